From an optimization exercise on the open Yosys and OpenROAD flow, aimed at small area; shortcuts taken in it are not production practice. RTL that was checked went through simulation tests only; none was proved equivalent to the original. Runs are listed by start time; runs that overlapped did not see each other's results, and the first one shown may already differ from the original design. Not every run is shown, and edits may drop behaviour that the tests do not exercise. The RTL of runs 5 to 7, 15 and 18 was laid out without a check of its function.

==> design/flow/design.v <==
module dstu_mac_pad (
    input  wire        clk,
    input  wire        rst,
    input  wire [1:0]  macsel,
    input  wire        cmd_valid,
    output wire        cmd_ready,
    input  wire [31:0] cmd_word,
    input  wire [31:0] cmd_arg0,
    input  wire [31:0] cmd_arg1,
    input  wire [31:0] cmd_arg2,
    output reg         rsp_valid,
    output reg  [2:0]  rsp_err,
    output wire [31:0] rsp_ret,
    input  wire [2:0]  sr_sel,
    output reg  [31:0] sr_data,
    output wire [31:0] kb_addr,
    input  wire [7:0]  kb_data,
    output wire [31:0] ib_addr,
    input  wire [7:0]  ib_data,
    output wire        ob_we,
    output wire [31:0] ob_addr,
    output wire [7:0]  ob_data,
    output wire [1:0]  eng_cfg,
    input  wire [7:0]  eng_blklen,
    output wire        eng_abs_valid,
    output reg  [7:0]  eng_abs_byte,
    input  wire        eng_abs_ready,
    output wire        eng_reset,
    output wire        eng_final,
    input  wire        eng_dig_valid,
    input  wire [7:0]  eng_dig_byte,
    output wire        eng_dig_ready
);
    localparam [31:0] ALG_ID  = 32'h44535455;    
    localparam integer KEY_MAX = 64;
    localparam [1:0] UNINIT = 2'd0, KEYED = 2'd1, STALE = 2'd2, CFGFAULT = 2'd3;
    localparam [2:0] E_OK = 3'd0, E_CFG = 3'd1, E_STATE = 3'd2, E_LEN = 3'd3, E_ILL = 3'd4;
    localparam [7:0] OP_INIT = 8'h01, OP_UPDB = 8'h02, OP_UPDM = 8'h03, OP_FINAL = 8'h04,
                     OP_RESET = 8'h05, OP_GETSIZE = 8'h06, OP_GETNAME = 8'h07;
    localparam [3:0] S_IDLE     = 4'd0,
                     S_DIV      = 4'd1,
                     S_INIT_RD  = 4'd2,
                     S_INIT_ABS = 4'd3,
                     S_UPDB     = 4'd4,
                     S_UPDM_RD  = 4'd5,
                     S_UPDM_ABS = 4'd6,
                     S_FIN_PAD  = 4'd7,
                     S_FIN_KEY  = 4'd8,
                     S_FIN_FIN  = 4'd9,
                     S_FIN_DIG  = 4'd10,
                     S_FIN_WR   = 4'd11;
    reg  [3:0]  state;
    reg  [1:0]  fsm;
    reg  [1:0]  cfg;           
    reg  [6:0]  macsize;
    reg  [63:0] cnt;
    reg  [6:0]  klen;
    reg  [7:0]  ikey [0:KEY_MAX-1];
    reg  [31:0] ret;
    reg  [2:0]  err;
    reg  [3:0]  sticky;
    reg  [7:0]  op;
    reg  [31:0] arg0, arg1, arg2;
    reg  [31:0] idx;           
    reg  [6:0]  key_len;       
    reg  [8:0]  plen;          
    reg  [8:0]  extra;         
    reg  [7:0]  hold;          
    reg         eng_reset_q;
    reg  [63:0] div_x;
    reg  [8:0]  div_rem;
    reg  [6:0]  div_cnt;
    wire [8:0]  blk = {1'b0, eng_blklen};
    wire [7:0]  c_opc = cmd_word[7:0];
    wire [7:0]  c_mod = cmd_word[15:8];
    wire [15:0] c_rsv = cmd_word[31:16];
    wire c_legal = (c_rsv == 16'd0) &&
                   ((c_opc == OP_INIT) ||
                    ((c_opc >= OP_UPDB) && (c_opc <= OP_GETNAME) && (c_mod == 8'd0)));
    wire [32:0] c_upd_end = {1'b0, cmd_arg1} + {1'b0, cmd_arg2};
    wire [32:0] c_fin_end = {1'b0, cmd_arg1} + {26'd0, macsize};
    reg  [2:0]  c_err;
    always @(*) begin
        c_err = E_OK;
        if (!c_legal)
            c_err = E_ILL;
        else if (fsm == CFGFAULT)
            c_err = E_CFG;
        else begin
            case (c_opc)
                OP_INIT:  if (c_mod != 8'd0 || cmd_arg0 > KEY_MAX) c_err = E_CFG;
                OP_UPDB:  if (fsm != KEYED) c_err = E_STATE;
                OP_UPDM:  if (c_upd_end > {1'b0, cmd_arg0}) c_err = E_LEN;
                          else if (fsm != KEYED) c_err = E_STATE;
                OP_FINAL: if (c_fin_end > {1'b0, cmd_arg0}) c_err = E_LEN;
                          else if (fsm != KEYED) c_err = E_STATE;
                default:  c_err = E_OK;
            endcase
        end
    end
    wire [8:0]  pk_f    = plen - 9'd12;
    wire [8:0]  pk_i    = idx[8:0];
    wire [31:0] pk_bits = {22'd0, key_len, 3'b000};
    reg  [7:0]  pk_byte;
    always @(*) begin
        if (pk_i >= pk_f && pk_i < pk_f + 9'd4) begin
            case (pk_i - pk_f)
                9'd0:    pk_byte = pk_bits[7:0];
                9'd1:    pk_byte = pk_bits[15:8];
                9'd2:    pk_byte = pk_bits[23:16];
                default: pk_byte = pk_bits[31:24];
            endcase
        end else if (pk_i == {2'b00, key_len})
            pk_byte = 8'h80;
        else if (pk_i < {2'b00, key_len})
            pk_byte = kb_data;
        else
            pk_byte = 8'h00;
    end
    wire [8:0]  pb_g    = extra - 9'd12;
    wire [8:0]  pb_i    = idx[8:0];
    wire [63:0] pb_bits = {cnt[60:0], 3'b000};
    reg  [7:0]  pb_byte;
    always @(*) begin
        if (pb_i >= pb_g && pb_i < pb_g + 9'd8) begin
            case (pb_i - pb_g)
                9'd0:    pb_byte = pb_bits[7:0];
                9'd1:    pb_byte = pb_bits[15:8];
                9'd2:    pb_byte = pb_bits[23:16];
                9'd3:    pb_byte = pb_bits[31:24];
                9'd4:    pb_byte = pb_bits[39:32];
                9'd5:    pb_byte = pb_bits[47:40];
                9'd6:    pb_byte = pb_bits[55:48];
                default: pb_byte = pb_bits[63:56];
            endcase
        end else if (pb_i == 9'd0)
            pb_byte = 8'h80;
        else
            pb_byte = 8'h00;
    end
    assign cmd_ready     = (state == S_IDLE);
    assign rsp_ret       = ret;
    assign kb_addr       = idx;
    assign ib_addr       = arg1 + idx;
    assign ob_we         = (state == S_FIN_WR);
    assign ob_addr       = arg1 + idx;
    assign ob_data       = hold;
    assign eng_cfg       = cfg;
    assign eng_reset     = rst | eng_reset_q;
    assign eng_final     = (state == S_FIN_FIN);
    assign eng_dig_ready = (state == S_FIN_DIG);
    assign eng_abs_valid = (state == S_INIT_ABS) || (state == S_UPDB) || (state == S_UPDM_ABS) ||
                           (state == S_FIN_PAD)  || (state == S_FIN_KEY);
    always @(*) begin
        case (state)
            S_INIT_ABS: eng_abs_byte = pk_byte;
            S_UPDB:     eng_abs_byte = arg0[7:0];
            S_UPDM_ABS: eng_abs_byte = ib_data;
            S_FIN_PAD:  eng_abs_byte = pb_byte;
            S_FIN_KEY:  eng_abs_byte = ikey[idx[5:0]];
            default:    eng_abs_byte = 8'h00;
        endcase
    end
    always @(*) begin
        case (sr_sel)
            3'd0:    sr_data = {20'd0, sticky, 1'b0, err, 1'b0, ~cmd_ready, fsm};
            3'd1:    sr_data = ret;
            3'd2:    sr_data = {25'd0, macsize};
            3'd3:    sr_data = {24'd0, eng_blklen};
            3'd4:    sr_data = cnt[31:0];
            3'd5:    sr_data = cnt[63:32];
            3'd6:    sr_data = {25'd0, klen};
            default: sr_data = 32'd0;
        endcase
    end
    wire abs_fire = eng_abs_valid && eng_abs_ready;
    task respond(input [2:0] code);
        begin
            err       <= code;
            rsp_valid <= 1'b1;
            rsp_err   <= code;
            case (code)
                E_CFG:   sticky[0] <= 1'b1;
                E_STATE: sticky[1] <= 1'b1;
                E_LEN:   sticky[2] <= 1'b1;
                E_ILL:   sticky[3] <= 1'b1;
                default: ;
            endcase
            state     <= S_IDLE;
        end
    endtask
    always @(posedge clk) begin
        if (rst) begin
            state       <= S_IDLE;
            cfg         <= macsel;
            case (macsel)
                2'b00:   begin macsize <= 7'd32; fsm <= UNINIT;   end
                2'b01:   begin macsize <= 7'd48; fsm <= UNINIT;   end
                2'b10:   begin macsize <= 7'd64; fsm <= UNINIT;   end
                default: begin macsize <= 7'd0;  fsm <= CFGFAULT; end
            endcase
            cnt         <= 64'd0;
            klen        <= 7'd0;
            ret         <= 32'd0;
            err         <= E_OK;
            sticky      <= 4'd0;
            rsp_valid   <= 1'b0;
            rsp_err     <= E_OK;
            eng_reset_q <= 1'b1;
            idx         <= 32'd0;
            arg1        <= 32'd0;
        end else begin
            rsp_valid   <= 1'b0;
            eng_reset_q <= 1'b0;
            case (state)
                S_IDLE: begin
                    if (cmd_valid) begin
                        op   <= c_opc;
                        arg0 <= cmd_arg0;
                        arg1 <= cmd_arg1;
                        arg2 <= cmd_arg2;
                        idx  <= 32'd0;
                        if (c_err != E_OK)
                            respond(c_err);
                        else begin
                            case (c_opc)
                                OP_INIT: begin
                                    key_len <= cmd_arg0[6:0];
                                    div_x   <= {57'd0, cmd_arg0[6:0]};
                                    div_rem <= 9'd0;
                                    div_cnt <= 7'd0;
                                    state   <= S_DIV;
                                end
                                OP_UPDB:
                                    state <= S_UPDB;
                                OP_UPDM:
                                    if (cmd_arg2 == 32'd0)
                                        respond(E_OK);
                                    else
                                        state <= S_UPDM_RD;
                                OP_FINAL: begin
                                    div_x   <= cnt;
                                    div_rem <= 9'd0;
                                    div_cnt <= 7'd0;
                                    state   <= S_DIV;
                                end
                                OP_RESET: begin
                                    cnt         <= 64'd0;
                                    eng_reset_q <= 1'b1;
                                    if (fsm == KEYED)
                                        fsm <= STALE;
                                    respond(E_OK);
                                end
                                OP_GETSIZE: begin
                                    ret <= {25'd0, macsize};
                                    respond(E_OK);
                                end
                                default: begin   
                                    ret <= ALG_ID;
                                    respond(E_OK);
                                end
                            endcase
                        end
                    end
                end
                S_DIV: begin
                    if (div_cnt == 7'd64) begin
                        if (op == OP_INIT) begin
                            plen  <= {2'b00, key_len} - div_rem + blk;
                            state <= S_INIT_RD;
                        end else begin
                            if (blk - div_rem < 9'd12)
                                extra <= blk;
                            else
                                extra <= blk - div_rem;
                            state <= S_FIN_PAD;
                        end
                    end else begin
                        if ({div_rem[7:0], div_x[63]} >= blk)
                            div_rem <= {div_rem[7:0], div_x[63]} - blk;
                        else
                            div_rem <= {div_rem[7:0], div_x[63]};
                        div_x   <= {div_x[62:0], 1'b0};
                        div_cnt <= div_cnt + 7'd1;
                    end
                end
                S_INIT_RD:
                    state <= S_INIT_ABS;
                S_INIT_ABS: begin
                    if (abs_fire) begin
                        if (idx[8:0] < {2'b00, key_len})
                            ikey[idx[5:0]] <= ~kb_data;
                        if (idx[8:0] == plen - 9'd1) begin
                            klen <= key_len;
                            cnt  <= 64'd0;
                            fsm  <= KEYED;
                            respond(E_OK);
                        end else begin
                            idx   <= idx + 32'd1;
                            state <= S_INIT_RD;
                        end
                    end
                end
                S_UPDB: begin
                    if (abs_fire) begin
                        cnt <= cnt + 64'd1;
                        respond(E_OK);
                    end
                end
                S_UPDM_RD:
                    state <= S_UPDM_ABS;
                S_UPDM_ABS: begin
                    if (abs_fire) begin
                        cnt <= cnt + 64'd1;
                        if (idx == arg2 - 32'd1)
                            respond(E_OK);
                        else begin
                            idx   <= idx + 32'd1;
                            state <= S_UPDM_RD;
                        end
                    end
                end
                S_FIN_PAD: begin
                    if (abs_fire) begin
                        if (idx[8:0] == extra - 9'd1) begin
                            idx   <= 32'd0;
                            state <= (klen == 7'd0) ? S_FIN_FIN : S_FIN_KEY;
                        end else
                            idx <= idx + 32'd1;
                    end
                end
                S_FIN_KEY: begin
                    if (abs_fire) begin
                        if (idx[6:0] == klen - 7'd1) begin
                            idx   <= 32'd0;
                            state <= S_FIN_FIN;
                        end else
                            idx <= idx + 32'd1;
                    end
                end
                S_FIN_FIN: begin
                    cnt   <= 64'd0;
                    state <= S_FIN_DIG;
                end
                S_FIN_DIG: begin
                    if (eng_dig_valid) begin
                        hold  <= eng_dig_byte;
                        state <= S_FIN_WR;
                    end
                end
                S_FIN_WR: begin
                    if (idx[6:0] == macsize - 7'd1) begin
                        ret <= {25'd0, macsize};
                        fsm <= STALE;
                        respond(E_OK);
                    end else begin
                        idx   <= idx + 32'd1;
                        state <= S_FIN_DIG;
                    end
                end
                default:
                    state <= S_IDLE;
            endcase
        end
    end
endmodule
==> design/flow/run.sh <==
#!/bin/bash
# synth_recipe.tcl (not shown) runs the flow's synth.tcl, then flattens the netlist and writes it again
# the make line also repeats each setting of config.mk as NAME=value (left out here)
make -C /OpenROAD-flow-scripts/flow DESIGN_CONFIG=/design/flow/config.mk WORK_HOME=/design/flow/orfs CLKGATE_MAP_FILE= SYNTH_SCRIPT=/design/flow/synth_recipe.tcl finish
==> design/flow/config.mk <==
export PLATFORM = sky130hd
export DESIGN_NAME = dstu_mac_pad
export DESIGN_NICKNAME = dstu_mac_pad
export VERILOG_FILES = /design/flow/design.v
export SDC_FILE = /design/flow/constraint.sdc
export NUM_CORES = 4
export LEC_CHECK = 0
export CAP_MARGIN = 20
export CORE_MARGIN = 2
export CORE_UTILIZATION = 40
export SLEW_MARGIN = 20
==> design/flow/constraint.sdc <==
create_clock -name core_clock -period 10.0 [get_ports {clk}]
set_input_delay 2.0000 -clock core_clock [delete_from_list [all_inputs] [get_ports {clk}]]
set_output_delay 2.0000 -clock core_clock [all_outputs]
set_load 0.01 [all_outputs]
==> results of run 1 <==
## cell type report
class	count	area [um2]
diodes	3	7.507
clock buffers	114	2457
clock inverters	52	474.2
fillers	10322	60600
inverters	186	705.7
multi-input cells	2756	20820
flip-flops and latches	838	23590
well taps	1512	1892
repair buffers	391	3799
## cell families after synthesis
group,after synthesis
compound gates,679
xor+xnor,243
fa+ha+maj,225
buf+inv,428
flops,838
mux,242
other cells,1
simple gates,1349
## state kept, by name (all words and copies together) (netlist names), 7 cells and up, named ones only
| signal | count |
|---|---|
| klen | 7 |
| extra | 9 |
| arg1 | 32 |
| op | 8 |
| div_cnt | 7 |
| hold | 8 |
| idx | 32 |
| key_len | 7 |
| ikey | 512 |
| arg2 | 32 |
| arg0 | 8 |
| div_x | 64 |
| cnt | 64 |
| div_rem | 9 |
| plen | 9 |
## critical path, delay by kind of cell
kind,cells,cell delay [ns]
adders and majority gates,3,0.72
and+or+nand+nor,8,1.75
AOI/OAI and AO/OA,10,3.43
buffers and inverters,3,0.87
## per-stage QoR
| stage | cells | setup WS [ns] |
|---|---|---|
| floorplan | 4022 | 0.5702 |
| global placement | 5683 | 1.044 |
| detailed placement | 5683 | 0.9470 |
| CTS | 5849 | 1.627 |
| global route | 5850 | 1.116 |
| finish | 5852 | 1.501 |
## cell usage after synthesis, drive strengths merged, types with 9 or more instances
| master | instances | area share |
|---|---|---|
| edfxtp | 680 | 0.44 |
| nand2 | 381 | 0.031 |
| nor2 | 299 | 0.024 |
| a21oi | 213 | 0.023 |
| ha | 211 | 0.057 |
| inv | 183 | 0.015 |
| xnor2 | 176 | 0.033 |
| mux4 | 170 | 0.083 |
| dfxtp | 158 | 0.069 |
| nand3 | 154 | 0.017 |
| clkbuf | 143 | 0.012 |
| o21ai | 113 | 0.012 |
| buf | 99 | 0.014 |
| nor3 | 91 | 0.0099 |
| nor4 | 86 | 0.012 |
| xor2 | 67 | 0.013 |
| nand4 | 63 | 0.0085 |
| mux2i | 50 | 0.011 |
| o31ai | 43 | 0.0070 |
| and3 | 42 | 0.0058 |
| nand2b | 40 | 0.0054 |
| a21o | 38 | 0.0062 |
| nor2b | 34 | 0.0046 |
| a31oi | 31 | 0.0042 |
| a211oi | 29 | 0.0047 |
| or4 | 29 | 0.0048 |
| or3 | 27 | 0.0037 |
| o21a | 25 | 0.0041 |
| and2 | 22 | 0.0030 |
| mux2 | 22 | 0.0054 |
| a22oi | 21 | 0.0034 |
| o21bai | 21 | 0.0034 |
| o211ai | 20 | 0.0033 |
| nand3b | 15 | 0.0024 |
| fa | 14 | 0.0061 |
| nor3b | 14 | 0.0024 |
| a2111oi | 13 | 0.0027 |
| or2 | 13 | 0.0018 |
| and4 | 12 | 0.0023 |
| nor4b | 11 | 0.0021 |
| a211o | 9 | 0.0017 |
| a222oi | 9 | 0.0020 |
## metal layers
metal	vias up	routed length [um]
li1	15598	-
met1	17153	62450
met2	1488	69100
met3	268	11930
met4	8	6047
met5	-	49
## worst max-delay path by stage
stage | start | endpoint | slack, ns | cells past startpoint
floorplan | cmd_arg1[0] | div_x[0] | 0.57 | 22
global placement | cmd_arg2[0] | div_x[49] | 1.04 | 24
detailed placement | cmd_arg2[0] | div_x[48] | 0.95 | 24
CTS | cmd_arg2[0] | div_x[43] | 1.63 | 24
global route | cmd_arg1[0] | div_x[17] | 1.12 | 24
finish | cmd_arg1[0] | div_x[17] | 1.50 | 24
==> flow_summary.toml, run 1 <==
[worst_setup_path]
setup.worst_path.start_class = "input pin"
delay_of_the_slowest_critical_path_stage_ns = 0.68
slowest_stage = "sky130_fd_sc_hd__nor4_1"
worstPathCellList = "clkdlybuf4s50_1 > ha_1 > inv_1 > fa_1 > nor2b_1 > o31ai_1 > a2111oi_0 > o31ai_1 > a211oi_1 > or2_2 > a311o_1 > a2111oi_0 > nand3b_1 > ha_1 > a21oi_1 > nor2b_1 > nor3_1 > nand2_1 > a211oi_1 > o211ai_1 > nor4_1 > a31oi_1 > nor2_4 > buf_12"
cp_max_fo = 64
critical_path_class = "input pin to register"
r2r_slack_ns = 3.56
critical_path.reg2reg.startpoint = "macsize[4]"
worstReg2RegEnd = "div_x[17]"
worstSetupEndpointType = "register"
worstPathArrival_ns = 8.85
worstRegToRegCells = 20
worst_ep_required_time_ns = 10.35

[synthesis]
yosys_warnings = 1
synth.lib_cells_used.distinct = 90
main_combinational_cell_family_by_area_after_synthesis = "simple AND/OR/NAND/NOR gates"
synth_top_flop_cell = "sky130_fd_sc_hd__edfxtp_1"
synth-seq-area-share = 0.5110
postSynthCellCount = 4005
yosys.area_share.adder = 0.06327
synthMuxAreaShare = 0.09917
count_of_flip_flops_with_a_built_in_enable_after_synthesis = 680
synthXorXnorAreaFrac = 0.04611
post_synth_instance_area_um2 = 46150
register_bit_count_reported_by_yosys = 838
async_reset_ff_frac = 0
syn_area_per_cell_um2 = 11.52
synth_simple_gate_area_share = 0.1437
synth_compound_gate_area_share = 0.09610

[grt]
global_route.peak_usage_layer = "met2"
grt_max_degree = 77
grt_antenna_before_repair = 5
use_met2 = 0.3988
grt_pass1_wl_um = 218000
grt_pass1_vias = 32846
gr-usage-met1 = 0.3385
gr-total-overflow = 0
met3_routing_resource_usage_after_global_routing = 0.03890
grt.total_usage = 0.2486

[sta]
part_of_the_cycle_the_worst_path_needs = 0.8499
finalClockSkew_ns = 0.05862
final_max_slew_viol_count = 0
timing_worst_slew_pin_value_ns = 1.236
max-slew-margin-rel = 0.1682
achievable-frequency_ghz = 0.1177
finalWorstPathRequiredPeriod_ns = 8.499
rsz0062_at_grt = "no"
hold_viol_final = 0
setup_violations = 0
final.setup.tns_ns = 0
hold-worst-slack_ns = 0.4586

[placement]
placedInstanceArea_um2 = 50790
place.gp.congestion = 0.9759
dp_hpwl_um = 109500
total_of_buffers_placed_on_input_and_output_ports = 339

[layout]
layout-drive-gt1-share = 0.09892
final_common_cell = "sky130_fd_sc_hd__edfxtp_1"
fin_area_um2 = 53750
finalCoreUtilization = 0.4701
flow.area_growth_from_synthesis_pct = 16.45
design.final.nets = 4660
layout.cells.most_common_list = "sky130_fd_sc_hd__edfxtp_1 (680), sky130_fd_sc_hd__nand2_1 (380), sky130_fd_sc_hd__clkdlybuf4s50_1 (337), sky130_fd_sc_hd__nor2_1 (297), sky130_fd_sc_hd__a21oi_1 (213)"

[clocking]
h-tree-depth = 3
hold_fix_buffers_at_cts = 0
clkSinkCount = 838
clock_tree.buffer_depth = 3
tritoncts = "done"
postCtsSetupBuffers = 0
clk-insertion-delay-late_ns = 0.70
cts.root.buffer_cell = "sky130_fd_sc_hd__clkbuf_16"
clock_buffer_count_from_cts = 92
cts.reportedPaths.clkPinSlew_ns = 0.06
post_cts.resized_instances = 0

[outcome]
run_status = "no timing/DRC/antenna violations"

[floorplan]
io-pin-count = 358
coreArea_um2 = 114300
dieHeight_um = 343.7
core.rowCount = 124
die_x_um = 343.7
dieArea_um2 = 118100
initial_core_util = 0.4036

[detailed_routing]
antenna_left = 0
wire_per_inst_um = 25.56
routed_wirelength_um = 149600
vias_per_cell = 5.898
via_count = 34515
drt-pass1-iter-count = 6
detail_route.drc_violations = 0
drtIter0Drc = 3640

[min_path]
worst_hold_startpoint = "arg1[5]"
holdPathEnd = "arg1[5]"
worstHoldPathType = "register to register"
whs_path_depth = 2

[flow_run]
max_cap_viol_count = 0
Power of run 1 is not shown: the default activity estimate is doubtful for this run.
==> run 2, diff against run 1 <==
==> design/flow/design.v (replaced) <==
module dstu_mac_pad (
    input  wire        clk,
    input  wire        rst,
    input  wire [1:0]  macsel,
    input  wire        cmd_valid,
    output wire        cmd_ready,
    input  wire [31:0] cmd_word,
    input  wire [31:0] cmd_arg0,
    input  wire [31:0] cmd_arg1,
    input  wire [31:0] cmd_arg2,
    output wire        rsp_valid,
    output wire [2:0]  rsp_err,
    output wire [31:0] rsp_ret,
    input  wire [2:0]  sr_sel,
    output reg  [31:0] sr_data,
    output wire [31:0] kb_addr,
    input  wire [7:0]  kb_data,
    output wire [31:0] ib_addr,
    input  wire [7:0]  ib_data,
    output wire        ob_we,
    output wire [31:0] ob_addr,
    output wire [7:0]  ob_data,
    output wire [1:0]  eng_cfg,
    input  wire [7:0]  eng_blklen,
    output wire        eng_abs_valid,
    output reg  [7:0]  eng_abs_byte,
    input  wire        eng_abs_ready,
    output wire        eng_reset,
    output wire        eng_final,
    input  wire        eng_dig_valid,
    input  wire [7:0]  eng_dig_byte,
    output wire        eng_dig_ready
);
    localparam [31:0] ALG_ID  = 32'h44535455;    
    localparam [1:0] UNINIT = 2'd0, KEYED = 2'd1, STALE = 2'd2;
    localparam [2:0] E_OK = 3'd0, E_CFG = 3'd1, E_STATE = 3'd2, E_LEN = 3'd3, E_ILL = 3'd4;
    localparam [7:0] OP_INIT = 8'h01, OP_UPDB = 8'h02, OP_UPDM = 8'h03, OP_FINAL = 8'h04,
                     OP_RESET = 8'h05, OP_GETSIZE = 8'h06, OP_GETNAME = 8'h07;
    localparam [3:0] S_IDLE  = 4'd0,
                     S_RSP   = 4'd1,     
                     S_RST   = 4'd2,     
                     S_IWAIT = 4'd3,     
                     S_ILOAD = 4'd4,     
                     S_IRD   = 4'd5,
                     S_IABS  = 4'd6,
                     S_URD   = 4'd7,
                     S_UABS  = 4'd8,
                     S_UPDB  = 4'd9,
                     S_FPAD0 = 4'd10,    
                     S_FPAD  = 4'd11,
                     S_FKEY  = 4'd12,
                     S_FFIN  = 4'd13,
                     S_FDIG  = 4'd14;
    reg  [3:0]  state;
    reg  [1:0]  fsm;
    reg  [1:0]  cfg;           
    reg  [63:0] cnt;
    reg  [6:0]  klen;
    reg  [1:0]  ret_sel;       
    reg  [2:0]  err;
    reg  [3:0]  sticky;
    reg  [31:0] a;             
    reg  [31:0] e;             
    reg  [7:0]  dc;            
    reg  [5:0]  ph;            
    reg  [511:0] ring;         
    wire        cfgfault = (cfg == 2'd3);
    wire [6:0]  macsize  = {cfg == 2'd2, ~cfg[1], cfg == 2'd1, 4'd0};
    wire [1:0]  fsm_rd   = fsm | {2{cfgfault}};
    wire [7:0]  c_opc = cmd_word[7:0];
    wire [7:0]  c_mod = cmd_word[15:8];
    wire [15:0] c_rsv = cmd_word[31:16];
    wire c_legal = (c_rsv == 16'd0) &&
                   ((c_opc == OP_INIT) ||
                    ((c_opc >= OP_UPDB) && (c_opc <= OP_GETNAME) && (c_mod == 8'd0)));
    wire        c_updm = (c_opc[2:0] == 3'd3);
    wire [31:0] c_addend = c_updm ? cmd_arg2 : {25'd0, macsize};
    wire [32:0] c_end = {1'b0, cmd_arg1} + {1'b0, c_addend};
    wire        c_lenerr = c_end > {1'b0, cmd_arg0};
    wire        keyed = (fsm == KEYED);
    reg  [2:0]  c_err;
    always @(*) begin
        c_err = E_OK;
        if (!c_legal)
            c_err = E_ILL;
        else if (cfgfault)
            c_err = E_CFG;
        else begin
            case (c_opc[2:0])
                3'd1: if (c_mod != 8'd0 || cmd_arg0 > 32'd64) c_err = E_CFG;
                3'd2: if (!keyed) c_err = E_STATE;
                3'd3, 3'd4:
                      if (c_lenerr) c_err = E_LEN;
                      else if (!keyed) c_err = E_STATE;
                default: c_err = E_OK;
            endcase
        end
    end
    wire [8:0]  ii      = a[8:0];
    wire        i_lt_l  = (ii < {2'b00, klen});
    wire        i_eq_l  = (ii == {2'b00, klen});
    wire [9:0]  blk_end = {1'b0, ii} + {2'b00, dc};        
    wire        pk_fld  = (dc >= 8'd9) && (dc <= 8'd12) && (blk_end > {3'b000, klen});
    reg  [7:0]  pk_byte;
    always @(*) begin
        if (pk_fld) begin
            case (dc[1:0])
                2'd0:    pk_byte = {klen[4:0], 3'b000};       
                2'd3:    pk_byte = {6'd0, klen[6:5]};         
                default: pk_byte = 8'h00;
            endcase
        end else if (i_eq_l)
            pk_byte = 8'h80;
        else if (i_lt_l)
            pk_byte = kb_data;
        else
            pk_byte = 8'h00;
    end
    wire        pb_fld  = (dc >= 8'd5) && (dc <= 8'd12);
    reg  [7:0]  pb_v;
    always @(*) begin
        case (dc[3:0])
            4'd12:   pb_v = {cnt[4:0], 3'b000};
            4'd11:   pb_v = cnt[12:5];
            4'd10:   pb_v = cnt[20:13];
            4'd9:    pb_v = cnt[28:21];
            4'd8:    pb_v = cnt[36:29];
            4'd7:    pb_v = cnt[44:37];
            4'd6:    pb_v = cnt[52:45];
            default: pb_v = cnt[60:53];
        endcase
    end
    wire [7:0]  pb_byte = pb_fld ? pb_v : ((state == S_FPAD0) ? 8'h80 : 8'h00);
    reg  [7:0]  key_byte;
    always @(*) begin
        case (ph[5:4])
            2'd0:    key_byte = ring[7:0];
            2'd1:    key_byte = ring[16*8+7:16*8];
            2'd2:    key_byte = ring[32*8+7:32*8];
            default: key_byte = ring[48*8+7:48*8];
        endcase
    end
    wire at_end = (a == e);
    assign cmd_ready     = (state == S_IDLE);
    assign rsp_valid     = (state == S_RSP);
    assign rsp_err       = err;
    assign rsp_ret       = (ret_sel == 2'd2) ? ALG_ID :
                           (ret_sel == 2'd1) ? {25'd0, macsize} : 32'd0;
    assign kb_addr       = {25'd0, a[6:0]};
    assign ib_addr       = a;
    assign ob_addr       = a;
    assign ob_data       = eng_dig_byte;
    assign eng_dig_ready = (state == S_FDIG) && !at_end;
    assign ob_we         = eng_dig_ready && eng_dig_valid;
    assign eng_cfg       = cfg;
    assign eng_reset     = rst | (state == S_RST);
    assign eng_final     = (state == S_FFIN);
    wire key_rdy = (ph[3:0] == 4'd2) && (dc != 8'd0);
    assign eng_abs_valid = (state == S_IABS) || (state == S_UABS) || (state == S_UPDB) ||
                           (state == S_FPAD0) || (state == S_FPAD) ||
                           ((state == S_FKEY) && key_rdy);
    always @(*) begin
        case (state)
            S_IABS:          eng_abs_byte = pk_byte;
            S_UABS:          eng_abs_byte = ib_data;
            S_UPDB:          eng_abs_byte = a[7:0];
            S_FPAD0, S_FPAD: eng_abs_byte = pb_byte;
            default:         eng_abs_byte = key_byte;
        endcase
    end
    always @(*) begin
        case (sr_sel)
            3'd0:    sr_data = {20'd0, sticky, 1'b0, err, 1'b0, ~cmd_ready, fsm_rd};
            3'd1:    sr_data = rsp_ret;
            3'd2:    sr_data = {25'd0, macsize};
            3'd3:    sr_data = {24'd0, eng_blklen};
            3'd4:    sr_data = cnt[31:0];
            3'd5:    sr_data = cnt[63:32];
            3'd6:    sr_data = {25'd0, klen};
            default: sr_data = 32'd0;
        endcase
    end
    wire abs_fire = eng_abs_valid && eng_abs_ready;
    wire dc_last  = (dc == 8'd1);
    wire [7:0] dc_dec = dc - 8'd1;
    always @(posedge clk)
        ring <= {ring[503:0], (state == S_ILOAD) ? ~kb_data : ring[511:504]};
    always @(posedge clk) begin
        if (rst)
            ph <= 6'd0;
        else if (!((state == S_FKEY) && abs_fire))
            ph <= ph + 6'd1;
    end
    task respond(input [2:0] code);
        begin
            err   <= code;
            case (code)
                E_CFG:   sticky[0] <= 1'b1;
                E_STATE: sticky[1] <= 1'b1;
                E_LEN:   sticky[2] <= 1'b1;
                E_ILL:   sticky[3] <= 1'b1;
                default: ;
            endcase
            state <= S_RSP;
        end
    endtask
    always @(posedge clk) begin
        if (rst) begin
            state   <= S_IDLE;
            cfg     <= macsel;
            fsm     <= UNINIT;
            cnt     <= 64'd0;
            klen    <= 7'd0;
            ret_sel <= 2'd0;
            err     <= E_OK;
            sticky  <= 4'd0;
        end else begin
            case (state)
                S_IDLE: begin
                    a <= {cmd_arg1[31:8], (c_opc[2:0] == 3'd2) ? cmd_arg0[7:0] : cmd_arg1[7:0]};
                    e <= c_end[31:0];
                    if (cmd_valid) begin
                        if (c_err != E_OK)
                            respond(c_err);
                        else begin
                            case (c_opc[2:0])
                                3'd1: begin      
                                    klen  <= cmd_arg0[6:0];
                                    cnt   <= 64'd0;
                                    fsm   <= KEYED;
                                    dc    <= eng_blklen;
                                    state <= S_IWAIT;
                                end
                                3'd2:            
                                    state <= S_UPDB;
                                3'd3:            
                                    state <= S_URD;
                                3'd4: begin      
                                    ret_sel <= 2'd1;
                                    fsm     <= STALE;
                                    if (dc < 8'd12)
                                        dc <= eng_blklen;
                                    state   <= S_FPAD0;
                                end
                                3'd5: begin      
                                    cnt   <= 64'd0;
                                    if (keyed)
                                        fsm <= STALE;
                                    err   <= E_OK;
                                    state <= S_RST;
                                end
                                3'd6: begin      
                                    ret_sel <= 2'd1;
                                    respond(E_OK);
                                end
                                default: begin   
                                    ret_sel <= 2'd2;
                                    respond(E_OK);
                                end
                            endcase
                        end
                    end
                end
                S_RSP:
                    state <= S_IDLE;
                S_RST:
                    state <= S_RSP;
                S_IWAIT: begin
                    a[8:0] <= 9'd0;
                    if (ph == 6'd63)
                        state <= S_ILOAD;
                end
                S_ILOAD: begin
                    if (a[6]) begin
                        a[8:0] <= 9'd0;
                        state  <= S_IRD;
                    end else
                        a[8:0] <= a[8:0] + 9'd1;
                end
                S_IRD:
                    state <= S_IABS;
                S_IABS: begin
                    if (abs_fire) begin
                        dc <= dc_last ? eng_blklen : dc_dec;
                        if (dc_last && !i_lt_l)
                            respond(E_OK);
                        else begin
                            a[8:0] <= a[8:0] + 9'd1;
                            state  <= S_IRD;
                        end
                    end
                end
                S_UPDB: begin
                    if (abs_fire) begin
                        cnt <= cnt + 64'd1;
                        dc  <= dc_last ? eng_blklen : dc_dec;
                        respond(E_OK);
                    end
                end
                S_URD: begin
                    if (at_end)
                        respond(E_OK);
                    else
                        state <= S_UABS;
                end
                S_UABS: begin
                    if (abs_fire) begin
                        cnt   <= cnt + 64'd1;
                        dc    <= dc_last ? eng_blklen : dc_dec;
                        a     <= a + 32'd1;
                        state <= S_URD;
                    end
                end
                S_FPAD0, S_FPAD: begin
                    if (abs_fire) begin
                        if (dc_last) begin
                            dc    <= {1'b0, klen};
                            state <= S_FKEY;
                        end else begin
                            dc    <= dc_dec;
                            state <= S_FPAD;
                        end
                    end
                end
                S_FKEY: begin
                    if (dc == 8'd0)
                        state <= S_FFIN;
                    else if (abs_fire)
                        dc <= dc_dec;
                end
                S_FFIN: begin
                    cnt   <= 64'd0;
                    state <= S_FDIG;
                end
                S_FDIG: begin
                    if (at_end)
                        respond(E_OK);
                    else if (eng_dig_valid)
                        a <= a + 32'd1;
                end
                default:
                    state <= S_IDLE;
            endcase
        end
    end
endmodule
==> run 2 against run 1 <==
Net effect: critical path depth is 2 higher; global-route usage decreased by 2.1 points; area after synthesis is 46% lower; final cell count fell by 41%; clock-buffer cell count down 14; final area shrank 43%; clock skew is 0.034 ns lower; die area is 46% lower; core utilization up 2.3 points; maximum frequency down 4.4%; first-iteration DRC count is 56% lower; critical endpoint is now dc[0]; largest cell class unchanged.
==> flow_summary.toml, run 2 <==
[synthesis]
postSynthCellCount = 2309
synth.cells.most_frequent = "sky130_fd_sc_hd__dfxtp_1 (604), sky130_fd_sc_hd__nor2_1 (165), sky130_fd_sc_hd__a21oi_1 (140), sky130_fd_sc_hd__nand2_1 (123), sky130_fd_sc_hd__o21ai_0 (101)"
synth_top_flop_cell = "sky130_fd_sc_hd__dfxtp_1"
synth-seq-area-share = 0.5762
post_synth_instance_area_um2 = 24840
synth_top_area_frac = 0.4868
syn_area_per_cell_um2 = 10.76
synth.largest_area_cell = "sky130_fd_sc_hd__dfxtp_1"
async_reset_ff_frac = 0
count_of_flip_flops_with_a_built_in_enable_after_synthesis = 74
yosys-top-cells-area = "sky130_fd_sc_hd__dfxtp_1 (49%), sky130_fd_sc_hd__edfxtp_1 (8.9%), sky130_fd_sc_hd__ha_1 (4.8%)"
count_leader_synth = "sky130_fd_sc_hd__dfxtp_1"
yosys_warnings = 1
synth.lib_cells_used.distinct = 80
register_bit_count_reported_by_yosys = 678

[detailed_routing]
via_count = 18080
vias_per_cell = 5.242
wire_per_inst_um = 21.46
drtIter0Drc = 1589
antenna_left = 0
drt-pass1-iter-count = 6
routed_wirelength_um = 74030
detail_route.drc_violations = 0

[clocking]
clkSinkCount = 678
tritoncts = "done"
clock_tree.buffer_depth = 3
clock_buffer_count_from_cts = 67
clk-insertion-delay-late_ns = 0.60
h-tree-depth = 3
hold_fix_buffers_at_cts = 0
cts.reportedPaths.clkPinSlew_ns = 0.06
post_cts.resized_instances = 0
postCtsSetupBuffers = 0
cts.root.buffer_cell = "sky130_fd_sc_hd__clkbuf_16"

[worst_setup_path]
slowest_stage = "sky130_fd_sc_hd__clkdlybuf4s50_1"
worstSetupEndpointType = "register"
worstPathArrival_ns = 9.19
worstReg2RegEnd = "dc[0]"
cp_max_fo = 22
critical_path_class = "input pin to register"
setup.worst_path.start_class = "input pin"
critical_path.reg2reg.startpoint = "cfg[1]"
delay_of_the_slowest_critical_path_stage_ns = 0.68
worst_ep_required_time_ns = 10.30
worst_setup_path_endpoint = "dc[0]"
crit_start = "cmd_word[0]"
worstRegToRegCells = 23
r2r_slack_ns = 3.05

[layout]
final_common_cell = "sky130_fd_sc_hd__dfxtp_1"
fill_cells = 5494
layout.cells.most_common_list = "sky130_fd_sc_hd__dfxtp_1 (604), sky130_fd_sc_hd__clkdlybuf4s50_1 (297), sky130_fd_sc_hd__nor2_1 (161), sky130_fd_sc_hd__a21oi_1 (139), sky130_fd_sc_hd__nand2_1 (123)"
multi_input_comb_area_um2 = 9314
design.final.nets = 2825
flow.area_growth_from_synthesis_pct = 22.33
area.sequential_um2 = 14310
layout-drive-gt1-share = 0.06130
largest_register_ff_count = 512

[floorplan]
dieArea_um2 = 64110
initial_core_util = 0.4033
io-pin-count = 358
coreArea_um2 = 61600
dieHeight_um = 253.2
core.rowCount = 91
die_x_um = 253.2

[grt]
gr-total-overflow = 0
grt_antenna_before_repair = 2
grt_pass1_vias = 17349
grt.total_usage = 0.2279
grt_max_degree = 60
grt_pass1_wl_um = 109500

[sta]
timing_worst_slew_pin_value_ns = 1.161
rsz0062_at_grt = "no"
finalClockSkew_ns = 0.02483
finalWorstPathRequiredPeriod_ns = 8.889
part_of_the_cycle_the_worst_path_needs = 0.8889
hold-worst-slack_ns = 0.3026
hold_viol_final = 0
setup_violations = 0
final_max_slew_viol_count = 0
max-slew-margin-rel = 0.2191
final.setup.tns_ns = 0
achievable-frequency_ghz = 0.1125

[placement]
place.gp.congestion = 0.9517
dp_hpwl_um = 54930
total_of_buffers_placed_on_input_and_output_ports = 298

[flow_run]
max_cap_viol_count = 0

[min_path]
worstHoldPathType = "register to register"
worst_hold_startpoint = "ring[33]"

[outcome]
run_status = "no timing/DRC/antenna violations"
==> run 2: per-layer routing <==
| layer | global-route usage | wire length [um] | vias to the layer above |
|---|---|---|---|
| met5 | 0 | 0 | - |
| met4 | 0.07642 | 2172 | 0 |
| met3 | 0.04091 | 4740 | 118 |
| met2 | 0.3566 | 32940 | 724 |
| met1 | 0.3173 | 34170 | 8715 |
| li1 | - | - | 8523 |
==> run 2: stage by stage <==
step                setup slack (ns)    util  instance area (um2)  std cells
finish                         1.111  0.4933                30390       3449
global route                  0.4826  0.4933                30390       3449
CTS                            1.251  0.4931                30380       3447
global placement              0.7670  0.4566                28130       3326
detailed placement            0.6544  0.4566                28130       3326
floorplan                      1.919       -                25000       2351
==> run 2: final cells by class <==
class | instances | area share
Multi-Input combinational cell | 1404 | 0.3065
Tap cell | 837 | 0.03446
Antenna cell | 2 | 0.0001647
Sequential cell | 678 | 0.4710
Timing Repair Buffer | 317 | 0.1027
Inverter | 90 | 0.01112
Clock buffer | 100 | 0.06526
Clock inverter | 21 | 0.008770
==> run 2: cells by family (layout without fill, tap and decap cells) <==
logic type,Yosys count,in the layout,share of synthesized area
adders and majority gates,97,97,0.04946
other,1,45,0.0001510
AOI/OAI and AO/OA,465,465,0.1224
DFF,678,678,0.5762
and+or+nand+nor,626,626,0.1278
muxes,42,42,0.02141
buffers and inverters,269,528,0.05636
xor gates and xnor gates,131,131,0.04619
==> run 2: how the worst min path moves through the flow <==
stage,end,depth (start not counted),slack (ns)
2_1_floorplan,ring[100],0,0.31
3_3_place_gp,ring[482],0,0.31
3_5_place_dp,ring[149],0,0.31
4_1_cts,ring[460],0,0.31
5_1_grt,ring[84],0,0.32
6_report,ring[41],0,0.30
==> run 2: critical path: cells and delay by family <==
family                   cells  cell delay [ns]
XOR/XNOR                     1             0.20
adder cells (fa/ha/maj)      2             0.73
buffers and inverters        3             1.18
AO/OA/AOI/OAI               13             3.33
AND/OR/NAND/NOR              7             1.72
Power of run 2 is not shown: the default activity estimate is doubtful for this run.
==> run 3, diff against run 2 <==
--- a/design/flow/config.mk
+++ b/design/flow/config.mk
@@ -5,6 +5,7 @@
 export SDC_FILE = /design/flow/constraint.sdc
 export NUM_CORES = 4
 export LEC_CHECK = 0
+export ABC_AREA = 1
 export CAP_MARGIN = 20
 export CORE_MARGIN = 2
 export CORE_UTILIZATION = 40
==> run 3 against run 2 <==
Net effect: sequential cell count unchanged; critical path depth up 9; first-iteration DRC count up 17%; synthesized cell count up 29%.
==> flow_summary.toml, run 3 <==
[outcome]
run_status = "no timing/DRC/antenna violations"

[layout]
design.final.nets = 3508
largest_register_ff_count = 512
final_common_cell = "sky130_fd_sc_hd__dfxtp_1"
flow.area_growth_from_synthesis_pct = 21.66
layout.cells.most_common_list = "sky130_fd_sc_hd__dfxtp_1 (604), sky130_fd_sc_hd__nand2_1 (496), sky130_fd_sc_hd__inv_1 (336), sky130_fd_sc_hd__nor2_1 (334), sky130_fd_sc_hd__clkdlybuf4s50_1 (297)"
layout-drive-gt1-share = 0.05217
fill_cells = 6295

[sta]
part_of_the_cycle_the_worst_path_needs = 0.8224
timing_worst_slew_pin_value_ns = 0.9909
finalWorstPathRequiredPeriod_ns = 8.224
setup_ws_ns = 1.776
hold_viol_final = 0
final_max_slew_viol_count = 0
rsz0062_at_grt = "no"
hold-worst-slack_ns = 0.2946
max-slew-margin-rel = 0.3387
final.setup.tns_ns = 0
achievable-frequency_ghz = 0.1216
finalClockSkew_ns = 0.03044
setup_violations = 0

[grt]
grt_pass1_vias = 20241
grt_pass1_wl_um = 123000
gr-total-overflow = 0
grt_max_degree = 68
grt_antenna_before_repair = 2
grt.total_usage = 0.2393

[clocking]
clk-insertion-delay-late_ns = 0.63
cts.reportedPaths.clkPinSlew_ns = 0.06
hold_fix_buffers_at_cts = 0
tritoncts = "done"
clock_tree.buffer_depth = 3
postCtsSetupBuffers = 0
clkSinkCount = 678
post_cts.resized_instances = 0
h-tree-depth = 3
cts.root.buffer_cell = "sky130_fd_sc_hd__clkbuf_16"
clock_buffer_count_from_cts = 70

[worst_setup_path]
worstPathArrival_ns = 8.67
worstSetupEndpointType = "register"
critical_path.most_common_cell = "sky130_fd_sc_hd__nand2_1"
critical_path_class = "input pin to register"
slowest_stage = "sky130_fd_sc_hd__clkdlybuf4s50_1"
delay_of_the_slowest_critical_path_stage_ns = 0.60
worst_ep_required_time_ns = 10.45
cp_max_fo = 67
critPathBufInv = 5
worst_path_dominant_cell_family = "simple AND/OR/NAND/NOR gates"
setup.worst_path.start_class = "input pin"

[min_path]
worstHoldPathType = "register to register"

[synthesis]
synth-seq-area-share = 0.5404
post_synth_instance_area_um2 = 26490
synth.largest_area_cell = "sky130_fd_sc_hd__dfxtp_1"
postSynthCellCount = 2978
count_leader_synth = "sky130_fd_sc_hd__dfxtp_1"
synth_top_flop_cell = "sky130_fd_sc_hd__dfxtp_1"
synth.cells.most_frequent = "sky130_fd_sc_hd__dfxtp_1 (604), sky130_fd_sc_hd__nand2_1 (498), sky130_fd_sc_hd__inv_1 (336), sky130_fd_sc_hd__nor2_1 (336), sky130_fd_sc_hd__a21oi_1 (167)"
register_bit_count_reported_by_yosys = 678
count_of_flip_flops_with_a_built_in_enable_after_synthesis = 74
syn_area_per_cell_um2 = 8.894
synth_top_area_frac = 0.4565
async_reset_ff_frac = 0
yosys_warnings = 1
synth.lib_cells_used.distinct = 58
yosys-top-cells-area = "sky130_fd_sc_hd__dfxtp_1 (46%), sky130_fd_sc_hd__edfxtp_1 (8.4%), sky130_fd_sc_hd__nand2_1 (7.1%)"

[placement]
worst_slack_at_placement_ns = 1.265
place.gp.congestion = 1.017
dp_hpwl_um = 62970
total_of_buffers_placed_on_input_and_output_ports = 298

[detailed_routing]
via_count = 21142
detail_route.drc_violations = 0
routed_wirelength_um = 83000
drt-pass1-iter-count = 7
drtIter0Drc = 1856
wire_per_inst_um = 19.94
vias_per_cell = 5.080
antenna_left = 0

[floorplan]
coreArea_um2 = 65630
die_x_um = 261.3
dieArea_um2 = 68290
core.rowCount = 94
initial_core_util = 0.4036
io-pin-count = 358
dieHeight_um = 261.3

[flow_run]
max_cap_viol_count = 0
run 3: cell types whose count changed after synthesis, moves of 67 or more:
cell / before / now
sky130_fd_sc_hd__nand4_1: 40 / 107
sky130_fd_sc_hd__xnor2_1: 92 / 18
sky130_fd_sc_hd__nor2_1: 165 / 336
sky130_fd_sc_hd__nand2_1: 123 / 498
sky130_fd_sc_hd__inv_1: 89 / 336
sky130_fd_sc_hd__xor2_1: 39 / 121
run 3: cells by family after synthesis:
group | synth area share
buf+inv | 0.08844
fa+ha+maj | 0.04639
flops | 0.5404
other cells | 0.0001416
compound gates | 0.09132
simple gates | 0.1873
xor+xnor | 0.04597
run 3: final timing paths:
path              slack, ns   startpoint  cells after the start   endpoint
setup reg to reg       3.91       cfg[1]                     36    cnt[46]
setup / recovery       1.78  cmd_word[2]                     35    cnt[46]
hold reg to reg        0.29    ring[182]                      0  ring[190]
hold / removal         0.29    ring[182]                      0  ring[190]
run 3: final cells by class:
| class | count | area (um2) | share of cell area |
|---|---|---|---|
| Timing Repair Buffer | 312 | 3083 | 0.09567 |
| Multi-Input combinational cell | 1831 | 10020 | 0.3108 |
| Inverter | 348 | 1306 | 0.04054 |
| Clock buffer | 101 | 2086 | 0.06473 |
| Tap cell | 864 | 1081 | 0.03355 |
| Clock inverter | 27 | 335.3 | 0.01041 |
| Antenna cell | 1 | 2.502 | 0.00007766 |
| Sequential cell | 678 | 14310 | 0.4442 |
run 3: per-stage QoR:
| step | instance area [um2] | instances | util |
|---|---|---|---|
| 6_report | 32220 | 4162 | 0.4910 |
| 5_1_grt | 32220 | 4161 | 0.4910 |
| 4_1_cts | 32220 | 4161 | 0.4910 |
| 3_5_place_dp | 29800 | 4033 | 0.4541 |
| 3_3_place_gp | 29800 | 4033 | 0.4541 |
| 2_1_floorplan | 26640 | 3020 | - |
run 3: metal layers:
metal / share of wire / up-vias / routed length, um / track usage
met2: 0.46 / 738 / 37980 / 0.3821
met5: 0 / - / 0 / 0
met1: 0.44 / 9984 / 36640 / 0.3212
li1: - / 10240 / - / -
met3: 0.061 / 180 / 5058 / 0.04065
met4: 0.040 / 0 / 3320 / 0.09943
Power of run 3 is not shown: the default activity estimate is doubtful for this run.
==> run 4, diff against run 3 <==
==> design/flow/flow/run.sh (new file) <==
#!/bin/bash
# Standard ORFS layout with two changes in how the layout is built:
#  * port buffers use the smallest buffer cell (buf_1) instead of the
#    default pick;
#  * clock tree synthesis without dummy loads, with a smaller buffer list.
# Each tool's output lands in orfs/logs/...; the make output goes to flow.log.
set -euo pipefail
export BUFFER_PORTS_ARGS="-buffer_cell sky130_fd_sc_hd__buf_1"
export CTS_ARGS="-sink_clustering_enable -repair_clock_nets -dont_use_dummy_load -buf_list {sky130_fd_sc_hd__clkbuf_4 sky130_fd_sc_hd__clkbuf_8}"
bash standard.sh finish > flow.log 2>&1
==> design/flow/standard.sh (new file) <==
#!/bin/bash
# synth_recipe.tcl (not shown) runs the flow's synth.tcl, then flattens the netlist and writes it again
# the make line also repeats each setting of config.mk as NAME=value (left out here)
make -C /OpenROAD-flow-scripts/flow DESIGN_CONFIG=/design/flow/config.mk WORK_HOME=/design/flow/orfs CLKGATE_MAP_FILE= SYNTH_SCRIPT=/design/flow/synth_recipe.tcl "${@:-finish}"
removed: design/flow/run.sh
==> run 4 against run 3 <==
Net effect: critical path type unchanged; clock-buffer cell count up 4; area after synthesis stayed put; final area shrank 8.7%; global-route usage down 0.33 points; register-to-register slack improved by 0.02 ns; wire length is 0.30% lower.
==> flow_summary.toml, run 4 <==
[outcome]
run_status = "no timing/DRC/antenna violations"

[sta]
timing_worst_slew_pin_value_ns = 0.9597
rsz0062_at_grt = "no"
max-slew-margin-rel = 0.3578
hold_viol_final = 0
final_max_slew_viol_count = 0
final.setup.tns_ns = 0
finalClockSkew_ns = 0.07964
finalWorstPathRequiredPeriod_ns = 7.763
achievable-frequency_ghz = 0.1288
setup_ws_ns = 2.237
setup_violations = 0
part_of_the_cycle_the_worst_path_needs = 0.7763

[clocking]
postCtsSetupBuffers = 0
cts.root.buffer_cell = "sky130_fd_sc_hd__clkbuf_8"
h-tree-depth = 3
clk-insertion-delay-late_ns = 0.69
cts.reportedPaths.clkPinSlew_ns = 0.06
clkSinkCount = 678
clock_buffer_count_from_cts = 105
hold_fix_buffers_at_cts = 0
post_cts.resized_instances = 0
clock_tree.buffer_depth = 3
tritoncts = "done"

[placement]
dp_hpwl_um = 62410
total_of_buffers_placed_on_input_and_output_ports = 298
place.gp.congestion = 1.022
placedInstanceArea_um2 = 27960
worst_slack_at_placement_ns = 1.176

[layout]
design.final.nets = 3546
largest_register_ff_count = 512
flow.area_growth_from_synthesis_pct = 11.10
layout.cells.most_common_list = "sky130_fd_sc_hd__dfxtp_1 (604), sky130_fd_sc_hd__nand2_1 (496), sky130_fd_sc_hd__inv_1 (336), sky130_fd_sc_hd__nor2_1 (334), sky130_fd_sc_hd__buf_1 (297)"
area.sequential_um2 = 14310
fill_cells = 6595
final_common_cell = "sky130_fd_sc_hd__dfxtp_1"
layout-drive-gt1-share = 0.05127
multi_input_comb_area_um2 = 10020
fin_area_um2 = 29420

[synthesis]
yosys-top-cells-area = "sky130_fd_sc_hd__dfxtp_1 (46%), sky130_fd_sc_hd__edfxtp_1 (8.4%), sky130_fd_sc_hd__nand2_1 (7.1%)"
register_bit_count_reported_by_yosys = 678
yosys_warnings = 1
synth.cells.most_frequent = "sky130_fd_sc_hd__dfxtp_1 (604), sky130_fd_sc_hd__nand2_1 (498), sky130_fd_sc_hd__inv_1 (336), sky130_fd_sc_hd__nor2_1 (336), sky130_fd_sc_hd__a21oi_1 (167)"
count_of_flip_flops_with_a_built_in_enable_after_synthesis = 74
count_leader_synth = "sky130_fd_sc_hd__dfxtp_1"
post_synth_instance_area_um2 = 26490
synth.largest_area_cell = "sky130_fd_sc_hd__dfxtp_1"
synth_top_area_frac = 0.4565
async_reset_ff_frac = 0
postSynthCellCount = 2978
synth.lib_cells_used.distinct = 58
synth-seq-area-share = 0.5404
synth_top_flop_cell = "sky130_fd_sc_hd__dfxtp_1"
syn_area_per_cell_um2 = 8.894

[flow_run]
max_cap_viol_count = 0

[worst_setup_path]
r2r_slack_ns = 3.93
worstSetupEndpointType = "register"
worstRegToRegCells = 32
crit_start = "cmd_word[2]"
critical_path.reg2reg.startpoint = "cfg[1]"
worst_setup_path_endpoint = "cnt[46]"
setup.worst_path.start_class = "input pin"
slowest_stage = "sky130_fd_sc_hd__fa_1"
critical_path_class = "input pin to register"
cp_max_fo = 33
delay_of_the_slowest_critical_path_stage_ns = 0.41
worstPathArrival_ns = 8.24
worst_ep_required_time_ns = 10.48
worstReg2RegEnd = "cnt[46]"
critical_path.most_common_cell = "sky130_fd_sc_hd__nand2_1"

[detailed_routing]
detail_route.drc_violations = 0
via_count = 21306
wire_per_inst_um = 19.98
routed_wirelength_um = 82750
antenna_left = 0
vias_per_cell = 5.144
drt-pass1-iter-count = 6
drtIter0Drc = 1932

[floorplan]
io-pin-count = 358
initial_core_util = 0.4036
core.rowCount = 94
dieHeight_um = 261.3
die_x_um = 261.3
coreArea_um2 = 65630
dieArea_um2 = 68290

[grt]
grt_max_degree = 64
grt.total_usage = 0.2360
grt_pass1_wl_um = 121200
grt_pass1_vias = 20053
grt_antenna_before_repair = 2
gr-total-overflow = 0

[min_path]
worstHoldPathType = "register to register"
run 4: final cells by class:
type	count	area share
flip-flops and latches	678	0.4865
clock buffers	105	0.04911
repair buffers	315	0.04282
well taps	864	0.03674
diodes	1	0.00008504
multi-input cells	1831	0.3404
inverters	348	0.04439
run 4: worst min-delay path by stage:
stage / start / endpoint / cells after the start
floorplan: ring[92] / ring[100] / 0
global placement: ring[173] / ring[181] / 0
detailed placement: ring[111] / ring[119] / 0
CTS: ring[215] / ring[223] / 0
global route: ring[215] / ring[223] / 0
finish: ring[215] / ring[223] / 0
run 4: cell families after synthesis:
| logic type | after synthesis | synth area share |
|---|---|---|
| AO/OA/AOI/OAI | 411 | 0.09132 |
| other | 1 | 0.0001416 |
| AND/OR/NAND/NOR | 1141 | 0.1873 |
| buffers and inverters | 511 | 0.08844 |
| XOR/XNOR | 139 | 0.04597 |
| adder cells (fa/ha/maj) | 97 | 0.04639 |
| flip-flops | 678 | 0.5404 |
run 4: critical path: cells and delay by family:
family,cells,cell delay (ns)
compound gates,6,0.98
simple gates,20,2.82
buf+inv,6,1.29
xor+xnor,1,0.21
fa+ha+maj,3,0.89
run 4: metal layers:
metal | GRT usage | vias up | share of wire
li1 | - | 10249 | -
met1 | 0.3176 | 10063 | 0.44
met2 | 0.3707 | 816 | 0.45
met3 | 0.04733 | 176 | 0.070
met4 | 0.09738 | 2 | 0.039
met5 | 0 | - | 0.00016
run 4: stage by stage:
stage | hold slack (ns) | util | instances
after CTS | 0.2496 | 0.4480 | 4140
after detailed placement | 0.3121 | 0.4260 | 4035
after global routing | 0.2637 | 0.4483 | 4141
after floorplan | 0.3096 | - | 3020
after global placement | 0.3096 | 0.4260 | 4035
final | 0.2602 | 0.4484 | 4142
Power of run 4 is not shown: the default activity estimate is doubtful for this run.
==> run 5, diff against run 4 <==
--- a/design/flow/design.v
+++ b/design/flow/design.v
@@ -182,15 +182,64 @@
     end
     wire abs_fire = eng_abs_valid && eng_abs_ready;
     wire dc_last  = (dc == 8'd1);
-    wire [7:0] dc_dec = dc - 8'd1;
+    wire dc_zero  = (dc == 8'd0);
+    wire st_idle  = (state == S_IDLE);
+    wire st_iwait = (state == S_IWAIT);
+    wire st_iload = (state == S_ILOAD);
+    wire st_iabs  = (state == S_IABS);
+    wire st_uabs  = (state == S_UABS);
+    wire st_updb  = (state == S_UPDB);
+    wire st_fpad  = (state == S_FPAD0) || (state == S_FPAD);
+    wire st_fkey  = (state == S_FKEY);
+    wire st_ffin  = (state == S_FFIN);
+    wire st_fdig  = (state == S_FDIG);
+    wire acc      = st_idle && cmd_valid;
+    wire acc_ok   = acc && (c_err == E_OK);
+    wire [2:0] op = c_opc[2:0];
+    wire msg_fire = abs_fire && (st_uabs || st_updb);
     always @(posedge clk)
-        ring <= {ring[503:0], (state == S_ILOAD) ? ~kb_data : ring[511:504]};
+        ring <= {ring[503:0], st_iload ? ~kb_data : ring[511:504]};
     always @(posedge clk) begin
         if (rst)
             ph <= 6'd0;
-        else if (!((state == S_FKEY) && abs_fire))
+        else if (!(st_fkey && abs_fire))
             ph <= ph + 6'd1;
     end
+    wire cnt_clr = rst || st_ffin || (acc_ok && ((op == 3'd1) || (op == 3'd5)));
+    wire [63:0] cnt_inc = cnt + 64'd1;
+    always @(posedge clk) begin
+        if (cnt_clr)
+            cnt <= 64'd0;
+        else if (msg_fire)
+            cnt <= cnt_inc;
+    end
+    wire a_clr = st_iwait || (st_iload && a[6]);
+    wire a_inc = st_iload || ((st_iabs || st_uabs) && abs_fire) || ob_we;
+    wire [31:0] a_plus = a + 32'd1;
+    always @(posedge clk) begin
+        if (st_idle)
+            a <= {cmd_arg1[31:8], (op == 3'd2) ? cmd_arg0[7:0] : cmd_arg1[7:0]};
+        else if (a_clr)
+            a[8:0] <= 9'd0;
+        else if (a_inc)
+            a <= a_plus;
+    end
+    always @(posedge clk)
+        if (st_idle)
+            e <= c_end[31:0];
+    wire dc_ld_b = (acc_ok && ((op == 3'd1) || ((op == 3'd4) && (dc < 8'd12)))) ||
+                   (dc_last && abs_fire && (st_iabs || st_uabs || st_updb));
+    wire dc_ld_k = dc_last && abs_fire && st_fpad;
+    wire dc_dec  = abs_fire && (st_iabs || st_uabs || st_updb || st_fpad || st_fkey);
+    wire [7:0] dc_minus = dc - 8'd1;
+    always @(posedge clk) begin
+        if (dc_ld_b)
+            dc <= eng_blklen;
+        else if (dc_ld_k)
+            dc <= {1'b0, klen};
+        else if (dc_dec)
+            dc <= dc_minus;
+    end
     task respond(input [2:0] code);
         begin
             err   <= code;
@@ -209,7 +258,6 @@
             state   <= S_IDLE;
             cfg     <= macsel;
             fsm     <= UNINIT;
-            cnt     <= 64'd0;
             klen    <= 7'd0;
             ret_sel <= 2'd0;
             err     <= E_OK;
@@ -217,18 +265,14 @@
         end else begin
             case (state)
                 S_IDLE: begin
-                    a <= {cmd_arg1[31:8], (c_opc[2:0] == 3'd2) ? cmd_arg0[7:0] : cmd_arg1[7:0]};
-                    e <= c_end[31:0];
                     if (cmd_valid) begin
                         if (c_err != E_OK)
                             respond(c_err);
                         else begin
-                            case (c_opc[2:0])
+                            case (op)
                                 3'd1: begin      
                                     klen  <= cmd_arg0[6:0];
-                                    cnt   <= 64'd0;
                                     fsm   <= KEYED;
-                                    dc    <= eng_blklen;
                                     state <= S_IWAIT;
                                 end
                                 3'd2:            
@@ -238,12 +282,9 @@
                                 3'd4: begin      
                                     ret_sel <= 2'd1;
                                     fsm     <= STALE;
-                                    if (dc < 8'd12)
-                                        dc <= eng_blklen;
                                     state   <= S_FPAD0;
                                 end
                                 3'd5: begin      
-                                    cnt   <= 64'd0;
                                     if (keyed)
                                         fsm <= STALE;
                                     err   <= E_OK;
@@ -265,79 +306,43 @@
                     state <= S_IDLE;
                 S_RST:
                     state <= S_RSP;
-                S_IWAIT: begin
-                    a[8:0] <= 9'd0;
+                S_IWAIT:
                     if (ph == 6'd63)
                         state <= S_ILOAD;
-                end
-                S_ILOAD: begin
-                    if (a[6]) begin
-                        a[8:0] <= 9'd0;
-                        state  <= S_IRD;
-                    end else
-                        a[8:0] <= a[8:0] + 9'd1;
-                end
+                S_ILOAD:
+                    if (a[6])
+                        state <= S_IRD;
                 S_IRD:
                     state <= S_IABS;
-                S_IABS: begin
+                S_IABS:
                     if (abs_fire) begin
-                        dc <= dc_last ? eng_blklen : dc_dec;
                         if (dc_last && !i_lt_l)
                             respond(E_OK);
-                        else begin
-                            a[8:0] <= a[8:0] + 9'd1;
-                            state  <= S_IRD;
-                        end
+                        else
+                            state <= S_IRD;
                     end
-                end
-                S_UPDB: begin
-                    if (abs_fire) begin
-                        cnt <= cnt + 64'd1;
-                        dc  <= dc_last ? eng_blklen : dc_dec;
+                S_UPDB:
+                    if (abs_fire)
                         respond(E_OK);
-                    end
-                end
-                S_URD: begin
+                S_URD:
                     if (at_end)
                         respond(E_OK);
                     else
                         state <= S_UABS;
-                end
-                S_UABS: begin
-                    if (abs_fire) begin
-                        cnt   <= cnt + 64'd1;
-                        dc    <= dc_last ? eng_blklen : dc_dec;
-                        a     <= a + 32'd1;
+                S_UABS:
+                    if (abs_fire)
                         state <= S_URD;
-                    end
-                end
-                S_FPAD0, S_FPAD: begin
-                    if (abs_fire) begin
-                        if (dc_last) begin
-                            dc    <= {1'b0, klen};
-                            state <= S_FKEY;
-                        end else begin
-                            dc    <= dc_dec;
-                            state <= S_FPAD;
-                        end
-                    end
-                end
-                S_FKEY: begin
-                    if (dc == 8'd0)
+                S_FPAD0, S_FPAD:
+                    if (abs_fire)
+                        state <= dc_last ? S_FKEY : S_FPAD;
+                S_FKEY:
+                    if (dc_zero)
                         state <= S_FFIN;
-                    else if (abs_fire)
-                        dc <= dc_dec;
-                end
-                S_FFIN: begin
-                    cnt   <= 64'd0;
+                S_FFIN:
                     state <= S_FDIG;
-                end
-                S_FDIG: begin
+                S_FDIG:
                     if (at_end)
                         respond(E_OK);
-                    else if (eng_dig_valid)
-                        a <= a + 32'd1;
-                end
                 default:
                     state <= S_IDLE;
             endcase
==> design/flow/flow/run.sh (replaced) <==
#!/bin/bash
# Standard ORFS layout (standard.sh) with two changes in how the
# layout is built:
#  * port buffers use the smallest buffer cell (buf_1);
#  * clock tree synthesis without dummy loads, with larger sink clusters.
# ORFS writes each tool's log under orfs/logs/; make's output goes to flow.log.
set -euo pipefail
export BUFFER_PORTS_ARGS="-buffer_cell sky130_fd_sc_hd__buf_1"
export CTS_ARGS="-sink_clustering_enable -repair_clock_nets -dont_use_dummy_load -buf_list {sky130_fd_sc_hd__clkbuf_16} -sink_clustering_size 30 -sink_clustering_max_diameter 100"
bash standard.sh finish > flow.log 2>&1
--- a/design/flow/config.mk
+++ b/design/flow/config.mk
@@ -5,7 +5,6 @@
 export SDC_FILE = /design/flow/constraint.sdc
 export NUM_CORES = 4
 export LEC_CHECK = 0
-export ABC_AREA = 1
 export CAP_MARGIN = 20
 export CORE_MARGIN = 2
 export CORE_UTILIZATION = 40
==> run 5 against run 4 <==
Net effect: die area fell by 6.4%; setup slack worse by 0.46 ns; synthesized cell count down 24%; wire length decreased by 15%; sequential cell count is the same; global-route usage is 2.4 points lower; via count shrank 18%; highest routed layer unchanged.
==> flow_summary.toml, run 5 <==
[outcome]
run_status = "no timing/DRC/antenna violations"

[floorplan]
io-pin-count = 358
dieHeight_um = 252.8
core.rowCount = 91
die_x_um = 252.8
dieArea_um2 = 63930
initial_core_util = 0.4028
coreArea_um2 = 61480

[worst_setup_path]
critPathBufInv = 3
worstPathArrival_ns = 8.56
critical_path_class = "input pin to register"
setup.worst_path.start_class = "input pin"
slowest_stage = "sky130_fd_sc_hd__nor2b_2"
worstSetupEndpointType = "register"
worst_path_dominant_cell_family = "compound AO/OA/AOI/OAI gates"
delay_of_the_slowest_critical_path_stage_ns = 0.94
worst_ep_required_time_ns = 10.34
worstPathCellList = "buf_1 > nor2b_2 > buf_4 > and3_1 > ha_1 > a2111oi_0 > nor3_1 > nand3_1 > a2111oi_2 > o21ai_0 > a21oi_1 > o41ai_1 > xnor2_1 > ha_1 > a21o_1 > a21o_1 > nor2_1 > o221ai_1 > o21ai_0 > a31oi_2 > buf_4 > o31a_1 > mux2_4"
cp_max_fo = 29

[sta]
max-slew-margin-rel = 0.2859
rsz0062_at_grt = "no"
achievable-frequency_ghz = 0.1216
final.setup.tns_ns = 0
setup_ws_ns = 1.777
setup_violations = 0
final_max_slew_viol_count = 0
hold_viol_final = 0
finalClockSkew_ns = 0.07628
timing_worst_slew_pin_value_ns = 1.066
part_of_the_cycle_the_worst_path_needs = 0.8223
finalWorstPathRequiredPeriod_ns = 8.223

[synthesis]
register_bit_count_reported_by_yosys = 678
count_leader_synth = "sky130_fd_sc_hd__dfxtp_1"
post_synth_instance_area_um2 = 24770
yosys-top-cells-area = "sky130_fd_sc_hd__dfxtp_1 (49%), sky130_fd_sc_hd__edfxtp_1 (9.0%), sky130_fd_sc_hd__ha_1 (4.8%)"
async_reset_ff_frac = 0
synth.largest_area_cell = "sky130_fd_sc_hd__dfxtp_1"
count_of_flip_flops_with_a_built_in_enable_after_synthesis = 74
postSynthCellCount = 2270
synth-seq-area-share = 0.5779
synth.cells.most_frequent = "sky130_fd_sc_hd__dfxtp_1 (604), sky130_fd_sc_hd__nor2_1 (165), sky130_fd_sc_hd__nand2_1 (147), sky130_fd_sc_hd__buf_4 (102), sky130_fd_sc_hd__xor2_1 (100)"
syn_area_per_cell_um2 = 10.91
yosys_warnings = 1
synth_top_flop_cell = "sky130_fd_sc_hd__dfxtp_1"
synth_top_area_frac = 0.4882
synth.lib_cells_used.distinct = 82

[clocking]
clkSinkCount = 678
hold_fix_buffers_at_cts = 0
clock_tree.buffer_depth = 3
postCtsSetupBuffers = 0
cts.reportedPaths.clkPinSlew_ns = 0.10
h-tree-depth = 1
tritoncts = "done"
clock_buffer_count_from_cts = 28
cts.root.buffer_cell = "sky130_fd_sc_hd__clkbuf_16"
clk-insertion-delay-late_ns = 0.62
post_cts.resized_instances = 0

[grt]
grt_antenna_before_repair = 13
grt_max_degree = 65
grt_pass1_vias = 16053
grt_pass1_wl_um = 102200
grt.total_usage = 0.2121
gr-total-overflow = 0

[detailed_routing]
antenna_left = 0
drtIter0Drc = 1683
vias_per_cell = 5.351
via_count = 17466
drt-pass1-iter-count = 8
wire_per_inst_um = 21.53
detail_route.drc_violations = 0
routed_wirelength_um = 70270

[min_path]
worstHoldPathType = "register to register"

[layout]
finalCoreUtilization = 0.4357
layout-drive-gt1-share = 0.03639
largest_register_ff_count = 512
fill_cells = 5868
design.final.nets = 2743
layout.cells.most_common_list = "sky130_fd_sc_hd__dfxtp_1 (604), sky130_fd_sc_hd__buf_1 (297), sky130_fd_sc_hd__nor2_1 (165), sky130_fd_sc_hd__nand2_1 (147), sky130_fd_sc_hd__xor2_1 (100)"
flow.area_growth_from_synthesis_pct = 8.153
final_common_cell = "sky130_fd_sc_hd__dfxtp_1"

[placement]
dp_hpwl_um = 54020
worst_slack_at_placement_ns = 1.137
place.gp.congestion = 0.9525
total_of_buffers_placed_on_input_and_output_ports = 298

[flow_run]
max_cap_viol_count = 0
run 5: cell types whose count changed after synthesis, sizes merged, moves of 22 or more:
| cell | change |
|---|---|
| and3 | +48 |
| mux2i | +29 |
| nor2 | -180 |
| a21oi | -80 |
| xnor2 | +51 |
| nand4 | -73 |
| nand2 | -354 |
| nand2b | +26 |
| o22ai | -22 |
| nor3 | -24 |
| inv | -267 |
run 5: layer usage:
layer  part of all wire  vias up  GRT usage  routed length [um]
met5             0.0018        -          0                 124
met4              0.027       18    0.05427                1899
met3              0.079      109    0.03886                5533
met2               0.43      698     0.3188               30110
met1               0.46     8440     0.3126               32600
li1                   -     8201          -                   -
run 5: cell families after synthesis:
family / Yosys count / share of synthesized area
simple gates: 623 / 0.1252
compound gates: 391 / 0.1056
buf+inv: 262 / 0.05612
xor+xnor: 169 / 0.05976
flops: 678 / 0.5779
other cells: 1 / 0.0001514
fa+ha+maj: 98 / 0.05011
mux: 48 / 0.02506
run 5: layout make-up:
type                    instances  area (um2)  area share
flip-flops and latches        678       14310      0.5344
multi-input cells            1372        9234      0.3447
repair buffers                315        1247     0.04657
well taps                     790       988.4     0.03690
clock buffers                  28       700.7     0.02616
inverters                      80       300.3     0.01121
diodes                          1       2.502  0.00009342
run 5: stage by stage:
stage                     cell area [um2]  std cells  hold WS [ns]
after floorplan                     24930       2312        0.3096
after global placement              26070       3234        0.3098
after detailed placement            26070       3234        0.3121
after CTS                           26770       3262        0.2794
after global routing                26790       3264        0.2807
final                               26790       3264        0.2792
run 5: final timing paths:
kind | start | endpoint | slack (ns) | depth (start not counted)
hold / removal | ring[312] | ring[320] | 0.28 | 0
hold reg to reg | ring[312] | ring[320] | 0.28 | 0
setup / recovery | cmd_word[0] | dc[0] | 1.78 | 23
setup reg to reg | cfg[1] | dc[0] | 3.62 | 21
Power of run 5 is not shown: the default activity estimate is doubtful for this run.
==> run 6, diff against run 5 <==
==> design/flow/flow/run.sh (replaced) <==
#!/bin/bash
# Standard ORFS layout (standard.sh) with two changes in how the
# layout is built:
#  * port buffers use the smallest buffer cell (buf_1);
#  * clock tree synthesis without dummy loads, with larger sink clusters.
# ORFS writes each tool's log under orfs/logs/; make's output goes to flow.log.
set -euo pipefail
export BUFFER_PORTS_ARGS="-buffer_cell sky130_fd_sc_hd__buf_1"
export CTS_ARGS="-sink_clustering_enable -repair_clock_nets -dont_use_dummy_load -buf_list {sky130_fd_sc_hd__clkbuf_8 sky130_fd_sc_hd__clkbuf_16} -sink_clustering_size 20 -sink_clustering_max_diameter 80"
export RECOVER_POWER=100
bash standard.sh finish > flow.log 2>&1
==> run 6 against run 5 <==
Net effect: the layout now fails its checks (max-capacitance violations, max-slew violations); final cell count up 0.46%; maximum frequency down 6.5%; critical path depth unchanged; sequential share of layout area down 0.66 points; die area unchanged; non-clock buffer count down 1; register-to-register slack worse by 0.45 ns; core utilization up 0.54 points; sequential cell count unchanged; clock-buffer cell count up 16; worst hold slack better by 0.0019 ns; synthesized cell count unchanged; largest cell class unchanged.
==> flow_summary.toml, run 6 <==
[placement]
place.gp.congestion = 0.9525
dp_hpwl_um = 54020
total_of_buffers_placed_on_input_and_output_ports = 298

[min_path]
worstHoldPathType = "register to register"
whs_path_depth = 0
holdPathEnd = "ring[377]"
worst_hold_startpoint = "ring[369]"

[layout]
layout-drive-gt1-share = 0.03416
final_common_cell = "sky130_fd_sc_hd__dfxtp_1"
largest_register_ff_count = 512
design.final.nets = 2758
layout.cells.most_common_list = "sky130_fd_sc_hd__dfxtp_1 (604), sky130_fd_sc_hd__buf_1 (293), sky130_fd_sc_hd__nor2_1 (166), sky130_fd_sc_hd__nand2_1 (147), sky130_fd_sc_hd__xor2_1 (100)"
flow.area_growth_from_synthesis_pct = 9.498

[synthesis]
yosys.area_share.adder = 0.05011
synth_simple_gate_area_share = 0.1252
yosys_warnings = 1
synth_compound_gate_area_share = 0.1056
register_bit_count_reported_by_yosys = 678
synthXorXnorAreaFrac = 0.05976
synth.lib_cells_used.distinct = 82
main_combinational_cell_family_by_area_after_synthesis = "simple AND/OR/NAND/NOR gates"
synthMuxAreaShare = 0.02506
post_synth_instance_area_um2 = 24770
synth_top_flop_cell = "sky130_fd_sc_hd__dfxtp_1"
syn_area_per_cell_um2 = 10.91
count_leader_synth = "sky130_fd_sc_hd__dfxtp_1"
synth_top_area_frac = 0.4882
count_of_flip_flops_with_a_built_in_enable_after_synthesis = 74
synth.cells.most_frequent = "sky130_fd_sc_hd__dfxtp_1 (604), sky130_fd_sc_hd__nor2_1 (165), sky130_fd_sc_hd__nand2_1 (147), sky130_fd_sc_hd__buf_4 (102), sky130_fd_sc_hd__xor2_1 (100)"
synth-seq-area-share = 0.5779
async_reset_ff_frac = 0
postSynthCellCount = 2270
synth.largest_area_cell = "sky130_fd_sc_hd__dfxtp_1"
yosys-top-cells-area = "sky130_fd_sc_hd__dfxtp_1 (49%), sky130_fd_sc_hd__edfxtp_1 (9.0%), sky130_fd_sc_hd__ha_1 (4.8%)"

[worst_setup_path]
worstPathCellList = "clkbuf_1 > nor2b_1 > clkbuf_1 > and3_1 > ha_1 > o211ai_1 > o21ai_0 > o2111ai_1 > o21ai_0 > a21oi_1 > o22ai_1 > a31oi_1 > xnor2_1 > ha_1 > nand4_1 > nor2_1 > o21ai_0 > o221ai_1 > o21ai_0 > a31oi_2 > buf_4 > o31a_1 > mux2_1"
worstRegToRegCells = 10
worstSetupEndpointType = "register"
crit_start = "cmd_word[0]"
worstPathArrival_ns = 9.08
worstReg2RegEnd = "cnt[36]"
r2r_slack_ns = 3.17
worst_ep_required_time_ns = 10.28
cp_max_fo = 29
worst_path_dominant_cell_family = "compound AO/OA/AOI/OAI gates"
setup.worst_path.start_class = "input pin"
critPathBufInv = 3
critical_path_class = "input pin to register"
critical_path.most_common_cell = "sky130_fd_sc_hd__o21ai_0"
slowest_stage = "sky130_fd_sc_hd__nor2b_1"
critical_path.reg2reg.startpoint = "state[3]"
delay_of_the_slowest_critical_path_stage_ns = 1.47

[sta]
achievable-frequency_ghz = 0.1137
final.setup.tns_ns = 0
max-slew-margin-rel = -0.9639
finalClockSkew_ns = 0.06769
part_of_the_cycle_the_worst_path_needs = 0.8797
finalWorstPathRequiredPeriod_ns = 8.797
hold_viol_final = 0
timing_worst_slew_pin_value_ns = 2.946
rsz0062_at_grt = "no"
setup_violations = 0
final_max_slew_viol_count = 218
hold-worst-slack_ns = 0.2811

[detailed_routing]
routed_wirelength_um = 70650
via_count = 17651
wire_per_inst_um = 21.55
detail_route.drc_violations = 0
drtIter0Drc = 1631
vias_per_cell = 5.383
drt-pass1-iter-count = 8
antenna_left = 0

[outcome]
run_status = "failed layout checks"
so.violations = "max-capacitance violations, max-slew violations"

[grt]
gr-total-overflow = 0
grt.total_usage = 0.2146
grt_pass1_wl_um = 102900
grt_pass1_vias = 16294
grt_max_degree = 65
grt_antenna_before_repair = 14

[floorplan]
core.rowCount = 91
dieHeight_um = 252.8
coreArea_um2 = 61480
die_x_um = 252.8
io-pin-count = 358
initial_core_util = 0.4028
dieArea_um2 = 63930

[clocking]
h-tree-depth = 2
clock_tree.buffer_depth = 3
postCtsSetupBuffers = 0
post_cts.resized_instances = 0
tritoncts = "done"
hold_fix_buffers_at_cts = 0
clk-insertion-delay-late_ns = 0.60
clock_buffer_count_from_cts = 44
cts.root.buffer_cell = "sky130_fd_sc_hd__clkbuf_16"
clkSinkCount = 678
cts.reportedPaths.clkPinSlew_ns = 0.08

[flow_run]
max_cap_viol_count = 5
run 6: worst max path at each step:
| stage | end | slack (ns) | cells past startpoint |
|---|---|---|---|
| 6_report | dc[0] | 1.20 | 23 |
| 3_3_place_gp | dc[3] | 1.43 | 22 |
| 4_1_cts | dc[6] | 1.67 | 22 |
| 3_5_place_dp | dc[1] | 1.14 | 22 |
| 5_1_grt | dc[6] | 0.78 | 22 |
| 2_1_floorplan | dc[0] | 2.68 | 23 |
run 6: stage by stage:
stage               utilization  setup WS [ns]  instance area, um2  instances
detailed placement       0.4240          1.137               26070       3234
floorplan                     -          2.677               24930       2312
finish                   0.4411          1.203               27120       3279
global route             0.4411         0.7758               27120       3279
global placement         0.4240          1.432               26070       3234
CTS                      0.4419          1.666               27170       3278
run 6: cell type report:
class | instances | area [um2]
diodes | 1 | 2.502
clock buffers | 44 | 1101
fillers | 5861 | 34360
inverters | 80 | 300.3
multi-input cells | 1372 | 9204
flip-flops and latches | 678 | 14310
well taps | 790 | 988.4
repair buffers | 314 | 1210
run 6: logic make-up after synthesis:
logic type | after synthesis
other | 1
xor gates and xnor gates | 169
buffers and inverters | 262
AOI/OAI and AO/OA | 391
and+or+nand+nor | 623
adders and majority gates | 98
muxes | 48
DFF | 678
run 6: metal layers:
metal | track usage | vias up | wire length (um)
li1 | - | 8224 | -
met1 | 0.3111 | 8517 | 32080
met2 | 0.3188 | 768 | 30230
met3 | 0.04523 | 124 | 6229
met4 | 0.06661 | 18 | 2004
met5 | 0 | - | 114
Power of run 6 is not shown: the default activity estimate is doubtful for this run.
==> run 7, diff against run 6 <==
--- a/design/flow/design.v
+++ b/design/flow/design.v
@@ -206,13 +206,14 @@
             ph <= ph + 6'd1;
     end
     wire cnt_clr = rst || st_ffin || (acc_ok && ((op == 3'd1) || (op == 3'd5)));
-    wire [63:0] cnt_inc = cnt + 64'd1;
-    always @(posedge clk) begin
-        if (cnt_clr)
-            cnt <= 64'd0;
-        else if (msg_fire)
-            cnt <= cnt_inc;
-    end
+    wire [63:0] cnt_ones;                    
+    assign cnt_ones[0] = 1'b1;
+    genvar gi;
+    generate for (gi = 1; gi < 64; gi = gi + 1) begin : g_cones
+        assign cnt_ones[gi] = cnt_ones[gi-1] & cnt[gi-1];
+    end endgenerate
+    always @(posedge clk)
+        cnt <= (cnt ^ (cnt_ones & {64{msg_fire}})) & {64{~cnt_clr}};
     wire a_clr = st_iwait || (st_iload && a[6]);
     wire a_inc = st_iload || ((st_iabs || st_uabs) && abs_fire) || ob_we;
     wire [31:0] a_plus = a + 32'd1;
==> design/flow/flow/run.sh (replaced) <==
#!/bin/bash
# Layout flow: the standard ORFS flow (standard.sh) with these changes in
# how the layout is built:
#  * synthesis: the standard script, but Yosys's abc runs its default
#    area-oriented mapping script instead of ORFS's speed script (the
#    registers come out of dfflibmap before abc, so they are unchanged);
#  * port buffers use the smallest buffer cell (buf_1);
#  * clock tree synthesis without dummy loads, clkbuf_16 with larger clusters.
# ORFS writes each tool's log under orfs/logs/; make's output goes to flow.log.
set -euo pipefail
here=$(pwd)
cat flow/abc_plain.tcl synth_recipe.tcl > "$here/synth_area.tcl"
export BUFFER_PORTS_ARGS="-buffer_cell sky130_fd_sc_hd__buf_1"
export CTS_ARGS="-sink_clustering_enable -repair_clock_nets -dont_use_dummy_load -buf_list {sky130_fd_sc_hd__clkbuf_16} -sink_clustering_size 25 -sink_clustering_max_diameter 100"
bash standard.sh SYNTH_SCRIPT="$here/synth_area.tcl" finish > flow.log 2>&1
==> design/flow/flow/abc_plain.tcl (new file) <==
# Run Yosys's abc with its default mapping script: drop the -script, -D and
# -constr arguments that ORFS's synth.tcl passes, keep the liberty and
# dont_use arguments.
proc abc {args} {
  set keep {}
  set skip 0
  foreach a $args {
    if {$skip} { set skip 0; continue }
    if {$a in {-script -D -constr}} { set skip 1; continue }
    lappend keep $a
  }
  yosys abc {*}$keep
}
==> run 7 against run 6 <==
Net effect: now clean on timing, DRC and antenna; die area down 6.9%; critical path type unchanged; via count down 10%; area after synthesis shrank 7.0%; clock-buffer cell count is 10 lower; non-clock buffer count grew 49; first-iteration DRC count down 26%; clock skew fell by 0.016 ns; sequential cell count unchanged; global-route usage decreased by 1.8 points.
==> flow_summary.toml, run 7 <==
[outcome]
run_status = "no timing/DRC/antenna violations"

[layout]
largest_register_ff_count = 512
layout.cells.most_common_list = "sky130_fd_sc_hd__dfxtp_1 (604), sky130_fd_sc_hd__buf_1 (298), sky130_fd_sc_hd__nor2_1 (138), sky130_fd_sc_hd__nand2_1 (116), sky130_fd_sc_hd__a21oi_1 (105)"
layout-drive-gt1-share = 0.05558
flow.area_growth_from_synthesis_pct = 13.05
area.sequential_um2 = 14310
design.final.nets = 2625
multi_input_comb_area_um2 = 7925
fin_area_um2 = 26040
final_common_cell = "sky130_fd_sc_hd__dfxtp_1"
fill_cells = 5342

[synthesis]
count_leader_synth = "sky130_fd_sc_hd__dfxtp_1"
synth.lib_cells_used.distinct = 59
synth_top_area_frac = 0.5250
count_of_flip_flops_with_a_built_in_enable_after_synthesis = 74
synth-seq-area-share = 0.6215
yosys-top-cells-area = "sky130_fd_sc_hd__dfxtp_1 (53%), sky130_fd_sc_hd__edfxtp_1 (9.6%), sky130_fd_sc_hd__ha_1 (5.1%)"
post_synth_instance_area_um2 = 23030
synth.cells.most_frequent = "sky130_fd_sc_hd__dfxtp_1 (604), sky130_fd_sc_hd__nor2_1 (138), sky130_fd_sc_hd__a21oi_1 (125), sky130_fd_sc_hd__nand2_1 (117), sky130_fd_sc_hd__buf_4 (100)"
synth_top_flop_cell = "sky130_fd_sc_hd__dfxtp_1"
syn_area_per_cell_um2 = 11.41
async_reset_ff_frac = 0
yosys_warnings = 1
postSynthCellCount = 2018
synth.largest_area_cell = "sky130_fd_sc_hd__dfxtp_1"
register_bit_count_reported_by_yosys = 678

[worst_setup_path]
critical_path.reg2reg.startpoint = "cfg[1]"
worstSetupEndpointType = "register"
crit_start = "cmd_word[2]"
worst_ep_required_time_ns = 10.30
critical_path.most_common_cell = "sky130_fd_sc_hd__o21bai_1"
worstPathArrival_ns = 9.72
delay_of_the_slowest_critical_path_stage_ns = 0.41
slowest_stage = "sky130_fd_sc_hd__fa_1"
setup.worst_path.start_class = "input pin"
cp_max_fo = 9
critical_path_class = "input pin to register"

[floorplan]
dieHeight_um = 243.9
coreArea_um2 = 56600
dieArea_um2 = 59510
initial_core_util = 0.4069
io-pin-count = 358
core.rowCount = 87
die_x_um = 243.9

[sta]
max-slew-margin-rel = 0.2686
achievable-frequency_ghz = 0.1062
hold_viol_final = 0
setup_violations = 0
part_of_the_cycle_the_worst_path_needs = 0.9420
finalWorstPathRequiredPeriod_ns = 9.420
finalClockSkew_ns = 0.05190
final_max_slew_viol_count = 0
timing_worst_slew_pin_value_ns = 1.089
setup_ws_ns = 0.5803

[clocking]
h-tree-depth = 2
cts.root.buffer_cell = "sky130_fd_sc_hd__clkbuf_16"
clock_buffer_count_from_cts = 34
clkSinkCount = 678
tritoncts = "done"
hold_fix_buffers_at_cts = 0
cts.reportedPaths.clkPinSlew_ns = 0.09
clk-insertion-delay-late_ns = 0.57
clock_tree.buffer_depth = 3

[min_path]
worst_hold_startpoint = "ring[292]"
worstHoldPathType = "register to register"

[detailed_routing]
routed_wirelength_um = 60700
wire_per_inst_um = 19.47
drt-pass1-iter-count = 6
detail_route.drc_violations = 0
antenna_left = 0
via_count = 15870
drtIter0Drc = 1199
vias_per_cell = 5.091

[placement]
place.gp.congestion = 0.9078
placedInstanceArea_um2 = 25070
worst_slack_at_placement_ns = -0.3953
total_of_buffers_placed_on_input_and_output_ports = 298
dp_hpwl_um = 45810

[flow_run]
max_cap_viol_count = 0

[grt]
gr-total-overflow = 0
grt_antenna_before_repair = 7
grt_pass1_vias = 15234
grt.total_usage = 0.1968
grt_pass1_wl_um = 90330
grt_max_degree = 54
-- run 7: cell count changes in the layout (fill, tap and decap cells not counted), moves of 26 or more --
cell                       before  now
sky130_fd_sc_hd__buf_4          8   62
sky130_fd_sc_hd__inv_1         80    0
sky130_fd_sc_hd__and2_0         3   54
sky130_fd_sc_hd__o21ai_0       98   61
sky130_fd_sc_hd__clkinv_1       0   91
sky130_fd_sc_hd__nand3_1       69   24
sky130_fd_sc_hd__and3_1        50   24
sky130_fd_sc_hd__xor2_1       100   30
sky130_fd_sc_hd__nand2_1      147  116
sky130_fd_sc_hd__nor2_1       166  138
-- run 7: layer usage --
layer	up-vias	track usage	part of all wire	wire, um
met5	-	0	0.00058	35
met4	6	0.06151	0.026	1553
met3	99	0.02908	0.058	3551
met2	500	0.3254	0.47	28480
met1	7593	0.2657	0.45	27090
li1	7672	-	-	-
-- run 7: logic make-up after synthesis --
family,after synthesis,share of synthesized area
other cells,1,0.0001628
flops,678,0.6215
compound gates,381,0.1095
simple gates,550,0.1213
fa+ha+maj,96,0.05281
buf+inv,192,0.04759
xor+xnor,103,0.03917
mux,17,0.007878
-- run 7: worst paths after layout --
check / to / depth (start not counted) / slack (ns)
min reg2reg: ring[300] / 0 / 0.27
max reg2reg: dc[5] / 43 / 1.96
min: ring[300] / 0 / 0.27
max: dc[5] / 47 / 0.58
-- run 7: through the flow --
step / cells / TNS, ns / hold slack, ns / utilization
2_1_floorplan: 2060 / 0 / 0.3096 / -
3_3_place_gp: 3078 / -22.45 / 0.3099 / 0.4429
3_5_place_dp: 3078 / -28.58 / 0.3121 / 0.4429
4_1_cts: 3112 / 0 / 0.2708 / 0.4579
5_1_grt: 3116 / -2.768 / 0.2624 / 0.4599
6_report: 3117 / 0 / 0.2662 / 0.4599
-- run 7: area by class of cell --
class,instances,share of cell area
Sequential cell,678,0.5498
Multi-Input combinational cell,1190,0.3044
Timing Repair Buffer,363,0.06315
Tap cell,756,0.03633
Clock buffer,34,0.03268
Inverter,92,0.01326
Antenna cell,4,0.0003845
-- run 7: timing repair --
| action | CTS | global route |
|---|---|---|
| setup endpoints to repair | 0 | 101 |
| resized for setup | 0 | 23 |
| setup buffers | 0 | 1 |
-- run 7: critical path, delay by kind of cell --
kind | cells | cell delay (ns)
AO/OA/AOI/OAI | 36 | 5.53
adder cells (fa/ha/maj) | 3 | 0.90
AND/OR/NAND/NOR | 3 | 0.45
buffers and inverters | 3 | 0.35
multiplexers | 1 | 0.31
XOR/XNOR | 1 | 0.15
Power of run 7 is not shown: the default activity estimate is doubtful for this run.
==> run 8, diff against run 7 <==
--- a/design/flow/design.v
+++ b/design/flow/design.v
@@ -99,8 +99,9 @@
     wire [8:0]  ii      = a[8:0];
     wire        i_lt_l  = (ii < {2'b00, klen});
     wire        i_eq_l  = (ii == {2'b00, klen});
-    wire [9:0]  blk_end = {1'b0, ii} + {2'b00, dc};        
-    wire        pk_fld  = (dc >= 8'd9) && (dc <= 8'd12) && (blk_end > {3'b000, klen});
+    wire [6:0]  blk_end = {1'b0, ii[5:0]} + {3'b000, dc[3:0]};
+    wire        pk_fld  = (dc[7:4] == 4'd0) && (dc[3:0] >= 4'd9) && (dc[3:0] <= 4'd12) &&
+                          (!i_lt_l || (blk_end > klen));
     reg  [7:0]  pk_byte;
     always @(*) begin
         if (pk_fld) begin
==> run 8 against run 7 <==
Net effect: setup slack improved by 0.17 ns; sequential share of layout area rose by 0.65 points; core utilization fell by 0.45 points; clock-buffer cell count did not move; non-clock buffer count fell by 13; synthesized cell count rose by 0.20%; first-iteration DRC count rose by 7.5%; area after synthesis fell by 0.55%; clock skew rose by 0.0079 ns; critical endpoint is now dc[0].
==> flow_summary.toml, run 8 <==
[synthesis]
synth_top_area_frac = 0.5280
async_reset_ff_frac = 0
synthMuxAreaShare = 0.003824
synthXorXnorAreaFrac = 0.04283
yosys_warnings = 1
synth_top_flop_cell = "sky130_fd_sc_hd__dfxtp_1"
synth_simple_gate_area_share = 0.1208
synth.largest_area_cell = "sky130_fd_sc_hd__dfxtp_1"
synth.lib_cells_used.distinct = 59
count_leader_synth = "sky130_fd_sc_hd__dfxtp_1"
register_bit_count_reported_by_yosys = 678
synth-seq-area-share = 0.6250
syn_area_per_cell_um2 = 11.33
synth_compound_gate_area_share = 0.1079
postSynthCellCount = 2022
main_combinational_cell_family_by_area_after_synthesis = "simple AND/OR/NAND/NOR gates"
count_of_flip_flops_with_a_built_in_enable_after_synthesis = 74
yosys-top-cells-area = "sky130_fd_sc_hd__dfxtp_1 (53%), sky130_fd_sc_hd__edfxtp_1 (9.7%), sky130_fd_sc_hd__ha_1 (5.0%)"
synth.cells.most_frequent = "sky130_fd_sc_hd__dfxtp_1 (604), sky130_fd_sc_hd__nor2_1 (150), sky130_fd_sc_hd__a21oi_1 (127), sky130_fd_sc_hd__nand2_1 (118), sky130_fd_sc_hd__buf_4 (100)"
yosys.area_share.adder = 0.05146
post_synth_instance_area_um2 = 22900

[sta]
timing_worst_slew_pin_value_ns = 1.078
max-slew-margin-rel = 0.2795
achievable-frequency_ghz = 0.1081
finalWorstPathRequiredPeriod_ns = 9.247
finalClockSkew_ns = 0.05979
hold_viol_final = 0
setup_violations = 0
setup_ws_ns = 0.7528
part_of_the_cycle_the_worst_path_needs = 0.9247
final_max_slew_viol_count = 0

[clocking]
clock_tree.buffer_depth = 3
cts.root.buffer_cell = "sky130_fd_sc_hd__clkbuf_16"
h-tree-depth = 2
post_cts.resized_instances = 0
clock_buffer_count_from_cts = 34
clkSinkCount = 678
postCtsSetupBuffers = 0
tritoncts = "done"
clk-insertion-delay-late_ns = 0.58
cts.reportedPaths.clkPinSlew_ns = 0.09
hold_fix_buffers_at_cts = 0

[layout]
layout.cells.most_common_list = "sky130_fd_sc_hd__dfxtp_1 (604), sky130_fd_sc_hd__buf_1 (298), sky130_fd_sc_hd__nor2_1 (150), sky130_fd_sc_hd__nand2_1 (117), sky130_fd_sc_hd__a21oi_1 (116)"
fin_area_um2 = 25730
final_common_cell = "sky130_fd_sc_hd__dfxtp_1"
design.final.nets = 2613
finalCoreUtilization = 0.4554
flow.area_growth_from_synthesis_pct = 12.35
largest_register_ff_count = 512
layout-drive-gt1-share = 0.04600
fill_cells = 5290

[detailed_routing]
routed_wirelength_um = 60150
wire_per_inst_um = 19.37
antenna_left = 0
via_count = 15886
drt-pass1-iter-count = 7
detail_route.drc_violations = 0
vias_per_cell = 5.116
drtIter0Drc = 1289

[placement]
total_of_buffers_placed_on_input_and_output_ports = 298
place.gp.congestion = 0.9289
dp_hpwl_um = 45500
worst_slack_at_placement_ns = -0.05829
placedInstanceArea_um2 = 24800

[floorplan]
dieHeight_um = 243.3
coreArea_um2 = 56500
initial_core_util = 0.4054
dieArea_um2 = 59190
io-pin-count = 358
die_x_um = 243.3
core.rowCount = 87

[worst_setup_path]
delay_of_the_slowest_critical_path_stage_ns = 0.40
setup.worst_path.start_class = "input pin"
worstSetupEndpointType = "register"
worstPathArrival_ns = 9.55
worst_ep_required_time_ns = 10.30
cp_max_fo = 8
slowest_stage = "sky130_fd_sc_hd__a2111o_1"
critical_path.most_common_cell = "sky130_fd_sc_hd__o21bai_1"
critical_path_class = "input pin to register"

[grt]
gr-total-overflow = 0
grt.total_usage = 0.1982
grt_pass1_vias = 15207
grt_antenna_before_repair = 2
grt_max_degree = 68
grt_pass1_wl_um = 90200

[flow_run]
max_cap_viol_count = 0

[outcome]
run_status = "no timing/DRC/antenna violations"

[min_path]
worstHoldPathType = "register to register"
## run 8: critical path, delay by kind of cell
family | cells | cell delay [ns]
AOI/OAI and AO/OA | 29 | 4.69
muxes | 1 | 0.32
and+or+nand+nor | 9 | 1.21
adders and majority gates | 2 | 0.55
buffers and inverters | 4 | 0.60
xor gates and xnor gates | 1 | 0.18
## run 8: per-stage QoR
| step | TNS, ns | hold WS, ns | instances |
|---|---|---|---|
| floorplan | 0 | 0.3096 | 2064 |
| global placement | 0 | 0.3103 | 3069 |
| detailed placement | -0.4767 | 0.3121 | 3069 |
| CTS | 0 | 0.2993 | 3103 |
| global route | -0.006421 | 0.2991 | 3105 |
| finish | 0 | 0.2953 | 3105 |
## run 8: worst paths after layout
path               startpoint   endpoint  slack, ns  cells after the start
hold reg to reg     ring[301]  ring[309]       0.30                      0
setup / recovery  cmd_word[1]      dc[0]       0.75                     46
setup reg to reg       cfg[1]      dc[0]       2.23                     42
hold / removal      ring[301]  ring[309]       0.30                      0
## run 8: final cells by class
class,instances,area (um2),area share
Tap cell,756,945.9,0.03676
Timing Repair Buffer,350,1521,0.05913
Sequential cell,678,14310,0.5563
Inverter,93,349.1,0.01357
Multi-Input combinational cell,1193,7746,0.3011
Antenna cell,1,2.502,0.00009726
Clock buffer,34,850.8,0.03307
## run 8: cells by family after synthesis
logic type / Yosys count
DFF: 678
xor gates and xnor gates: 112
and+or+nand+nor: 559
muxes: 8
adders and majority gates: 93
AOI/OAI and AO/OA: 378
buffers and inverters: 193
other: 1
## run 8: routing by layer
layer	part of all wire	wire [um]	track usage	vias up
met2	0.44	26670	0.3054	600
met5	0.00018	11	0	-
li1	-	-	-	7627
met3	0.076	4566	0.04274	89
met4	0.028	1656	0.06117	2
met1	0.45	27250	0.2780	7568
Power of run 8 is not shown: the default activity estimate is doubtful for this run.
==> run 9, diff against run 8 <==
--- a/design/flow/config.mk
+++ b/design/flow/config.mk
@@ -7,5 +7,5 @@
 export LEC_CHECK = 0
 export CAP_MARGIN = 20
 export CORE_MARGIN = 2
-export CORE_UTILIZATION = 40
+export CORE_UTILIZATION = 60
 export SLEW_MARGIN = 20
==> run 9 against run 8 <==
Net effect: highest routed layer is now met4; clock-buffer cell count shrank 3; core utilization up 22 points; sequential cell count is the same; critical path type unchanged; final area decreased by 1.4%; clock skew fell by 0.0099 ns; wire length decreased by 6.2%; critical path depth up 1; sequential share of layout area is 0.79 points higher; final cell count shrank 8.0%; setup slack got worse by 0.23 ns.
==> flow_summary.toml, run 9 <==
[flow_run]
max_cap_viol_count = 0

[worst_setup_path]
slowest_stage = "sky130_fd_sc_hd__a2111o_1"
worstRegToRegCells = 41
setup.worst_path.start_class = "input pin"
cp_max_fo = 9
worst_ep_required_time_ns = 10.32
critical_path_class = "input pin to register"
worstSetupEndpointType = "register"
critical_path.most_common_cell = "sky130_fd_sc_hd__o21bai_1"
delay_of_the_slowest_critical_path_stage_ns = 0.39
worstPathArrival_ns = 9.79

[synthesis]
syn_area_per_cell_um2 = 11.33
synth_top_area_frac = 0.5280
postSynthCellCount = 2022
synth-seq-area-share = 0.6250
synth.cells.most_frequent = "sky130_fd_sc_hd__dfxtp_1 (604), sky130_fd_sc_hd__nor2_1 (150), sky130_fd_sc_hd__a21oi_1 (127), sky130_fd_sc_hd__nand2_1 (118), sky130_fd_sc_hd__buf_4 (100)"
count_of_flip_flops_with_a_built_in_enable_after_synthesis = 74
synth_top_flop_cell = "sky130_fd_sc_hd__dfxtp_1"
synth.largest_area_cell = "sky130_fd_sc_hd__dfxtp_1"
register_bit_count_reported_by_yosys = 678
synth.lib_cells_used.distinct = 59
count_leader_synth = "sky130_fd_sc_hd__dfxtp_1"
post_synth_instance_area_um2 = 22900
yosys-top-cells-area = "sky130_fd_sc_hd__dfxtp_1 (53%), sky130_fd_sc_hd__edfxtp_1 (9.7%), sky130_fd_sc_hd__ha_1 (5.0%)"
async_reset_ff_frac = 0
yosys_warnings = 1

[grt]
grt_max_degree = 38
grt_antenna_before_repair = 0
grt_pass1_wl_um = 84310
gr-total-overflow = 0
grt.total_usage = 0.2781
grt_pass1_vias = 14890

[clocking]
cts.root.buffer_cell = "sky130_fd_sc_hd__clkbuf_16"
h-tree-depth = 1
clkSinkCount = 678
hold_fix_buffers_at_cts = 0
clk-insertion-delay-late_ns = 0.61
cts.reportedPaths.clkPinSlew_ns = 0.09
clock_tree.buffer_depth = 3
tritoncts = "done"
clock_buffer_count_from_cts = 31

[sta]
hold_viol_final = 0
achievable-frequency_ghz = 0.1055
timing_worst_slew_pin_value_ns = 1.145
part_of_the_cycle_the_worst_path_needs = 0.9478
final.setup.tns_ns = 0
final_max_slew_viol_count = 0
finalClockSkew_ns = 0.04984
max-slew-margin-rel = 0.2348
setup_violations = 0
finalWorstPathRequiredPeriod_ns = 9.478

[layout]
final_common_cell = "sky130_fd_sc_hd__dfxtp_1"
layout-drive-gt1-share = 0.04474
flow.area_growth_from_synthesis_pct = 10.77
finalCoreUtilization = 0.6735
area.sequential_um2 = 14310
antennaDiodeCount = 0
fill_cells = 2909
largest_register_ff_count = 512
layout.cells.most_common_list = "sky130_fd_sc_hd__dfxtp_1 (604), sky130_fd_sc_hd__buf_1 (298), sky130_fd_sc_hd__nor2_1 (150), sky130_fd_sc_hd__nand2_1 (117), sky130_fd_sc_hd__a21oi_1 (116)"
multi_input_comb_area_um2 = 7735
fin_area_um2 = 25370
design.final.nets = 2612

[detailed_routing]
antenna_left = 0
routed_wirelength_um = 56430
wire_per_inst_um = 19.75
via_count = 15802
vias_per_cell = 5.529
drt-pass1-iter-count = 7
detail_route.drc_violations = 0
drtIter0Drc = 1256

[floorplan]
core.rowCount = 71
dieHeight_um = 199.4
dieArea_um2 = 39750
die_x_um = 199.4
io-pin-count = 358
initial_core_util = 0.6080
coreArea_um2 = 37670

[min_path]
worstHoldPathType = "register to register"
whs_path_depth = 0

[placement]
dp_hpwl_um = 42020
place.gp.congestion = 0.9496
total_of_buffers_placed_on_input_and_output_ports = 298
placedInstanceArea_um2 = 24530

[outcome]
run_status = "no timing/DRC/antenna violations"
run 9: final timing paths:
kind,from,endpoint,slack (ns)
hold / removal,ring[103],ring[111],0.32
setup reg to reg,cfg[1],dc[4],1.95
setup / recovery,cmd_word[0],dc[4],0.52
hold reg to reg,ring[103],ring[111],0.32
run 9: critical path, delay by kind of cell:
kind	cells	cell delay, ns
adders and majority gates	2	0.54
and+or+nand+nor	9	1.25
buffers and inverters	5	0.77
muxes	1	0.31
xor gates and xnor gates	1	0.18
AOI/OAI and AO/OA	29	4.69
run 9: layout make-up:
| type | instances | share of cell area |
|---|---|---|
| Sequential cell | 678 | 0.5642 |
| Multi-Input combinational cell | 1193 | 0.3049 |
| Timing Repair Buffer | 352 | 0.06135 |
| Clock buffer | 31 | 0.03058 |
| Tap cell | 511 | 0.02520 |
| Inverter | 93 | 0.01376 |
run 9: what timing repair did:
action | 4_1_cts | 5_1_grt
endpoints found under the setup margin | 0 | 92
endpoints found under the hold margin | 0 | 0
setup buffers | 0 | 0
gates resized for setup | 0 | 13
run 9: kinds of logic after synthesis:
logic type               synth area share
flip-flops                         0.6250
AND/OR/NAND/NOR                    0.1208
AO/OA/AOI/OAI                      0.1079
buffers and inverters             0.04802
XOR/XNOR                          0.04283
adder cells (fa/ha/maj)           0.05146
multiplexers                     0.003824
other                           0.0001637
run 9: metal layers:
layer,up-vias,wire [um],GRT usage
li1,7614,-,-
met2,633,25910,0.4576
met1,7461,24370,0.3749
met3,94,4206,0.04270
met4,0,1952,0.09849
met5,-,0,0
run 9: through the flow:
step,hold WS (ns),worst slack (ns),cells
after floorplan,0.3096,0.1838,2064
after global placement,0.3105,-0.04286,2825
after detailed placement,0.3121,-0.1971,2825
after CTS,0.3122,0.3791,2856
after global routing,0.3192,-0.05851,2858
final,0.3221,0.5220,2858
Power of run 9 is not shown: the default activity estimate is doubtful for this run.
==> run 10, diff against run 9 <==
--- a/design/flow/flow/run.sh
+++ b/design/flow/flow/run.sh
@@ -11,5 +11,5 @@
 here=$(pwd)
 cat flow/abc_plain.tcl synth_recipe.tcl > "$here/synth_area.tcl"
 export BUFFER_PORTS_ARGS="-buffer_cell sky130_fd_sc_hd__buf_1"
-export CTS_ARGS="-sink_clustering_enable -repair_clock_nets -dont_use_dummy_load -buf_list {sky130_fd_sc_hd__clkbuf_16} -sink_clustering_size 25 -sink_clustering_max_diameter 100"
+export CTS_ARGS="-sink_clustering_enable -repair_clock_nets -dont_use_dummy_load -buf_list {sky130_fd_sc_hd__clkbuf_8} -sink_clustering_size 14 -sink_clustering_max_diameter 60"
 bash standard.sh SYNTH_SCRIPT="$here/synth_area.tcl" finish > flow.log 2>&1
==> run 10 against run 9 <==
Net effect: wire length hardly changed; register-to-register slack hardly changed; global-route usage is 0.32 points higher; critical endpoint unchanged; highest routed layer unchanged.
==> flow_summary.toml, run 10 <==
[placement]
placed_cells = 2825
place.gp.congestion = 0.9496
total_of_buffers_placed_on_input_and_output_ports = 298
dp_hpwl_um = 42020
worst_slack_at_placement_ns = -0.1971

[sta]
finalClockSkew_ns = 0.1110
setup_ws_ns = 0.5832
max-slew-margin-rel = 0.2728
hold_viol_final = 0
finalWorstPathRequiredPeriod_ns = 9.417
final_max_slew_viol_count = 0
part_of_the_cycle_the_worst_path_needs = 0.9417
timing_worst_slew_pin_value_ns = 1.087
setup_violations = 0
achievable-frequency_ghz = 0.1062

[synthesis]
count_of_flip_flops_with_a_built_in_enable_after_synthesis = 74
synth.lib_cells_used.distinct = 59
synth.cells.most_frequent = "sky130_fd_sc_hd__dfxtp_1 (604), sky130_fd_sc_hd__nor2_1 (150), sky130_fd_sc_hd__a21oi_1 (127), sky130_fd_sc_hd__nand2_1 (118), sky130_fd_sc_hd__buf_4 (100)"
yosys_warnings = 1
synth-seq-area-share = 0.6250
async_reset_ff_frac = 0
syn_area_per_cell_um2 = 11.33
postSynthCellCount = 2022
synth.largest_area_cell = "sky130_fd_sc_hd__dfxtp_1"
post_synth_instance_area_um2 = 22900
synth_top_flop_cell = "sky130_fd_sc_hd__dfxtp_1"
count_leader_synth = "sky130_fd_sc_hd__dfxtp_1"
register_bit_count_reported_by_yosys = 678
yosys-top-cells-area = "sky130_fd_sc_hd__dfxtp_1 (53%), sky130_fd_sc_hd__edfxtp_1 (9.7%), sky130_fd_sc_hd__ha_1 (5.0%)"
synth_top_area_frac = 0.5280

[layout]
finalCoreUtilization = 0.6741
largest_register_ff_count = 512
design.final.nets = 2639
area.sequential_um2 = 14310
layout-drive-gt1-share = 0.05560
fill_cells = 2966
layout.cells.most_common_list = "sky130_fd_sc_hd__dfxtp_1 (604), sky130_fd_sc_hd__buf_1 (298), sky130_fd_sc_hd__nor2_1 (150), sky130_fd_sc_hd__nand2_1 (117), sky130_fd_sc_hd__a21oi_1 (116)"
layout.cells.non_filler = 2885
final_common_cell = "sky130_fd_sc_hd__dfxtp_1"
antennaDiodeCount = 0
flow.area_growth_from_synthesis_pct = 10.87
multi_input_comb_area_um2 = 7735

[floorplan]
dieHeight_um = 199.4
die_x_um = 199.4
core.rowCount = 71
io-pin-count = 358
initial_core_util = 0.6080
dieArea_um2 = 39750
coreArea_um2 = 37670

[worst_setup_path]
slowest_stage = "sky130_fd_sc_hd__a2111o_1"
critical_path.most_common_cell = "sky130_fd_sc_hd__o21bai_1"
delay_of_the_slowest_critical_path_stage_ns = 0.39
critical_path_class = "input pin to register"
worst_ep_required_time_ns = 10.33
worst_path_dominant_cell_family = "compound AO/OA/AOI/OAI gates"
cp_max_fo = 9
worstPathArrival_ns = 9.74
r2r_slack_ns = 1.95
critPathBufInv = 5
worstSetupEndpointType = "register"
setup.worst_path.start_class = "input pin"

[grt]
grt.total_usage = 0.2813
grt_max_degree = 38
grt_antenna_before_repair = 0
grt_pass1_vias = 15139
gr-total-overflow = 0
grt_pass1_wl_um = 84660

[detailed_routing]
routed_wirelength_um = 56430
via_count = 15923
antenna_left = 0
drt-pass1-iter-count = 8
drtIter0Drc = 1285
detail_route.drc_violations = 0
vias_per_cell = 5.519
wire_per_inst_um = 19.56

[clocking]
clk-insertion-delay-late_ns = 0.68
cts.root.buffer_cell = "sky130_fd_sc_hd__clkbuf_8"
cts.reportedPaths.clkPinSlew_ns = 0.08
h-tree-depth = 2
tritoncts = "done"
clock_tree.buffer_depth = 3
clkSinkCount = 678
clock_buffer_count_from_cts = 58
postCtsSetupBuffers = 0

[flow_run]
max_cap_viol_count = 0

[outcome]
run_status = "no timing/DRC/antenna violations"

[min_path]
worstHoldPathType = "register to register"
-- run 10: worst paths after layout --
check         startpoint         to  cells past startpoint
max          cmd_word[0]      dc[4]                     47
min            ring[445]  ring[453]                      0
max reg2reg       cfg[1]      dc[4]                     41
min reg2reg    ring[445]  ring[453]                      0
-- run 10: logic make-up (layout without fill, tap and decap cells) --
logic type / Yosys count / count (layout) / share of synthesized area
other: 1 / 43 / 0.0001637
muxes: 8 / 8 / 0.003824
AOI/OAI and AO/OA: 378 / 378 / 0.1079
xor gates and xnor gates: 112 / 112 / 0.04283
buffers and inverters: 193 / 503 / 0.04802
and+or+nand+nor: 559 / 559 / 0.1208
adders and majority gates: 93 / 93 / 0.05146
DFF: 678 / 678 / 0.6250
-- run 10: stage by stage --
step                      hold slack, ns  instance area, um2  setup TNS, ns
after floorplan                   0.3096               23070              0
after global placement            0.3105               24530        -0.3421
after detailed placement          0.3121               24530         -6.394
after CTS                         0.2644               25330              0
after global routing              0.2866               25390       -0.04550
final                             0.2767               25390              0
-- run 10: per-layer routing --
metal,part of all wire,GRT usage,vias to the layer above
met5,0,0,-
met4,0.036,0.1136,0
met3,0.081,0.05840,101
met2,0.46,0.4541,685
met1,0.42,0.3712,7471
li1,-,-,7666
-- run 10: area by class of cell --
cell class / count / share of cell area
Multi-Input combinational cell: 1193 / 0.3046
Inverter: 93 / 0.01375
Timing Repair Buffer: 352 / 0.06130
Sequential cell: 678 / 0.5637
Tap cell: 511 / 0.02518
Clock buffer: 58 / 0.03144
-- run 10: timing repair --
| action | 4_1_cts | 5_1_grt |
|---|---|---|
| setup endpoints to repair | 0 | 90 |
| hold buffers | 0 | 0 |
| gates resized for setup | 0 | 13 |
Power of run 10 is not shown: the default activity estimate is doubtful for this run.
==> run 11, diff against run 10 <==
--- a/design/flow/flow/run.sh
+++ b/design/flow/flow/run.sh
@@ -11,5 +11,5 @@
 here=$(pwd)
 cat flow/abc_plain.tcl synth_recipe.tcl > "$here/synth_area.tcl"
 export BUFFER_PORTS_ARGS="-buffer_cell sky130_fd_sc_hd__buf_1"
-export CTS_ARGS="-sink_clustering_enable -repair_clock_nets -dont_use_dummy_load -buf_list {sky130_fd_sc_hd__clkbuf_8} -sink_clustering_size 14 -sink_clustering_max_diameter 60"
+export CTS_ARGS="-sink_clustering_enable -repair_clock_nets -dont_use_dummy_load -buf_list {sky130_fd_sc_hd__clkbuf_16} -sink_clustering_size 25 -sink_clustering_max_diameter 100"
 bash standard.sh SYNTH_SCRIPT="$here/synth_area.tcl" finish > flow.log 2>&1
==> design/flow/flow/abc_plain.tcl (replaced) <==
# Run Yosys's abc with its default mapping script, but with the mapper's
# delay relaxation raised so it favours area: drop the -script, -D and
# -constr arguments that ORFS's synth.tcl passes, keep the liberty and
# dont_use arguments.
proc abc {args} {
  set keep {}
  set skip 0
  foreach a $args {
    if {$skip} { set skip 0; continue }
    if {$a in {-script -D -constr}} { set skip 1; continue }
    lappend keep $a
  }
  yosys abc -script "+strash;&get,-n;&fraig,-x;&put;scorr;dc2;dretime;strash;&get,-n;&dch,-f;&nf,-R,1000;&put" {*}$keep
}
==> run 11 against run 10 <==
Net effect: critical endpoint is now klen[5]; clock skew down 0.060 ns; final area about the same; non-clock buffer count up 21; still clean; largest cell class unchanged; area after synthesis down 0.72%; synthesized cell count down 0.79%; critical path depth down 1.
==> flow_summary.toml, run 11 <==
[floorplan]
io-pin-count = 358
dieArea_um2 = 39470
initial_core_util = 0.6065
dieHeight_um = 198.7
coreArea_um2 = 37490
core.rowCount = 71
die_x_um = 198.7

[min_path]
worst_hold_startpoint = "ring[160]"
worstHoldPathType = "register to register"
holdPathEnd = "ring[168]"
whs_path_depth = 0

[worst_setup_path]
worstRegToRegCells = 48
worst_ep_required_time_ns = 10.51
r2r_slack_ns = 0.64
worstSetupEndpointType = "register"
cp_max_fo = 14
critical_path_class = "input pin to register"
slowest_stage = "sky130_fd_sc_hd__o32a_1"
setup.worst_path.start_class = "input pin"
delay_of_the_slowest_critical_path_stage_ns = 0.38
worstPathArrival_ns = 9.96
critical_path.reg2reg.startpoint = "state[3]"
worstReg2RegEnd = "cnt[63]"

[sta]
finalClockSkew_ns = 0.05098
hold_viol_final = 0
part_of_the_cycle_the_worst_path_needs = 0.9442
final_max_slew_viol_count = 0
max-slew-margin-rel = 0.3282
setup_violations = 0
timing_worst_slew_pin_value_ns = 1.003
finalWorstPathRequiredPeriod_ns = 9.442
achievable-frequency_ghz = 0.1059
setup_ws_ns = 0.5579
hold-worst-slack_ns = 0.3039

[flow_run]
max_cap_viol_count = 0

[clocking]
cts.root.buffer_cell = "sky130_fd_sc_hd__clkbuf_16"
clock_tree.buffer_depth = 3
hold_fix_buffers_at_cts = 0
h-tree-depth = 1
clkSinkCount = 678
tritoncts = "done"
post_cts.resized_instances = 0
clock_buffer_count_from_cts = 31
postCtsSetupBuffers = 0
clk-insertion-delay-late_ns = 0.62
cts.reportedPaths.clkPinSlew_ns = 0.10

[synthesis]
synth_top_area_frac = 0.5318
postSynthCellCount = 2006
register_bit_count_reported_by_yosys = 678
synth-seq-area-share = 0.6295
synth.cells.most_frequent = "sky130_fd_sc_hd__dfxtp_1 (604), sky130_fd_sc_hd__nor2_1 (143), sky130_fd_sc_hd__a21oi_1 (128), sky130_fd_sc_hd__nand2_1 (118), sky130_fd_sc_hd__buf_4 (100)"
async_reset_ff_frac = 0
count_of_flip_flops_with_a_built_in_enable_after_synthesis = 74
synth.lib_cells_used.distinct = 52
yosys-top-cells-area = "sky130_fd_sc_hd__dfxtp_1 (53%), sky130_fd_sc_hd__edfxtp_1 (9.8%), sky130_fd_sc_hd__ha_1 (5.0%)"
syn_area_per_cell_um2 = 11.34
post_synth_instance_area_um2 = 22740
count_leader_synth = "sky130_fd_sc_hd__dfxtp_1"
yosys_warnings = 1
synth_top_flop_cell = "sky130_fd_sc_hd__dfxtp_1"
synth.largest_area_cell = "sky130_fd_sc_hd__dfxtp_1"

[placement]
dp_hpwl_um = 42430
placedInstanceArea_um2 = 24510
total_of_buffers_placed_on_input_and_output_ports = 298
worst_slack_at_placement_ns = -0.2302
placed_cells = 2830
place.gp.congestion = 0.9795

[detailed_routing]
detail_route.drc_violations = 0
drt-pass1-iter-count = 6
wire_per_inst_um = 20.42
vias_per_cell = 5.525
antenna_left = 0
drtIter0Drc = 1251
via_count = 15840
routed_wirelength_um = 58540

[layout]
fin_area_um2 = 25400
design.final.nets = 2617
layout.cells.non_filler = 2867
layout.cells.most_common_list = "sky130_fd_sc_hd__dfxtp_1 (604), sky130_fd_sc_hd__buf_1 (298), sky130_fd_sc_hd__nor2_1 (142), sky130_fd_sc_hd__a21oi_1 (121), sky130_fd_sc_hd__nand2_1 (117)"
flow.area_growth_from_synthesis_pct = 11.69
largest_register_ff_count = 512
fill_cells = 2979
layout-drive-gt1-share = 0.05655
final_common_cell = "sky130_fd_sc_hd__dfxtp_1"

[grt]
grt_pass1_vias = 14964
grt_pass1_wl_um = 85840
grt.total_usage = 0.2877
grt_antenna_before_repair = 5
grt_max_degree = 73
gr-total-overflow = 0

[outcome]
run_status = "no timing/DRC/antenna violations"
run 11: cell types whose count changed after synthesis, moves of 7 or more:
| cell | before | now |
|---|---|---|
| sky130_fd_sc_hd__and3_1 | 29 | 62 |
| sky130_fd_sc_hd__and4_1 | 14 | 4 |
| sky130_fd_sc_hd__and2_0 | 56 | 29 |
| sky130_fd_sc_hd__nor2_1 | 150 | 143 |
| sky130_fd_sc_hd__o31ai_1 | 9 | 2 |
run 11: layout make-up:
type / count / area (um2) / area share
clock buffer: 31 / 775.7 / 0.03055
sequential: 678 / 14310 / 0.5636
tap: 511 / 639.4 / 0.02518
inverter: 87 / 326.6 / 0.01286
timing repair buffer: 373 / 1709 / 0.06730
multi-input combinational: 1183 / 7621 / 0.3001
antenna: 4 / 10.01 / 0.0003941
run 11: metrics by stage:
stage          setup TNS [ns]  utilization
6_report                    0       0.6774
5_1_grt               -0.3823       0.6774
3_3_place_gp          -0.1760       0.6539
3_5_place_dp           -4.251       0.6539
4_1_cts                     0       0.6746
2_1_floorplan        -0.09580            -
run 11: kinds of logic after synthesis:
kind of cell             share of synthesized area
flip-flops                                  0.6295
AND/OR/NAND/NOR                             0.1201
AO/OA/AOI/OAI                               0.1054
buffers and inverters                      0.04738
XOR/XNOR                                   0.04468
adder cells (fa/ha/maj)                    0.05184
multiplexers                             0.0008805
other                                    0.0001649
run 11: worst max-delay path by stage:
stage	from	end	slack, ns
2_1_floorplan	eng_abs_ready	cnt[63]	-0.1
3_3_place_gp	cmd_word[1]	dc[0]	-0.02
3_5_place_dp	cmd_word[1]	dc[1]	-0.23
4_1_cts	cmd_word[1]	dc[1]	0.30
5_1_grt	cmd_word[1]	dc[3]	-0.03
6_report	cmd_word[1]	klen[5]	0.56
run 11: critical path: cells and delay by family:
family	cells	cell delay [ns]
compound gates	29	5.01
xor+xnor	1	0.18
fa+ha+maj	2	0.57
buf+inv	4	0.61
simple gates	10	1.59
run 11: metal layers:
metal | vias up | global-route usage | share of wire
met5 | - | 0 | 0.00022
met4 | 2 | 0.07573 | 0.026
met3 | 93 | 0.04883 | 0.080
met2 | 673 | 0.4718 | 0.47
met1 | 7471 | 0.3969 | 0.42
li1 | 7601 | - | -
Power of run 11 is not shown: the default activity estimate is doubtful for this run.
==> run 12, diff against run 11 <==
--- a/design/flow/design.v
+++ b/design/flow/design.v
@@ -96,12 +96,11 @@
             endcase
         end
     end
-    wire [8:0]  ii      = a[8:0];
-    wire        i_lt_l  = (ii < {2'b00, klen});
-    wire        i_eq_l  = (ii == {2'b00, klen});
-    wire [6:0]  blk_end = {1'b0, ii[5:0]} + {3'b000, dc[3:0]};
+    wire [7:0]  kr      = e[7:0];
+    wire        i_lt_l  = !kr[7] && (kr[6:0] != 7'd0);
+    wire        i_eq_l  = (kr == 8'd0);
     wire        pk_fld  = (dc[7:4] == 4'd0) && (dc[3:0] >= 4'd9) && (dc[3:0] <= 4'd12) &&
-                          (!i_lt_l || (blk_end > klen));
+                          (!i_lt_l || ((kr[6:4] == 3'd0) && (kr[3:0] < dc[3:0])));
     reg  [7:0]  pk_byte;
     always @(*) begin
         if (pk_fld) begin
@@ -229,6 +228,10 @@
     always @(posedge clk)
         if (st_idle)
             e <= c_end[31:0];
+        else if (st_iwait)
+            e[7:0] <= {1'b0, klen};
+        else if (st_iabs && abs_fire && !kr[7])
+            e[7:0] <= kr - 8'd1;
     wire dc_ld_b = (acc_ok && ((op == 3'd1) || ((op == 3'd4) && (dc < 8'd12)))) ||
                    (dc_last && abs_fire && (st_iabs || st_uabs || st_updb));
     wire dc_ld_k = dc_last && abs_fire && st_fpad;
==> design/flow/flow/abc_plain.tcl (replaced) <==
# Run Yosys's abc with its default mapping script: drop the -script, -D and
# -constr arguments that ORFS's synth.tcl passes, keep the liberty and
# dont_use arguments.
proc abc {args} {
  set keep {}
  set skip 0
  foreach a $args {
    if {$skip} { set skip 0; continue }
    if {$a in {-script -D -constr}} { set skip 1; continue }
    lappend keep $a
  }
  yosys abc {*}$keep
}
==> run 12 against run 11 <==
Net effect: worst hold slack improved by 0.0015 ns; final cell count shrank 0.80%; final area down 0.97%; synthesized cell count is 0.30% lower; core utilization fell by 0.49 points; still clean on timing, DRC and antenna; clock-buffer cell count stayed put; sequential cell count is the same.
==> flow_summary.toml, run 12 <==
[synthesis]
synth_top_area_frac = 0.5336
synthMuxAreaShare = 0.005301
synth_top_flop_cell = "sky130_fd_sc_hd__dfxtp_1"
synth-seq-area-share = 0.6317
count_leader_synth = "sky130_fd_sc_hd__dfxtp_1"
async_reset_ff_frac = 0
count_of_flip_flops_with_a_built_in_enable_after_synthesis = 74
synth.lib_cells_used.distinct = 51
syn_area_per_cell_um2 = 11.33
synthXorXnorAreaFrac = 0.03865
post_synth_instance_area_um2 = 22660
yosys-top-cells-area = "sky130_fd_sc_hd__dfxtp_1 (53%), sky130_fd_sc_hd__edfxtp_1 (9.8%), sky130_fd_sc_hd__ha_1 (4.3%)"
synth.largest_area_cell = "sky130_fd_sc_hd__dfxtp_1"
yosys.area_share.adder = 0.04340
postSynthCellCount = 2000
synth_compound_gate_area_share = 0.1089
yosys_warnings = 1
main_combinational_cell_family_by_area_after_synthesis = "simple AND/OR/NAND/NOR gates"
register_bit_count_reported_by_yosys = 678
synth_simple_gate_area_share = 0.1247
synth.cells.most_frequent = "sky130_fd_sc_hd__dfxtp_1 (604), sky130_fd_sc_hd__nor2_1 (153), sky130_fd_sc_hd__a21oi_1 (136), sky130_fd_sc_hd__nand2_1 (113), sky130_fd_sc_hd__buf_4 (100)"

[clocking]
cts.root.buffer_cell = "sky130_fd_sc_hd__clkbuf_16"
clkSinkCount = 678
clk-insertion-delay-late_ns = 0.61
cts.reportedPaths.clkPinSlew_ns = 0.10
clock_buffer_count_from_cts = 31
h-tree-depth = 1
tritoncts = "done"
clock_tree.buffer_depth = 3

[layout]
layout.cells.most_common_list = "sky130_fd_sc_hd__dfxtp_1 (604), sky130_fd_sc_hd__buf_1 (297), sky130_fd_sc_hd__nor2_1 (152), sky130_fd_sc_hd__a21oi_1 (127), sky130_fd_sc_hd__nand2_1 (113)"
largest_register_ff_count = 512
layout-drive-gt1-share = 0.04762
final_common_cell = "sky130_fd_sc_hd__dfxtp_1"
design.final.nets = 2581
flow.area_growth_from_synthesis_pct = 10.99
layout.cells.non_filler = 2844

[floorplan]
core.rowCount = 71
die_x_um = 198.3
initial_core_util = 0.6059
io-pin-count = 358
dieArea_um2 = 39340
coreArea_um2 = 37400
dieHeight_um = 198.3

[grt]
grt_max_degree = 70
gr-total-overflow = 0
gr-usage-met1 = 0.3698
grt_pass1_wl_um = 81940
grt.total_usage = 0.2736
grt_pass1_vias = 14488
use_met2 = 0.4489
global_route.peak_usage_layer = "met2"
grt_antenna_before_repair = 8
met3_routing_resource_usage_after_global_routing = 0.05416

[sta]
part_of_the_cycle_the_worst_path_needs = 0.9362
hold_viol_final = 0
timing_worst_slew_pin_value_ns = 1.112
max-slew-margin-rel = 0.2528
achievable-frequency_ghz = 0.1068
final.setup.tns_ns = 0
setup_violations = 0
finalClockSkew_ns = 0.02271
final_max_slew_viol_count = 0
finalWorstPathRequiredPeriod_ns = 9.362

[worst_setup_path]
setup.worst_path.start_class = "input pin"
worstSetupEndpointType = "register"
delay_of_the_slowest_critical_path_stage_ns = 0.37
critical_path.most_common_cell = "sky130_fd_sc_hd__o21bai_1"
worst_ep_required_time_ns = 10.36
critical_path_class = "input pin to register"
cp_max_fo = 9
slowest_stage = "sky130_fd_sc_hd__a2111oi_2"
worstPathArrival_ns = 9.72

[detailed_routing]
drt-pass1-iter-count = 6
routed_wirelength_um = 55590
detail_route.drc_violations = 0
wire_per_inst_um = 19.54
drtIter0Drc = 1283
antenna_left = 0
vias_per_cell = 5.568
via_count = 15834

[placement]
place.gp.congestion = 0.9430
dp_hpwl_um = 41650
total_of_buffers_placed_on_input_and_output_ports = 298
placed_cells = 2809

[flow_run]
max_cap_viol_count = 0

[outcome]
run_status = "no timing/DRC/antenna violations"

[min_path]
worstHoldPathType = "register to register"
## run 12: cell count changes after synthesis, moves of 9 or more
| cell | previous run | this run |
|---|---|---|
| sky130_fd_sc_hd__and4_1 | 4 | 17 |
| sky130_fd_sc_hd__ha_1 | 91 | 77 |
| sky130_fd_sc_hd__nor2_1 | 143 | 153 |
| sky130_fd_sc_hd__o21ai_0 | 76 | 67 |
| sky130_fd_sc_hd__xnor2_1 | 81 | 72 |
## run 12: per-layer routing
layer / routed length (um) / share of wire / vias up
met2: 25900 / 0.47 / 573
met1: 23840 / 0.43 / 7527
met5: 71 / 0.0013 / -
met4: 1525 / 0.027 / 10
met3: 4242 / 0.076 / 111
li1: - / - / 7613
## run 12: final timing paths
path                                   from         to  slack, ns  cells after the start
worst max-delay path            cmd_word[1]      dc[6]       0.64                     48
worst min-delay path              ring[326]  ring[334]       0.31                      0
worst max register to register       cfg[1]      dc[6]       1.92                     43
worst min register to register    ring[326]  ring[334]       0.31                      0
## run 12: critical path, delay by kind of cell
family / cells / cell delay (ns)
fa+ha+maj: 2 / 0.53
mux: 1 / 0.33
buf+inv: 3 / 0.43
simple gates: 9 / 1.45
xor+xnor: 1 / 0.12
compound gates: 32 / 4.82
## run 12: cell families after synthesis
kind of cell	count (synthesis)
compound gates	380
xor+xnor	100
flops	678
other cells	1
buf+inv	185
fa+ha+maj	78
mux	11
simple gates	567
## run 12: stage by stage
stage | hold WS, ns | util | area, um2 | setup WS (ns)
2_1_floorplan | 0.3096 | - | 22840 | 0.01244
3_3_place_gp | 0.3097 | 0.6503 | 24320 | -0.01241
3_5_place_dp | 0.3121 | 0.6503 | 24320 | -0.2713
4_1_cts | 0.3088 | 0.6710 | 25100 | 0.3554
5_1_grt | 0.3077 | 0.6723 | 25150 | -0.04629
6_report | 0.3054 | 0.6725 | 25150 | 0.6381
## run 12: area by class of cell
class | instances | area, um2
Timing Repair Buffer | 358 | 1580
Tap cell | 511 | 639.4
Clock buffer | 31 | 775.7
Antenna cell | 2 | 5.005
Multi-Input combinational cell | 1179 | 7517
Fill cell | 2939 | 12250
Inverter | 85 | 319.1
Sequential cell | 678 | 14310
## run 12: repair_timing
item,4_1_cts,5_1_grt
setup buffers,0,1
hold buffers,0,0
gates resized for setup,0,11
endpoints found under the setup margin,0,94
Power of run 12 is not shown: the default activity estimate is doubtful for this run.
==> run 13, diff against run 12 <==
--- a/design/flow/config.mk
+++ b/design/flow/config.mk
@@ -5,7 +5,7 @@
 export SDC_FILE = /design/flow/constraint.sdc
 export NUM_CORES = 4
 export LEC_CHECK = 0
-export CAP_MARGIN = 20
+export CAP_MARGIN = 5
 export CORE_MARGIN = 2
 export CORE_UTILIZATION = 60
-export SLEW_MARGIN = 20
+export SLEW_MARGIN = 5
==> run 13 against run 12 <==
Net effect: synthesized cell count unchanged; maximum frequency is 0.12% lower; worst hold slack gained 0.0032 ns; first-iteration DRC count is 1.4% lower; final area is essentially flat; sequential cell count did not move; setup slack worse by 0.011 ns; area after synthesis stayed put; global-route usage unchanged; core utilization barely moved; final cell count did not move.
==> flow_summary.toml, run 13 <==
[outcome]
run_status = "no timing/DRC/antenna violations"

[synthesis]
async_reset_ff_frac = 0
count_of_flip_flops_with_a_built_in_enable_after_synthesis = 74
synth-seq-area-share = 0.6317
post_synth_instance_area_um2 = 22660
synth.largest_area_cell = "sky130_fd_sc_hd__dfxtp_1"
postSynthCellCount = 2000
synth_top_flop_cell = "sky130_fd_sc_hd__dfxtp_1"
synth.cells.most_frequent = "sky130_fd_sc_hd__dfxtp_1 (604), sky130_fd_sc_hd__nor2_1 (153), sky130_fd_sc_hd__a21oi_1 (136), sky130_fd_sc_hd__nand2_1 (113), sky130_fd_sc_hd__buf_4 (100)"
synth.lib_cells_used.distinct = 51
count_leader_synth = "sky130_fd_sc_hd__dfxtp_1"
synth_top_area_frac = 0.5336
syn_area_per_cell_um2 = 11.33
register_bit_count_reported_by_yosys = 678
yosys-top-cells-area = "sky130_fd_sc_hd__dfxtp_1 (53%), sky130_fd_sc_hd__edfxtp_1 (9.8%), sky130_fd_sc_hd__ha_1 (4.3%)"
yosys_warnings = 1

[clocking]
clock_tree.buffer_depth = 3
clkSinkCount = 678
h-tree-depth = 1
clk-insertion-delay-late_ns = 0.61
hold_fix_buffers_at_cts = 0
cts.root.buffer_cell = "sky130_fd_sc_hd__clkbuf_16"
cts.reportedPaths.clkPinSlew_ns = 0.10
clock_buffer_count_from_cts = 31
tritoncts = "done"

[detailed_routing]
drt-pass1-iter-count = 9
drtIter0Drc = 1265
antenna_left = 0
vias_per_cell = 5.581
detail_route.drc_violations = 0
via_count = 15873
routed_wirelength_um = 55800
wire_per_inst_um = 19.62

[sta]
hold_viol_final = 0
part_of_the_cycle_the_worst_path_needs = 0.9373
final_max_slew_viol_count = 0
final.setup.tns_ns = 0
hold-worst-slack_ns = 0.3086
finalWorstPathRequiredPeriod_ns = 9.373
finalClockSkew_ns = 0.02251
setup_violations = 0
max-slew-margin-rel = 0.2413
timing_worst_slew_pin_value_ns = 1.136
setup_ws_ns = 0.6272
achievable-frequency_ghz = 0.1067

[grt]
grt_max_degree = 70
gr-total-overflow = 0
grt.total_usage = 0.2736
grt_pass1_vias = 14488
grt_antenna_before_repair = 8
grt_pass1_wl_um = 81940

[worst_setup_path]
critical_path.most_common_cell = "sky130_fd_sc_hd__o21bai_1"
setup.worst_path.start_class = "input pin"
cp_max_fo = 9
slowest_stage = "sky130_fd_sc_hd__a2111oi_2"
worst_ep_required_time_ns = 10.36
worstSetupEndpointType = "register"
critical_path_class = "input pin to register"
worstPathArrival_ns = 9.73
delay_of_the_slowest_critical_path_stage_ns = 0.36

[floorplan]
dieHeight_um = 198.3
die_x_um = 198.3
coreArea_um2 = 37400
initial_core_util = 0.6059
io-pin-count = 358
core.rowCount = 71
dieArea_um2 = 39340

[flow_run]
max_cap_viol_count = 0

[layout]
largest_register_ff_count = 512
fill_cells = 2937
layout-drive-gt1-share = 0.04678
final_common_cell = "sky130_fd_sc_hd__dfxtp_1"
design.final.nets = 2580
finalCoreUtilization = 0.6723
flow.area_growth_from_synthesis_pct = 10.97
layout.cells.most_common_list = "sky130_fd_sc_hd__dfxtp_1 (604), sky130_fd_sc_hd__buf_1 (297), sky130_fd_sc_hd__nor2_1 (152), sky130_fd_sc_hd__a21oi_1 (127), sky130_fd_sc_hd__nand2_1 (113)"

[min_path]
worstHoldPathType = "register to register"

[placement]
dp_hpwl_um = 41650
place.gp.congestion = 0.9430
worst_slack_at_placement_ns = -0.2713
total_of_buffers_placed_on_input_and_output_ports = 298
-- run 13: cell types whose count changed in the layout (fill, tap and decap cells not counted) --
cell / previous run / this run
sky130_fd_sc_hd__clkbuf_2: 2 / 1
sky130_fd_sc_hd__diode_2: 2 / 3
sky130_fd_sc_hd__nor2b_1: 10 / 11
sky130_fd_sc_hd__nor2b_2: 1 / 0
-- run 13: cell type report --
class,count,area (um2),area share
clock buffers,31,775.7,0.03085
diodes,3,7.507,0.0002986
flip-flops and latches,678,14310,0.5692
well taps,511,639.4,0.02543
multi-input cells,1179,7515,0.2989
inverters,85,319.1,0.01269
repair buffers,357,1575,0.06265
-- run 13: per-stage QoR --
stage	instance area [um2]	cells
after floorplan	22840	2042
after global routing	25140	2841
after detailed placement	24320	2809
after CTS	25100	2840
after global placement	24320	2809
final	25150	2844
-- run 13: what timing repair did --
item	in CTS	in global routing
endpoints found under the setup margin	0	94
setup buffers	0	1
gates resized for setup	0	11
-- run 13: cell families (layout without fill, tap and decap cells) --
kind of cell	after synthesis	in the layout	synth area share
AO/OA/AOI/OAI	380	380	0.1089
AND/OR/NAND/NOR	567	567	0.1247
buffers and inverters	185	473	0.04721
other	1	46	0.0001655
adder cells (fa/ha/maj)	78	78	0.04340
flip-flops	678	678	0.6317
XOR/XNOR	100	100	0.03865
multiplexers	11	11	0.005301
-- run 13: critical path, delay by kind of cell --
family          cells  cell delay (ns)
mux                 1             0.33
buf+inv             3             0.43
compound gates     32             4.84
fa+ha+maj           2             0.53
simple gates        9             1.45
xor+xnor            1             0.12
-- run 13: per-layer routing --
layer	routed length (um)	vias up	GRT usage
met5	61	-	0
met4	1525	10	0.07602
met3	4190	105	0.05416
met2	26020	584	0.4489
met1	24010	7568	0.3698
li1	-	7606	-
-- run 13: path summary, 6_finish.rpt --
| path | from | end | slack [ns] | cells after the start |
|---|---|---|---|---|
| setup / recovery | cmd_word[1] | dc[6] | 0.63 | 48 |
| hold / removal | ring[326] | ring[334] | 0.31 | 0 |
| setup reg to reg | cfg[1] | dc[6] | 1.92 | 43 |
| hold reg to reg | ring[326] | ring[334] | 0.31 | 0 |
Power of run 13 is not shown: the default activity estimate is doubtful for this run.
==> run 14, diff against run 13 <==
--- a/design/flow/config.mk
+++ b/design/flow/config.mk
@@ -5,7 +5,7 @@
 export SDC_FILE = /design/flow/constraint.sdc
 export NUM_CORES = 4
 export LEC_CHECK = 0
-export CAP_MARGIN = 5
+export CAP_MARGIN = 0
 export CORE_MARGIN = 2
 export CORE_UTILIZATION = 60
-export SLEW_MARGIN = 5
+export SLEW_MARGIN = 0
==> run 14 against run 13 <==
Net effect: worst hold slack unchanged; largest cell class unchanged; final cell count unchanged; critical path depth did not move; register-to-register slack about the same; wire length unchanged; global-route usage stayed put; via count unchanged; synthesized cell count did not move; final area stayed put; setup slack unchanged.
==> flow_summary.toml, run 14 <==
[synthesis]
synth.cells.most_frequent = "sky130_fd_sc_hd__dfxtp_1 (604), sky130_fd_sc_hd__nor2_1 (153), sky130_fd_sc_hd__a21oi_1 (136), sky130_fd_sc_hd__nand2_1 (113), sky130_fd_sc_hd__buf_4 (100)"
syn_area_per_cell_um2 = 11.33
post_synth_instance_area_um2 = 22660
synthMuxAreaShare = 0.005301
postSynthCellCount = 2000
register_bit_count_reported_by_yosys = 678
yosys.area_share.adder = 0.04340
synth.largest_area_cell = "sky130_fd_sc_hd__dfxtp_1"
synth_top_flop_cell = "sky130_fd_sc_hd__dfxtp_1"
count_leader_synth = "sky130_fd_sc_hd__dfxtp_1"
synth_top_area_frac = 0.5336
yosys-top-cells-area = "sky130_fd_sc_hd__dfxtp_1 (53%), sky130_fd_sc_hd__edfxtp_1 (9.8%), sky130_fd_sc_hd__ha_1 (4.3%)"
synth.lib_cells_used.distinct = 51
synth_compound_gate_area_share = 0.1089
count_of_flip_flops_with_a_built_in_enable_after_synthesis = 74
synth-seq-area-share = 0.6317
async_reset_ff_frac = 0
synthXorXnorAreaFrac = 0.03865
yosys_warnings = 1
synth_simple_gate_area_share = 0.1247
main_combinational_cell_family_by_area_after_synthesis = "simple AND/OR/NAND/NOR gates"

[floorplan]
dieHeight_um = 198.3
coreArea_um2 = 37400
io-pin-count = 358
initial_core_util = 0.6059
core.rowCount = 71
dieArea_um2 = 39340
die_x_um = 198.3

[grt]
grt_pass1_vias = 14488
grt_pass1_wl_um = 81940
grt_antenna_before_repair = 8
grt.total_usage = 0.2736
grt_max_degree = 70
gr-total-overflow = 0

[worst_setup_path]
worstSetupEndpointType = "register"
delay_of_the_slowest_critical_path_stage_ns = 0.36
critical_path.most_common_cell = "sky130_fd_sc_hd__o21bai_1"
critPathBufInv = 3
worst_path_dominant_cell_family = "compound AO/OA/AOI/OAI gates"
worstPathArrival_ns = 9.73
setup.worst_path.start_class = "input pin"
slowest_stage = "sky130_fd_sc_hd__a2111oi_2"
cp_max_fo = 9
worst_ep_required_time_ns = 10.36
critical_path_class = "input pin to register"

[sta]
timing_worst_slew_pin_value_ns = 1.136
final_max_slew_viol_count = 0
finalWorstPathRequiredPeriod_ns = 9.373
finalClockSkew_ns = 0.02251
part_of_the_cycle_the_worst_path_needs = 0.9373
setup_violations = 0
hold_viol_final = 0
max-slew-margin-rel = 0.2413
achievable-frequency_ghz = 0.1067
hold-worst-slack_ns = 0.3086

[flow_run]
max_cap_viol_count = 0

[detailed_routing]
routed_wirelength_um = 55800
drt-pass1-iter-count = 9
vias_per_cell = 5.581
via_count = 15873
wire_per_inst_um = 19.62
drtIter0Drc = 1265
detail_route.drc_violations = 0
antenna_left = 0

[clocking]
tritoncts = "done"
clkSinkCount = 678
clock_buffer_count_from_cts = 31
cts.reportedPaths.clkPinSlew_ns = 0.10
h-tree-depth = 1
clock_tree.buffer_depth = 3
cts.root.buffer_cell = "sky130_fd_sc_hd__clkbuf_16"
clk-insertion-delay-late_ns = 0.61

[layout]
final_common_cell = "sky130_fd_sc_hd__dfxtp_1"
design.final.nets = 2580
layout-drive-gt1-share = 0.04678
largest_register_ff_count = 512
layout.cells.most_common_list = "sky130_fd_sc_hd__dfxtp_1 (604), sky130_fd_sc_hd__buf_1 (297), sky130_fd_sc_hd__nor2_1 (152), sky130_fd_sc_hd__a21oi_1 (127), sky130_fd_sc_hd__nand2_1 (113)"
flow.area_growth_from_synthesis_pct = 10.97

[placement]
dp_hpwl_um = 41650
total_of_buffers_placed_on_input_and_output_ports = 298
place.gp.congestion = 0.9430

[outcome]
run_status = "no timing/DRC/antenna violations"

[min_path]
worstHoldPathType = "register to register"
==> run 14: cell counts after synthesis <==
No cell type changed its count.
==> run 14: cell type report <==
type / instances / area, um2
tap: 511 / 639.4
antenna: 3 / 7.507
timing repair buffer: 357 / 1575
sequential: 678 / 14310
inverter: 85 / 319.1
multi-input combinational: 1179 / 7515
fill: 2937 / 12250
clock buffer: 31 / 775.7
==> run 14: path summary, 6_finish.rpt <==
path / from / end / slack, ns / cells past startpoint
min: ring[326] / ring[334] / 0.31 / 0
min reg2reg: ring[326] / ring[334] / 0.31 / 0
max reg2reg: cfg[1] / dc[6] / 1.92 / 43
max: cmd_word[1] / dc[6] / 0.63 / 48
==> run 14: through the flow <==
stage                     utilization  instance area, um2  setup TNS (ns)  std cells  setup slack (ns)
final                          0.6723               25150               0       2844            0.6272
after global routing           0.6721               25140         -0.5267       2841          -0.04629
after CTS                      0.6710               25100               0       2840            0.3554
after detailed placement       0.6503               24320          -5.199       2809           -0.2713
after global placement         0.6503               24320        -0.09405       2809          -0.01241
after floorplan                     -               22840               0       2042           0.01244
==> run 14: timing repair <==
item                       CTS  global route
setup buffers                0             1
gates resized for setup      0            11
hold buffers                 0             0
setup endpoints to repair    0            94
==> run 14: logic make-up after synthesis <==
group | Yosys count
AOI/OAI and AO/OA | 380
xor gates and xnor gates | 100
adders and majority gates | 78
buffers and inverters | 185
DFF | 678
muxes | 11
other | 1
and+or+nand+nor | 567
==> run 14: metal layers <==
metal / vias to the layer above / track usage / wire length [um]
met5: - / 0 / 61
met4: 10 / 0.07602 / 1525
met3: 105 / 0.05416 / 4190
met2: 584 / 0.4489 / 26020
met1: 7568 / 0.3698 / 24010
li1: 7606 / - / -
Power of run 14 is not shown: the default activity estimate is doubtful for this run.
==> run 15, diff against run 14 <==
--- a/design/flow/design.v
+++ b/design/flow/design.v
@@ -216,12 +216,17 @@
         cnt <= (cnt ^ (cnt_ones & {64{msg_fire}})) & {64{~cnt_clr}};
     wire a_clr = st_iwait || (st_iload && a[6]);
     wire a_inc = st_iload || ((st_iabs || st_uabs) && abs_fire) || ob_we;
-    wire [31:0] a_plus = a + 32'd1;
+    wire [31:0] a_ones;                      
+    assign a_ones[0] = 1'b1;
+    generate for (gi = 1; gi < 32; gi = gi + 1) begin : g_aones
+        assign a_ones[gi] = a_ones[gi-1] & a[gi-1];
+    end endgenerate
+    wire [31:0] a_plus = a ^ a_ones;
     always @(posedge clk) begin
         if (st_idle)
             a <= {cmd_arg1[31:8], (op == 3'd2) ? cmd_arg0[7:0] : cmd_arg1[7:0]};
         else if (a_clr)
-            a[8:0] <= 9'd0;
+            a[6:0] <= 7'd0;
         else if (a_inc)
             a <= a_plus;
     end
--- a/design/flow/config.mk
+++ b/design/flow/config.mk
@@ -5,7 +5,7 @@
 export SDC_FILE = /design/flow/constraint.sdc
 export NUM_CORES = 4
 export LEC_CHECK = 0
-export CAP_MARGIN = 0
+export CAP_MARGIN = 20
 export CORE_MARGIN = 2
 export CORE_UTILIZATION = 60
-export SLEW_MARGIN = 0
+export SLEW_MARGIN = 20
==> run 15 against run 14 <==
Net effect: worst hold slack improved by 0.010 ns; sequential cell count did not move; maximum frequency grew 0.74%; area after synthesis hardly changed; final cell count is 0.63% higher; first-iteration DRC count grew 15%; register-to-register slack lost 0.08 ns; wire length rose by 4.1%.
==> flow_summary.toml, run 15 <==
[outcome]
run_status = "no timing/DRC/antenna violations"

[detailed_routing]
routed_wirelength_um = 58110
drt-pass1-iter-count = 8
via_count = 15755
wire_per_inst_um = 20.30
vias_per_cell = 5.505
antenna_left = 0
drtIter0Drc = 1457
detail_route.drc_violations = 0

[min_path]
holdPathEnd = "ring[286]"
whs_path_depth = 0
worstHoldPathType = "register to register"
worst_hold_startpoint = "ring[278]"

[sta]
achievable-frequency_ghz = 0.1075
hold_viol_final = 0
final_max_slew_viol_count = 0
timing_worst_slew_pin_value_ns = 1.098
part_of_the_cycle_the_worst_path_needs = 0.9304
finalClockSkew_ns = 0.02748
max-slew-margin-rel = 0.2623
setup_ws_ns = 0.6962
finalWorstPathRequiredPeriod_ns = 9.304
setup_violations = 0

[synthesis]
synth_top_flop_cell = "sky130_fd_sc_hd__dfxtp_1"
post_synth_instance_area_um2 = 22650
synth.cells.most_frequent = "sky130_fd_sc_hd__dfxtp_1 (604), sky130_fd_sc_hd__nand2_1 (167), sky130_fd_sc_hd__nor2_1 (148), sky130_fd_sc_hd__a21oi_1 (127), sky130_fd_sc_hd__ha_1 (106)"
yosys_warnings = 1
postSynthCellCount = 1999
syn_area_per_cell_um2 = 11.33
synth-seq-area-share = 0.6319
count_leader_synth = "sky130_fd_sc_hd__dfxtp_1"
async_reset_ff_frac = 0
register_bit_count_reported_by_yosys = 678
synth.largest_area_cell = "sky130_fd_sc_hd__dfxtp_1"
count_of_flip_flops_with_a_built_in_enable_after_synthesis = 74
synth_top_area_frac = 0.5338
yosys-top-cells-area = "sky130_fd_sc_hd__dfxtp_1 (53%), sky130_fd_sc_hd__edfxtp_1 (9.8%), sky130_fd_sc_hd__ha_1 (5.9%)"
synth.lib_cells_used.distinct = 56

[placement]
total_of_buffers_placed_on_input_and_output_ports = 298
dp_hpwl_um = 42370
place.gp.congestion = 0.9703
worst_slack_at_placement_ns = -0.3572

[grt]
grt_pass1_vias = 15022
grt_max_degree = 76
grt_antenna_before_repair = 4
gr-total-overflow = 0
grt.total_usage = 0.2904
grt_pass1_wl_um = 87070

[layout]
layout.cells.most_common_list = "sky130_fd_sc_hd__dfxtp_1 (604), sky130_fd_sc_hd__buf_1 (298), sky130_fd_sc_hd__nand2_1 (167), sky130_fd_sc_hd__nor2_1 (146), sky130_fd_sc_hd__a21oi_1 (120)"
largest_register_ff_count = 512
flow.area_growth_from_synthesis_pct = 11.67
layout-drive-gt1-share = 0.05283
final_common_cell = "sky130_fd_sc_hd__dfxtp_1"
design.final.nets = 2626
fill_cells = 2829

[worst_setup_path]
critical_path_class = "input pin to register"
slowest_stage = "sky130_fd_sc_hd__a2111oi_2"
worstReg2RegEnd = "cnt[63]"
worstRegToRegCells = 31
setup.worst_path.start_class = "input pin"
critical_path.most_common_cell = "sky130_fd_sc_hd__o21bai_1"
worst_ep_required_time_ns = 10.36
worstPathArrival_ns = 9.66
crit_start = "cmd_word[1]"
cp_max_fo = 16
worstSetupEndpointType = "register"
r2r_slack_ns = 1.84
delay_of_the_slowest_critical_path_stage_ns = 0.43
critical_path.reg2reg.startpoint = "state[1]"

[clocking]
clk-insertion-delay-late_ns = 0.60
clock_tree.buffer_depth = 3
h-tree-depth = 1
clkSinkCount = 678
cts.root.buffer_cell = "sky130_fd_sc_hd__clkbuf_16"
clock_buffer_count_from_cts = 31
hold_fix_buffers_at_cts = 0
tritoncts = "done"
cts.reportedPaths.clkPinSlew_ns = 0.10

[flow_run]
max_cap_viol_count = 0

[floorplan]
coreArea_um2 = 37400
core.rowCount = 71
initial_core_util = 0.6056
io-pin-count = 358
die_x_um = 198.3
dieArea_um2 = 39320
dieHeight_um = 198.3
[run 15: cell types whose count changed in the layout (fill, tap and decap cells not counted), sizes merged, moves of 13 or more]
cell and change:
ha +29, nand2 +54, xnor2 -17, a22oi +15, and3 -13, buf +19
[run 15: kinds of logic after synthesis]
logic type / after synthesis / share of synthesized area
buffers and inverters: 181 / 0.04657
DFF: 678 / 0.6319
AOI/OAI and AO/OA: 359 / 0.1027
xor gates and xnor gates: 83 / 0.03209
other: 1 / 0.0001656
and+or+nand+nor: 582 / 0.1236
adders and majority gates: 107 / 0.05944
muxes: 8 / 0.003535
[run 15: area by class of cell]
class | instances | area, um2 | share of cell area
flip-flops and latches | 678 | 14310 | 0.5659
clock buffers | 31 | 775.7 | 0.03067
repair buffers | 375 | 1747 | 0.06905
well taps | 511 | 639.4 | 0.02528
diodes | 4 | 10.01 | 0.0003957
inverters | 81 | 304.0 | 0.01202
multi-input cells | 1182 | 7505 | 0.2967
[run 15: timing repair]
item,CTS,global route
gates resized for setup,0,14
setup buffers,0,1
endpoints found under the setup margin,0,98
[run 15: how the worst max path moves through the flow]
stage	end	cells past startpoint	slack, ns
after floorplan	dc[7]	44	0.04
after global placement	dc[3]	47	-0.23
after detailed placement	cnt[54]	48	-0.36
after CTS	cnt[54]	48	0.26
after global routing	err[0]	49	-0.002
final	dc[0]	47	0.70
[run 15: worst max-delay path, delay by kind of cell]
| kind | cells | cell delay (ns) |
|---|---|---|
| and+or+nand+nor | 8 | 1.49 |
| buffers and inverters | 3 | 0.36 |
| adders and majority gates | 2 | 0.54 |
| xor gates and xnor gates | 1 | 0.11 |
| AOI/OAI and AO/OA | 33 | 5.18 |
[run 15: layer usage]
metal / global-route usage / wire length, um / part of all wire / vias up
met4: 0.08549 / 1676 / 0.029 / 0
met3: 0.04207 / 4050 / 0.070 / 99
met1: 0.3939 / 24800 / 0.43 / 7494
met5: 0 / 0 / 0 / -
met2: 0.4840 / 27580 / 0.47 / 581
li1: - / - / - / 7581
[run 15: per-stage QoR]
| step | util | std cells | hold slack (ns) | TNS, ns | cell area (um2) |
|---|---|---|---|---|---|
| floorplan | - | 2041 | 0.3096 | 0 | 22830 |
| global placement | 0.6542 | 2826 | 0.3104 | -15.84 | 24470 |
| detailed placement | 0.6542 | 2826 | 0.3121 | -25.42 | 24470 |
| CTS | 0.6749 | 2857 | 0.3222 | 0 | 25240 |
| global route | 0.6763 | 2861 | 0.3303 | -0.002332 | 25290 |
| finish | 0.6763 | 2862 | 0.3188 | 0 | 25290 |
Power of run 15 is not shown: the default activity estimate is doubtful for this run.
==> run 16, diff against run 15 <==
--- a/design/flow/design.v
+++ b/design/flow/design.v
@@ -50,7 +50,8 @@
                      S_FPAD  = 4'd11,
                      S_FKEY  = 4'd12,
                      S_FFIN  = 4'd13,
-                     S_FDIG  = 4'd14;
+                     S_FDIG  = 4'd14,
+                     S_CHK   = 4'd15;    
     reg  [3:0]  state;
     reg  [1:0]  fsm;
     reg  [1:0]  cfg;           
@@ -78,6 +79,12 @@
     wire [32:0] c_end = {1'b0, cmd_arg1} + {1'b0, c_addend};
     wire        c_lenerr = c_end > {1'b0, cmd_arg0};
     wire        keyed = (fsm == KEYED);
+    reg         lenerr_q, chk_fin;
+    always @(posedge clk) begin
+        lenerr_q <= c_lenerr;
+        if (state == S_IDLE)
+            chk_fin <= (c_opc[2:0] == 3'd4);
+    end
     reg  [2:0]  c_err;
     always @(*) begin
         c_err = E_OK;
@@ -89,9 +96,6 @@
             case (c_opc[2:0])
                 3'd1: if (c_mod != 8'd0 || cmd_arg0 > 32'd64) c_err = E_CFG;
                 3'd2: if (!keyed) c_err = E_STATE;
-                3'd3, 3'd4:
-                      if (c_lenerr) c_err = E_LEN;
-                      else if (!keyed) c_err = E_STATE;
                 default: c_err = E_OK;
             endcase
         end
@@ -216,17 +220,12 @@
         cnt <= (cnt ^ (cnt_ones & {64{msg_fire}})) & {64{~cnt_clr}};
     wire a_clr = st_iwait || (st_iload && a[6]);
     wire a_inc = st_iload || ((st_iabs || st_uabs) && abs_fire) || ob_we;
-    wire [31:0] a_ones;                      
-    assign a_ones[0] = 1'b1;
-    generate for (gi = 1; gi < 32; gi = gi + 1) begin : g_aones
-        assign a_ones[gi] = a_ones[gi-1] & a[gi-1];
-    end endgenerate
-    wire [31:0] a_plus = a ^ a_ones;
+    wire [31:0] a_plus = a + 32'd1;
     always @(posedge clk) begin
         if (st_idle)
             a <= {cmd_arg1[31:8], (op == 3'd2) ? cmd_arg0[7:0] : cmd_arg1[7:0]};
         else if (a_clr)
-            a[6:0] <= 7'd0;
+            a[8:0] <= 9'd0;
         else if (a_inc)
             a <= a_plus;
     end
@@ -237,7 +236,8 @@
             e[7:0] <= {1'b0, klen};
         else if (st_iabs && abs_fire && !kr[7])
             e[7:0] <= kr - 8'd1;
-    wire dc_ld_b = (acc_ok && ((op == 3'd1) || ((op == 3'd4) && (dc < 8'd12)))) ||
+    wire chk_go  = (state == S_CHK) && !lenerr_q && keyed;
+    wire dc_ld_b = (acc_ok && (op == 3'd1)) || (chk_go && chk_fin && (dc < 8'd12)) ||
                    (dc_last && abs_fire && (st_iabs || st_uabs || st_updb));
     wire dc_ld_k = dc_last && abs_fire && st_fpad;
     wire dc_dec  = abs_fire && (st_iabs || st_uabs || st_updb || st_fpad || st_fkey);
@@ -287,13 +287,8 @@
                                 end
                                 3'd2:            
                                     state <= S_UPDB;
-                                3'd3:            
-                                    state <= S_URD;
-                                3'd4: begin      
-                                    ret_sel <= 2'd1;
-                                    fsm     <= STALE;
-                                    state   <= S_FPAD0;
-                                end
+                                3'd3, 3'd4:      
+                                    state <= S_CHK;
                                 3'd5: begin      
                                     if (keyed)
                                         fsm <= STALE;
@@ -314,6 +309,17 @@
                 end
                 S_RSP:
                     state <= S_IDLE;
+                S_CHK:
+                    if (lenerr_q)
+                        respond(E_LEN);
+                    else if (!keyed)
+                        respond(E_STATE);
+                    else if (chk_fin) begin
+                        ret_sel <= 2'd1;
+                        fsm     <= STALE;
+                        state   <= S_FPAD0;
+                    end else
+                        state <= S_URD;
                 S_RST:
                     state <= S_RSP;
                 S_IWAIT:
==> run 16 against run 15 <==
Net effect: still clean; synthesized cell count increased by 1.8%; wire length decreased by 2.6%; die area increased by 0.61%; setup slack improved by 0.38 ns; global-route usage decreased by 1.0 points; sequential share of layout area increased by 0.99 points; final area decreased by 1.4%; largest cell class unchanged; highest routed layer is now met5.
==> flow_summary.toml, run 16 <==
[sta]
part_of_the_cycle_the_worst_path_needs = 0.8922
timing_worst_slew_pin_value_ns = 1.136
hold_viol_final = 0
rsz0062_at_grt = "no"
final_max_slew_viol_count = 0
finalWorstPathRequiredPeriod_ns = 8.922
finalClockSkew_ns = 0.02306
achievable-frequency_ghz = 0.1121
hold-worst-slack_ns = 0.3136
final.setup.tns_ns = 0
setup_violations = 0
max-slew-margin-rel = 0.2382

[synthesis]
synth.lib_cells_used.distinct = 54
yosys-top-cells-area = "sky130_fd_sc_hd__dfxtp_1 (53%), sky130_fd_sc_hd__edfxtp_1 (9.9%), sky130_fd_sc_hd__ha_1 (4.2%)"
postSynthCellCount = 2035
count_of_flip_flops_with_a_built_in_enable_after_synthesis = 75
syn_area_per_cell_um2 = 11.20
count_leader_synth = "sky130_fd_sc_hd__dfxtp_1"
synth.cells.most_frequent = "sky130_fd_sc_hd__dfxtp_1 (605), sky130_fd_sc_hd__nor2_1 (160), sky130_fd_sc_hd__a21oi_1 (135), sky130_fd_sc_hd__nand2_1 (127), sky130_fd_sc_hd__o21ai_0 (113)"
post_synth_instance_area_um2 = 22790
yosys_warnings = 1
synth_top_flop_cell = "sky130_fd_sc_hd__dfxtp_1"
async_reset_ff_frac = 0
synth.largest_area_cell = "sky130_fd_sc_hd__dfxtp_1"
synth-seq-area-share = 0.6302
register_bit_count_reported_by_yosys = 680
synth_top_area_frac = 0.5314

[detailed_routing]
wire_per_inst_um = 19.94
drt-pass1-iter-count = 8
detail_route.drc_violations = 0
via_count = 15776
vias_per_cell = 5.557
antenna_left = 0
routed_wirelength_um = 56600
drtIter0Drc = 1053

[grt]
gr-total-overflow = 0
grt_pass1_wl_um = 84460
grt_pass1_vias = 14929
grt_antenna_before_repair = 3
grt_max_degree = 43
grt.total_usage = 0.2801

[clocking]
post_cts.resized_instances = 0
h-tree-depth = 1
cts.root.buffer_cell = "sky130_fd_sc_hd__clkbuf_16"
clock_buffer_count_from_cts = 31
clk-insertion-delay-late_ns = 0.61
clock_tree.buffer_depth = 3
cts.reportedPaths.clkPinSlew_ns = 0.11
clkSinkCount = 680
tritoncts = "done"
hold_fix_buffers_at_cts = 0
postCtsSetupBuffers = 0

[floorplan]
io-pin-count = 358
dieArea_um2 = 39560
initial_core_util = 0.6065
dieHeight_um = 198.9
core.rowCount = 71
die_x_um = 198.9
coreArea_um2 = 37580

[outcome]
run_status = "no timing/DRC/antenna violations"

[placement]
total_of_buffers_placed_on_input_and_output_ports = 298
place.gp.congestion = 0.9217
dp_hpwl_um = 42260

[worst_setup_path]
worstSetupEndpointType = "register"
worst_ep_required_time_ns = 10.46
worstPathArrival_ns = 9.39
setup.worst_path.start_class = "input pin"
cp_max_fo = 6
critical_path_class = "input pin to register"

[layout]
final_common_cell = "sky130_fd_sc_hd__dfxtp_1"
design.final.nets = 2576
finalCoreUtilization = 0.6638
layout.cells.most_common_list = "sky130_fd_sc_hd__dfxtp_1 (605), sky130_fd_sc_hd__buf_1 (298), sky130_fd_sc_hd__nor2_1 (160), sky130_fd_sc_hd__a21oi_1 (135), sky130_fd_sc_hd__nand2_1 (127)"
layout-drive-gt1-share = 0.02709
largest_register_ff_count = 512
flow.area_growth_from_synthesis_pct = 9.448

[min_path]
worstHoldPathType = "register to register"

[flow_run]
max_cap_viol_count = 0
[run 16: cell count changes in the layout (fill, tap and decap cells not counted), moves of 9 or more]
cell and change:
sky130_fd_sc_hd__buf_4 -53, sky130_fd_sc_hd__o21ai_0 +47, sky130_fd_sc_hd__nand2_1 -40, sky130_fd_sc_hd__ha_1 -29, sky130_fd_sc_hd__and2_0 +26, sky130_fd_sc_hd__and3_1 -18, sky130_fd_sc_hd__a21oi_1 +15, sky130_fd_sc_hd__nor2_1 +14
sky130_fd_sc_hd__a22oi_1 -13, sky130_fd_sc_hd__nand3_1 +11, sky130_fd_sc_hd__and4_1 +9, sky130_fd_sc_hd__nor3_1 -9
[run 16: worst max-delay path, stage by stage]
cell,delay [ns]
sky130_fd_sc_hd__buf_1,0.18
sky130_fd_sc_hd__nor4bb_1,0.60
sky130_fd_sc_hd__and4_1,0.38
sky130_fd_sc_hd__and4_1,0.30
sky130_fd_sc_hd__and4_1,0.30
sky130_fd_sc_hd__and4_1,0.27
sky130_fd_sc_hd__and4_1,0.30
sky130_fd_sc_hd__nand4_1,0.17
sky130_fd_sc_hd__nor4_1,0.20
sky130_fd_sc_hd__buf_4,0.18
sky130_fd_sc_hd__nand4_1,0.15
sky130_fd_sc_hd__nor4_1,0.24
sky130_fd_sc_hd__buf_4,0.19
sky130_fd_sc_hd__nand4_1,0.13
sky130_fd_sc_hd__nor4_1,0.55
sky130_fd_sc_hd__and4_1,0.36
sky130_fd_sc_hd__and4_1,0.28
sky130_fd_sc_hd__and4_1,0.26
sky130_fd_sc_hd__and3_1,0.26
sky130_fd_sc_hd__and4_1,0.31
sky130_fd_sc_hd__and4_1,0.30
sky130_fd_sc_hd__and3_1,0.25
sky130_fd_sc_hd__and4_1,0.27
sky130_fd_sc_hd__and4_1,0.28
sky130_fd_sc_hd__and3_1,0.21
sky130_fd_sc_hd__and2_0,0.23
sky130_fd_sc_hd__and3_1,0.18
sky130_fd_sc_hd__nor3_1,0.04
[run 16: kinds of logic after synthesis]
| kind of cell | synth area share |
|---|---|
| flops | 0.6302 |
| simple gates | 0.1277 |
| compound gates | 0.1140 |
| buf+inv | 0.04545 |
| xor+xnor | 0.03497 |
| fa+ha+maj | 0.04315 |
| mux | 0.004392 |
| other cells | 0.0001645 |
[run 16: metal layers]
layer	up-vias	GRT usage	routed length [um]
met5	-	0	13
met4	2	0.09259	1805
met3	96	0.03476	3473
met2	548	0.4710	26750
met1	7492	0.3765	24560
li1	7638	-	-
[run 16: final timing paths]
| check | startpoint | endpoint | slack [ns] | cells past startpoint |
|---|---|---|---|---|
| setup / recovery | eng_abs_ready | cnt[63] | 1.08 | 28 |
| hold / removal | ring[273] | ring[281] | 0.31 | 0 |
| setup reg to reg | state[3] | cnt[63] | 2.05 | 27 |
| hold reg to reg | ring[273] | ring[281] | 0.31 | 0 |
[run 16: layout make-up]
type,count,area [um2]
multi-input combinational,1221,7607
tap,511,639.4
clock buffer,31,775.7
inverter,76,285.3
fill,2985,12630
antenna,2,5.005
timing repair buffer,318,1269
sequential,680,14360
[run 16: stage by stage]
step	worst slack (ns)	std cells	instance area [um2]
after floorplan	0.7557	2077	22950
after global placement	0.8403	2806	24160
after detailed placement	0.5909	2806	24160
after CTS	1.201	2837	24930
after global routing	0.4562	2838	24940
final	1.078	2839	24950
Power of run 16 is not shown: the default activity estimate is doubtful for this run.
==> run 17, diff against run 16 <==
--- a/design/flow/design.v
+++ b/design/flow/design.v
@@ -77,7 +77,14 @@
     wire        c_updm = (c_opc[2:0] == 3'd3);
     wire [31:0] c_addend = c_updm ? cmd_arg2 : {25'd0, macsize};
     wire [32:0] c_end = {1'b0, cmd_arg1} + {1'b0, c_addend};
-    wire        c_lenerr = c_end > {1'b0, cmd_arg0};
+    wire [33:0] c_gt;
+    assign c_gt[0] = 1'b0;
+    genvar gc;
+    generate for (gc = 0; gc < 32; gc = gc + 1) begin : g_cmp
+        assign c_gt[gc+1] = (c_end[gc] & ~cmd_arg0[gc]) | (c_end[gc] & c_gt[gc]) | (~cmd_arg0[gc] & c_gt[gc]);
+    end endgenerate
+    assign c_gt[33] = c_end[32] | c_gt[32];
+    wire        c_lenerr = c_gt[33];
     wire        keyed = (fsm == KEYED);
     reg         lenerr_q, chk_fin;
     always @(posedge clk) begin
==> run 17 against run 16 <==
Net effect: critical path depth rose by 4; non-clock buffer count rose by 1; critical endpoint unchanged; clock skew rose by 0.023 ns; worst hold slack got worse by 0.037 ns; maximum frequency fell by 1.8%; synthesized cell count fell by 1.1%; final cell count fell by 2.3%; die area fell by 1.6%.
==> flow_summary.toml, run 17 <==
[synthesis]
synthXorXnorAreaFrac = 0.03203
postSynthCellCount = 2012
synth.lib_cells_used.distinct = 58
async_reset_ff_frac = 0
synthMuxAreaShare = 0.0004464
main_combinational_cell_family_by_area_after_synthesis = "simple AND/OR/NAND/NOR gates"
register_bit_count_reported_by_yosys = 680
yosys_warnings = 1
synth_top_flop_cell = "sky130_fd_sc_hd__dfxtp_1"
synth_simple_gate_area_share = 0.1326
syn_area_per_cell_um2 = 11.14
synth.cells.most_frequent = "sky130_fd_sc_hd__dfxtp_1 (605), sky130_fd_sc_hd__nor2_1 (170), sky130_fd_sc_hd__nand2_1 (127), sky130_fd_sc_hd__a21oi_1 (122), sky130_fd_sc_hd__o21ai_0 (120)"
post_synth_instance_area_um2 = 22420
count_leader_synth = "sky130_fd_sc_hd__dfxtp_1"
synth-seq-area-share = 0.6406
count_of_flip_flops_with_a_built_in_enable_after_synthesis = 75
synth_compound_gate_area_share = 0.1184
synth_top_area_frac = 0.5401
yosys.area_share.adder = 0.02957
yosys-top-cells-area = "sky130_fd_sc_hd__dfxtp_1 (54%), sky130_fd_sc_hd__edfxtp_1 (10%), sky130_fd_sc_hd__buf_4 (3.3%)"
synth.largest_area_cell = "sky130_fd_sc_hd__dfxtp_1"

[grt]
grt_pass1_wl_um = 83760
gr-total-overflow = 0
grt_max_degree = 51
grt_pass1_vias = 14735
grt_antenna_before_repair = 5
grt.total_usage = 0.2788

[placement]
dp_hpwl_um = 40480
total_of_buffers_placed_on_input_and_output_ports = 298
place.gp.congestion = 0.9277
placed_cells = 2741
placedInstanceArea_um2 = 23710

[detailed_routing]
vias_per_cell = 5.709
wire_per_inst_um = 19.97
drtIter0Drc = 1162
met2_length_um = 25430
routed_wirelength_um = 55410
drt-pass1-iter-count = 10
antenna_left = 0
detail_route.drc_violations = 0
route.layer.met1.wl_um = 24430
via_count = 15837
highest-signal-layer = "met5"
met3_wirelength_um = 4261

[layout]
layout.cells.most_common_list = "sky130_fd_sc_hd__dfxtp_1 (605), sky130_fd_sc_hd__buf_1 (298), sky130_fd_sc_hd__nor2_1 (170), sky130_fd_sc_hd__nand2_1 (127), sky130_fd_sc_hd__a21oi_1 (122)"
largest_register_ff_count = 512
layout.cells.non_filler = 2774
fin_area_um2 = 24510
final_common_cell = "sky130_fd_sc_hd__dfxtp_1"
flow.area_growth_from_synthesis_pct = 9.319
layout-drive-gt1-share = 0.02691
design.final.nets = 2522

[worst_setup_path]
critical_path.most_common_cell = "sky130_fd_sc_hd__and3_1"
worstSetupEndpointType = "register"
setup.worst_path.start_class = "input pin"
critical_path_class = "input pin to register"
worst_ep_required_time_ns = 10.46
slowest_stage = "sky130_fd_sc_hd__nor4bb_1"
delay_of_the_slowest_critical_path_stage_ns = 0.49
cp_max_fo = 6
worstPathArrival_ns = 9.55

[clocking]
clkSinkCount = 680
clk-insertion-delay-late_ns = 0.57
clock_buffer_count_from_cts = 31
cts.root.buffer_cell = "sky130_fd_sc_hd__clkbuf_16"
hold_fix_buffers_at_cts = 0
h-tree-depth = 1
cts.reportedPaths.clkPinSlew_ns = 0.10
clock_tree.buffer_depth = 3
tritoncts = "done"

[sta]
part_of_the_cycle_the_worst_path_needs = 0.9087
hold_viol_final = 0
rsz0062_at_grt = "no"
final.setup.tns_ns = 0
hold-worst-slack_ns = 0.2762
timing_worst_slew_pin_value_ns = 1.085
setup_violations = 0
max-slew-margin-rel = 0.2750
achievable-frequency_ghz = 0.1100
finalClockSkew_ns = 0.04641
finalWorstPathRequiredPeriod_ns = 9.087
final_max_slew_viol_count = 0

[floorplan]
initial_core_util = 0.6110
coreArea_um2 = 36700
io-pin-count = 358
dieHeight_um = 197.3
die_x_um = 197.3
core.rowCount = 70
dieArea_um2 = 38930

[outcome]
run_status = "no timing/DRC/antenna violations"

[min_path]
worstHoldPathType = "register to register"

[flow_run]
max_cap_viol_count = 0
run 17: stage by stage:
step | worst slack, ns | utilization
6_report | 0.9132 | 0.6680
5_1_grt | 0.09938 | 0.6680
4_1_cts | 0.7483 | 0.6671
3_5_place_dp | 0.1654 | 0.6460
3_3_place_gp | 0.4876 | 0.6460
2_1_floorplan | 1.155 | -
run 17: cell type report:
class                   count  area, um2
well taps                 468      585.6
multi-input cells        1198       7221
inverters                  76      285.3
repair buffers            319       1276
fillers                  2888      12190
clock buffers              31      775.7
diodes                      2      5.005
flip-flops and latches    680      14360
run 17: worst max-delay path: cells and delay by family:
family,cells,cell delay (ns)
and+or+nand+nor,29,6.98
buffers and inverters,3,0.54
run 17: path summary, 6_finish.rpt:
| check | startpoint | endpoint | slack, ns | cells past startpoint |
|---|---|---|---|---|
| hold / removal | ring[21] | ring[29] | 0.28 | 0 |
| hold reg to reg | ring[21] | ring[29] | 0.28 | 0 |
| setup / recovery | eng_abs_ready | cnt[63] | 0.91 | 32 |
| setup reg to reg | state[3] | cnt[63] | 1.75 | 31 |
run 17: what timing repair did:
item                                    4_1_cts  5_1_grt
gates resized for setup                       0        2
setup buffers                                 0        0
endpoints found under the setup margin        0        3
run 17: layer usage:
metal	global-route usage	vias to the layer above
li1	-	7586
met1	0.3915	7521
met2	0.4503	642
met3	0.04849	86
met4	0.07018	2
met5	0	-
run 17: cell families after synthesis:
family                     Yosys count
DFF                                680
and+or+nand+nor                    604
AOI/OAI and AO/OA                  414
buffers and inverters              176
xor gates and xnor gates            82
adders and majority gates           54
other                                1
muxes                                1
Power of run 17 is not shown: the default activity estimate is doubtful for this run.
==> run 18, diff against run 17 <==
--- a/design/flow/design.v
+++ b/design/flow/design.v
@@ -76,15 +76,16 @@
                     ((c_opc >= OP_UPDB) && (c_opc <= OP_GETNAME) && (c_mod == 8'd0)));
     wire        c_updm = (c_opc[2:0] == 3'd3);
     wire [31:0] c_addend = c_updm ? cmd_arg2 : {25'd0, macsize};
-    wire [32:0] c_end = {1'b0, cmd_arg1} + {1'b0, c_addend};
-    wire [33:0] c_gt;
-    assign c_gt[0] = 1'b0;
+    wire [31:0] c_t = cmd_arg1 ^ c_addend ^ ~cmd_arg0;
+    wire [31:0] c_k = (cmd_arg1 & c_addend) | (cmd_arg1 & ~cmd_arg0) | (c_addend & ~cmd_arg0);
+    wire [32:0] c_c;
+    assign c_c[0] = 1'b0;
     genvar gc;
     generate for (gc = 0; gc < 32; gc = gc + 1) begin : g_cmp
-        assign c_gt[gc+1] = (c_end[gc] & ~cmd_arg0[gc]) | (c_end[gc] & c_gt[gc]) | (~cmd_arg0[gc] & c_gt[gc]);
+        wire kin = (gc == 0) ? 1'b0 : c_k[gc-1];
+        assign c_c[gc+1] = (c_t[gc] & kin) | (c_t[gc] & c_c[gc]) | (kin & c_c[gc]);
     end endgenerate
-    assign c_gt[33] = c_end[32] | c_gt[32];
-    wire        c_lenerr = c_gt[33];
+    wire        c_lenerr = c_c[32] | c_k[31];
     wire        keyed = (fsm == KEYED);
     reg         lenerr_q, chk_fin;
     always @(posedge clk) begin
@@ -227,7 +228,15 @@
         cnt <= (cnt ^ (cnt_ones & {64{msg_fire}})) & {64{~cnt_clr}};
     wire a_clr = st_iwait || (st_iload && a[6]);
     wire a_inc = st_iload || ((st_iabs || st_uabs) && abs_fire) || ob_we;
-    wire [31:0] a_plus = a + 32'd1;
+    wire        st_chk = (state == S_CHK);
+    wire [31:0] a_opb  = st_chk ? e : 32'd1;
+    wire [32:0] a_cy;
+    assign a_cy[0] = 1'b0;
+    genvar ga;
+    generate for (ga = 0; ga < 32; ga = ga + 1) begin : g_add
+        assign a_cy[ga+1] = (a[ga] & a_opb[ga]) | (a[ga] & a_cy[ga]) | (a_opb[ga] & a_cy[ga]);
+    end endgenerate
+    wire [31:0] a_plus = a ^ a_opb ^ a_cy[31:0];
     always @(posedge clk) begin
         if (st_idle)
             a <= {cmd_arg1[31:8], (op == 3'd2) ? cmd_arg0[7:0] : cmd_arg1[7:0]};
@@ -238,7 +247,9 @@
     end
     always @(posedge clk)
         if (st_idle)
-            e <= c_end[31:0];
+            e <= c_addend;
+        else if (st_chk)
+            e <= a_plus;
         else if (st_iwait)
             e[7:0] <= {1'b0, klen};
         else if (st_iabs && abs_fire && !kr[7])
==> run 18 against run 17 <==
Net effect: the layout now fails its checks (negative setup slack); clock skew is 0.0033 ns lower; worst hold slack better by 0.0026 ns; synthesized cell count is 5.3% lower; critical path depth is 10 higher; critical path type is now register to register; highest routed layer is now met4.
==> flow_summary.toml, run 18 <==
[clocking]
clkSinkCount = 680
clock_tree.buffer_depth = 3
tritoncts = "done"
clock_buffer_count_from_cts = 31
h-tree-depth = 1
cts.root.buffer_cell = "sky130_fd_sc_hd__clkbuf_16"
clk-insertion-delay-late_ns = 0.57
postCtsSetupBuffers = 0
cts.reportedPaths.clkPinSlew_ns = 0.10

[sta]
setup_violations = 8
setup_ws_ns = -1.108
final_max_slew_viol_count = 0
finalClockSkew_ns = 0.04309
achievable-frequency_ghz = 0.09003
timing_worst_slew_pin_value_ns = 1.156
hold_viol_final = 0
hold-worst-slack_ns = 0.2787
part_of_the_cycle_the_worst_path_needs = 1.111
max-slew-margin-rel = 0.2232
rsz0062_at_grt = "yes"
finalWorstPathRequiredPeriod_ns = 11.11

[floorplan]
die_x_um = 197.2
core.rowCount = 70
initial_core_util = 0.6101
io-pin-count = 358
coreArea_um2 = 36700
dieHeight_um = 197.2
dieArea_um2 = 38870

[detailed_routing]
routed_wirelength_um = 54580
vias_per_cell = 5.670
detail_route.drc_violations = 0
antenna_left = 0
drt-pass1-iter-count = 6
drtIter0Drc = 1199
via_count = 15207
wire_per_inst_um = 20.35

[worst_setup_path]
critical_path.most_common_cell = "sky130_fd_sc_hd__fa_2"
delay_of_the_slowest_critical_path_stage_ns = 0.38
cp_max_fo = 2
slowest_stage = "sky130_fd_sc_hd__fa_2"
setup.worst_path.start_class = "register"
critPathBufInv = 4
worstRegToRegCells = 42
critical_path_class = "register to register"
worst_path_dominant_cell_family = "adder cells"
worst_ep_required_time_ns = 10.44
worstReg2RegEnd = "a[31]"
worstPathArrival_ns = 11.55
critical_path.reg2reg.startpoint = "state[1]"
r2r_slack_ns = -1.11
worstSetupEndpointType = "register"

[synthesis]
count_leader_synth = "sky130_fd_sc_hd__dfxtp_1"
yosys_warnings = 1
synth_top_area_frac = 0.5410
syn_area_per_cell_um2 = 11.75
yosys-top-cells-area = "sky130_fd_sc_hd__dfxtp_1 (54%), sky130_fd_sc_hd__edfxtp_1 (10%), sky130_fd_sc_hd__fa_1 (5.4%)"
postSynthCellCount = 1905
async_reset_ff_frac = 0
count_of_flip_flops_with_a_built_in_enable_after_synthesis = 75
synth.lib_cells_used.distinct = 59
post_synth_instance_area_um2 = 22390
synth-seq-area-share = 0.6416
synth.largest_area_cell = "sky130_fd_sc_hd__dfxtp_1"
synth_top_flop_cell = "sky130_fd_sc_hd__dfxtp_1"
synth.cells.most_frequent = "sky130_fd_sc_hd__dfxtp_1 (605), sky130_fd_sc_hd__nor2_1 (169), sky130_fd_sc_hd__o21ai_0 (136), sky130_fd_sc_hd__nand2_1 (107), sky130_fd_sc_hd__buf_4 (100)"
register_bit_count_reported_by_yosys = 680

[grt]
grt_pass1_vias = 14700
grt_antenna_before_repair = 0
gr-total-overflow = 0
grt_pass1_wl_um = 82460
grt.total_usage = 0.2759
grt_max_degree = 82

[layout]
antennaDiodeCount = 0
final_common_cell = "sky130_fd_sc_hd__dfxtp_1"
fill_cells = 2817
design.final.nets = 2459
multi_input_comb_area_um2 = 7292
layout.cells.most_common_list = "sky130_fd_sc_hd__dfxtp_1 (601), sky130_fd_sc_hd__buf_1 (298), sky130_fd_sc_hd__nor2_1 (168), sky130_fd_sc_hd__o21ai_0 (134), sky130_fd_sc_hd__nand2_1 (104)"
finalCoreUtilization = 0.6735
layout-drive-gt1-share = 0.05375
layout.cells.non_filler = 2682
flow.area_growth_from_synthesis_pct = 10.40
largest_register_ff_count = 512
area.sequential_um2 = 14380

[min_path]
whs_path_depth = 0
holdPathEnd = "ring[273]"
worst_hold_startpoint = "ring[265]"
worstHoldPathType = "register to register"

[flow_run]
max_cap_viol_count = 0

[outcome]
so.violations = "negative setup slack"
run_status = "failed layout checks"

[placement]
place.gp.congestion = 0.8994
total_of_buffers_placed_on_input_and_output_ports = 298
dp_hpwl_um = 40480
placed_cells = 2651
## run 18: changes by cell type in the layout (fill, tap and decap cells not counted), moves of 28 or more
cell / before / now
sky130_fd_sc_hd__a21oi_1: 122 / 73
sky130_fd_sc_hd__fa_2: 0 / 30
sky130_fd_sc_hd__and2_0: 21 / 49
sky130_fd_sc_hd__and3_1: 63 / 25
sky130_fd_sc_hd__fa_1: 1 / 30
sky130_fd_sc_hd__ha_1: 45 / 12
## run 18: routing by layer
metal | vias to the layer above | GRT usage | part of all wire
li1 | 7183 | - | -
met1 | 7313 | 0.3785 | 0.42
met2 | 607 | 0.4647 | 0.48
met3 | 104 | 0.03261 | 0.065
met4 | 0 | 0.08048 | 0.031
met5 | - | 0 | 0
## run 18: worst reg2reg max path, delay by kind of cell, from the launching register on
kind / cells / cell delay, ns
adder cells (fa/ha/maj): 31 / 9.60
flip-flops: 1 / 0.37
AO/OA/AOI/OAI: 2 / 0.34
AND/OR/NAND/NOR: 4 / 0.26
buffers and inverters: 4 / 0.22
XOR/XNOR: 1 / 0.17
## run 18: stage by stage
step	setup TNS (ns)	setup WS [ns]	instance area (um2)
final	-5.437	-1.108	24720
after global routing	-7.960	-1.423	24720
after CTS	-5.447	-1.119	24710
after detailed placement	-5.999	-1.184	23910
after global placement	-4.558	-0.9936	23900
after floorplan	-5.980	-1.154	22640
## run 18: worst max path at each step
stage / depth (start not counted) / slack [ns] / startpoint / to
finish: 42 / -1.11 / state[1] / a[31]
global route: 42 / -1.42 / state[1] / a[31]
CTS: 42 / -1.12 / state[1] / a[31]
detailed placement: 42 / -1.18 / state[1] / a[31]
global placement: 42 / -0.99 / state[1] / a[31]
floorplan: 42 / -1.15 / state[0] / a[31]
## run 18: area by class of cell
| cell class | instances | share of cell area |
|---|---|---|
| multi-input combinational | 1093 | 0.2950 |
| tap | 468 | 0.02369 |
| sequential | 680 | 0.5817 |
| timing repair buffer | 336 | 0.05680 |
| clock buffer | 31 | 0.03139 |
| inverter | 74 | 0.01144 |
## run 18: what timing repair did
item,4_1_cts,5_1_grt
gates resized for setup,15,1
hold endpoints to repair,0,0
gates cloned,0,0
hold buffers,0,0
setup endpoints to repair,8,10
## run 18: logic make-up (layout without fill, tap and decap cells)
family                   count (synthesis)  in the layout  share of synthesized area
AO/OA/AOI/OAI                          400            400                     0.1169
AND/OR/NAND/NOR                        534            534                     0.1176
other                                    1             43                  0.0001675
multiplexers                             1              1                  0.0004471
flip-flops                             680            680                     0.6416
adder cells (fa/ha/maj)                 73             73                    0.06092
XOR/XNOR                                42             42                    0.01643
buffers and inverters                  174            441                    0.04594
Power of run 18 is not shown: the default activity estimate is doubtful for this run.

## afterwards: timing with drivers on the ports
How much do the figures lean on ideal ports? The routed layouts below were timed once more, with nothing changed but the port constraints. Step 1 (the two cells are an assumption about what drives the block):
set clk [get_ports {clk}]
set_driving_cell -lib_cell sky130_fd_sc_hd__clkbuf_16 $clk
set_driving_cell -lib_cell sky130_fd_sc_hd__buf_2 [delete_from_list [all_inputs] $clk]
Step 2 times the ports against the registers' clock, not the clock port: input delays grow and output delays shrink by t, the midpoint of the rising clock arrivals with the driver on. a / b / c = ideal ports / drivers / drivers and shift; a / b = the first two.
run	t (ns)	setup slack, ns	worst hold slack (ns)	worst setup path at the end	worst data-port slew with drivers (ns)
run 1	0.737	1.501 / 1.544 / 0.807	0.459 / 0.459 / 0.459	input to register	0.21
run 2	0.651	1.111 / 1.120 / 0.469	0.303 / 0.303 / 0.303	input to register	0.11
run 3	0.674	1.776 / 1.796 / 1.122	0.295 / 0.295 / 0.295	input to register	0.08
run 4	0.716	2.237 / 2.241 / 1.525	0.260 / 0.260 / 0.260	input to register	0.12
run 5	0.644	1.777 / 1.744 / 1.100	0.279 / 0.279 / 0.279	input to register	0.11
run 6	0.623	1.203 / 1.161 / 0.538	0.281 / 0.281 / 0.281	input to register	0.11
run 7	0.602	0.580 / 0.612 / 0.010	0.266 / 0.266 / 0.266	input to register	0.11
run 8	0.603	0.753 / 0.785 / 0.182	0.295 / 0.295 / 0.295	input to register	0.12
run 9	0.642	0.522 / 0.548 / -0.094	0.322 / 0.322 / 0.322	input to register	0.09
run 10	0.680	0.583 / 0.608 / -0.073	0.277 / 0.277 / 0.277	input to register	0.09
run 11	0.649	0.558 / 0.594 / -0.056	0.304 / 0.304 / 0.304	input to register	0.09
run 12	0.646	0.638 / 0.654 / 0.008	0.305 / 0.305 / 0.305	input to register	0.10
run 13	0.649	0.627 / 0.644 / -0.005	0.309 / 0.309 / 0.309	input to register	0.09
run 14	0.649	0.627 / 0.644 / -0.005	0.309 / 0.309 / 0.309	input to register	0.09
run 15	0.647	0.696 / 0.682 / 0.034	0.319 / 0.319 / 0.319	input to register	0.13
run 16	0.657	1.078 / 1.083 / 0.426	0.314 / 0.314 / 0.314	input to register	0.08
run 17	0.621	0.913 / 0.911 / 0.290	0.276 / 0.276 / 0.276	input to register	0.09
run 18	0.615	-1.108 / -1.108 / -1.108	0.279 / 0.279 / 0.279	register to register	0.08
Met with ideal ports but missed after step 2: setup timing in 5 of these runs. For run 4, which loses most, drivers alone change the setup slack by +0.004 ns; drivers and shift together by -0.712 ns.
